This is an optimization exercise on Yosys and OpenROAD, whose aim is small area, not a production implementation. At most, simulation tests tie the RTL to the original design; equivalence was not proved. The runs stand in the order in which they began. Some may have run side by side, so a run need not build on the results above it, and the first need not be the original design. Some runs may be left out. An edit can pass the tests and still lose a function that they never use. For runs 1, 7 and 9, only the layout was checked, not whether the RTL still works. No activity file was given, so power comes from the tool's default toggle rates.

<file path="constraint.sdc">
create_clock -name core_clock -period 20.0 [get_ports {clk}]
set_input_delay 4.0000 -clock core_clock [delete_from_list [all_inputs] [get_ports {clk}]]
set_output_delay 4.0000 -clock core_clock [all_outputs]
set_load 0.01 [all_outputs]
</file>
<file path="design.v">
module stackvm_core (
    input  wire        clk,
    input  wire        rst,         
    input  wire        run,         
    input  wire        ld_we,       
    input  wire [4:0]  ld_addr,
    input  wire [31:0] ld_data,
    input  wire [4:0]  rd_addr,     
    output wire [31:0] rd_data,
    output reg  [1:0]  run_state,   
    output reg  [2:0]  fault,
    output reg  [31:0] pc,
    output reg         sp_empty,
    output reg  [4:0]  sp,
    output reg  [1:0]  stage,       
    output reg  [31:0] ir           
);
    localparam [1:0] RS_RESET = 2'd0, RS_RUN = 2'd1, RS_HALT = 2'd2;
    localparam [1:0] ST_FETCH = 2'd0, ST_DECODE = 2'd1, ST_EXECUTE = 2'd2;
    localparam [2:0] F_NONE       = 3'd0;
    localparam [2:0] F_ADDR       = 3'd1;
    localparam [2:0] F_UNDERFLOW  = 3'd2;
    localparam [2:0] F_OVERFLOW   = 3'd3;
    localparam [2:0] F_DIVZERO    = 3'd4;
    localparam [2:0] F_UNDEFINED  = 3'd5;
    localparam [4:0] OP_HALT = 5'd0,  OP_ADD = 5'd1,  OP_SUB = 5'd2,  OP_MUL = 5'd3;
    localparam [4:0] OP_DIV  = 5'd4,  OP_AND = 5'd5,  OP_OR  = 5'd6,  OP_NOT = 5'd7;
    localparam [4:0] OP_XOR  = 5'd8,  OP_LT  = 5'd9,  OP_GT  = 5'd10, OP_LE  = 5'd11;
    localparam [4:0] OP_GE   = 5'd12, OP_EQ  = 5'd13, OP_NE  = 5'd14, OP_BR  = 5'd15;
    localparam [4:0] OP_BRT  = 5'd16, OP_BRF = 5'd17, OP_RET = 5'd18;
    reg [31:0] mem [0:31];
    reg        div_busy;
    reg [5:0]  div_cnt;
    reg [32:0] div_rem;
    reg [31:0] div_quo;
    reg [31:0] div_dvs;
    reg        div_neg;
    assign rd_data = mem[rd_addr];
    wire [1:0]  kind    = ir[31:30];
    wire [29:0] payload = ir[29:0];
    wire        is_lit  = (kind == 2'b00) || (kind == 2'b10);
    wire        is_prim = (kind == 2'b01);
    wire        op_ok   = is_prim && (payload <= 30'd18);
    wire [4:0]  op      = payload[4:0];
    wire [31:0] lit_val = (kind == 2'b10) ? (32'd0 - {2'b00, payload}) : {2'b00, payload};
    wire [4:0]  sp_m1 = sp - 5'd1;
    wire [31:0] opa   = mem[sp_m1];
    wire [31:0] opb   = mem[sp];
    wire        depth_ge1 = !sp_empty;
    wire        depth_ge2 = !sp_empty && (sp != 5'd0);
    wire        full      = !sp_empty && (sp == 5'd31);
    wire signed [31:0] sa = opa;
    wire signed [31:0] sb = opb;
    reg [31:0] bin_res;
    always @(*) begin
        case (op)
            OP_ADD:  bin_res = opa + opb;
            OP_SUB:  bin_res = opa - opb;
            OP_MUL:  bin_res = opa * opb;
            OP_AND:  bin_res = opa & opb;
            OP_OR:   bin_res = opa | opb;
            OP_XOR:  bin_res = opa ^ opb;
            OP_LT:   bin_res = {31'd0, sa <  sb};
            OP_GT:   bin_res = {31'd0, sa >  sb};
            OP_LE:   bin_res = {31'd0, sa <= sb};
            OP_GE:   bin_res = {31'd0, sa >= sb};
            OP_EQ:   bin_res = {31'd0, opa == opb};
            OP_NE:   bin_res = {31'd0, opa != opb};
            default: bin_res = 32'd0;
        endcase
    end
    wire [32:0] div_shift = {div_rem[31:0], div_quo[31]};
    wire [32:0] div_trial = div_shift - {1'b0, div_dvs};
    wire        div_take  = !div_trial[32];
    wire [31:0] div_q_mag = {div_quo[30:0], div_take};
    wire [31:0] div_res   = div_neg ? (32'd0 - div_q_mag) : div_q_mag;
    integer i;
    always @(posedge clk) begin
        if (rst) begin
            run_state <= RS_RESET;
            fault     <= F_NONE;
            pc        <= 32'hFFFF_FFFF;
            sp_empty  <= 1'b1;
            sp        <= 5'd0;
            stage     <= ST_FETCH;
            ir        <= 32'd0;
            div_busy  <= 1'b0;
            div_cnt   <= 6'd0;
            div_rem   <= 33'd0;
            div_quo   <= 32'd0;
            div_dvs   <= 32'd0;
            div_neg   <= 1'b0;
            for (i = 0; i < 32; i = i + 1)
                mem[i] <= 32'd0;
        end else begin
            case (run_state)
                RS_RESET: begin
                    if (ld_we)
                        mem[ld_addr] <= ld_data;
                    if (run)
                        run_state <= RS_RUN;
                end
                RS_RUN: begin
                    case (stage)
                        ST_FETCH: begin
                            pc    <= pc + 32'd1;
                            stage <= ST_DECODE;
                        end
                        ST_DECODE: begin
                            if (pc[31:5] != 27'd0) begin
                                fault     <= F_ADDR;
                                run_state <= RS_HALT;
                            end else begin
                                ir    <= mem[pc[4:0]];
                                stage <= ST_EXECUTE;
                            end
                        end
                        default: begin  
                            if (div_busy) begin
                                div_rem <= div_take ? div_trial : div_shift;
                                div_quo <= div_q_mag;
                                div_cnt <= div_cnt + 6'd1;
                                if (div_cnt == 6'd31) begin
                                    div_busy   <= 1'b0;
                                    mem[sp_m1] <= div_res;
                                    sp         <= sp_m1;
                                    stage      <= ST_FETCH;
                                end
                            end else if (is_lit) begin
                                if (full) begin
                                    fault     <= F_OVERFLOW;
                                    run_state <= RS_HALT;
                                end else if (sp_empty) begin
                                    sp_empty <= 1'b0;
                                    sp       <= 5'd0;
                                    mem[0]   <= lit_val;
                                    stage    <= ST_FETCH;
                                end else begin
                                    sp               <= sp + 5'd1;
                                    mem[sp + 5'd1]   <= lit_val;
                                    stage            <= ST_FETCH;
                                end
                            end else if (!op_ok) begin
                                fault     <= F_UNDEFINED;
                                run_state <= RS_HALT;
                            end else begin
                                case (op)
                                    OP_HALT: begin
                                        run_state <= RS_HALT;
                                    end
                                    OP_NOT: begin
                                        if (!depth_ge1) begin
                                            fault     <= F_UNDERFLOW;
                                            run_state <= RS_HALT;
                                        end else begin
                                            mem[sp] <= ~opb;
                                            stage   <= ST_FETCH;
                                        end
                                    end
                                    OP_BR: begin
                                        pc    <= {2'b00, payload};
                                        stage <= ST_FETCH;
                                    end
                                    OP_BRT, OP_BRF: begin
                                        if (!depth_ge1) begin
                                            fault     <= F_UNDERFLOW;
                                            run_state <= RS_HALT;
                                        end else begin
                                            if ((op == OP_BRT) == (opb != 32'd0))
                                                pc <= {2'b00, payload};
                                            if (sp == 5'd0)
                                                sp_empty <= 1'b1;
                                            else
                                                sp <= sp_m1;
                                            stage <= ST_FETCH;
                                        end
                                    end
                                    OP_RET: begin
                                        if (!sp_empty) begin
                                            pc <= opb;
                                            if (sp == 5'd0)
                                                sp_empty <= 1'b1;
                                            else
                                                sp <= sp_m1;
                                        end
                                        stage <= ST_FETCH;
                                    end
                                    OP_DIV: begin
                                        if (!depth_ge2) begin
                                            fault     <= F_UNDERFLOW;
                                            run_state <= RS_HALT;
                                        end else if (opb == 32'd0) begin
                                            fault     <= F_DIVZERO;
                                            run_state <= RS_HALT;
                                        end else begin
                                            div_busy <= 1'b1;
                                            div_cnt  <= 6'd0;
                                            div_rem  <= 33'd0;
                                            div_quo  <= opa[31] ? (32'd0 - opa) : opa;
                                            div_dvs  <= opb[31] ? (32'd0 - opb) : opb;
                                            div_neg  <= opa[31] ^ opb[31];
                                        end
                                    end
                                    default: begin  
                                        if (!depth_ge2) begin
                                            fault     <= F_UNDERFLOW;
                                            run_state <= RS_HALT;
                                        end else begin
                                            mem[sp_m1] <= bin_res;
                                            sp         <= sp_m1;
                                            stage      <= ST_FETCH;
                                        end
                                    end
                                endcase
                            end
                        end
                    endcase
                end
                default: ;  
            endcase
        end
    end
endmodule
</file>
<file path="config.mk">
export PLATFORM = sky130hd
export DESIGN_NAME = stackvm_core
export DESIGN_NICKNAME = stackvm_core
export VERILOG_FILES = /design/flow/design.v
export SDC_FILE = /design/flow/constraint.sdc
export NUM_CORES = 4
export LEC_CHECK = 0
export CAP_MARGIN = 20
export CORE_MARGIN = 2
export CORE_UTILIZATION = 30
export SLEW_MARGIN = 20
</file>
<file path="run.sh">
#!/bin/bash
# synth_recipe.tcl (not shown) runs the flow's synth.tcl, then flattens the netlist and writes it again
# the make line also repeats each setting of config.mk as NAME=value (left out here)
make -C /OpenROAD-flow-scripts/flow DESIGN_CONFIG=/design/flow/config.mk WORK_HOME=/design/flow/orfs CLKGATE_MAP_FILE= SYNTH_SCRIPT=/design/flow/synth_recipe.tcl finish
</file>
==> summary.md, run 1 <==
| Metric | Value |
|---|---|
| Synth Register Bits | `1,210` |
| Post-Syn Nets | `9,632` |
| EDFF count, synth | `1,024` |
| Final period util | `0.6674` |
| Nets | `9,444` |
| CP Class | `reg2reg` |
| Sum Neg Setup Slack | `0 ns` |
| Pleak | `41.69 nW` |
| RD Place Congestion | `1.018` |
| Final setup vio count | `0` |
| TritonCTS Buffers | `142` |
| Power density cells | `74.85 mW/mm^2` |
| Aggregate global routing overflow | `0` |
| Die Height | `588.1 um` |
| First-pass GRT wire length | `676.2 mm` |
| Total GRT Usage | `0.2768` |
| Post_cts resized | `0` |
| Slew headroom | `0.1675` |
| Root buffer cell | `clkbuf_16` |
| Setup Buffers After CTS | `0` |
| Status | `finished clean` |
| CP Data Required Time | `20.54 ns` |
| Final Hold Viols | `0` |
| Most frequent CP cell | `fa_1` |
| Routed len/inst | `36.55 um` |
| Non-filler cells, final | `13,390` |
| Leading area contributor after synthesis | `edfxtp_1` |
| Crit path max fanout | `40` |
| FMAX | `0.07492 GHz` |
| Startpoint Class | `flop` |
| Post-synth top cells | `nor2_1 (1,577), mux4_2 (1,212), edfxtp_1 (1,024)` |
| HP Class | `reg2reg` |
| Vias in the first global route | `83,800` |
| Area contributors post-synth | `edfxtp_1 (30%), mux4_2 (27%), fa_1 (8.0%)` |
| Shortest period the worst path allows | `13.35 ns` |
| CP max stage delay | `0.72 ns` |
| I/O Buffers | `154` |
| IO Pins | `155` |
| Row count | `214` |
| Total Wirelength | `489.6 mm` |
| DRC | `0` |
| Worst Setup End Kind | `flop` |
| Largest net degree at the start of global routing | `116` |
| Cts hold-fix bufs | `0` |
| Max-Cap Viols | `0` |
| Die area | `0.3459 mm^2` |
| Layout filler cell count | `33,440` |
| Final Max Slew Viols | `0` |
| Die Wd | `588.1 um` |
| Initial antenna violation count | `34` |
| Clk_skew | `0.08223 ns` |
| Core area | `0.3398 mm^2` |
| Antenna Nets Post-Route | `0` |
| Cell Area, Synth | `0.1023 mm^2` |
| # placed instances | `13,110` |
| Slowest cell on crit path | `dfxtp_4` |
| Post-synthesis instance total | `8,909` |
| Worst-margin pin slew | `1.244 ns` |
| Initial DRC count | `15,330` |
| Primary FF master, synth | `edfxtp_1` |
| Skew-Pair Late Insertion Delay | `0.85 ns` |
| Unique masters post-synth | `96` |
| Post-synthesis async set-or-reset flop share | `0` |
| CP Data Arrival Time | `13.89 ns` |
| CTS Buffer Depth | `3` |
| Avg Cell Area, Syn | `11.49 um^2` |
| First drt pass iteration count | `6` |
| Buf+Inv Stages, Crit Path | `7` |
| H-tree levels | `4` |
| Via density | `6.471` |
| Clock Sink Count | `1,210` |
| Post-DP HPWL | `322.8 mm` |
| Hold Slack | `0.4688 ns` |
| Worst VDD drop | `0.1488 mV` |
| Crit-path leading delay family | `adder cells` |
| Area delta synth->final | `11.48%` |
| CTS tree | `built` |
| Total number of vias | `86,670` |
| Sequential share of the synthesized area | `0.3368` |
| Share of layout cells above drive strength 1 | `0.2260` |
| RSZ-0062 raised after global routing | `false` |
| Starting Density | `0.3012` |
| Most instantiated library cell after synthesis | `nor2_1` |
| Share of the synthesized area in the top cell type | `0.3004` |
| Clk slew on worst S/H paths | `0.06 ns` |
| Synth warn | `1` |
-- layout by cell type (no fill, tap or decap), types with 45 or more instances in the layout --
cell	count
edfxtp_1	1024
nor2_1	1575
o21ai_0	248
xnor2_1	172
buf_4	308
nand2_2	64
inv_1	572
ha_1	265
mux4_2	1212
mux2_2	56
xor2_1	52
o22ai_1	45
dfxtp_1	175
nor3_1	153
mux2i_1	87
a21oi_1	294
clkdlybuf4s50_1	148
nand2_1	642
a21o_1	57
a211oi_1	92
fa_1	411
nand3_1	142
clkbuf_16	146
-- final cells by class --
cell class / count / area, um^2 / share of cell area
flip-flops and latches: 1210 / 34510 / 0.3025
repair buffers: 470 / 4021 / 0.03525
inverters: 599 / 2253 / 0.01975
multi-input cells: 6298 / 62860 / 0.5510
diodes: 29 / 72.57 / 0.0006360
clock inverters: 71 / 854.6 / 0.007490
clock buffers: 181 / 3845 / 0.03370
well taps: 4536 / 5675 / 0.04974
-- sequential cells by signal (all words and copies together) (netlist names), named ones only --
name,flops
stage,2
div_rem,32
pc,32
run_state,2
div_cnt,6
sp_empty,1
div_busy,1
div_quo,32
ir,32
div_neg,1
mem,1024
div_dvs,32
fault,3
sp,5
-- where the power goes --
| group | internal [W] | switching, W | total (W) |
|---|---|---|---|
| clock | 0.00153 | 0.00117 | 0.00270 |
| sequential | 0.00281 | 0.000114 | 0.00293 |
| combinational | 0.00108 | 0.00183 | 0.00291 |
| total | 0.00543 | 0.00311 | 0.00854 |
-- cells by family after synthesis --
family	after synthesis	share of synthesized area
xor gates and xnor gates	234	0.02070
and+or+nand+nor	2828	0.1144
muxes	1382	0.2848
DFF	1210	0.3368
adders and majority gates	677	0.1129
AOI/OAI and AO/OA	1177	0.07461
buffers and inverters	1401	0.05572
-- tightest hold or removal path, cell delays in order, from the launching register on --
cell	delay, ns
dfxtp_1	0.32
nand2_1	0.06
a21oi_1	0.05
-- metal layers --
layer / GRT usage / wire length [um] / vias to the layer above
met5: 0.003147 / 416 / -
met2: 0.4001 / 205400 / 8174
met3: 0.1227 / 77930 / 2062
met1: 0.3221 / 159400 / 43720
li1: - / - / 32690
met4: 0.2098 / 46540 / 22
-- stage by stage --
| stage | utilization | instance area, um^2 | power [W] | setup WS (ns) |
|---|---|---|---|---|
| floorplan | - | 102300 | 0.004682 | 8.259 |
| global route | 0.3357 | 114100 | 0.008764 | 6.524 |
| CTS | 0.3355 | 114000 | 0.008437 | 6.608 |
| global placement | 0.3215 | 109200 | 0.005771 | 6.881 |
| detailed placement | 0.3217 | 109300 | 0.005784 | 6.592 |
| finish | 0.3358 | 114100 | 0.008540 | 6.653 |
-- worst paths after layout --
| check | start | to | slack (ns) | cells past startpoint |
|---|---|---|---|---|
| min reg2reg | div_cnt[1]$_SDFFE_PP0P_ | div_cnt[1]$_SDFFE_PP0P_ | 0.47 | 2 |
| min | div_cnt[1]$_SDFFE_PP0P_ | div_cnt[1]$_SDFFE_PP0P_ | 0.47 | 2 |
| max | sp[0]$_SDFFE_PP0P_ | mem[1][31]$_SDFFCE_PN0P_ | 6.65 | 31 |
| max reg2reg | sp[0]$_SDFFE_PP0P_ | mem[1][31]$_SDFFCE_PN0P_ | 6.65 | 31 |
==> inputs of run 2 (changes only) <==
==> design.v (replaced) <==
module stackvm_core (
    input  wire        clk,
    input  wire        rst,
    input  wire        run,
    input  wire        ld_we,
    input  wire [4:0]  ld_addr,
    input  wire [31:0] ld_data,
    input  wire [4:0]  rd_addr,
    output wire [31:0] rd_data,
    output reg  [1:0]  run_state,
    output reg  [2:0]  fault,
    output reg  [31:0] pc,
    output reg         sp_empty,
    output reg  [4:0]  sp,
    output wire [1:0]  stage,
    output reg  [31:0] ir
);
    localparam [1:0] RS_RESET = 2'd0, RS_RUN = 2'd1, RS_HALT = 2'd2;
    localparam [2:0] F_NONE      = 3'd0;
    localparam [2:0] F_ADDR      = 3'd1;
    localparam [2:0] F_UNDERFLOW = 3'd2;
    localparam [2:0] F_OVERFLOW  = 3'd3;
    localparam [2:0] F_DIVZERO   = 3'd4;
    localparam [2:0] F_UNDEFINED = 3'd5;
    localparam [4:0] OP_HALT = 5'd0,  OP_ADD = 5'd1,  OP_SUB = 5'd2,  OP_MUL = 5'd3;
    localparam [4:0] OP_DIV  = 5'd4,  OP_AND = 5'd5,  OP_OR  = 5'd6,  OP_NOT = 5'd7;
    localparam [4:0] OP_XOR  = 5'd8,  OP_LT  = 5'd9,  OP_GT  = 5'd10, OP_LE  = 5'd11;
    localparam [4:0] OP_GE   = 5'd12, OP_EQ  = 5'd13, OP_NE  = 5'd14, OP_BR  = 5'd15;
    localparam [4:0] OP_BRT  = 5'd16, OP_BRF = 5'd17, OP_RET = 5'd18;
    localparam [4:0] P_DEC = 5'd0,  P_EX  = 5'd1,  P_B2  = 5'd2,  P_RI  = 5'd3;
    localparam [4:0] P_S1  = 5'd4,  P_S2  = 5'd5,  P_M1  = 5'd6,  P_M2  = 5'd7;
    localparam [4:0] P_V1  = 5'd8,  P_V2  = 5'd9,  P_V3  = 5'd10;
    localparam [4:0] P_VA  = 5'd11, P_VB  = 5'd12, P_VC  = 5'd13;
    localparam [4:0] P_E2  = 5'd14, P_E3  = 5'd15, P_E4  = 5'd16, P_B3  = 5'd17;
    localparam [1:0] W_S = 2'd0, W_SH = 2'd1, W_BIT = 2'd2, W_NONE = 2'd3;
    wire [1023:0] rows;   
    reg [4:0]  ph;
    reg [4:0]  cnt;       
    reg        t, q, aneg, bneg;
    wire running = (run_state == RS_RUN);
    wire halted  = (run_state == RS_HALT);
    assign stage = {halted & (fault != F_ADDR), halted & (fault == F_ADDR)};
    wire [4:0] sp_m1 = sp - 5'd1;
    wire [4:0] sp_p1 = sp + 5'd1;
    wire       full  = !sp_empty && (sp == 5'd31);
    wire       ge2   = !sp_empty && (sp != 5'd0);
    wire [1:0] kind   = ir[31:30];
    wire       is_lit = !kind[0];
    wire       op_ok  = (kind == 2'b01) && (ir[29:5] == 25'd0) &&
                        !(ir[4] && (ir[3:0] > 4'd2));
    wire [4:0] op     = ir[4:0];
    wire       op_logic = (op == OP_AND) || (op == OP_OR) || (op == OP_XOR);
    reg  [1:0]  asel;    
    reg         ren;     
    reg  [4:0]  ia;
    always @(*) begin
        case (asel)
            2'd0: ia = pc[4:0];
            2'd1: ia = sp;
            2'd2: ia = sp_m1;
            default: ia = sp_p1;
        endcase
    end
    wire [4:0]  ra  = running ? ia : rd_addr;
    wire [31:0] rsel_n;
    wire [31:0] rdw;
    stackvm_dec5n u_rdec(.en(!running || ren), .a(ra), .y_n(rsel_n));
    stackvm_rmux u_rmux(.rows_n(rows), .sel_n(rsel_n), .y(rdw));
    assign rd_data = rdw;
    reg         qen, qinv, qlit;      
    reg         cin;
    reg  [1:0]  wmode;
    reg         bit0;                 
    wire [31:0] pv = rdw;
    wire [31:0] qv;
    wire [31:0] s;
    wire [32:0] cy;
    assign cy[0] = cin;
    wire        qen_hi = qen & !qlit;
    genvar b;
    generate
        for (b = 0; b < 32; b = b + 1) begin : alu
            stackvm_qgate u_q(.a(ir[b]), .en(b >= 30 ? qen_hi : qen), .inv(qinv), .y(qv[b]));
            stackvm_fa    u_a(.a(pv[b]), .b(qv[b]), .ci(cy[b]), .s(s[b]), .co(cy[b+1]));
        end
    endgenerate
    wire        cout = cy[32];
    wire        dsgn = t ^ ir[31];
    wire        lt   = dsgn ? t : !q;
    wire        gt   = dsgn ? ir[31] : cout;
    wire        eq   = !dsgn && q && !cout;
    reg         cmp;
    always @(*) begin
        case (cnt)
            OP_LT:   cmp = lt;
            OP_GT:   cmp = gt;
            OP_LE:   cmp = !gt;
            OP_GE:   cmp = !lt;
            OP_EQ:   cmp = eq;
            default: cmp = !eq;
        endcase
    end
    reg lbit;
    always @(*) begin
        case (op)
            OP_AND:  lbit = rdw[31] & t;
            OP_OR:   lbit = rdw[31] | t;
            OP_XOR:  lbit = rdw[31] ^ t;
            default: lbit = !rdw[31];
        endcase
    end
    wire        e_s  = running && !rst && (wmode == W_S);
    wire        e_sh = running && !rst && (wmode == W_SH);
    wire        e_b  = running && !rst && (wmode == W_BIT);
    wire        e_ld = !running && !rst;
    wire [31:0] wd_n;     
    generate
        for (b = 0; b < 32; b = b + 1) begin : wr
            stackvm_aoi222 u_w(.a0(s[b]), .s0(e_s),
                               .a1(b == 0 ? bit0 : s[b > 0 ? b - 1 : 0]), .s1(b == 0 ? (e_sh | e_b) : e_sh),
                               .a2(ld_data[b]), .s2(e_ld), .y(wd_n[b]));
        end
    endgenerate
    reg         mw;
    wire        we = running ? mw : (run_state == RS_RESET && ld_we);
    wire [4:0]  wa = running ? ia : ld_addr;
    wire [31:0] wsel;
    stackvm_dec5w u_wdec(.rst(rst), .en(we), .a(wa), .y(wsel));
    genvar g;
    generate
        for (g = 0; g < 32; g = g + 1) begin : row
            reg [31:0] r;     
            always @(posedge clk)
                if (wsel[g])
                    r <= wd_n;
            assign rows[g*32 +: 32] = r;
        end
    endgenerate
    wire [31:0] pc_inc = {26'd0, {1'b0, pc[4:0]} + 6'd1};
    wire        negab  = aneg ^ bneg;
    wire        sub_op = (cnt != OP_ADD);
    wire        last   = (cnt == 5'd31);
    wire        dq     = q && !bneg;
    always @(*) begin
        asel = 2'd1; ren = 1'b1;
        qen = 1'b0; qinv = 1'b0; qlit = 1'b0; cin = 1'b0;
        wmode = W_NONE; bit0 = 1'b0; mw = 1'b0;
        case (ph)
            P_DEC, P_RI: asel = 2'd0;
            P_EX: begin
                if (is_lit) begin
                    asel = 2'd3; ren = 1'b0; qen = 1'b1; qlit = 1'b1;
                    qinv = kind[1]; cin = kind[1];
                    wmode = W_S; mw = !full;
                end else if (op == OP_MUL) begin
                    asel = 2'd2;
                end else if (op == OP_RET) begin
                    cin = 1'b1;                   
                end else begin
                    qinv = 1'b1;                  
                end
            end
            P_B2: begin                           
                asel = 2'd2; qen = 1'b1; qinv = sub_op; cin = sub_op;
                wmode = W_S; mw = (cnt == OP_ADD) || (cnt == OP_SUB);
            end
            P_B3: begin                           
                asel = 2'd2; qen = 1'b1; qinv = 1'b1;
                wmode = W_BIT; bit0 = cmp; mw = 1'b1;
            end
            P_S1, P_M1: begin                     
                wmode = W_SH; bit0 = rdw[31]; mw = 1'b1;
            end
            P_S2: begin                           
                asel = (op == OP_NOT) ? 2'd1 : 2'd2;
                wmode = W_SH; bit0 = lbit; mw = 1'b1;
            end
            P_M2: begin                           
                asel = 2'd2; ren = (cnt != 5'd0); qen = t;
                wmode = last ? W_S : W_SH; mw = 1'b1;
            end
            P_V1: asel = 2'd2;                    
            P_V2: begin                           
                asel = 2'd2; ren = 1'b0; qen = 1'b1; qinv = aneg; cin = aneg;
                wmode = W_SH; mw = 1'b1;
            end
            P_V3: begin                           
                wmode = W_BIT; bit0 = t; mw = 1'b1;
            end
            P_VB: begin                           
                qen = 1'b1; qinv = !bneg; cin = !bneg;
            end
            P_VA: begin                           
                asel = 2'd2; wmode = W_SH; bit0 = q; mw = 1'b1;
            end
            P_VC: begin                           
                qen = q; qinv = dq; cin = dq;
                wmode = W_SH; bit0 = t; mw = 1'b1;
            end
            P_E2: begin                           
                ren = 1'b0; qen = 1'b1; wmode = W_S; mw = 1'b1;
            end
            P_E3: asel = 2'd2;                    
            P_E4: begin                           
                asel = 2'd2; ren = 1'b0; qen = 1'b1; qinv = negab; cin = negab;
                wmode = W_S; mw = 1'b1;
            end
            default: ;
        endcase
    end
    always @(posedge clk) begin
        if (rst) begin
            run_state <= RS_RESET;
            fault     <= F_NONE;
            pc        <= 32'hFFFF_FFFF;
            sp_empty  <= 1'b1;
            sp        <= 5'd31;
            ir        <= 32'd0;
        end else if (run_state == RS_RESET) begin
            if (run) begin
                run_state <= RS_RUN;
                pc        <= 32'd0;
                ph        <= P_DEC;
            end
        end else if (running) begin
            case (ph)
                P_DEC: begin
                    if (pc[31:5] != 27'd0) begin
                        fault     <= F_ADDR;
                        run_state <= RS_HALT;
                    end else begin
                        ir <= rdw;
                        ph <= P_EX;
                    end
                end
                P_EX: begin
                    ph <= P_DEC;
                    if (is_lit) begin
                        if (full) begin
                            fault     <= F_OVERFLOW;
                            run_state <= RS_HALT;
                        end else begin
                            sp       <= sp_p1;
                            sp_empty <= 1'b0;
                            pc       <= pc_inc;
                        end
                    end else if (!op_ok) begin
                        fault     <= F_UNDEFINED;
                        run_state <= RS_HALT;
                    end else if (op == OP_HALT) begin
                        run_state <= RS_HALT;
                    end else if (op == OP_BR) begin
                        pc <= 32'd16;
                    end else if (op == OP_RET) begin
                        if (sp_empty) begin
                            pc <= pc_inc;
                        end else begin
                            pc       <= s;
                            sp       <= sp_m1;
                            sp_empty <= (sp == 5'd0);
                        end
                    end else if (op == OP_NOT) begin
                        if (sp_empty) begin
                            fault     <= F_UNDERFLOW;
                            run_state <= RS_HALT;
                        end else begin
                            cnt <= 5'd0;
                            ph  <= P_S2;
                        end
                    end else if (op == OP_BRT || op == OP_BRF) begin
                        if (sp_empty) begin
                            fault     <= F_UNDERFLOW;
                            run_state <= RS_HALT;
                        end else begin
                            if ((op == OP_BRT) == cout)
                                pc <= {27'd0, op + 5'd1};
                            else
                                pc <= pc_inc;
                            sp       <= sp_m1;
                            sp_empty <= (sp == 5'd0);
                        end
                    end else begin  
                        if (!ge2) begin
                            fault     <= F_UNDERFLOW;
                            run_state <= RS_HALT;
                        end else if (op == OP_DIV) begin
                            if (!cout) begin
                                fault     <= F_DIVZERO;
                                run_state <= RS_HALT;
                            end else begin
                                bneg <= rdw[31];
                                ph   <= P_V1;
                            end
                        end else if (op == OP_MUL) begin
                            ir  <= rdw;           
                            cnt <= 5'd0;
                            ph  <= P_M1;
                        end else if (op_logic) begin
                            cnt <= 5'd0;
                            ph  <= P_S1;
                        end else begin
                            ir  <= rdw;           
                            cnt <= op;
                            ph  <= P_B2;
                        end
                    end
                end
                P_B2: begin
                    q <= cout;
                    t <= rdw[31];
                    if ((cnt == OP_ADD) || (cnt == OP_SUB)) begin
                        sp <= sp_m1;
                        ph <= P_RI;
                    end else begin
                        ph <= P_B3;
                    end
                end
                P_B3: begin
                    sp <= sp_m1;
                    ph <= P_RI;
                end
                P_RI: begin                       
                    ir <= rdw;
                    pc <= pc_inc;
                    ph <= P_DEC;
                end
                P_S1, P_M1: begin
                    t  <= rdw[31];
                    ph <= ph + 5'd1;              
                end
                P_S2, P_M2: begin
                    cnt <= cnt + 5'd1;
                    if (last) begin
                        if (op != OP_NOT || ph == P_M2)
                            sp <= sp_m1;
                        if (ph == P_M2) begin
                            ph <= P_RI;
                        end else begin
                            pc <= pc_inc;
                            ph <= P_DEC;
                        end
                    end else begin
                        ph <= (ph == P_M2) ? P_M1 :
                              (op == OP_NOT) ? P_S2 : P_S1;
                    end
                end
                P_V1: begin
                    ir   <= rdw;              
                    aneg <= rdw[31];
                    ph   <= P_V2;
                end
                P_V2: begin
                    t  <= s[31];
                    ph <= P_V3;
                end
                P_V3: begin
                    ir  <= rdw;               
                    cnt <= 5'd0;
                    ph  <= P_VB;
                end
                P_VB: begin
                    q  <= cout;
                    ph <= P_VA;
                end
                P_VA: begin
                    t  <= rdw[31];
                    ph <= P_VC;
                end
                P_VC: begin
                    cnt <= cnt + 5'd1;
                    ph  <= last ? P_E2 : P_VB;
                end
                P_E2: ph <= P_E3;
                P_E3: begin
                    ir <= rdw;                
                    ph <= P_E4;
                end
                P_E4: begin
                    sp <= sp_m1;
                    ph <= P_RI;
                end
                default: ;
            endcase
        end
    end
endmodule
module stackvm_dec5n (
    input  wire        en,
    input  wire [4:0]  a,
    output wire [31:0] y_n
);
    assign y_n = ~(en ? (32'd1 << a) : 32'd0);
endmodule
module stackvm_dec5w (
    input  wire        rst,
    input  wire        en,
    input  wire [4:0]  a,
    output wire [31:0] y
);
    assign y = {32{rst}} | (en ? (32'd1 << a) : 32'd0);
endmodule
module stackvm_rmux (
    input  wire [1023:0] rows_n,
    input  wire [31:0]   sel_n,
    output wire [31:0]   y
);
    genvar b, j;
    generate
        for (b = 0; b < 32; b = b + 1) begin : bit_
            wire [15:0] o;
            for (j = 0; j < 16; j = j + 1) begin : grp
                stackvm_oai22 u(.a0(sel_n[2*j]),   .b0(rows_n[(2*j)*32+b]),
                                .a1(sel_n[2*j+1]), .b1(rows_n[(2*j+1)*32+b]),
                                .y(o[j]));
            end
            assign y[b] = |o;
        end
    endgenerate
endmodule
module stackvm_oai22 (
    input  wire a0, b0, a1, b1,
    output wire y
);
    assign y = ~((a0 | b0) & (a1 | b1));
endmodule
module stackvm_aoi222 (
    input  wire a0, s0, a1, s1, a2, s2,
    output wire y
);
    assign y = ~((a0 & s0) | (a1 & s1) | (a2 & s2));
endmodule
module stackvm_qgate (
    input  wire a, en, inv,
    output wire y
);
    assign y = (a & en) ^ inv;
endmodule
module stackvm_fa (
    input  wire a, b, ci,
    output wire s, co
);
    assign s  = a ^ b ^ ci;
    assign co = (a & b) | (ci & (a ^ b));
endmodule
--- a/config.mk
+++ b/config.mk
@@ -9,3 +9,4 @@
 export CORE_MARGIN = 2
-export CORE_UTILIZATION = 30
+export CORE_UTILIZATION = 50
 export SLEW_MARGIN = 20
+export SYNTH_HIERARCHICAL = 1
==> run 2 against run 1 <==
  * Area after synthesis down 58%
  * Wire length down 69%
  * Clock power down 25%
  * Combinational power down 74%
  * Die area down 74%
  * Critical endpoint is now row[23].r[0]$_DFFE_PP_
  * Largest power group unchanged
==> summary.md, run 2 <==
| Metric | Value |
|---|---|
| Status | `finished clean (unchanged)` |
| Power density cells | `107.9 mW/mm^2 (was 74.85 mW/mm^2)` |
| Critical Path Source | `rd_addr[0] (was sp[0]$_SDFFE_PP0P_)` |
| Clk slew on worst S/H paths | `0.05 ns (was 0.06 ns)` |
| Routed len/inst | `34.45 um (was 36.55 um)` |
| Shortest period the worst path allows | `19.55 ns (was 13.35 ns)` |
| Core area | `0.08541 mm^2 (was 0.3398 mm^2)` |
| Skew-Pair Late Insertion Delay | `0.70 ns (was 0.85 ns)` |
| Share of the synthesized area in the top cell type | `0.7222 (was 0.3004)` |
| Total Wirelength | `150.9 mm (was 489.6 mm)` |
| Crit-path leading delay family | `adder cells (unchanged)` |
| EDFF count, synth | `1,038 (was 1,024)` |
| H-tree levels | `3 (was 4)` |
| Startpoint Class | `primary input (was flop)` |
| RD Place Congestion | `0.9455 (was 1.018)` |
| CP Class | `in2reg (was reg2reg)` |
| Starting Density | `0.5053 (was 0.3012)` |
| I/O Buffers | `154 (unchanged)` |
| Hold Slack | `0.5056 ns (was 0.4688 ns)` |
| IO Pins | `155 (unchanged)` |
| CP Data Required Time | `20.52 ns (was 20.54 ns)` |
| Final Max Slew Viols | `0 (unchanged)` |
| Avg Cell Area, Syn | `15.86 um^2 (was 11.49 um^2)` |
| Total GRT Usage | `0.3359 (was 0.2768)` |
| Max reg flops | `1,024 (unchanged)` |
| Sequential share of the synthesized area | `0.7570 (was 0.3368)` |
| Crit path max fanout | `19 (was 40)` |
| Biggest register | `row.r (was mem)` |
| Pleak | `15.92 nW (was 41.69 nW)` |
| DRC | `0 (unchanged)` |
| Hold_sp | `fault[0]$_SDFFE_PP0P_ (was div_cnt[1]$_SDFFE_PP0P_)` |
| Leading area contributor after synthesis | `edfxtp_1 (unchanged)` |
| Top Registers | `row.r x1024, ir x32, pc x32` |
| Commonest non-fill, non-tap cell in the layout | `edfxtp_1 (was nor2_1)` |
| Unique masters post-synth | `88 (was 96)` |
| Worst-margin pin slew | `1.317 ns (was 1.244 ns)` |
| CTS Buffer Depth | `3 (unchanged)` |
| Most instantiated library cell after synthesis | `edfxtp_1 (was nor2_1)` |
| Post-DP HPWL | `96.69 mm (was 322.8 mm)` |
| Cell Area, Synth | `0.04316 mm^2 (was 0.1023 mm^2)` |
| CTS tree | `built (unchanged)` |
| Slowest cell on crit path | `fa_1 (was dfxtp_4)` |
| Vias in the first global route | `28,130 (was 83,800)` |
| Max-Cap Viols | `0 (unchanged)` |
| Pre-CTS setup slack | `-0.3898 ns (was 6.592 ns)` |
| FMAX | `0.05115 GHz (was 0.07492 GHz)` |
| Die area | `0.08869 mm^2 (was 0.3459 mm^2)` |
| Area delta synth->final | `20.01% (was 11.48%)` |
| Die Wd | `297.8 um (was 588.1 um)` |
| Post-synth top cells | `edfxtp_1 (1,038), o22ai_1 (518), nor4_1 (140) (was nor2_1 (1,577), mux4_2 (1,212), edfxtp_1 (1,024))` |
| Root buffer cell | `clkbuf_16 (unchanged)` |
| Aggregate global routing overflow | `0 (unchanged)` |
| Row count | `107 (was 214)` |
| Synth Register Bits | `1,113 (was 1,210)` |
| Post-synthesis async set-or-reset flop share | `0 (unchanged)` |
| Worst Setup End Kind | `flop (unchanged)` |
| Die Height | `297.8 um (was 588.1 um)` |
| Area contributors post-synth | `edfxtp_1 (72%), o22ai_1 (7.5%), dfxtp_1 (3.5%) (was edfxtp_1 (30%), mux4_2 (27%), fa_1 (8.0%))` |
| First drt pass iteration count | `10 (was 6)` |
| Initial antenna violation count | `6 (was 34)` |
| Total number of vias | `29,630 (was 86,670)` |
| Initial DRC count | `3,891 (was 15,330)` |
| Final setup vio count | `0 (unchanged)` |
| Post-Syn Nets | `2,822 (was 9,632)` |
| Antenna Nets Post-Route | `0 (unchanged)` |
| Final period util | `0.9775 (was 0.6674)` |
| HP Class | `reg2reg (unchanged)` |
| Slew headroom | `0.1125 (was 0.1675)` |
| Largest net degree at the start of global routing | `60 (was 116)` |
| Clk_skew | `0.04186 ns (was 0.08223 ns)` |
| Post-synthesis instance total | `2,722 (was 8,909)` |
| CP Data Arrival Time | `20.07 ns (was 13.89 ns)` |
| Most frequent cells in the layout | `edfxtp_1 (1,038), o22ai_1 (518), buf_4 (221) (was nor2_1 (1,575), mux4_2 (1,212), edfxtp_1 (1,024))` |
| Layout filler cell count | `6,555 (was 33,440)` |
| Share of layout cells above drive strength 1 | `0.1533 (was 0.2260)` |
| Setup WS post-layout | `0.4507 ns (was 6.653 ns)` |
| TritonCTS Buffers | `110 (was 142)` |
| Worst VDD drop | `0.08366 mV (was 0.1488 mV)` |
| First-pass GRT wire length | `212.2 mm (was 676.2 mm)` |
| Via density | `6.763 (was 6.471)` |
| Buf+Inv Stages, Crit Path | `5 (was 7)` |
| CP max stage delay | `0.53 ns (was 0.72 ns)` |
| Clock Sink Count | `1,113 (was 1,210)` |
| Final Hold Viols | `0 (unchanged)` |
| Nets | `3,246 (was 9,444)` |
| Most frequent CP cell | `fa_1 (unchanged)` |
| Final Util | `0.6064 (was 0.3358)` |
| Primary FF master, synth | `edfxtp_1 (unchanged)` |
| Reg-to-Reg Start | `ir[0]$_SDFFE_PP0P_ (was sp[0]$_SDFFE_PP0P_)` |
| Synth warn | `7 (was 1)` |
[run 2: report_power, final]
group | internal [W] | switching, W
Clock | 0.00114 | 0.000880
Combinational | 0.000222 | 0.000522
Sequential | 0.00277 | 0.0000580
Total | 0.00413 | 0.00146
[run 2: cell type report]
| cell class | count | area, um^2 | area share |
|---|---|---|---|
| diodes | 1 | 2.502 | 0.00004831 |
| well taps | 1144 | 1431 | 0.02763 |
| inverters | 33 | 123.9 | 0.002391 |
| repair buffers | 377 | 3236 | 0.06247 |
| clock inverters | 69 | 643.1 | 0.01242 |
| flip-flops and latches | 1113 | 32670 | 0.6308 |
| multi-input cells | 1511 | 10830 | 0.2090 |
| clock buffers | 133 | 2860 | 0.05522 |
[run 2: modules after synthesis, one instance, submodules excluded, excerpt]
module         copies in the design  cells inside  flops+latches  area, um^2
stackvm_rmux                      1           160              0        1001
stackvm_core                      1          1809           1113       36880
stackvm_oai22                   512             1              0       6.256
stackvm_dec5w                     1            63              0       416.6
stackvm_dec5n                     1            50              0       297.8
stackvm_qgate                    32             2              0       12.51
[run 2: worst paths after layout]
path | slack, ns | cells after the start | to
max | 0.45 | 51 | row[23].r[0]$_DFFE_PP_
min | 0.51 | 2 | fault[0]$_SDFFE_PP0P_
max reg2reg | 1.09 | 56 | row[23].r[0]$_DFFE_PP_
min reg2reg | 0.51 | 2 | fault[0]$_SDFFE_PP0P_
[run 2: worst reg2reg max path, delay by kind of cell, from the launching register on]
family	cells	cell delay, ns
adder cells (fa/ha/maj)	32	12.78
AO/OA/AOI/OAI	10	2.62
flip-flops	1	0.35
AND/OR/NAND/NOR	9	1.92
buffers and inverters	5	1.07
[run 2: timing repair]
| item | 4_1_cts | 5_1_grt |
|---|---|---|
| setup endpoints to repair | 0 | 32 |
| hold endpoints to repair | 0 | 0 |
| hold buffers | 0 | 0 |
| resized for setup | 0 | 7 |
| setup buffers | 0 | 2 |
[run 2: routing by layer]
layer | GRT usage | wire length, um | vias to the layer above
met5 | 0 | 13 | -
met4 | 0.09201 | 4237 | 2
met3 | 0.06315 | 15740 | 249
met2 | 0.5335 | 71020 | 1898
met1 | 0.4792 | 59920 | 15220
li1 | - | - | 12260
[run 2: logic make-up after synthesis]
| logic type | Yosys count | synth area share |
|---|---|---|
| XOR/XNOR | 48 | 0.009740 |
| multiplexers | 45 | 0.01049 |
| AO/OA/AOI/OAI | 813 | 0.1219 |
| buffers and inverters | 98 | 0.01058 |
| AND/OR/NAND/NOR | 551 | 0.06911 |
| adder cells (fa/ha/maj) | 54 | 0.02122 |
| flip-flops | 1113 | 0.7570 |
[run 2: stage by stage]
stage                     power, W  setup TNS (ns)  instance area, um^2  cells
after CTS                 0.005590               0                51740   4378
after detailed placement  0.003601          -12.26                48240   4176
after global routing      0.005730        -0.02986                51790   4380
after floorplan           0.003186               0                43620   2722
after global placement    0.003589          -11.34                48200   4176
final                     0.005586               0                51800   4381
==> inputs of run 3 (changes only) <==
--- a/design.v
+++ b/design.v
@@ -11,3 +11,3 @@
     output reg  [2:0]  fault,
-    output reg  [31:0] pc,
+    output wire [31:0] pc,
     output reg         sp_empty,
@@ -15,3 +15,3 @@
     output wire [1:0]  stage,
-    output reg  [31:0] ir
+    output wire [31:0] ir
 );
@@ -38,2 +38,5 @@
     reg [4:0]  cnt;       
+    reg [31:0] irr;       
+    reg [5:0]  pcl;       
+    reg        pch;       
     reg        t, q, aneg, bneg;
@@ -41,2 +44,6 @@
     wire halted  = (run_state == RS_HALT);
+    wire in_reset = (run_state == RS_RESET);
+    localparam [31:0] RET_WORD = 32'h4000_0012;
+    assign ir = pch ? {RET_WORD[31:6], irr[5:0]} : irr;
+    assign pc = {pch ? irr[31:6] : {26{in_reset}}, pcl};
     assign stage = {halted & (fault != F_ADDR), halted & (fault == F_ADDR)};
@@ -46,7 +53,7 @@
     wire       ge2   = !sp_empty && (sp != 5'd0);
-    wire [1:0] kind   = ir[31:30];
+    wire [1:0] kind   = irr[31:30];
     wire       is_lit = !kind[0];
-    wire       op_ok  = (kind == 2'b01) && (ir[29:5] == 25'd0) &&
-                        !(ir[4] && (ir[3:0] > 4'd2));
-    wire [4:0] op     = ir[4:0];
+    wire       op_ok  = (kind == 2'b01) && (irr[29:5] == 25'd0) &&
+                        !(irr[4] && (irr[3:0] > 4'd2));
+    wire [4:0] op     = irr[4:0];
     wire       op_logic = (op == OP_AND) || (op == OP_OR) || (op == OP_XOR);
@@ -57,3 +64,3 @@
         case (asel)
-            2'd0: ia = pc[4:0];
+            2'd0: ia = pcl[4:0];
             2'd1: ia = sp;
@@ -82,3 +89,3 @@
         for (b = 0; b < 32; b = b + 1) begin : alu
-            stackvm_qgate u_q(.a(ir[b]), .en(b >= 30 ? qen_hi : qen), .inv(qinv), .y(qv[b]));
+            stackvm_qgate u_q(.a(irr[b]), .en(b >= 30 ? qen_hi : qen), .inv(qinv), .y(qv[b]));
             stackvm_fa    u_a(.a(pv[b]), .b(qv[b]), .ci(cy[b]), .s(s[b]), .co(cy[b+1]));
@@ -87,5 +94,5 @@
     wire        cout = cy[32];
-    wire        dsgn = t ^ ir[31];
+    wire        dsgn = t ^ irr[31];
     wire        lt   = dsgn ? t : !q;
-    wire        gt   = dsgn ? ir[31] : cout;
+    wire        gt   = dsgn ? irr[31] : cout;
     wire        eq   = !dsgn && q && !cout;
@@ -138,3 +145,3 @@
     endgenerate
-    wire [31:0] pc_inc = {26'd0, {1'b0, pc[4:0]} + 6'd1};
+    wire [5:0]  pc_inc = {1'b0, pcl[4:0]} + 6'd1;
     wire        negab  = aneg ^ bneg;
@@ -214,6 +221,7 @@
             fault     <= F_NONE;
-            pc        <= 32'hFFFF_FFFF;
+            pcl       <= 6'h3F;
+            pch       <= 1'b0;
             sp_empty  <= 1'b1;
             sp        <= 5'd31;
-            ir        <= 32'd0;
+            irr       <= 32'd0;
         end else if (run_state == RS_RESET) begin
@@ -221,3 +229,3 @@
                 run_state <= RS_RUN;
-                pc        <= 32'd0;
+                pcl       <= 6'd0;
                 ph        <= P_DEC;
@@ -227,3 +235,3 @@
                 P_DEC: begin
-                    if (pc[31:5] != 27'd0) begin
+                    if (pcl[5] || (pch && irr[31:6] != 26'd0)) begin
                         fault     <= F_ADDR;
@@ -231,4 +239,5 @@
                     end else begin
-                        ir <= rdw;
-                        ph <= P_EX;
+                        irr <= rdw;
+                        pch <= 1'b0;
+                        ph  <= P_EX;
                     end
@@ -244,3 +253,3 @@
                             sp_empty <= 1'b0;
-                            pc       <= pc_inc;
+                            pcl      <= pc_inc;
                         end
@@ -252,8 +261,10 @@
                     end else if (op == OP_BR) begin
-                        pc <= 32'd16;
+                        pcl <= 6'd16;
                     end else if (op == OP_RET) begin
                         if (sp_empty) begin
-                            pc <= pc_inc;
+                            pcl <= pc_inc;
                         end else begin
-                            pc       <= s;
+                            pcl      <= s[5:0];
+                            irr[31:6] <= s[31:6];
+                            pch      <= 1'b1;
                             sp       <= sp_m1;
@@ -275,5 +286,5 @@
                             if ((op == OP_BRT) == cout)
-                                pc <= {27'd0, op + 5'd1};
+                                pcl <= {1'b0, op + 5'd1};
                             else
-                                pc <= pc_inc;
+                                pcl <= pc_inc;
                             sp       <= sp_m1;
@@ -294,3 +305,3 @@
                         end else if (op == OP_MUL) begin
-                            ir  <= rdw;           
+                            irr  <= rdw;           
                             cnt <= 5'd0;
@@ -301,3 +312,3 @@
                         end else begin
-                            ir  <= rdw;           
+                            irr  <= rdw;           
                             cnt <= op;
@@ -322,4 +333,4 @@
                 P_RI: begin                       
-                    ir <= rdw;
-                    pc <= pc_inc;
+                    irr <= rdw;
+                    pcl <= pc_inc;
                     ph <= P_DEC;
@@ -338,3 +349,3 @@
                         end else begin
-                            pc <= pc_inc;
+                            pcl <= pc_inc;
                             ph <= P_DEC;
@@ -347,3 +358,3 @@
                 P_V1: begin
-                    ir   <= rdw;              
+                    irr   <= rdw;              
                     aneg <= rdw[31];
@@ -356,3 +367,3 @@
                 P_V3: begin
-                    ir  <= rdw;               
+                    irr  <= rdw;               
                     cnt <= 5'd0;
@@ -374,3 +385,3 @@
                 P_E3: begin
-                    ir <= rdw;                
+                    irr <= rdw;                
                     ph <= P_E4;
--- a/config.mk
+++ b/config.mk
@@ -10,2 +10,4 @@
 export CORE_UTILIZATION = 50
+export CTS_BUF_LIST = sky130_fd_sc_hd__clkbuf_8
+export CTS_CLUSTER_SIZE = 20
 export SLEW_MARGIN = 20
==> run 3 against run 2 <==
  * Final area is 0.17% lower
  * Global-route usage is 1.1 points lower
  * Fmax is 0.39% higher
  * Critical endpoint is now row[6].r[0]$_DFFE_PP_
  * Critical path depth is 2 higher
  * Sequential power is 3% lower
  * Still clean
  * Highest routed layer unchanged
  * Register-to-register slack better by 0.06 ns
  * Die area is 0.43% higher
==> summary.md, run 3 <==
| Metric | Value |
|---|---|
| Status | `finished clean (unchanged)` |
| CP Class | `in2reg (unchanged)` |
| Crit-path leading delay family | `adder cells (unchanged)` |
| Avg Cell Area, Syn | `15.66 um^2 (was 15.86 um^2)` |
| Synth Register Bits | `1,088 (was 1,113)` |
| Clock Sink Count | `1,088 (was 1,113)` |
| Crit path max fanout | `16 (was 19)` |
| Max-Cap Viols | `0 (unchanged)` |
| First drt pass iteration count | `9 (was 10)` |
| Row count | `107 (unchanged)` |
| Slew headroom | `0.3017 (was 0.1125)` |
| I/O Buffers | `154 (unchanged)` |
| Clk_skew | `0.06303 ns (was 0.04186 ns)` |
| Unique masters post-synth | `95 (was 88)` |
| Skew-Pair Late Insertion Delay | `0.88 ns (was 0.70 ns)` |
| Total Wirelength | `146.2 mm (was 150.9 mm)` |
| Met2 wire len | `65.96 mm (was 71.02 mm)` |
| First-pass GRT wire length | `205.9 mm (was 212.2 mm)` |
| Commonest non-fill, non-tap cell in the layout | `edfxtp_1 (unchanged)` |
| Routed metal-1 wire length | `57.84 mm (was 59.92 mm)` |
| CP Data Arrival Time | `20.05 ns (was 20.07 ns)` |
| CTS Buffer Depth | `3 (unchanged)` |
| Area contributors post-synth | `edfxtp_1 (72%), o22ai_1 (7.5%), dfxtp_1 (2.3%) (was edfxtp_1 (72%), o22ai_1 (7.5%), dfxtp_1 (3.5%))` |
| CTS tree | `built (unchanged)` |
| Root buffer cell | `clkbuf_8 (was clkbuf_16)` |
| Power density cells | `103.0 mW/mm^2 (was 107.9 mW/mm^2)` |
| Worst VDD drop | `0.06522 mV (was 0.08366 mV)` |
| Met3 Routed Length | `16.64 mm (was 15.74 mm)` |
| Sum Neg Setup Slack | `0 ns (unchanged)` |
| FMAX | `0.05135 GHz (was 0.05115 GHz)` |
| Total number of vias | `30,160 (was 29,630)` |
| Post-DP HPWL | `91.90 mm (was 96.69 mm)` |
| Total GRT Usage | `0.3247 (was 0.3359)` |
| Worst-margin pin slew | `1.047 ns (was 1.317 ns)` |
| Max Used Layer | `met5 (unchanged)` |
| Via density | `6.673 (was 6.763)` |
| CP max stage delay | `0.43 ns (was 0.53 ns)` |
| Largest net degree at the start of global routing | `70 (was 60)` |
| Aggregate global routing overflow | `0 (unchanged)` |
| Primary FF master, synth | `edfxtp_1 (unchanged)` |
| Core area | `0.08555 mm^2 (was 0.08541 mm^2)` |
| Pleak | `16.12 nW (was 15.92 nW)` |
| Initial DRC count | `3,988 (was 3,891)` |
| IO Pins | `155 (unchanged)` |
| Sequential share of the synthesized area | `0.7421 (was 0.7570)` |
| CP Data Required Time | `20.58 ns (was 20.52 ns)` |
| Post-synth top cells | `edfxtp_1 (1,038), o22ai_1 (518), nor4_1 (138) (was edfxtp_1 (1,038), o22ai_1 (518), nor4_1 (140))` |
| RSZ-0062 raised after global routing | `false` |
| Share of the synthesized area in the top cell type | `0.7190 (was 0.7222)` |
| Cell Area, Synth | `0.04335 mm^2 (was 0.04316 mm^2)` |
| Post-synthesis instance total | `2,768 (was 2,722)` |
| Routed len/inst | `32.35 um (was 34.45 um)` |
| Final period util | `0.9737 (was 0.9775)` |
| Post-Syn Nets | `2,868 (was 2,822)` |
| Pre-CTS setup slack | `-0.7682 ns (was -0.3898 ns)` |
| Vias in the first global route | `28,890 (was 28,130)` |
| Synth warn | `7 (unchanged)` |
| Max reg flops | `1,024 (unchanged)` |
| TritonCTS Buffers | `172 (was 110)` |
| HP Class | `reg2reg (unchanged)` |
| Post-synthesis async set-or-reset flop share | `0 (unchanged)` |
| Antenna Nets Post-Route | `0 (unchanged)` |
| Worst Setup End Kind | `flop (unchanged)` |
| Share of layout cells above drive strength 1 | `0.1811 (was 0.1533)` |
| RD Place Congestion | `0.9356 (was 0.9455)` |
| Most frequent cells in the layout | `edfxtp_1 (1,038), o22ai_1 (518), buf_4 (227) (was edfxtp_1 (1,038), o22ai_1 (518), buf_4 (221))` |
| Nets | `3,341 (was 3,246)` |
| Initial antenna violation count | `8 (was 6)` |
| Setup WS post-layout | `0.5267 ns (was 0.4507 ns)` |
| Final Hold Viols | `0 (unchanged)` |
| Most frequent CP cell | `fa_1 (unchanged)` |
| H-tree levels | `4 (was 3)` |
| Top Registers | `row.r x1024, irr x32, pcl x6 (was row.r x1024, ir x32, pc x32)` |
| Most instantiated library cell after synthesis | `edfxtp_1 (unchanged)` |
| Buf+Inv Stages, Crit Path | `7 (was 5)` |
| Area delta synth->final | `19.28% (was 20.01%)` |
| Layout filler cell count | `6,478 (was 6,555)` |
| Hold Slack | `0.5041 ns (was 0.5056 ns)` |
| Die area | `0.08907 mm^2 (was 0.08869 mm^2)` |
| Leading area contributor after synthesis | `edfxtp_1 (unchanged)` |
| Biggest register | `row.r (unchanged)` |
| Slowest cell on crit path | `fa_1 (unchanged)` |
| Die Wd | `298.5 um (was 297.8 um)` |
| Die Height | `298.5 um (was 297.8 um)` |
| Final Max Slew Viols | `0 (unchanged)` |
| DRC | `0 (unchanged)` |
| EDFF count, synth | `1,038 (unchanged)` |
| Clk slew on worst S/H paths | `0.06 ns (was 0.05 ns)` |
| Final setup vio count | `0 (unchanged)` |
| Startpoint Class | `primary input (unchanged)` |
| Shortest period the worst path allows | `19.47 ns (was 19.55 ns)` |
| Cts hold-fix bufs | `0 (unchanged)` |
| Starting Density | `0.5067 (was 0.5053)` |
[run 3: worst min-delay path, delay by kind of cell, from the launching register on]
kind             cells  cell delay (ns)
flip-flops           1             0.33
AO/OA/AOI/OAI        1             0.06
AND/OR/NAND/NOR      1             0.07
[run 3: metrics by stage]
stage / instance area [um^2] / power, W / instances / util
after floorplan: 43810 / 0.003146 / 2768 / -
after global placement: 48310 / 0.003504 / 4209 / 0.5648
after detailed placement: 48310 / 0.003519 / 4209 / 0.5648
after CTS: 51620 / 0.005331 / 4511 / 0.6034
after global routing: 51690 / 0.005488 / 4514 / 0.6043
final: 51710 / 0.005326 / 4520 / 0.6044
[run 3: final timing paths]
check,cells past startpoint,slack (ns),from,end
setup reg to reg,58,1.15,ph[1]$_SDFFCE_PP0P_,row[6].r[0]$_DFFE_PP_
setup / recovery,53,0.53,rd_addr[1],row[6].r[0]$_DFFE_PP_
hold / removal,2,0.50,fault[0]$_SDFFE_PP0P_,fault[0]$_SDFFE_PP0P_
hold reg to reg,2,0.50,fault[0]$_SDFFE_PP0P_,fault[0]$_SDFFE_PP0P_
[run 3: Yosys stat by module, one instance, submodules excluded]
module | area, um^2 | flip-flops and latches | cells inside | copies in the design
stackvm_rmux | 1001 | 0 | 160 | 1
stackvm_qgate | 12.51 | 0 | 2 | 32
stackvm_dec5n | 297.8 | 0 | 50 | 1
stackvm_aoi222 | 10.01 | 0 | 1 | 32
stackvm_fa | 20.02 | 0 | 1 | 32
stackvm_core | 37070 | 1088 | 1855 | 1
stackvm_dec5w | 416.6 | 0 | 63 | 1
stackvm_oai22 | 6.256 | 0 | 1 | 512
[run 3: kinds of logic (layout without fill, tap and decap cells)]
family | count (synthesis) | after routing | synth area share
buffers and inverters | 114 | 715 | 0.01273
muxes | 21 | 21 | 0.005022
AOI/OAI and AO/OA | 855 | 855 | 0.1335
xor gates and xnor gates | 50 | 50 | 0.01010
DFF | 1088 | 1088 | 0.7421
adders and majority gates | 55 | 55 | 0.02136
other | 0 | 7 | 0
and+or+nand+nor | 585 | 585 | 0.07513
[run 3: area by class of cell]
cell class              instances  area, um^2  share of cell area
well taps                    1144        1431             0.02768
flip-flops and latches       1088       32170              0.6222
clock inverters               122       829.5             0.01604
clock buffers                 180        2477             0.04791
repair buffers                383        3281             0.06345
inverters                      30       112.6            0.002178
multi-input cells            1566       11390              0.2202
diodes                          7       17.52           0.0003388
[run 3: repair_timing]
action / in CTS / in global routing
resized for setup: 0 / 13
setup endpoints to repair: 0 / 35
setup buffers: 0 / 1
[run 3: power breakdown]
group / switching (W) / leakage [nW] / internal [W]
Sequential: 0.0000523 / 9.28 / 0.00269
Clock: 0.000880 / 1.87 / 0.000956
Combinational: 0.000501 / 4.97 / 0.000244
[run 3: metal layers]
layer	track usage	up-vias
met4	0.1333	4
li1	-	12550
met5	0	-
met2	0.4935	2032
met3	0.07677	307
met1	0.4537	15270
==> inputs of run 4 (changes only) <==
--- a/config.mk
+++ b/config.mk
@@ -7,8 +7,9 @@
 export LEC_CHECK = 0
-export CAP_MARGIN = 20
+export CAP_MARGIN = 0
 export CORE_MARGIN = 2
-export CORE_UTILIZATION = 50
+export CORE_UTILIZATION = 60
 export CTS_BUF_LIST = sky130_fd_sc_hd__clkbuf_8
-export CTS_CLUSTER_SIZE = 20
-export SLEW_MARGIN = 20
+export CTS_CLUSTER_DIAMETER = 70
+export CTS_CLUSTER_SIZE = 16
+export SLEW_MARGIN = 0
 export SYNTH_HIERARCHICAL = 1
==> run 4 against run 3 <==
  * Area after synthesis unchanged
  * Wire length decreased by 5.2%
  * Still clean
  * Highest routed layer is now met4
  * Clock power is 41% lower
  * Largest power group unchanged
==> summary.md, run 4 <==
| Metric | Value |
|---|---|
| Status | `finished clean (unchanged)` |
| Die Height | `272.8 um (was 298.5 um)` |
| Final Max Slew Viols | `0 (unchanged)` |
| Total number of vias | `29,640 (was 30,160)` |
| Placed instance area | `0.04794 mm^2 (was 0.04831 mm^2)` |
| I/O Buffers | `154 (unchanged)` |
| Startpoint Class | `primary input (unchanged)` |
| TritonCTS Buffers | `80 (was 172)` |
| CP Class | `in2reg (unchanged)` |
| Routed len/inst | `33.74 um (was 32.35 um)` |
| Stages on worst setup path | `50 (was 53)` |
| Post-synthesis instance total | `2,768 (unchanged)` |
| Clk slew on worst S/H paths | `0.10 ns (was 0.06 ns)` |
| Biggest register | `row.r (unchanged)` |
| Post-DP HPWL | `86.81 mm (was 91.90 mm)` |
| Sw Share | `0.2706 (was 0.2690)` |
| Final period util | `0.9862 (was 0.9737)` |
| Reg2reg setup slack | `0.89 ns (was 1.15 ns)` |
| Crit path max fanout | `16 (unchanged)` |
| Row count | `98 (was 107)` |
| Worst VDD drop | `0.07798 mV (was 0.06522 mV)` |
| Final Hold Viols | `0 (unchanged)` |
| Crit-path leading delay family | `adder cells (unchanged)` |
| H-tree levels | `3 (was 4)` |
| Most frequent CP cell | `fa_1 (unchanged)` |
| DRC | `0 (unchanged)` |
| Power density cells | `92.52 mW/mm^2 (was 103.0 mW/mm^2)` |
| CP Data Required Time | `20.45 ns (was 20.58 ns)` |
| Sequential share of the synthesized area | `0.7421 (unchanged)` |
| Shortest period the worst path allows | `19.72 ns (was 19.47 ns)` |
| Cts hold-fix bufs | `0 (unchanged)` |
| Final Util | `0.6905 (was 0.6044)` |
| Combinational power share | `0.162 (was 0.140)` |
| Share of layout cells above drive strength 1 | `0.1478 (was 0.1811)` |
| Initial DRC count | `4,574 (was 3,988)` |
| Total GRT Usage | `0.3698 (was 0.3247)` |
| Root buffer cell | `clkbuf_8 (unchanged)` |
| Hold Slack | `0.5032 ns (was 0.5041 ns)` |
| IO Pins | `155 (unchanged)` |
| R2r worst-path depth | `56 (was 58)` |
| Max-Cap Viols | `0 (unchanged)` |
| Post-synth top cells | `edfxtp_1 (1,038), o22ai_1 (518), nor4_1 (138) (unchanged)` |
| Pleak | `14.89 nW (was 16.12 nW)` |
| Aggregate global routing overflow | `0 (unchanged)` |
| Final setup vio count | `0 (unchanged)` |
| Synth warn | `7 (unchanged)` |
| Hold endpoint | `fault[0]$_SDFFE_PP0P_ (unchanged)` |
| Cell Area, Synth | `0.04335 mm^2 (unchanged)` |
| Layout filler cell count | `4,797 (was 6,478)` |
| Non-filler cells, final | `4,106 (was 4,520)` |
| Slowest cell on crit path | `and4bb_4 (was fa_1)` |
| Internal power | `0.003331 W (was 0.003893 W)` |
| Die Wd | `272.8 um (was 298.5 um)` |
| CTS Buffer Depth | `3 (unchanged)` |
| Reg-to-Reg Start | `irr[1]$_SDFFE_PP0P_ (was ph[1]$_SDFFCE_PP0P_)` |
| Area delta synth->final | `13.86% (was 19.28%)` |
| First-pass GRT wire length | `195.5 mm (was 205.9 mm)` |
| Worst Setup End Kind | `flop (unchanged)` |
| Share of the synthesized area in the top cell type | `0.7190 (unchanged)` |
| Switching power | `0.001236 W (was 0.001433 W)` |
| Hold depth | `2 (unchanged)` |
| Starting Density | `0.6064 (was 0.5067)` |
| Post-synthesis async set-or-reset flop share | `0 (unchanged)` |
| Top Registers | `row.r x1024, irr x32, pcl x6 (unchanged)` |
| Worst-margin pin slew | `1.277 ns (was 1.047 ns)` |
| Core area | `0.07149 mm^2 (was 0.08555 mm^2)` |
| Post-Syn Nets | `2,868 (unchanged)` |
| Area contributors post-synth | `edfxtp_1 (72%), o22ai_1 (7.5%), dfxtp_1 (2.3%) (unchanged)` |
| Skew-Pair Late Insertion Delay | `0.74 ns (was 0.88 ns)` |
| Via density | `7.218 (was 6.673)` |
| Worst R2R End | `row[14].r[0]$_DFFE_PP_ (was row[6].r[0]$_DFFE_PP_)` |
| Initial antenna violation count | `3 (was 8)` |
| # placed instances | `3,996 (was 4,209)` |
| Vias in the first global route | `27,700 (was 28,890)` |
| HP Class | `reg2reg (unchanged)` |
| Most instantiated library cell after synthesis | `edfxtp_1 (unchanged)` |
| Unique masters post-synth | `95 (unchanged)` |
| Avg Cell Area, Syn | `15.66 um^2 (unchanged)` |
| Primary FF master, synth | `edfxtp_1 (unchanged)` |
| Buf+Inv Stages, Crit Path | `4 (was 7)` |
| Hold_sp | `fault[0]$_SDFFE_PP0P_ (unchanged)` |
| Slew headroom | `0.1409 (was 0.3017)` |
| First drt pass iteration count | `14 (was 9)` |
| CP Data Arrival Time | `20.17 ns (was 20.05 ns)` |
| Overall power | `0.004567 W (was 0.005326 W)` |
| Die area | `0.07442 mm^2 (was 0.08907 mm^2)` |
| Largest net degree at the start of global routing | `56 (was 70)` |
| Nets | `3,230 (was 3,341)` |
| RD Place Congestion | `0.9816 (was 0.9356)` |
| Clk_skew | `0.04297 ns (was 0.06303 ns)` |
| Clk pwr share | `0.238 (was 0.345)` |
| CTS tree | `built (unchanged)` |
| Most frequent cells in the layout | `edfxtp_1 (1,038), o22ai_1 (518), buf_4 (204) (was edfxtp_1 (1,038), o22ai_1 (518), buf_4 (227))` |
| Design area | `0.04936 mm^2 (was 0.05171 mm^2)` |
| FMAX | `0.05070 GHz (was 0.05135 GHz)` |
| Clock Sink Count | `1,088 (unchanged)` |
| Total Wirelength | `138.6 mm (was 146.2 mm)` |
| Commonest non-fill, non-tap cell in the layout | `edfxtp_1 (unchanged)` |
| Sequential power share | `0.600 (was 0.515)` |
| Synth Register Bits | `1,088 (unchanged)` |
| EDFF count, synth | `1,038 (unchanged)` |
| CP max stage delay | `0.42 ns (was 0.43 ns)` |
| Antenna Nets Post-Route | `0 (unchanged)` |
| Max reg flops | `1,024 (unchanged)` |
| Leading area contributor after synthesis | `edfxtp_1 (unchanged)` |
[run 4: logic make-up (layout without fill, tap and decap cells)]
family          count (synthesis)  after routing  synth area share
other cells                     0              4                 0
buf+inv                       114            498           0.01273
flops                        1088           1088            0.7421
mux                            21             21          0.005022
compound gates                855            855            0.1335
simple gates                  585            585           0.07513
fa+ha+maj                      55             55           0.02136
xor+xnor                       50             50           0.01010
[run 4: worst max-delay path by stage]
| stage | startpoint | to | slack, ns |
|---|---|---|---|
| 2_1_floorplan | rd_addr[1] | row[0].r[0]$_DFFE_PP_ | 0.02 |
| 3_3_place_gp | rd_addr[1] | row[1].r[0]$_DFFE_PP_ | -0.46 |
| 3_5_place_dp | rd_addr[1] | row[1].r[0]$_DFFE_PP_ | -0.53 |
| 4_1_cts | rd_addr[1] | row[3].r[0]$_DFFE_PP_ | 0.11 |
| 5_1_grt | rd_addr[1] | row[14].r[0]$_DFFE_PP_ | -0.005 |
| 6_report | rd_addr[3] | row[14].r[0]$_DFFE_PP_ | 0.28 |
[run 4: repair_timing]
action / in CTS / in global routing
setup buffers: 0 / 1
resized for setup: 0 / 17
setup endpoints to repair: 0 / 49
[run 4: tightest hold or removal path, cell delays in order, from the launching register on]
cell and delay, ns:
dfxtp_1 0.34, nand2b_1 0.07, a21oi_1 0.06
[run 4: metrics by stage]
| stage | worst slack (ns) | setup TNS [ns] |
|---|---|---|
| after global routing | -0.004663 | -0.006377 |
| after detailed placement | -0.5304 | -21.75 |
| after floorplan | 0.01843 | 0 |
| after CTS | 0.1075 | 0 |
| final | 0.2759 | 0 |
| after global placement | -0.4632 | -15.68 |
[run 4: routing by layer]
metal,share of wire,global-route usage
met1,0.38,0.5207
met3,0.13,0.09463
met2,0.45,0.5622
met4,0.040,0.1405
met5,0,0
[run 4: area by class of cell]
cell class                      count  area, um^2  area share
Sequential cell                  1088       32170      0.6518
Multi-Input combinational cell   1566       11390      0.2307
Timing Repair Buffer              364        3161     0.06403
Tap cell                          950        1189     0.02408
Clock buffer                       83        1142     0.02314
Clock inverter                     21       183.9    0.003726
Inverter                           30       112.6    0.002281
Antenna cell                        4       10.01   0.0002028
[run 4: power groups by stage]
| stage | sequential (W) | combinational [W] | clock [W] |
|---|---|---|---|
| floorplan | 0.00278 | 0.000366 | 0 |
| global placement | 0.00279 | 0.000708 | 0 |
| detailed placement | 0.00279 | 0.000718 | 0 |
| CTS | 0.00274 | 0.000720 | 0.00109 |
| global route | 0.00275 | 0.000769 | 0.00117 |
| finish | 0.00274 | 0.000739 | 0.00109 |
[run 4: per-module statistics from Yosys, one instance, submodules excluded, excerpt]
module	cell area (um^2)	flops+latches	cells inside
stackvm_fa	20.02	0	1
stackvm_core	37070	1088	1855
stackvm_dec5n	297.8	0	50
stackvm_aoi222	10.01	0	1
stackvm_qgate	12.51	0	2
stackvm_dec5w	416.6	0	63
stackvm_oai22	6.256	0	1
==> inputs of run 5 (changes only) <==
--- a/config.mk
+++ b/config.mk
@@ -10,5 +10,5 @@
 export CORE_UTILIZATION = 60
-export CTS_BUF_LIST = sky130_fd_sc_hd__clkbuf_8
-export CTS_CLUSTER_DIAMETER = 70
-export CTS_CLUSTER_SIZE = 16
+export CTS_BUF_LIST = sky130_fd_sc_hd__clkbuf_16
+export CTS_CLUSTER_DIAMETER = 100
+export CTS_CLUSTER_SIZE = 25
 export SLEW_MARGIN = 0
==> run 5 against run 4 <==
  * Final cell count down 0.83%
  * Sequential share of layout area down 0.14 points
  * Hold slack better by 0.0024 ns
  * Global-route usage down 0.20 points
  * Flip-flop and latch count unchanged
  * Still clean
  * Die area unchanged
  * Critical path type unchanged
  * Fmax up 0.41%
  * Total power up 1.1%
  * Non-clock buffer count up 3
==> summary.md, run 5 <==
| Metric | Value |
|---|---|
| Status | `finished clean (unchanged)` |
| Clk slew on worst S/H paths | `0.10 ns (about the same)` |
| Total GRT Usage | `0.3678 (was 0.3698)` |
| Placed instance area | `0.04794 mm^2 (unchanged)` |
| Die area | `0.07442 mm^2 (unchanged)` |
| Cell Area, Synth | `0.04335 mm^2 (unchanged)` |
| Switching power | `0.001225 W (was 0.001236 W)` |
| CTS tree | `built (unchanged)` |
| Skew-Pair Late Insertion Delay | `0.66 ns (was 0.74 ns)` |
| Synth Register Bits | `1,088 (unchanged)` |
| TritonCTS Buffers | `50 (was 80)` |
| Share of the synthesized area in the top cell type | `0.7190 (unchanged)` |
| IO Pins | `155 (unchanged)` |
| Critical Path Source | `rd_addr[4] (was rd_addr[3])` |
| Routed len/inst | `33.92 um (was 33.74 um)` |
| Power density cells | `93.35 mW/mm^2 (was 92.52 mW/mm^2)` |
| Worst VDD drop | `0.08175 mV (was 0.07798 mV)` |
| Antenna Nets Post-Route | `0 (unchanged)` |
| Share of layout cells above drive strength 1 | `0.1391 (was 0.1478)` |
| Layout filler cell count | `4,794 (was 4,797)` |
| First drt pass iteration count | `9 (was 14)` |
| Post-synthesis async set-or-reset flop share | `0 (unchanged)` |
| Top Registers | `row.r x1024, irr x32, pcl x6 (unchanged)` |
| Aggregate global routing overflow | `0 (unchanged)` |
| Clk_skew | `0.05237 ns (was 0.04297 ns)` |
| Final Hold Viols | `0 (unchanged)` |
| FMAX | `0.05091 GHz (was 0.05070 GHz)` |
| Crit path max fanout | `16 (unchanged)` |
| Final Util | `0.6920 (was 0.6905)` |
| Die Wd | `272.8 um (unchanged)` |
| Clock Sink Count | `1,088 (unchanged)` |
| Worst Setup End Kind | `flop (unchanged)` |
| Max-Cap Viols | `0 (unchanged)` |
| Total Wirelength | `138.1 mm (was 138.6 mm)` |
| Sequential power share | `0.594 (was 0.600)` |
| Sequential share of the synthesized area | `0.7421 (unchanged)` |
| CP Data Required Time | `20.47 ns (was 20.45 ns)` |
| Unique masters post-synth | `95 (unchanged)` |
| Row count | `98 (unchanged)` |
| Nets | `3,203 (was 3,230)` |
| Clk pwr share | `0.246 (was 0.238)` |
| Reg2reg setup slack | `1.16 ns (was 0.89 ns)` |
| Reg-to-Reg Start | `ph[1]$_SDFFCE_PP0P_ (was irr[1]$_SDFFE_PP0P_)` |
| I/O Buffers | `154 (unchanged)` |
| Total number of vias | `29,430 (was 29,640)` |
| Initial DRC count | `4,399 (was 4,574)` |
| Max reg flops | `1,024 (unchanged)` |
| CTS Buffer Depth | `3 (unchanged)` |
| Critical path capture point | `row[26].r[0]$_DFFE_PP_ (was row[14].r[0]$_DFFE_PP_)` |
| Worst R2R End | `row[26].r[0]$_DFFE_PP_ (was row[14].r[0]$_DFFE_PP_)` |
| Largest net degree at the start of global routing | `56 (unchanged)` |
| Pleak | `14.93 nW (was 14.89 nW)` |
| Sequential cell area | `0.03217 mm^2 (unchanged)` |
| Primary FF master, synth | `edfxtp_1 (unchanged)` |
| Internal power | `0.003393 W (was 0.003331 W)` |
| Slew headroom | `0.1041 (was 0.1409)` |
| DRC | `0 (unchanged)` |
| CP max stage delay | `0.49 ns (was 0.42 ns)` |
| Avg Cell Area, Syn | `15.66 um^2 (unchanged)` |
| Slowest cell on crit path | `clkdlybuf4s50_1 (was and4bb_4)` |
| Post-synthesis instance total | `2,768 (unchanged)` |
| Hold Slack | `0.5056 ns (was 0.5032 ns)` |
| Overall power | `0.004618 W (was 0.004567 W)` |
| Sw Share | `0.2652 (was 0.2706)` |
| EDFF count, synth | `1,038 (unchanged)` |
| HP Class | `reg2reg (unchanged)` |
| Vias in the first global route | `27,450 (was 27,700)` |
| Via density | `7.226 (was 7.218)` |
| H-tree levels | `2 (was 3)` |
| Synth warn | `7 (unchanged)` |
| Shortest period the worst path allows | `19.64 ns (was 19.72 ns)` |
| Root buffer cell | `clkbuf_16 (was clkbuf_8)` |
| Biggest register | `row.r (unchanged)` |
| CP Data Arrival Time | `20.12 ns (was 20.17 ns)` |
| Core area | `0.07149 mm^2 (unchanged)` |
| Final Max Slew Viols | `0 (unchanged)` |
| Most frequent cells in the layout | `edfxtp_1 (1,038), o22ai_1 (518), buf_4 (205) (was edfxtp_1 (1,038), o22ai_1 (518), buf_4 (204))` |
| Area contributors post-synth | `edfxtp_1 (72%), o22ai_1 (7.5%), dfxtp_1 (2.3%) (unchanged)` |
| RD Place Congestion | `0.9816 (unchanged)` |
| Leading area contributor after synthesis | `edfxtp_1 (unchanged)` |
| First-pass GRT wire length | `194.7 mm (was 195.5 mm)` |
| Die Height | `272.8 um (unchanged)` |
| R2r worst-path depth | `56 (unchanged)` |
| CP Class | `in2reg (unchanged)` |
| Post-synth top cells | `edfxtp_1 (1,038), o22ai_1 (518), nor4_1 (138) (unchanged)` |
| Commonest non-fill, non-tap cell in the layout | `edfxtp_1 (unchanged)` |
| Final setup vio count | `0 (unchanged)` |
| Combinational power share | `0.161 (was 0.162)` |
| Area occupied by multi-input gates | `0.01140 mm^2 (was 0.01139 mm^2)` |
| Startpoint Class | `primary input (unchanged)` |
| Final period util | `0.9822 (was 0.9862)` |
| Most instantiated library cell after synthesis | `edfxtp_1 (unchanged)` |
| Starting Density | `0.6064 (unchanged)` |
| Initial antenna violation count | `3 (unchanged)` |
| Most frequent CP cell | `fa_1 (unchanged)` |
| Post-DP HPWL | `86.81 mm (unchanged)` |
| Post-Syn Nets | `2,868 (unchanged)` |
| Area delta synth->final | `14.11% (was 13.86%)` |
| Worst-margin pin slew | `1.332 ns (was 1.277 ns)` |
| Design area | `0.04947 mm^2 (was 0.04936 mm^2)` |
run 5: cell type report:
class                           instances  share of cell area
Multi-Input combinational cell       1566              0.2305
Timing Repair Buffer                  367             0.06460
Inverter                               30            0.002276
Clock buffer                           50             0.02529
Antenna cell                            1          0.00005059
Sequential cell                      1088              0.6504
Clock inverter                         20            0.002909
Tap cell                              950             0.02403
run 5: kinds of logic after synthesis:
group,after synthesis,share of synthesized area
adder cells (fa/ha/maj),55,0.02136
AND/OR/NAND/NOR,585,0.07513
multiplexers,21,0.005022
XOR/XNOR,50,0.01010
AO/OA/AOI/OAI,855,0.1335
buffers and inverters,114,0.01273
flip-flops,1088,0.7421
run 5: per-module statistics from Yosys, one instance, submodules excluded, excerpt:
module | times used | area, um^2
stackvm_qgate | 32 | 12.51
stackvm_dec5n | 1 | 297.8
stackvm_rmux | 1 | 1001
stackvm_oai22 | 512 | 6.256
stackvm_aoi222 | 32 | 10.01
stackvm_core | 1 | 37070
run 5: how the worst min path moves through the flow:
stage / slack, ns / depth (start not counted) / endpoint / startpoint
after global placement: 0.48 / 2 / fault[0]$_SDFFE_PP0P_ / fault[0]$_SDFFE_PP0P_
final: 0.51 / 2 / fault[0]$_SDFFE_PP0P_ / fault[0]$_SDFFE_PP0P_
after detailed placement: 0.50 / 2 / fault[0]$_SDFFE_PP0P_ / fault[0]$_SDFFE_PP0P_
after global routing: 0.56 / 2 / fault[0]$_SDFFE_PP0P_ / fault[0]$_SDFFE_PP0P_
after floorplan: 0.50 / 2 / fault[0]$_SDFFE_PP0P_ / fault[0]$_SDFFE_PP0P_
after CTS: 0.51 / 2 / fault[0]$_SDFFE_PP0P_ / fault[0]$_SDFFE_PP0P_
run 5: what timing repair did:
action	CTS	global route
setup buffers	0	4
setup endpoints to repair	0	75
resized for setup	0	25
hold buffers	0	0
run 5: power by group through the flow:
stage | sequential [W] | clock, W | combinational, W
6_report | 0.00274 | 0.00113 | 0.000742
5_1_grt | 0.00275 | 0.00121 | 0.000773
4_1_cts | 0.00274 | 0.00114 | 0.000720
3_5_place_dp | 0.00279 | 0 | 0.000718
3_3_place_gp | 0.00279 | 0 | 0.000708
2_1_floorplan | 0.00278 | 0 | 0.000366
run 5: metrics by stage:
step	std cells	TNS (ns)	setup WS (ns)
after floorplan	2768	0	0.01843
after global placement	3996	-15.68	-0.4632
after detailed placement	3996	-21.75	-0.5304
after CTS	4066	0	0.006477
after global routing	4071	-0.1001	-0.02116
final	4072	0	0.3568
run 5: worst max-delay path: cells and delay by family:
kind / cells / cell delay [ns]
fa+ha+maj: 32 / 12.62
buf+inv: 5 / 1.28
simple gates: 6 / 1.04
compound gates: 7 / 0.98
mux: 1 / 0.16
run 5: metal layers:
layer,GRT usage,part of all wire,vias up
met1,0.5208,0.37,14820
li1,-,-,12190
met3,0.08804,0.13,278
met5,0,0,-
met2,0.5601,0.45,2138
met4,0.1410,0.043,0
==> inputs of run 6 (changes only) <==
--- a/design.v
+++ b/design.v
@@ -86,2 +86,6 @@
     wire        qen_hi = qen & !qlit;
+    wire [32:16] cy0, cy1;
+    wire [31:16] s0, s1;
+    assign cy0[16] = 1'b0;
+    assign cy1[16] = 1'b1;
     genvar b;
@@ -90,5 +94,12 @@
             stackvm_qgate u_q(.a(irr[b]), .en(b >= 30 ? qen_hi : qen), .inv(qinv), .y(qv[b]));
-            stackvm_fa    u_a(.a(pv[b]), .b(qv[b]), .ci(cy[b]), .s(s[b]), .co(cy[b+1]));
+            if (b < 16) begin : lo
+                stackvm_fa u_a(.a(pv[b]), .b(qv[b]), .ci(cy[b]), .s(s[b]), .co(cy[b+1]));
+            end else begin : hi
+                stackvm_fa u_a0(.a(pv[b]), .b(qv[b]), .ci(cy0[b]), .s(s0[b]), .co(cy0[b+1]));
+                stackvm_fa u_a1(.a(pv[b]), .b(qv[b]), .ci(cy1[b]), .s(s1[b]), .co(cy1[b+1]));
+                stackvm_mux2 u_m(.a(s0[b]), .b(s1[b]), .s(cy[16]), .y(s[b]));
+            end
         end
     endgenerate
+    stackvm_mux2 u_mc(.a(cy0[32]), .b(cy1[32]), .s(cy[16]), .y(cy[32]));
     wire        cout = cy[32];
@@ -448,2 +459,8 @@
 endmodule
+module stackvm_mux2 (
+    input  wire a, b, s,
+    output wire y
+);
+    assign y = s ? b : a;
+endmodule
 module stackvm_fa (
==> run 6 against run 5 <==
  * Register-to-register slack better by 3.8 ns
  * Highest routed layer is now met5
  * Critical endpoint is now row[16].r[0]$_DFFE_PP_
  * Flip-flop and latch count unchanged
  * Core utilization is 2.0 points lower
  * First-iteration DRC count fell by 3.3%
  * Still clean
  * Sequential power about the same
==> summary.md, run 6 <==
| Metric | Value |
|---|---|
| Biggest register | `row.r (unchanged)` |
| Max Used Layer | `met5 (was met4)` |
| Post-Syn Nets | `2,919 (was 2,868)` |
| Core area | `0.07271 mm^2 (was 0.07149 mm^2)` |
| Reg-to-Reg Start | `irr[0]$_SDFFE_PP0P_ (was ph[1]$_SDFFCE_PP0P_)` |
| Row count | `99 (was 98)` |
| Top Registers | `row.r x1024, irr x32, pcl x6 (unchanged)` |
| Sequential cell area | `0.03217 mm^2 (unchanged)` |
| IO Pins | `155 (unchanged)` |
| First drt pass iteration count | `10 (was 9)` |
| Met2 wire len | `60.83 mm (was 62.37 mm)` |
| Starting Density | `0.6042 (was 0.6064)` |
| CTS Buffer Depth | `3 (unchanged)` |
| Die area | `0.07540 mm^2 (was 0.07442 mm^2)` |
| Worst R2R End | `row[16].r[0]$_DFFE_PP_ (was row[26].r[0]$_DFFE_PP_)` |
| Cts hold-fix bufs | `0 (unchanged)` |
| Area contributors post-synth | `edfxtp_1 (71%), o22ai_1 (7.4%), dfxtp_1 (2.3%) (was edfxtp_1 (72%), o22ai_1 (7.5%), dfxtp_1 (2.3%))` |
| CP Data Required Time | `20.43 ns (was 20.47 ns)` |
| Worst-margin pin slew | `1.391 ns (was 1.332 ns)` |
| Power density cells | `95.41 mW/mm^2 (was 93.35 mW/mm^2)` |
| Critical Path Source | `rd_addr[2] (was rd_addr[4])` |
| Commonest non-fill, non-tap cell in the layout | `edfxtp_1 (unchanged)` |
| Sum Neg Setup Slack | `0 ns (unchanged)` |
| H-tree levels | `2 (unchanged)` |
| Initial DRC count | `4,252 (was 4,399)` |
| Post-synth top cells | `edfxtp_1 (1,038), o22ai_1 (518), nor4_1 (138) (unchanged)` |
| Final Util | `0.6723 (was 0.6920)` |
| CP Data Arrival Time | `15.88 ns (was 20.12 ns)` |
| Startpoint Class | `primary input (unchanged)` |
| Layout filler cell count | `4,937 (was 4,794)` |
| Skew-Pair Late Insertion Delay | `0.66 ns (about the same)` |
| Vias in the first global route | `26,950 (was 27,450)` |
| Area occupied by multi-input gates | `0.01148 mm^2 (was 0.01140 mm^2)` |
| Die Wd | `274.6 um (was 272.8 um)` |
| Pleak | `14.65 nW (was 14.93 nW)` |
| Post-synthesis async set-or-reset flop share | `0 (unchanged)` |
| CP max stage delay | `0.67 ns (was 0.49 ns)` |
| Met3 Routed Length | `15.41 mm (was 18.12 mm)` |
| Die Height | `274.6 um (was 272.8 um)` |
| Setup WS post-layout | `4.544 ns (was 0.3568 ns)` |
| Via density | `7.207 (was 7.226)` |
| Synth warn | `7 (unchanged)` |
| Total GRT Usage | `0.3489 (was 0.3678)` |
| Aggregate global routing overflow | `0 (unchanged)` |
| Most frequent CP cell | `fa_1 (unchanged)` |
| Crit path max fanout | `32 (was 16)` |
| RSZ-0062 raised after global routing | `false` |
| Worst VDD drop | `0.1068 mV (was 0.08175 mV)` |
| Stages on worst setup path | `34 (was 51)` |
| Hold Slack | `0.5023 ns (was 0.5056 ns)` |
| Final Hold Viols | `0 (unchanged)` |
| Sequential share of the synthesized area | `0.7323 (was 0.7421)` |
| DRC | `0 (unchanged)` |
| Unique masters post-synth | `97 (was 95)` |
| Crit-path leading delay family | `adder cells (unchanged)` |
| CP Class | `in2reg (unchanged)` |
| Initial antenna violation count | `4 (was 3)` |
| Final setup vio count | `0 (unchanged)` |
| Clk slew on worst S/H paths | `0.09 ns (was 0.10 ns)` |
| Post-DP HPWL | `85.20 mm (was 86.81 mm)` |
| Slowest cell on crit path | `nand2_1 (was clkdlybuf4s50_1)` |
| Post-synthesis instance total | `2,803 (was 2,768)` |
| Final period util | `0.7728 (was 0.9822)` |
| Leading area contributor after synthesis | `edfxtp_1 (unchanged)` |
| I/O Buffers | `154 (unchanged)` |
| Avg Cell Area, Syn | `15.67 um^2 (was 15.66 um^2)` |
| Status | `finished clean (unchanged)` |
| Buf+Inv Stages, Crit Path | `4 (was 5)` |
| R2r worst-path depth | `39 (was 56)` |
| Area delta synth->final | `11.27% (was 14.11%)` |
| Primary FF master, synth | `edfxtp_1 (unchanged)` |
| Total Wirelength | `133.1 mm (was 138.1 mm)` |
| Final Max Slew Viols | `0 (unchanged)` |
| Worst Setup End Kind | `flop (unchanged)` |
| HP Class | `reg2reg (unchanged)` |
| Pre-CTS setup slack | `4.163 ns (was -0.5304 ns)` |
| Largest net degree at the start of global routing | `56 (unchanged)` |
| Max-Cap Viols | `0 (unchanged)` |
| Routed len/inst | `33.07 um (was 33.92 um)` |
| First-pass GRT wire length | `188.7 mm (was 194.7 mm)` |
| Most instantiated library cell after synthesis | `edfxtp_1 (unchanged)` |
| Share of layout cells above drive strength 1 | `0.09821 (was 0.1391)` |
| EDFF count, synth | `1,038 (unchanged)` |
| RD Place Congestion | `0.9448 (was 0.9816)` |
| Root buffer cell | `clkbuf_16 (unchanged)` |
| Antenna Nets Post-Route | `0 (unchanged)` |
| Shortest period the worst path allows | `15.46 ns (was 19.64 ns)` |
| Total number of vias | `29,010 (was 29,430)` |
| Critical path capture point | `row[16].r[0]$_DFFE_PP_ (was row[26].r[0]$_DFFE_PP_)` |
| FMAX | `0.06470 GHz (was 0.05091 GHz)` |
| Nets | `3,160 (was 3,203)` |
| TritonCTS Buffers | `51 (was 50)` |
| Post_cts resized | `0 (unchanged)` |
| Clock Sink Count | `1,088 (unchanged)` |
| Most frequent cells in the layout | `edfxtp_1 (1,038), o22ai_1 (518), clkdlybuf4s50_1 (153) (was edfxtp_1 (1,038), o22ai_1 (518), buf_4 (205))` |
| Slew headroom | `0.06394 (was 0.1041)` |
| Setup Buffers After CTS | `0 (unchanged)` |
| Share of the synthesized area in the top cell type | `0.7095 (was 0.7190)` |
| Routed metal-1 wire length | `52.26 mm (was 51.74 mm)` |
| Reg2reg setup slack | `5.00 ns (was 1.16 ns)` |
| Max reg flops | `1,024 (unchanged)` |
| CTS tree | `built (unchanged)` |
| Cell Area, Synth | `0.04393 mm^2 (was 0.04335 mm^2)` |
| Clk_skew | `0.03707 ns (was 0.05237 ns)` |
| Synth Register Bits | `1,088 (unchanged)` |
## run 6: cell types whose count changed after synthesis, sizes merged
cell  before  now
conb       0    2
mux2       6   23
fa        32   48
## run 6: per-stage QoR
step / area [um^2] / power (W) / instances
2_1_floorplan: 43930 / 0.003174 / 2803
3_3_place_gp: 47390 / 0.003493 / 3950
3_5_place_dp: 47390 / 0.003517 / 3950
4_1_cts: 48880 / 0.004657 / 4024
5_1_grt: 48880 / 0.004793 / 4024
6_report: 48880 / 0.004664 / 4025
## run 6: metal layers
layer / track usage / up-vias
met5: 0 / -
met4: 0.1108 / 2
met3: 0.07000 / 254
met2: 0.5354 / 1927
met1: 0.5102 / 14700
li1: - / 12130
## run 6: worst min-delay path by stage
stage	depth (start not counted)	slack, ns	startpoint	to
6_report	2	0.50	fault[0]$_SDFFE_PP0P_	fault[0]$_SDFFE_PP0P_
5_1_grt	2	0.53	fault[0]$_SDFFE_PP0P_	fault[0]$_SDFFE_PP0P_
4_1_cts	2	0.50	fault[0]$_SDFFE_PP0P_	fault[0]$_SDFFE_PP0P_
3_5_place_dp	2	0.48	fault[0]$_SDFFE_PP0P_	fault[0]$_SDFFE_PP0P_
3_3_place_gp	2	0.48	fault[0]$_SDFFE_PP0P_	fault[0]$_SDFFE_PP0P_
2_1_floorplan	2	0.50	fault[0]$_SDFFE_PP0P_	fault[0]$_SDFFE_PP0P_
## run 6: per-module statistics from Yosys (local to each module, per instance), a selection
module         cells  area (um^2)  flops+latches  copies in the design
stackvm_core    1857        37080           1088                     1
stackvm_fa         1        20.02              0                    48
stackvm_dec5w     63        416.6              0                     1
stackvm_oai22      1        6.256              0                   512
stackvm_dec5n     50        297.8              0                     1
stackvm_rmux     160         1001              0                     1
## run 6: worst min-delay path, cell delays in order, from the launching register on
cell and delay, ns:
dfxtp_1 0.33, nand2b_1 0.07, a21oi_1 0.06
## run 6: cell type report
cell class / count / share of cell area
antenna: 1 / 0.00005119
clock buffer: 53 / 0.02713
clock inverter: 21 / 0.003353
inverter: 30 / 0.002304
multi-input combinational: 1601 / 0.2349
sequential: 1088 / 0.6581
tap: 959 / 0.02455
timing repair buffer: 272 / 0.04955
## run 6: report_power, final
| group | internal (W) | total [W] | switching [W] | leakage (nW) |
|---|---|---|---|---|
| clock network | 0.000500 | 0.00118 | 0.000683 | 0.778 |
| registers | 0.00269 | 0.00274 | 0.0000523 | 9.28 |
| logic | 0.000239 | 0.000738 | 0.000499 | 4.59 |
## run 6: cell families (layout without fill, tap and decap cells)
| logic type | count (synthesis) | after routing | share of synthesized area |
|---|---|---|---|
| XOR/XNOR | 50 | 50 | 0.009968 |
| buffers and inverters | 114 | 376 | 0.01256 |
| flip-flops | 1088 | 1088 | 0.7323 |
| other | 2 | 3 | 0.0001709 |
| AO/OA/AOI/OAI | 855 | 855 | 0.1318 |
| AND/OR/NAND/NOR | 585 | 585 | 0.07413 |
| multiplexers | 38 | 38 | 0.01076 |
| adder cells (fa/ha/maj) | 71 | 71 | 0.02837 |
==> inputs of run 7 (changes only) <==
--- a/design.v
+++ b/design.v
@@ -86,6 +86,6 @@
     wire        qen_hi = qen & !qlit;
-    wire [32:16] cy0, cy1;
-    wire [31:16] s0, s1;
-    assign cy0[16] = 1'b0;
-    assign cy1[16] = 1'b1;
+    wire [32:22] cy0, cy1;
+    wire [31:22] s0, s1;
+    assign cy0[22] = 1'b0;
+    assign cy1[22] = 1'b1;
     genvar b;
@@ -94,3 +94,3 @@
             stackvm_qgate u_q(.a(irr[b]), .en(b >= 30 ? qen_hi : qen), .inv(qinv), .y(qv[b]));
-            if (b < 16) begin : lo
+            if (b < 22) begin : lo
                 stackvm_fa u_a(.a(pv[b]), .b(qv[b]), .ci(cy[b]), .s(s[b]), .co(cy[b+1]));
@@ -99,3 +99,3 @@
                 stackvm_fa u_a1(.a(pv[b]), .b(qv[b]), .ci(cy1[b]), .s(s1[b]), .co(cy1[b+1]));
-                stackvm_mux2 u_m(.a(s0[b]), .b(s1[b]), .s(cy[16]), .y(s[b]));
+                stackvm_mux2 u_m(.a(s0[b]), .b(s1[b]), .s(cy[22]), .y(s[b]));
             end
@@ -103,3 +103,3 @@
     endgenerate
-    stackvm_mux2 u_mc(.a(cy0[32]), .b(cy1[32]), .s(cy[16]), .y(cy[32]));
+    stackvm_mux2 u_mc(.a(cy0[32]), .b(cy1[32]), .s(cy[22]), .y(cy[32]));
     wire        cout = cy[32];
==> flow/run.sh (new file) <==
#!/bin/bash
# Standard layout, with the port buffers made from the platform's smallest
# buffer instead of the one buffer_ports picks by default.
set -euo pipefail
cp standard.sh standard_sh_copy.log
export BUFFER_PORTS_ARGS="-buffer_cell sky130_fd_sc_hd__buf_1"
bash standard.sh > standard_flow.log 2>&1
==> standard.sh (new file) <==
#!/bin/bash
# synth_recipe.tcl (not shown) runs the flow's synth.tcl, then flattens the netlist and writes it again
# the make line also repeats each setting of config.mk as NAME=value (left out here)
make -C /OpenROAD-flow-scripts/flow DESIGN_CONFIG=/design/flow/config.mk WORK_HOME=/design/flow/orfs CLKGATE_MAP_FILE= SYNTH_SCRIPT=/design/flow/synth_recipe.tcl "${@:-finish}"
removed: run.sh
==> run 7 against run 6 <==
  * Hold slack better by 0.013 ns
  * Synthesized cell count down 0.43%
  * Sequential power about the same
  * Critical endpoint is now row[11].r[0]$_DFFE_PP_
==> summary.md, run 7 <==
| Metric | Value |
|---|---|
| Pleak | `14.17 nW (was 14.65 nW)` |
| Final Hold Viols | `0 (unchanged)` |
| Clock Sink Count | `1,088 (unchanged)` |
| DRC | `0 (unchanged)` |
| Post-synth top cells | `edfxtp_1 (1,038), o22ai_1 (518), nor4_1 (138) (unchanged)` |
| Total Wirelength | `133.8 mm (was 133.1 mm)` |
| CTS Buffer Depth | `3 (unchanged)` |
| Top Registers | `row.r x1024, irr x32, pcl x6 (unchanged)` |
| Total GRT Usage | `0.3552 (was 0.3489)` |
| Sequential power share | `0.597 (was 0.588)` |
| Initial DRC count | `4,396 (was 4,252)` |
| Most frequent CP cell | `fa_1 (unchanged)` |
| Die Height | `274.0 um (was 274.6 um)` |
| Vias in the first global route | `27,210 (was 26,950)` |
| Synth Register Bits | `1,088 (unchanged)` |
| Status | `finished clean (unchanged)` |
| Unique masters post-synth | `97 (unchanged)` |
| Pre-CTS setup slack | `1.845 ns (was 4.163 ns)` |
| Synth warn | `7 (unchanged)` |
| Final Util | `0.6652 (was 0.6723)` |
| RSZ-0062 raised after global routing | `false (unchanged)` |
| Worst R2R End | `row[11].r[0]$_DFFE_PP_ (was row[16].r[0]$_DFFE_PP_)` |
| RD Place Congestion | `0.9685 (was 0.9448)` |
| Biggest register | `row.r (unchanged)` |
| Share of the synthesized area in the top cell type | `0.7129 (was 0.7095)` |
| Sequential share of the synthesized area | `0.7358 (was 0.7323)` |
| Worst VDD drop | `0.1039 mV (was 0.1068 mV)` |
| Clk_skew | `0.03400 ns (was 0.03707 ns)` |
| Area contributors post-synth | `edfxtp_1 (71%), o22ai_1 (7.4%), dfxtp_1 (2.3%) (unchanged)` |
| EDFF count, synth | `1,038 (unchanged)` |
| Setup WS post-layout | `2.212 ns (was 4.544 ns)` |
| Row count | `98 (was 99)` |
| Crit path max fanout | `32 (unchanged)` |
| Die Wd | `274.0 um (was 274.6 um)` |
| Internal power | `0.003353 W (was 0.003430 W)` |
| Primary FF master, synth | `edfxtp_1 (unchanged)` |
| Initial antenna violation count | `3 (was 4)` |
| First-pass GRT wire length | `191.4 mm (was 188.7 mm)` |
| First drt pass iteration count | `13 (was 10)` |
| Cell Area, Synth | `0.04372 mm^2 (was 0.04393 mm^2)` |
| Setup Buffers After CTS | `0 (unchanged)` |
| Power density cells | `96.13 mW/mm^2 (was 95.41 mW/mm^2)` |
| Routed len/inst | `33.34 um (was 33.07 um)` |
| Clk slew on worst S/H paths | `0.10 ns (was 0.09 ns)` |
| Worst-margin pin slew | `1.350 ns (was 1.391 ns)` |
| Max-Cap Viols | `0 (unchanged)` |
| Final period util | `0.8894 (was 0.7728)` |
| Reg2reg setup slack | `2.55 ns (was 5.00 ns)` |
| Sum Neg Setup Slack | `0 ns (unchanged)` |
| CP Data Required Time | `20.41 ns (was 20.43 ns)` |
| Post_cts resized | `0 (unchanged)` |
| Max reg flops | `1,024 (unchanged)` |
| Skew-Pair Late Insertion Delay | `0.65 ns (was 0.66 ns)` |
| Sw Share | `0.2701 (was 0.2647)` |
| I/O Buffers | `154 (unchanged)` |
| Die area | `0.07505 mm^2 (was 0.07540 mm^2)` |
| Layout filler cell count | `5,044 (was 4,937)` |
| CP Data Arrival Time | `18.20 ns (was 15.88 ns)` |
| Cts hold-fix bufs | `0 (unchanged)` |
| Most instantiated library cell after synthesis | `edfxtp_1 (unchanged)` |
| Post-synthesis instance total | `2,791 (was 2,803)` |
| Nets | `3,151 (was 3,160)` |
| Slowest cell on crit path | `nor2_1 (was nand2_1)` |
| Critical path capture point | `row[11].r[0]$_DFFE_PP_ (was row[16].r[0]$_DFFE_PP_)` |
| Total number of vias | `28,970 (was 29,010)` |
| Slew headroom | `0.09155 (was 0.06394)` |
| Core area | `0.07185 mm^2 (was 0.07271 mm^2)` |
| Switching power | `0.001241 W (was 0.001234 W)` |
| R2r worst-path depth | `44 (was 39)` |
| Leading area contributor after synthesis | `edfxtp_1 (unchanged)` |
| Root buffer cell | `clkbuf_16 (unchanged)` |
| CP max stage delay | `0.95 ns (was 0.67 ns)` |
| Antenna Nets Post-Route | `0 (unchanged)` |
| Combinational power share | `0.151 (was 0.158)` |
| Shortest period the worst path allows | `17.79 ns (was 15.46 ns)` |
| H-tree levels | `2 (unchanged)` |
| Post-DP HPWL | `86.29 mm (was 85.20 mm)` |
| Final setup vio count | `0 (unchanged)` |
| HP Class | `reg2reg (unchanged)` |
| Post-Syn Nets | `2,901 (was 2,919)` |
| Final Max Slew Viols | `0 (unchanged)` |
| CTS tree | `built (unchanged)` |
| Worst Setup End Kind | `flop (unchanged)` |
| Commonest non-fill, non-tap cell in the layout | `edfxtp_1 (unchanged)` |
| Startpoint Class | `primary input (unchanged)` |
| Starting Density | `0.6085 (was 0.6042)` |
| FMAX | `0.05622 GHz (was 0.06470 GHz)` |
| Post-synthesis async set-or-reset flop share | `0 (unchanged)` |
| TritonCTS Buffers | `51 (unchanged)` |
| Share of layout cells above drive strength 1 | `0.1029 (was 0.09821)` |
| Area delta synth->final | `9.312% (was 11.27%)` |
| Via density | `7.221 (was 7.207)` |
| Critical Path Source | `rd_addr[1] (was rd_addr[2])` |
| Avg Cell Area, Syn | `15.67 um^2 (about the same)` |
| Reg-to-Reg Start | `irr[0]$_SDFFE_PP0P_ (unchanged)` |
| Aggregate global routing overflow | `0 (unchanged)` |
| CP Class | `in2reg (unchanged)` |
| Clk pwr share | `0.252 (was 0.254)` |
| Largest net degree at the start of global routing | `56 (unchanged)` |
| IO Pins | `155 (unchanged)` |
| Most frequent cells in the layout | `edfxtp_1 (1,038), o22ai_1 (518), buf_1 (153) (was edfxtp_1 (1,038), o22ai_1 (518), clkdlybuf4s50_1 (153))` |
-- run 7: cell type report --
type / count / area [um^2] / share of cell area
antenna: 1 / 2.502 / 0.00005236
sequential: 1088 / 32170 / 0.6731
clock buffer: 51 / 1276 / 0.02670
tap: 950 / 1189 / 0.02487
inverter: 30 / 112.6 / 0.002356
clock inverter: 22 / 168.9 / 0.003534
multi-input combinational: 1589 / 11340 / 0.2373
timing repair buffer: 281 / 1533 / 0.03207
-- run 7: worst min-delay path by stage --
stage                                      from  slack (ns)  cells past startpoint               endpoint
after floorplan           fault[0]$_SDFFE_PP0P_        0.50                      2  fault[0]$_SDFFE_PP0P_
after global placement    fault[0]$_SDFFE_PP0P_        0.48                      2  fault[0]$_SDFFE_PP0P_
after detailed placement  fault[0]$_SDFFE_PP0P_        0.50                      2  fault[0]$_SDFFE_PP0P_
after CTS                 fault[0]$_SDFFE_PP0P_        0.52                      2  fault[0]$_SDFFE_PP0P_
after global routing      fault[0]$_SDFFE_PP0P_        0.57                      2  fault[0]$_SDFFE_PP0P_
final                     fault[0]$_SDFFE_PP0P_        0.52                      2  fault[0]$_SDFFE_PP0P_
-- run 7: through the flow --
stage          hold slack (ns)  instances  area (um^2)  total power (W)
2_1_floorplan           0.5011       2791        43720         0.003157
3_3_place_gp            0.4801       3938        46350         0.003450
3_5_place_dp            0.5014       3938        46350         0.003472
4_1_cts                 0.5153       4011        47790         0.004593
5_1_grt                 0.5734       4011        47790         0.004726
6_report                0.5157       4012        47790         0.004595
-- run 7: Yosys stat by module, one instance, submodules excluded --
| module | cells inside | flops+latches | cell area (um^2) | times used |
|---|---|---|---|---|
| stackvm_dec5w | 63 | 0 | 416.6 | 1 |
| stackvm_rmux | 160 | 0 | 1001 | 1 |
| stackvm_fa | 1 | 0 | 20.02 | 42 |
| stackvm_core | 1857 | 1088 | 37080 | 1 |
| stackvm_qgate | 2 | 0 | 12.51 | 32 |
| stackvm_mux2 | 1 | 0 | 15.01 | 11 |
| stackvm_oai22 | 1 | 0 | 6.256 | 512 |
| stackvm_dec5n | 50 | 0 | 297.8 | 1 |
| stackvm_aoi222 | 1 | 0 | 10.01 | 32 |
-- run 7: routing by layer --
metal | vias up | routed length [um] | part of all wire | track usage
met5 | - | 13 | 0.000097 | 0
met4 | 2 | 5390 | 0.040 | 0.1229
met3 | 245 | 14600 | 0.11 | 0.06340
met2 | 1889 | 61660 | 0.46 | 0.5512
met1 | 14740 | 52090 | 0.39 | 0.5141
li1 | 12100 | - | - | -
-- run 7: power groups by stage --
| stage | sequential, W | combinational (W) | clock [W] |
|---|---|---|---|
| 6_report | 0.00274 | 0.000693 | 0.00116 |
| 5_1_grt | 0.00275 | 0.000726 | 0.00125 |
| 4_1_cts | 0.00274 | 0.000681 | 0.00117 |
| 3_5_place_dp | 0.00279 | 0.000679 | 0 |
| 3_3_place_gp | 0.00279 | 0.000664 | 0 |
| 2_1_floorplan | 0.00278 | 0.000375 | 0 |
-- run 7: worst max-delay path, delay by kind of cell --
kind | cells | cell delay, ns
and+or+nand+nor | 6 | 2.07
adders and majority gates | 22 | 9.48
muxes | 2 | 0.63
AOI/OAI and AO/OA | 6 | 0.92
buffers and inverters | 4 | 1.05
-- run 7: logic make-up after synthesis --
family,after synthesis,synth area share
other,2,0.0001718
DFF,1088,0.7358
muxes,32,0.008756
adders and majority gates,65,0.02575
and+or+nand+nor,585,0.07449
xor gates and xnor gates,50,0.01002
AOI/OAI and AO/OA,855,0.1324
buffers and inverters,114,0.01262
==> inputs of run 8 (changes only) <==
--- a/design.v
+++ b/design.v
@@ -86,6 +86,6 @@
     wire        qen_hi = qen & !qlit;
-    wire [32:22] cy0, cy1;
-    wire [31:22] s0, s1;
-    assign cy0[22] = 1'b0;
-    assign cy1[22] = 1'b1;
+    wire [32:16] cy0, cy1;
+    wire [31:16] s0, s1;
+    assign cy0[16] = 1'b0;
+    assign cy1[16] = 1'b1;
     genvar b;
@@ -94,3 +94,3 @@
             stackvm_qgate u_q(.a(irr[b]), .en(b >= 30 ? qen_hi : qen), .inv(qinv), .y(qv[b]));
-            if (b < 22) begin : lo
+            if (b < 16) begin : lo
                 stackvm_fa u_a(.a(pv[b]), .b(qv[b]), .ci(cy[b]), .s(s[b]), .co(cy[b+1]));
@@ -99,3 +99,3 @@
                 stackvm_fa u_a1(.a(pv[b]), .b(qv[b]), .ci(cy1[b]), .s(s1[b]), .co(cy1[b+1]));
-                stackvm_mux2 u_m(.a(s0[b]), .b(s1[b]), .s(cy[22]), .y(s[b]));
+                stackvm_mux2 u_m(.a(s0[b]), .b(s1[b]), .s(cy[16]), .y(s[b]));
             end
@@ -103,3 +103,3 @@
     endgenerate
-    stackvm_mux2 u_mc(.a(cy0[32]), .b(cy1[32]), .s(cy[22]), .y(cy[32]));
+    stackvm_mux2 u_mc(.a(cy0[32]), .b(cy1[32]), .s(cy[16]), .y(cy[32]));
     wire        cout = cy[32];
==> run 8 against run 7 <==
  * Still clean
  * Die area increased by 0.47%
  * Synthesized cell count grew 0.43%
  * Sequential power barely moved
  * Clock skew decreased by 0.0090 ns
  * Final area increased by 0.45%
  * Via count barely moved
  * Critical path depth down 12
  * Hold slack worse by 0.026 ns
  * Total power up 0.75%
  * First-iteration DRC count grew 3.4%
  * Largest cell class unchanged
  * Largest power group unchanged
==> summary.md, run 8 <==
| Metric | Value |
|---|---|
| Most frequent CP cell | `fa_1 (unchanged)` |
| Root buffer cell | `clkbuf_16 (unchanged)` |
| Status | `finished clean (unchanged)` |
| Share of the synthesized area in the top cell type | `0.7095 (was 0.7129)` |
| First-pass GRT wire length | `191.9 mm (was 191.4 mm)` |
| Clk_skew | `0.02501 ns (was 0.03400 ns)` |
| I/O Buffers | `154 (unchanged)` |
| Final Hold Viols | `0 (unchanged)` |
| Crit path max fanout | `24 (was 32)` |
| Skew-Pair Late Insertion Delay | `0.65 ns (about the same)` |
| Sum Neg Setup Slack | `0 ns (unchanged)` |
| Worst VDD drop | `0.09647 mV (was 0.1039 mV)` |
| Met3 Routed Length | `15.62 mm (was 14.60 mm)` |
| Slew headroom | `0.06627 (was 0.09155)` |
| Slowest cell on crit path | `a222oi_1 (was nor2_1)` |
| Vias in the first global route | `27,360 (was 27,210)` |
| HP Class | `reg2reg (unchanged)` |
| FMAX | `0.06440 GHz (was 0.05622 GHz)` |
| Non-filler cells, final | `4,033 (was 4,012)` |
| Top Registers | `row.r x1024, irr x32, pcl x6 (unchanged)` |
| Power density cells | `96.42 mW/mm^2 (was 96.13 mW/mm^2)` |
| Starting Density | `0.6042 (was 0.6085)` |
| Initial antenna violation count | `7 (was 3)` |
| H-tree levels | `2 (unchanged)` |
| Synth Register Bits | `1,088 (unchanged)` |
| Antenna Nets Post-Route | `0 (unchanged)` |
| Share of layout cells above drive strength 1 | `0.1013 (was 0.1029)` |
| EDFF count, synth | `1,038 (unchanged)` |
| Nets | `3,166 (was 3,151)` |
| CP Data Arrival Time | `15.96 ns (was 18.20 ns)` |
| Initial DRC count | `4,547 (was 4,396)` |
| Sequential share of the synthesized area | `0.7323 (was 0.7358)` |
| TritonCTS Buffers | `51 (unchanged)` |
| Biggest register | `row.r (unchanged)` |
| CTS Buffer Depth | `3 (unchanged)` |
| First drt pass iteration count | `11 (was 13)` |
| DRC | `0 (unchanged)` |
| Commonest non-fill, non-tap cell in the layout | `edfxtp_1 (unchanged)` |
| Final Util | `0.6603 (was 0.6652)` |
| Core area | `0.07271 mm^2 (was 0.07185 mm^2)` |
| Synth warn | `7 (unchanged)` |
| Unique masters post-synth | `97 (unchanged)` |
| Final Max Slew Viols | `0 (unchanged)` |
| Routed len/inst | `33.51 um (was 33.34 um)` |
| CP Data Required Time | `20.44 ns (was 20.41 ns)` |
| Area delta synth->final | `9.276% (was 9.312%)` |
| Post-synth top cells | `edfxtp_1 (1,038), o22ai_1 (518), nor4_1 (138) (unchanged)` |
| # placed instances | `3,954 (was 3,938)` |
| Worst-margin pin slew | `1.401 ns (was 1.350 ns)` |
| Primary FF master, synth | `edfxtp_1 (unchanged)` |
| Via density | `7.188 (was 7.221)` |
| Worst Setup End Kind | `flop (unchanged)` |
| Leading area contributor after synthesis | `edfxtp_1 (unchanged)` |
| Shortest period the worst path allows | `15.53 ns (was 17.79 ns)` |
| Reg2reg setup slack | `4.67 ns (was 2.55 ns)` |
| CTS tree | `built (unchanged)` |
| Die Height | `274.6 um (was 274.0 um)` |
| Met2 wire len | `62.37 mm (was 61.66 mm)` |
| Die Wd | `274.6 um (was 274.0 um)` |
| Most instantiated library cell after synthesis | `edfxtp_1 (unchanged)` |
| Most frequent cells in the layout | `edfxtp_1 (1,038), o22ai_1 (518), buf_1 (153) (unchanged)` |
| Post-synthesis async set-or-reset flop share | `0 (unchanged)` |
| Post-synthesis instance total | `2,803 (was 2,791)` |
| Total GRT Usage | `0.3569 (was 0.3552)` |
| Max Used Layer | `met5 (unchanged)` |
| Setup Buffers After CTS | `0 (unchanged)` |
| CP Class | `in2reg (unchanged)` |
| Final period util | `0.7763 (was 0.8894)` |
| Cts hold-fix bufs | `0 (unchanged)` |
| RD Place Congestion | `0.9609 (was 0.9685)` |
| Area contributors post-synth | `edfxtp_1 (71%), o22ai_1 (7.4%), dfxtp_1 (2.3%) (unchanged)` |
| Max reg flops | `1,024 (unchanged)` |
| Setup WS post-layout | `4.473 ns (was 2.212 ns)` |
| Final setup vio count | `0 (unchanged)` |
| Post-DP HPWL | `85.75 mm (was 86.29 mm)` |
| Total number of vias | `28,990 (was 28,970)` |
| Routed metal-1 wire length | `52.31 mm (was 52.09 mm)` |
| Max-Cap Viols | `0 (unchanged)` |
| Row count | `99 (was 98)` |
| Clk slew on worst S/H paths | `0.10 ns (about the same)` |
| Cell Area, Synth | `0.04393 mm^2 (was 0.04372 mm^2)` |
| IO Pins | `155 (unchanged)` |
| Pleak | `14.28 nW (was 14.17 nW)` |
| Pre-CTS setup slack | `4.102 ns (was 1.845 ns)` |
| Largest net degree at the start of global routing | `56 (unchanged)` |
| Aggregate global routing overflow | `0 (unchanged)` |
| Total Wirelength | `135.2 mm (was 133.8 mm)` |
| RSZ-0062 raised after global routing | `false (unchanged)` |
| Post_cts resized | `0 (unchanged)` |
| Startpoint Class | `primary input (unchanged)` |
| Avg Cell Area, Syn | `15.67 um^2 (about the same)` |
| Post-Syn Nets | `2,919 (was 2,901)` |
| Die area | `0.07540 mm^2 (was 0.07505 mm^2)` |
| Clock Sink Count | `1,088 (unchanged)` |
| CP max stage delay | `1.18 ns (was 0.95 ns)` |
[run 8: final cells by class]
type	instances	area [um^2]
sequential	1088	32170
inverter	30	112.6
timing repair buffer	278	1508
fill	5130	24700
antenna	4	10.01
tap	959	1200
multi-input combinational	1601	11520
clock inverter	21	185.2
clock buffer	52	1301
[run 8: worst max-delay path, delay by kind of cell]
family	cells	cell delay [ns]
adders and majority gates	16	7.11
and+or+nand+nor	6	2.04
AOI/OAI and AO/OA	2	1.30
buffers and inverters	3	0.98
muxes	1	0.49
[run 8: metal layers]
| layer | up-vias | global-route usage |
|---|---|---|
| met3 | 257 | 0.07070 |
| met1 | 14730 | 0.5159 |
| met5 | - | 0 |
| li1 | 12130 | - |
| met2 | 1876 | 0.5513 |
| met4 | 6 | 0.1210 |
[run 8: logic make-up after synthesis]
group / synth area share
buffers and inverters: 0.01256
adder cells (fa/ha/maj): 0.02837
flip-flops: 0.7323
AO/OA/AOI/OAI: 0.1318
AND/OR/NAND/NOR: 0.07413
XOR/XNOR: 0.009968
multiplexers: 0.01076
other: 0.0001709
[run 8: modules after synthesis, one instance, submodules excluded]
module          area (um^2)  times used  flip-flops and latches
stackvm_qgate         12.51          32                       0
stackvm_mux2          15.01          17                       0
stackvm_oai22         6.256         512                       0
stackvm_core          37080           1                    1088
stackvm_aoi222        10.01          32                       0
stackvm_dec5w         416.6           1                       0
stackvm_fa            20.02          48                       0
stackvm_rmux           1001           1                       0
stackvm_dec5n         297.8           1                       0
[run 8: worst paths after layout]
| kind | from | endpoint | cells after the start |
|---|---|---|---|
| setup / recovery | rd_addr[3] | row[9].r[25]$_DFFE_PP_ | 28 |
| hold reg to reg | fault[0]$_SDFFE_PP0P_ | fault[0]$_SDFFE_PP0P_ | 2 |
| setup reg to reg | irr[1]$_SDFFE_PP0P_ | row[8].r[0]$_DFFE_PP_ | 38 |
| hold / removal | fault[0]$_SDFFE_PP0P_ | fault[0]$_SDFFE_PP0P_ | 2 |
[run 8: through the flow]
stage / instance area [um^2] / hold WS [ns] / total power, W
floorplan: 43930 / 0.5011 / 0.003174
global placement: 46490 / 0.4725 / 0.003465
detailed placement: 46490 / 0.4748 / 0.003488
CTS: 47980 / 0.4896 / 0.004620
global route: 48000 / 0.5070 / 0.004755
finish: 48010 / 0.4897 / 0.004629
[run 8: power by group]
group / switching (W) / leakage [nW] / internal (W)
clock network: 0.000683 / 0.778 / 0.000493
registers: 0.0000520 / 9.28 / 0.00269
logic: 0.000511 / 4.23 / 0.000199
total: 0.00125 / 14.3 / 0.00338
==> inputs of run 9 (changes only) <==
--- a/design.v
+++ b/design.v
@@ -34,2 +34,3 @@
     localparam [4:0] P_E2  = 5'd14, P_E3  = 5'd15, P_E4  = 5'd16, P_B3  = 5'd17;
+    localparam [4:0] P_R2  = 5'd18;
     localparam [1:0] W_S = 2'd0, W_SH = 2'd1, W_BIT = 2'd2, W_NONE = 2'd3;
@@ -46,3 +47,3 @@
     localparam [31:0] RET_WORD = 32'h4000_0012;
-    assign ir = pch ? {RET_WORD[31:6], irr[5:0]} : irr;
+    assign ir = pch ? RET_WORD : irr;
     assign pc = {pch ? irr[31:6] : {26{in_reset}}, pcl};
@@ -174,4 +175,4 @@
                     asel = 2'd2;
-                end else if (op == OP_RET) begin
-                    cin = 1'b1;                   
+                end else if (op == OP_RET) begin  
+                    cin = 1'b1; wmode = W_S; mw = op_ok && !sp_empty;
                 end else begin
@@ -184,2 +185,5 @@
             end
+            P_R2: begin                           
+                qinv = 1'b1; wmode = W_S; mw = 1'b1;
+            end
             P_B3: begin                           
@@ -228,2 +232,19 @@
     end
+    wire dec_ok = !(pcl[5] || (pch && irr[31:6] != 26'd0));
+    wire is_bin = op_ok && !(op == OP_HALT || op == OP_BR || op == OP_RET ||
+                             op == OP_NOT || op == OP_BRT || op == OP_BRF);
+    wire ex_ld  = is_bin && ge2 && (op != OP_DIV) && !op_logic;
+    wire ir_ld  = running && ((ph == P_DEC && dec_ok) || (ph == P_EX && ex_ld) ||
+                              ph == P_V1 || ph == P_V3 || ph == P_E3 || ph == P_RI ||
+                              ph == P_R2);
+    wire ir_new = !rst && ir_ld;
+    wire ir_old = !rst && !ir_ld;
+    wire [31:0] ir_d;
+    generate
+        for (b = 0; b < 32; b = b + 1) begin : irb
+            stackvm_ao22 u(.a0(rdw[b]), .s0(ir_new), .a1(irr[b]), .s1(ir_old), .y(ir_d[b]));
+        end
+    endgenerate
+    always @(posedge clk)
+        irr <= ir_d;
     always @(posedge clk) begin
@@ -236,3 +257,2 @@
             sp        <= 5'd31;
-            irr       <= 32'd0;
         end else if (run_state == RS_RESET) begin
@@ -250,4 +270,3 @@
                     end else begin
-                        irr <= rdw;
-                        pch <= 1'b0;
+                            pch <= 1'b0;
                         ph  <= P_EX;
@@ -277,7 +296,3 @@
                         end else begin
-                            pcl      <= s[5:0];
-                            irr[31:6] <= s[31:6];
-                            pch      <= 1'b1;
-                            sp       <= sp_m1;
-                            sp_empty <= (sp == 5'd0);
+                            ph <= P_R2;
                         end
@@ -316,3 +331,2 @@
                         end else if (op == OP_MUL) begin
-                            irr  <= rdw;           
                             cnt <= 5'd0;
@@ -323,3 +337,2 @@
                         end else begin
-                            irr  <= rdw;           
                             cnt <= op;
@@ -343,4 +356,10 @@
                 end
+                P_R2: begin
+                    pcl      <= rdw[5:0];
+                    pch      <= 1'b1;
+                    sp       <= sp_m1;
+                    sp_empty <= (sp == 5'd0);
+                    ph       <= P_DEC;
+                end
                 P_RI: begin                       
-                    irr <= rdw;
                     pcl <= pc_inc;
@@ -369,3 +388,2 @@
                 P_V1: begin
-                    irr   <= rdw;              
                     aneg <= rdw[31];
@@ -378,3 +396,2 @@
                 P_V3: begin
-                    irr  <= rdw;               
                     cnt <= 5'd0;
@@ -396,3 +413,2 @@
                 P_E3: begin
-                    irr <= rdw;                
                     ph <= P_E4;
@@ -459,2 +475,8 @@
 endmodule
+module stackvm_ao22 (
+    input  wire a0, s0, a1, s1,
+    output wire y
+);
+    assign y = (a0 & s0) | (a1 & s1);
+endmodule
 module stackvm_mux2 (
==> run 9 against run 8 <==
  * Register-to-register slack worse by 0.15 ns
  * Final area is 1.1% lower
  * Non-clock buffer count increased by 2
  * Clock power barely moved
  * Die area decreased by 1.5%
  * Critical endpoint is now row[22].r[0]$_DFFE_PP_
  * Flip-flop and latch count did not move
  * Fmax down 0.43%
==> summary.md, run 9 <==
| Metric | Value |
|---|---|
| Status | `finished clean (unchanged)` |
| RD Place Congestion | `0.9693 (was 0.9609)` |
| Clock Sink Count | `1,088 (unchanged)` |
| Hold Slack | `0.5124 ns (was 0.4897 ns)` |
| Placed instance area | `0.04595 mm^2 (was 0.04649 mm^2)` |
| First-pass GRT wire length | `186.0 mm (was 191.9 mm)` |
| Largest net degree at the start of global routing | `62 (was 56)` |
| Layout filler cell count | `5,036 (was 5,130)` |
| Final setup vio count | `0 (unchanged)` |
| Share of layout cells above drive strength 1 | `0.09405 (was 0.1013)` |
| Post-synthesis async set-or-reset flop share | `0 (unchanged)` |
| Shortest period the worst path allows | `15.59 ns (was 15.53 ns)` |
| Area occupied by multi-input gates | `0.01095 mm^2 (was 0.01152 mm^2)` |
| FMAX | `0.06413 GHz (was 0.06440 GHz)` |
| Most frequent CP cell | `fa_1 (unchanged)` |
| Max reg flops | `1,024 (unchanged)` |
| Initial antenna violation count | `6 (was 7)` |
| Area contributors post-synth | `edfxtp_1 (72%), o22ai_1 (7.5%), dfxtp_1 (2.3%) (was edfxtp_1 (71%), o22ai_1 (7.4%), dfxtp_1 (2.3%))` |
| Clk slew on worst S/H paths | `0.10 ns (about the same)` |
| I/O Buffers | `154 (unchanged)` |
| Die Height | `272.5 um (was 274.6 um)` |
| Total GRT Usage | `0.3483 (was 0.3569)` |
| TritonCTS Buffers | `51 (unchanged)` |
| Total number of vias | `28,370 (was 28,990)` |
| IO Pins | `155 (unchanged)` |
| Primary FF master, synth | `edfxtp_1 (unchanged)` |
| Row count | `98 (was 99)` |
| Sequential share of the synthesized area | `0.7437 (was 0.7323)` |
| Die area | `0.07426 mm^2 (was 0.07540 mm^2)` |
| Final Hold Viols | `0 (unchanged)` |
| Core area | `0.07149 mm^2 (was 0.07271 mm^2)` |
| Sum Neg Setup Slack | `0 ns (unchanged)` |
| Worst-margin pin slew | `1.436 ns (was 1.401 ns)` |
| DRC | `0 (unchanged)` |
| Post-DP HPWL | `84.97 mm (was 85.75 mm)` |
| Synth Register Bits | `1,088 (unchanged)` |
| Die Wd | `272.5 um (was 274.6 um)` |
| Via density | `7.163 (was 7.188)` |
| First drt pass iteration count | `8 (was 11)` |
| Avg Cell Area, Syn | `15.98 um^2 (was 15.67 um^2)` |
| CTS Buffer Depth | `3 (unchanged)` |
| Cts hold-fix bufs | `0 (unchanged)` |
| Nets | `3,094 (was 3,166)` |
| Post_cts resized | `0 (unchanged)` |
| Root buffer cell | `clkbuf_16 (unchanged)` |
| Vias in the first global route | `26,430 (was 27,360)` |
| Post-synthesis instance total | `2,707 (was 2,803)` |
| Slowest cell on crit path | `fa_1 (was a222oi_1)` |
| EDFF count, synth | `1,038 (unchanged)` |
| Post-Syn Nets | `2,823 (was 2,919)` |
| Clk_skew | `0.04011 ns (was 0.02501 ns)` |
| Commonest non-fill, non-tap cell in the layout | `edfxtp_1 (unchanged)` |
| HP Class | `reg2reg (unchanged)` |
| Cell Area, Synth | `0.04326 mm^2 (was 0.04393 mm^2)` |
| CP Class | `in2reg (unchanged)` |
| Pleak | `14.31 nW (was 14.28 nW)` |
| CP max stage delay | `0.62 ns (was 1.18 ns)` |
| Worst Setup End Kind | `flop (unchanged)` |
| Worst VDD drop | `0.09242 mV (was 0.09647 mV)` |
| Routed len/inst | `33.04 um (was 33.51 um)` |
| Sequential cell area | `0.03217 mm^2 (unchanged)` |
| Setup Buffers After CTS | `0 (unchanged)` |
| Area delta synth->final | `9.704% (was 9.276%)` |
| CTS tree | `built (unchanged)` |
| Power density cells | `96.57 mW/mm^2 (was 96.42 mW/mm^2)` |
| Setup WS post-layout | `4.406 ns (was 4.473 ns)` |
| Skew-Pair Late Insertion Delay | `0.66 ns (was 0.65 ns)` |
| Initial DRC count | `4,566 (was 4,547)` |
| CP Data Required Time | `20.43 ns (was 20.44 ns)` |
| Max-Cap Viols | `0 (unchanged)` |
| Startpoint Class | `primary input (unchanged)` |
| Top Registers | `row.r x1024, irr x32, pcl x6 (unchanged)` |
| Total Wirelength | `130.9 mm (was 135.2 mm)` |
| Slew headroom | `0.03401 (was 0.06627)` |
| Unique masters post-synth | `91 (was 97)` |
| Synth warn | `7 (unchanged)` |
| Aggregate global routing overflow | `0 (unchanged)` |
| Leading area contributor after synthesis | `edfxtp_1 (unchanged)` |
| Biggest register | `row.r (unchanged)` |
| Pre-CTS setup slack | `3.976 ns (was 4.102 ns)` |
| Design area | `0.04746 mm^2 (was 0.04801 mm^2)` |
| CP Data Arrival Time | `16.03 ns (was 15.96 ns)` |
| Share of the synthesized area in the top cell type | `0.7205 (was 0.7095)` |
| Antenna Nets Post-Route | `0 (unchanged)` |
| Crit path max fanout | `32 (was 24)` |
| Most instantiated library cell after synthesis | `edfxtp_1 (unchanged)` |
| Final period util | `0.7797 (was 0.7763)` |
| Most frequent cells in the layout | `edfxtp_1 (1,038), o22ai_1 (520), buf_1 (154) (was edfxtp_1 (1,038), o22ai_1 (518), buf_1 (153))` |
| RSZ-0062 raised after global routing | `false (unchanged)` |
| Starting Density | `0.6051 (was 0.6042)` |
| Final Max Slew Viols | `0 (unchanged)` |
| Final Util | `0.6639 (was 0.6603)` |
| H-tree levels | `2 (unchanged)` |
| Post-synth top cells | `edfxtp_1 (1,038), o22ai_1 (520), nor4_1 (138) (was edfxtp_1 (1,038), o22ai_1 (518), nor4_1 (138))` |
==> run 9: changes by cell type in the layout (fill, tap and decap cells not counted), moves of 7 or more <==
cell and delta:
xnor2_1 -8, a211oi_1 -23, a22o_4 -9, nand3_1 +10
mux2i_1 -7, a21oi_1 -39, inv_1 +12, a22o_1 +14
nor2_1 -46, a211oi_2 -12
==> run 9: final cells by class <==
| type | count | share of cell area |
|---|---|---|
| Tap cell | 950 | 0.02505 |
| Inverter | 33 | 0.002610 |
| Clock buffer | 51 | 0.02689 |
| Antenna cell | 2 | 0.0001055 |
| Multi-Input combinational cell | 1524 | 0.2306 |
| Sequential cell | 1088 | 0.6779 |
| Timing Repair Buffer | 280 | 0.03211 |
| Clock inverter | 33 | 0.004667 |
==> run 9: path summary, 6_finish.rpt <==
check	start	end	slack (ns)	cells after the start
setup / recovery	rd_addr[4]	row[22].r[0]$_DFFE_PP_	4.41	33
hold / removal	fault[1]$_SDFFE_PP0P_	fault[1]$_SDFFE_PP0P_	0.51	2
setup reg to reg	irr[1]$_DFF_P_	row[22].r[0]$_DFFE_PP_	4.52	37
hold reg to reg	fault[1]$_SDFFE_PP0P_	fault[1]$_SDFFE_PP0P_	0.51	2
==> run 9: metrics by stage <==
step / power (W) / cells
finish: 0.004583 / 3961
global route: 0.004717 / 3959
CTS: 0.004581 / 3959
detailed placement: 0.003461 / 3875
global placement: 0.003439 / 3875
floorplan: 0.003153 / 2707
==> run 9: cell families after synthesis <==
family,synth area share
mux,0.009574
buf+inv,0.009400
flops,0.7437
compound gates,0.1266
fa+ha+maj,0.02904
other cells,0.0001736
simple gates,0.07242
xor+xnor,0.009111
==> run 9: routing by layer <==
metal	track usage	share of wire
met5	0	0.000092
met4	0.1031	0.033
met3	0.06300	0.11
met2	0.5322	0.46
met1	0.5201	0.40
==> run 9: power by group <==
part	switching, W	total, W	internal [W]
sequential	0.0000509	0.00275	0.00270
combinational	0.000489	0.000671	0.000181
clock	0.000685	0.00116	0.000476
total	0.00122	0.00458	0.00336
==> run 9: per-module statistics from Yosys (local to each module, per instance), excerpt <==
| module | cells | copies in the design |
|---|---|---|
| stackvm_dec5w | 63 | 1 |
| stackvm_aoi222 | 1 | 32 |
| stackvm_core | 1729 | 1 |
| stackvm_oai22 | 1 | 512 |
| stackvm_ao22 | 1 | 32 |
| stackvm_dec5n | 50 | 1 |
| stackvm_rmux | 160 | 1 |
| stackvm_qgate | 2 | 32 |
| stackvm_fa | 1 | 48 |
==> run 9: critical path: cells and delay by family <==
family	cells	cell delay [ns]
compound gates	4	0.91
simple gates	6	2.37
fa+ha+maj	17	6.97
mux	3	0.72
buf+inv	3	1.03
==> inputs of run 10 (changes only) <==
--- a/design.v
+++ b/design.v
@@ -87,6 +87,6 @@
     wire        qen_hi = qen & !qlit;
-    wire [32:16] cy0, cy1;
-    wire [31:16] s0, s1;
-    assign cy0[16] = 1'b0;
-    assign cy1[16] = 1'b1;
+    wire [32:22] cy0, cy1;
+    wire [31:22] s0, s1;
+    assign cy0[22] = 1'b0;
+    assign cy1[22] = 1'b1;
     genvar b;
@@ -95,3 +95,3 @@
             stackvm_qgate u_q(.a(irr[b]), .en(b >= 30 ? qen_hi : qen), .inv(qinv), .y(qv[b]));
-            if (b < 16) begin : lo
+            if (b < 22) begin : lo
                 stackvm_fa u_a(.a(pv[b]), .b(qv[b]), .ci(cy[b]), .s(s[b]), .co(cy[b+1]));
@@ -100,3 +100,3 @@
                 stackvm_fa u_a1(.a(pv[b]), .b(qv[b]), .ci(cy1[b]), .s(s1[b]), .co(cy1[b+1]));
-                stackvm_mux2 u_m(.a(s0[b]), .b(s1[b]), .s(cy[16]), .y(s[b]));
+                stackvm_mux2 u_m(.a(s0[b]), .b(s1[b]), .s(cy[22]), .y(s[b]));
             end
@@ -104,3 +104,3 @@
     endgenerate
-    stackvm_mux2 u_mc(.a(cy0[32]), .b(cy1[32]), .s(cy[16]), .y(cy[32]));
+    stackvm_mux2 u_mc(.a(cy0[32]), .b(cy1[32]), .s(cy[22]), .y(cy[32]));
     wire        cout = cy[32];
==> run 10 against run 9 <==
  * Register-to-register slack lost 2.2 ns
  * Critical path type unchanged
  * Final cell count shrank 0.53%
  * Core utilization shrank 0.11 points
  * Critical endpoint is now row[29].r[0]$_DFFE_PP_
==> summary.md, run 10 <==
| Metric | Value |
|---|---|
| # placed instances | `3,864 (was 3,875)` |
| Shortest period the worst path allows | `18.00 ns (was 15.59 ns)` |
| CTS Buffer Depth | `3 (unchanged)` |
| IO Pins | `155 (unchanged)` |
| Share of layout cells above drive strength 1 | `0.09200 (was 0.09405)` |
| Leading area contributor after synthesis | `edfxtp_1 (unchanged)` |
| Power density cells | `96.51 mW/mm^2 (was 96.57 mW/mm^2)` |
| Status | `finished clean (unchanged)` |
| Clk_skew | `0.06563 ns (was 0.04011 ns)` |
| TritonCTS Buffers | `51 (unchanged)` |
| Most instantiated library cell after synthesis | `edfxtp_1 (unchanged)` |
| First-pass GRT wire length | `184.1 mm (was 186.0 mm)` |
| Root buffer cell | `clkbuf_16 (unchanged)` |
| Most Crowded Layer GR | `met1 (was met2)` |
| Die area | `0.07391 mm^2 (was 0.07426 mm^2)` |
| Via density | `7.158 (was 7.163)` |
| Share of the synthesized area in the top cell type | `0.7241 (was 0.7205)` |
| Hold Slack | `0.4924 ns (was 0.5124 ns)` |
| Area delta synth->final | `9.676% (was 9.704%)` |
| Die Wd | `271.9 um (was 272.5 um)` |
| Max-Cap Viols | `0 (unchanged)` |
| Final period util | `0.8998 (was 0.7797)` |
| Initial DRC count | `4,748 (was 4,566)` |
| RD Place Congestion | `0.9503 (was 0.9693)` |
| EDFF count, synth | `1,038 (unchanged)` |
| Cell Area, Synth | `0.04305 mm^2 (was 0.04326 mm^2)` |
| Biggest register | `row.r (unchanged)` |
| Post-synth top cells | `edfxtp_1 (1,038), o22ai_1 (520), nor4_1 (138) (unchanged)` |
| Setup WS post-layout | `2.003 ns (was 4.406 ns)` |
| Sequential cell area | `0.03217 mm^2 (unchanged)` |
| Row count | `98 (unchanged)` |
| Met1 Usage GRT | `0.5286 (was 0.5201)` |
| Most frequent cells in the layout | `edfxtp_1 (1,038), o22ai_1 (520), buf_1 (154) (unchanged)` |
| DRC | `0 (unchanged)` |
| Aggregate global routing overflow | `0 (unchanged)` |
| Setup Buffers After CTS | `0 (unchanged)` |
| Commonest non-fill, non-tap cell in the layout | `edfxtp_1 (unchanged)` |
| Worst-margin pin slew | `1.339 ns (was 1.436 ns)` |
| CP Class | `in2reg (unchanged)` |
| Final Hold Viols | `0 (unchanged)` |
| First drt pass iteration count | `15 (was 8)` |
| M3 GR Usage | `0.06259 (was 0.06300)` |
| Worst VDD drop | `0.07975 mV (was 0.09242 mV)` |
| CTS tree | `built (unchanged)` |
| Synth warn | `7 (unchanged)` |
| Area contributors post-synth | `edfxtp_1 (72%), o22ai_1 (7.6%), dfxtp_1 (2.3%) (was edfxtp_1 (72%), o22ai_1 (7.5%), dfxtp_1 (2.3%))` |
| Non-filler cells, final | `3,940 (was 3,961)` |
| Unique masters post-synth | `91 (unchanged)` |
| Post-synthesis async set-or-reset flop share | `0 (unchanged)` |
| Largest net degree at the start of global routing | `62 (unchanged)` |
| Vias in the first global route | `26,100 (was 26,430)` |
| Skew-Pair Late Insertion Delay | `0.67 ns (was 0.66 ns)` |
| Post-DP HPWL | `84.08 mm (was 84.97 mm)` |
| CP max stage delay | `0.68 ns (was 0.62 ns)` |
| Antenna Nets Post-Route | `0 (unchanged)` |
| Crit path max fanout | `32 (unchanged)` |
| Cts hold-fix bufs | `0 (unchanged)` |
| HP Class | `reg2reg (unchanged)` |
| Die Height | `271.9 um (was 272.5 um)` |
| Sequential share of the synthesized area | `0.7473 (was 0.7437)` |
| Total Wirelength | `128.3 mm (was 130.9 mm)` |
| Final Max Slew Viols | `0 (unchanged)` |
| Avg Cell Area, Syn | `15.97 um^2 (was 15.98 um^2)` |
| Synth Register Bits | `1,088 (unchanged)` |
| Worst Setup End Kind | `flop (unchanged)` |
| Nets | `3,078 (was 3,094)` |
| Core area | `0.07124 mm^2 (was 0.07149 mm^2)` |
| Max reg flops | `1,024 (unchanged)` |
| H-tree levels | `2 (unchanged)` |
| Starting Density | `0.6043 (was 0.6051)` |
| I/O Buffers | `154 (unchanged)` |
| Routed len/inst | `32.55 um (was 33.04 um)` |
| Post-synthesis instance total | `2,695 (was 2,707)` |
| Slowest cell on crit path | `fa_1 (unchanged)` |
| Total GRT Usage | `0.3438 (was 0.3483)` |
| CP Data Required Time | `20.42 ns (was 20.43 ns)` |
| Pre-CTS setup slack | `1.747 ns (was 3.976 ns)` |
| Post_cts resized | `0 (unchanged)` |
| FMAX | `0.05556 GHz (was 0.06413 GHz)` |
| CP Data Arrival Time | `18.41 ns (was 16.03 ns)` |
| Layout filler cell count | `5,001 (was 5,036)` |
| Met2 Resource Use GR | `0.5143 (was 0.5322)` |
| Initial antenna violation count | `5 (was 6)` |
| Clock Sink Count | `1,088 (unchanged)` |
| Area occupied by multi-input gates | `0.01072 mm^2 (was 0.01095 mm^2)` |
| Total number of vias | `28,200 (was 28,370)` |
| Final setup vio count | `0 (unchanged)` |
| Pleak | `14.17 nW (was 14.31 nW)` |
| Post-Syn Nets | `2,805 (was 2,823)` |
| RSZ-0062 raised after global routing | `false (unchanged)` |
| Clk slew on worst S/H paths | `0.10 ns (about the same)` |
| Startpoint Class | `primary input (unchanged)` |
| Slew headroom | `0.09932 (was 0.03401)` |
| Top Registers | `row.r x1024, irr x32, pcl x6 (unchanged)` |
| Sum Neg Setup Slack | `0 ns (unchanged)` |
| Most frequent CP cell | `fa_1 (unchanged)` |
| Primary FF master, synth | `edfxtp_1 (unchanged)` |
run 10: changes by cell type after synthesis, sizes merged:
cell / change
mux2: -6
fa: -6
run 10: path summary, 6_finish.rpt:
kind,from,endpoint,slack (ns),cells past startpoint
max,rd_addr[3],row[29].r[0]$_DFFE_PP_,2.00,38
min,fault[2]$_SDFFE_PP0P_,fault[2]$_SDFFE_PP0P_,0.49,2
max reg2reg,irr[1]$_DFF_P_,row[29].r[0]$_DFFE_PP_,2.35,42
min reg2reg,fault[2]$_SDFFE_PP0P_,fault[2]$_SDFFE_PP0P_,0.49,2
run 10: layer usage:
metal  vias to the layer above  routed length [um]  part of all wire
li1                      11830                   -                 -
met1                     14280               52560              0.41
met2                      1854               57710              0.45
met3                       237               14350              0.11
met4                         6                3596             0.028
met5                         -                  34           0.00027
run 10: final cells by class:
| type | instances | share of cell area |
|---|---|---|
| sequential | 1088 | 0.6814 |
| multi-input combinational | 1512 | 0.2271 |
| timing repair buffer | 282 | 0.03254 |
| clock buffer | 52 | 0.02756 |
| tap | 950 | 0.02518 |
| clock inverter | 22 | 0.003498 |
| inverter | 33 | 0.002624 |
| antenna | 1 | 0.00005300 |
run 10: kinds of logic (layout without fill, tap and decap cells):
| group | Yosys count | in the layout | synth area share |
|---|---|---|---|
| compound gates | 817 | 817 | 0.1272 |
| xor+xnor | 45 | 45 | 0.009155 |
| fa+ha+maj | 66 | 66 | 0.02639 |
| buf+inv | 95 | 389 | 0.009446 |
| flops | 1088 | 1088 | 0.7473 |
| mux | 26 | 26 | 0.007528 |
| other cells | 2 | 3 | 0.0001745 |
| simple gates | 556 | 556 | 0.07278 |
run 10: worst max-delay path: cells and delay by family:
| kind | cells | cell delay, ns |
|---|---|---|
| buf+inv | 2 | 0.57 |
| simple gates | 5 | 1.78 |
| mux | 3 | 0.88 |
| compound gates | 5 | 1.35 |
| fa+ha+maj | 23 | 9.82 |
run 10: stage by stage:
stage            util  total power (W)  instance area, um^2
2_1_floorplan       -         0.003134                43050
3_3_place_gp   0.6420         0.003410                45740
3_5_place_dp   0.6420         0.003429                45740
4_1_cts        0.6626         0.004549                47210
5_1_grt        0.6627         0.004683                47210
6_report       0.6627         0.004556                47210
run 10: Yosys stat by module, one instance, submodules excluded:
| module | cells | copies in the design | flip-flops and latches |
|---|---|---|---|
| stackvm_rmux | 160 | 1 | 0 |
| stackvm_qgate | 2 | 32 | 0 |
| stackvm_dec5n | 50 | 1 | 0 |
| stackvm_oai22 | 1 | 512 | 0 |
| stackvm_core | 1729 | 1 | 1088 |
| stackvm_fa | 1 | 42 | 0 |
| stackvm_mux2 | 1 | 11 | 0 |
| stackvm_ao22 | 1 | 32 | 0 |
| stackvm_aoi222 | 1 | 32 | 0 |
| stackvm_dec5w | 63 | 1 | 0 |
run 10: power by group:
group | switching (W) | internal (W)
Combinational | 0.000471 | 0.000171
Clock | 0.000684 | 0.000480
Sequential | 0.0000514 | 0.00270
==> inputs of run 11 (changes only) <==
==> flow/run.sh (replaced) <==
#!/bin/bash
# Standard layout, with the port buffers made from the platform's smallest
# buffer instead of the one buffer_ports picks by default, and a clock tree
# built without dummy loads; cells off the critical paths are downsized
# after global routing (power recovery).
set -euo pipefail
cp standard.sh standard_sh_copy.log
export BUFFER_PORTS_ARGS="-buffer_cell sky130_fd_sc_hd__buf_1"
export CTS_ARGS="-sink_clustering_enable -repair_clock_nets -sink_clustering_size 25 -sink_clustering_max_diameter 100 -buf_list sky130_fd_sc_hd__clkbuf_16 -dont_use_dummy_load"
export RECOVER_POWER=100
bash standard.sh > standard_flow.log 2>&1
==> run 11 against run 10 <==
  * The layout now fails its checks (capacitance limit, slew limit)
  * Final area decreased by 1.1%
  * Clock skew grew 0.045 ns
  * Critical path depth up 4
  * Core utilization down 0.74 points
  * Register-to-register slack worse by 0.69 ns
  * Die area stayed put
  * Sequential share of layout area is 0.77 points higher
  * Clock-buffer cell count decreased by 1
  * Area after synthesis is the same
  * Flip-flop and latch count is the same
  * Combinational power is 3.3% lower
  * Critical path type is now reg2reg
  * Largest power group unchanged
==> summary.md, run 11 <==
| Metric | Value |
|---|---|
| Status | `failed layout checks (was finished clean)` |
| Layout Check Fails | `capacitance limit, slew limit` |
| Shortest period the worst path allows | `18.34 ns (was 18.00 ns)` |
| Final Max Slew Viols | `1,902 (was 0)` |
| Post-synthesis async set-or-reset flop share | `0 (unchanged)` |
| Crit path max fanout | `32 (unchanged)` |
| Area delta synth->final | `8.452% (was 9.676%)` |
| Final Hold Viols | `0 (unchanged)` |
| Max-Cap Viols | `59 (was 0)` |
| Clock Sink Count | `1,088 (unchanged)` |
| Commonest non-fill, non-tap cell in the layout | `edfxtp_1 (unchanged)` |
| TritonCTS Buffers | `51 (unchanged)` |
| Most frequent cells in the layout | `edfxtp_1 (1,038), o22ai_1 (520), buf_1 (153) (was edfxtp_1 (1,038), o22ai_1 (520), buf_1 (154))` |
| Post-DP HPWL | `84.08 mm (unchanged)` |
| Slowest cell on crit path | `clkbuf_1 (was fa_1)` |
| Pleak | `13.78 nW (was 14.17 nW)` |
| Total number of vias | `28,160 (was 28,200)` |
| Initial antenna violation count | `4 (was 5)` |
| IO Pins | `155 (unchanged)` |
| Die Height | `271.9 um (unchanged)` |
| Cts hold-fix bufs | `0 (unchanged)` |
| Max reg flops | `1,024 (unchanged)` |
| CP Class | `reg2reg (was in2reg)` |
| Core area | `0.07124 mm^2 (unchanged)` |
| Antenna Nets Post-Route | `0 (unchanged)` |
| Overall power | `0.004484 W (was 0.004556 W)` |
| Sum Neg Setup Slack | `0 ns (unchanged)` |
| First drt pass iteration count | `11 (was 15)` |
| Die area | `0.07391 mm^2 (unchanged)` |
| Primary FF master, synth | `edfxtp_1 (unchanged)` |
| CP Data Required Time | `20.36 ns (was 20.42 ns)` |
| Synth warn | `7 (unchanged)` |
| Most frequent CP cell | `fa_1 (unchanged)` |
| Leading area contributor after synthesis | `edfxtp_1 (unchanged)` |
| I/O Buffers | `154 (unchanged)` |
| CP Data Arrival Time | `18.70 ns (was 18.41 ns)` |
| Biggest register | `row.r (unchanged)` |
| Unique masters post-synth | `91 (unchanged)` |
| Total Wirelength | `128.3 mm (about the same)` |
| Worst VDD drop | `0.07976 mV (was 0.07975 mV)` |
| CTS tree | `built (unchanged)` |
| Worst Setup End Kind | `flop (unchanged)` |
| Aggregate global routing overflow | `0 (unchanged)` |
| Final period util | `0.9170 (was 0.8998)` |
| Share of layout cells above drive strength 1 | `0.05801 (was 0.09200)` |
| RSZ-0062 raised after global routing | `false (unchanged)` |
| First-pass GRT wire length | `183.7 mm (was 184.1 mm)` |
| Final setup vio count | `0 (unchanged)` |
| Post-synthesis instance total | `2,695 (unchanged)` |
| RD Place Congestion | `0.9503 (unchanged)` |
| Slew headroom | `-2.093 (was 0.09932)` |
| Synth Register Bits | `1,088 (unchanged)` |
| Startpoint Class | `flop (was primary input)` |
| Layout filler cell count | `5,101 (was 5,001)` |
| Most instantiated library cell after synthesis | `edfxtp_1 (unchanged)` |
| Hold Slack | `0.4887 ns (was 0.4924 ns)` |
| Area contributors post-synth | `edfxtp_1 (72%), o22ai_1 (7.6%), dfxtp_1 (2.3%) (unchanged)` |
| Post_cts resized | `0 (unchanged)` |
| Post-synth top cells | `edfxtp_1 (1,038), o22ai_1 (520), nor4_1 (138) (unchanged)` |
| Power density cells | `96.05 mW/mm^2 (was 96.51 mW/mm^2)` |
| Post-Syn Nets | `2,805 (unchanged)` |
| Skew-Pair Late Insertion Delay | `0.66 ns (was 0.67 ns)` |
| Die Wd | `271.9 um (unchanged)` |
| Setup Buffers After CTS | `0 (unchanged)` |
| Avg Cell Area, Syn | `15.97 um^2 (unchanged)` |
| Share of the synthesized area in the top cell type | `0.7241 (unchanged)` |
| CP max stage delay | `1.28 ns (was 0.68 ns)` |
| Top Registers | `row.r x1024, irr x32, pcl x6 (unchanged)` |
| FMAX | `0.05453 GHz (was 0.05556 GHz)` |
| Clk_skew | `0.1103 ns (was 0.06563 ns)` |
| Total GRT Usage | `0.3431 (was 0.3438)` |
| Clk slew on worst S/H paths | `0.08 ns (was 0.10 ns)` |
| Initial DRC count | `4,668 (was 4,748)` |
| H-tree levels | `2 (unchanged)` |
| Cell Area, Synth | `0.04305 mm^2 (unchanged)` |
| EDFF count, synth | `1,038 (unchanged)` |
| Worst-margin pin slew | `4.591 ns (was 1.339 ns)` |
| Vias in the first global route | `26,120 (was 26,100)` |
| Nets | `3,077 (was 3,078)` |
| CTS Buffer Depth | `3 (unchanged)` |
| Starting Density | `0.6043 (unchanged)` |
| Routed len/inst | `32.76 um (was 32.55 um)` |
| Via density | `7.188 (was 7.158)` |
| DRC | `0 (unchanged)` |
| Largest net degree at the start of global routing | `62 (unchanged)` |
| Row count | `98 (unchanged)` |
| HP Class | `reg2reg (unchanged)` |
| Root buffer cell | `clkbuf_16 (unchanged)` |
| Sequential share of the synthesized area | `0.7473 (unchanged)` |
==> run 11: cell counts after synthesis <==
No cell type changed its count.
==> run 11: worst paths after layout <==
kind	start	endpoint	slack [ns]	depth (start not counted)
worst min register to register	fault[2]$_SDFFE_PP0P_	fault[2]$_SDFFE_PP0P_	0.49	2
worst max register to register	ph[1]$_SDFFCE_PP0P_	row[16].r[0]$_DFFE_PP_	1.66	42
worst min-delay path	fault[2]$_SDFFE_PP0P_	fault[2]$_SDFFE_PP0P_	0.49	2
worst max-delay path	ph[1]$_SDFFCE_PP0P_	row[16].r[0]$_DFFE_PP_	1.66	42
==> run 11: per-module statistics from Yosys, one instance, submodules excluded <==
| module | flops+latches | cells inside | times used |
|---|---|---|---|
| stackvm_core | 1088 | 1729 | 1 |
| stackvm_rmux | 0 | 160 | 1 |
| stackvm_dec5w | 0 | 63 | 1 |
| stackvm_dec5n | 0 | 50 | 1 |
| stackvm_fa | 0 | 1 | 42 |
| stackvm_mux2 | 0 | 1 | 11 |
| stackvm_qgate | 0 | 2 | 32 |
| stackvm_aoi222 | 0 | 1 | 32 |
| stackvm_ao22 | 0 | 1 | 32 |
| stackvm_oai22 | 0 | 1 | 512 |
==> run 11: worst max-delay path, delay by kind of cell (launching register included) <==
family                   cells  cell delay [ns]
AO/OA/AOI/OAI                6             1.83
multiplexers                 3             0.99
buffers and inverters        4             2.59
AND/OR/NAND/NOR              8             3.45
flip-flops                   1             0.44
adder cells (fa/ha/maj)     21             8.82
==> run 11: layer usage <==
layer	GRT usage	wire length, um
met1	0.5237	52200
met2	0.5128	57060
met3	0.06577	15000
met4	0.09500	4046
met5	0	12
==> run 11: cells by family (layout without fill, tap and decap cells) <==
family	count (synthesis)	after routing	share of synthesized area
fa+ha+maj	66	66	0.02639
simple gates	556	556	0.07278
xor+xnor	45	45	0.009155
flops	1088	1088	0.7473
mux	26	26	0.007528
compound gates	817	817	0.1272
other cells	2	4	0.0001745
buf+inv	95	365	0.009446
==> run 11: area by class of cell <==
type	count	area (um^2)	share of cell area
Timing Repair Buffer	281	1287	0.02758
Tap cell	950	1189	0.02546
Multi-Input combinational cell	1512	10640	0.2278
Antenna cell	2	5.005	0.0001072
Clock buffer	51	1276	0.02734
Sequential cell	1088	32170	0.6891
Inverter	33	123.9	0.002653
==> run 11: through the flow <==
step	instances	util	worst slack [ns]	area, um^2
2_1_floorplan	2695	-	1.771	43050
3_3_place_gp	3864	0.6420	2.062	45740
3_5_place_dp	3864	0.6420	1.747	45740
4_1_cts	3915	0.6600	2.265	47020
5_1_grt	3915	0.6553	1.185	46680
6_report	3917	0.6553	1.661	46690
==> run 11: power breakdown <==
group	internal (W)	leakage (nW)	switching (W)	total, W
Combinational	0.000150	3.86	0.000471	0.000621
Sequential	0.00271	9.30	0.0000514	0.00276
Clock	0.000455	0.628	0.000647	0.00110
Total	0.00332	13.8	0.00117	0.00448
==> inputs of run 12 (changes only) <==
==> flow/run.sh (replaced) <==
#!/bin/bash
# Standard layout, with the port buffers made from the platform's smallest
# buffer instead of the one buffer_ports picks by default, and a clock tree
# built without dummy loads.
set -euo pipefail
cp standard.sh standard_sh_copy.log
export BUFFER_PORTS_ARGS="-buffer_cell sky130_fd_sc_hd__buf_1"
export CTS_ARGS="-sink_clustering_enable -repair_clock_nets -sink_clustering_size 25 -sink_clustering_max_diameter 100 -buf_list sky130_fd_sc_hd__clkbuf_16 -dont_use_dummy_load"
bash standard.sh > standard_flow.log 2>&1
==> run 12 against run 11 <==
  * The run now finishes clean
  * Worst setup slack improved by 0.35 ns
  * Core utilization increased by 0.48 points
  * Clock skew decreased by 0.0017 ns
  * Total power increased by 0.21%
  * Non-clock buffer count unchanged
  * Critical endpoint is now row[20].r[0]$_DFFE_PP_
  * Largest cell class unchanged
==> summary.md, run 12 <==
| Metric | Value |
|---|---|
| Final setup vio count | `0 (unchanged)` |
| Leading area contributor after synthesis | `edfxtp_1 (unchanged)` |
| Area delta synth->final | `9.246% (was 8.452%)` |
| Total Wirelength | `128.3 mm (about the same)` |
| Placed instance area | `0.04574 mm^2 (unchanged)` |
| Sequential share of the synthesized area | `0.7473 (unchanged)` |
| Max reg flops | `1,024 (unchanged)` |
| Sum Neg Setup Slack | `0 ns (unchanged)` |
| Hold depth | `2 (unchanged)` |
| CP Class | `in2reg (was reg2reg)` |
| Post-synthesis instance total | `2,695 (unchanged)` |
| Worst Setup End Kind | `flop (unchanged)` |
| Clock Sink Count | `1,088 (unchanged)` |
| First-pass GRT wire length | `183.7 mm (unchanged)` |
| IO Pins | `155 (unchanged)` |
| FMAX | `0.05558 GHz (was 0.05453 GHz)` |
| Share of the synthesized area in the top cell type | `0.7241 (unchanged)` |
| CP max stage delay | `0.68 ns (was 1.28 ns)` |
| Antenna Nets Post-Route | `0 (unchanged)` |
| R2r worst-path depth | `42 (unchanged)` |
| Clk_skew | `0.1086 ns (was 0.1103 ns)` |
| Die Wd | `271.9 um (unchanged)` |
| H-tree levels | `2 (unchanged)` |
| Worst-margin pin slew | `1.374 ns (was 4.591 ns)` |
| Synth warn | `7 (unchanged)` |
| Initial antenna violation count | `4 (unchanged)` |
| Slowest cell on crit path | `fa_1 (was clkbuf_1)` |
| Unique masters post-synth | `91 (unchanged)` |
| Most instantiated library cell after synthesis | `edfxtp_1 (unchanged)` |
| Reg-to-Reg Start | `irr[1]$_DFF_P_ (was ph[1]$_SDFFCE_PP0P_)` |
| Post_cts resized | `0 (unchanged)` |
| Post-Syn Nets | `2,805 (unchanged)` |
| Worst VDD drop | `0.07927 mV (was 0.07976 mV)` |
| Post-synthesis async set-or-reset flop share | `0 (unchanged)` |
| Routed len/inst | `32.73 um (was 32.76 um)` |
| Startpoint Class | `primary input (was flop)` |
| CTS tree | `built (unchanged)` |
| Aggregate global routing overflow | `0 (unchanged)` |
| DRC | `0 (unchanged)` |
| Status | `finished clean (was failed layout checks)` |
| Crit path max fanout | `32 (unchanged)` |
| CP Data Required Time | `20.36 ns (about the same)` |
| Vias in the first global route | `26,120 (unchanged)` |
| Worst R2R End | `row[20].r[0]$_DFFE_PP_ (was row[16].r[0]$_DFFE_PP_)` |
| EDFF count, synth | `1,038 (unchanged)` |
| Root buffer cell | `clkbuf_16 (unchanged)` |
| Initial DRC count | `4,780 (was 4,668)` |
| Cts hold-fix bufs | `0 (unchanged)` |
| Top Registers | `row.r x1024, irr x32, pcl x6 (unchanged)` |
| Final period util | `0.8996 (was 0.9170)` |
| Final Util | `0.6601 (was 0.6553)` |
| Avg Cell Area, Syn | `15.97 um^2 (unchanged)` |
| Hold_sp | `fault[2]$_SDFFE_PP0P_ (unchanged)` |
| Reg2reg setup slack | `2.44 ns (was 1.66 ns)` |
| RSZ-0062 raised after global routing | `false (unchanged)` |
| Shortest period the worst path allows | `17.99 ns (was 18.34 ns)` |
| Setup Buffers After CTS | `0 (unchanged)` |
| Design area | `0.04703 mm^2 (was 0.04669 mm^2)` |
| I/O Buffers | `154 (unchanged)` |
| Final Max Slew Viols | `0 (was 1,902)` |
| Pre-CTS setup slack | `1.747 ns (unchanged)` |
| Total number of vias | `28,210 (was 28,160)` |
| TritonCTS Buffers | `51 (unchanged)` |
| Most frequent CP cell | `fa_1 (unchanged)` |
| Post-DP HPWL | `84.08 mm (unchanged)` |
| Commonest non-fill, non-tap cell in the layout | `edfxtp_1 (unchanged)` |
| Post-synth top cells | `edfxtp_1 (1,038), o22ai_1 (520), nor4_1 (138) (unchanged)` |
| Setup WS post-layout | `2.008 ns (was 1.661 ns)` |
| HP Class | `reg2reg (unchanged)` |
| Cell Area, Synth | `0.04305 mm^2 (unchanged)` |
| Starting Density | `0.6043 (unchanged)` |
| Power density cells | `95.56 mW/mm^2 (was 96.05 mW/mm^2)` |
| Area contributors post-synth | `edfxtp_1 (72%), o22ai_1 (7.6%), dfxtp_1 (2.3%) (unchanged)` |
| CTS Buffer Depth | `3 (unchanged)` |
| First drt pass iteration count | `10 (was 11)` |
| Core area | `0.07124 mm^2 (unchanged)` |
| Skew-Pair Late Insertion Delay | `0.65 ns (was 0.66 ns)` |
| Share of layout cells above drive strength 1 | `0.08938 (was 0.05801)` |
| Synth Register Bits | `1,088 (unchanged)` |
| Via density | `7.197 (was 7.188)` |
| Die area | `0.07391 mm^2 (unchanged)` |
| Hold endpoint | `fault[2]$_SDFFE_PP0P_ (unchanged)` |
| RD Place Congestion | `0.9503 (unchanged)` |
| Biggest register | `row.r (unchanged)` |
| Final Hold Viols | `0 (unchanged)` |
| Row count | `98 (unchanged)` |
| Most frequent cells in the layout | `edfxtp_1 (1,038), o22ai_1 (520), buf_1 (154) (was edfxtp_1 (1,038), o22ai_1 (520), buf_1 (153))` |
| Primary FF master, synth | `edfxtp_1 (unchanged)` |
| Nets | `3,077 (unchanged)` |
| Die Height | `271.9 um (unchanged)` |
| Total GRT Usage | `0.3431 (unchanged)` |
| Clk slew on worst S/H paths | `0.08 ns (about the same)` |
| Largest net degree at the start of global routing | `62 (unchanged)` |
| CP Data Arrival Time | `18.35 ns (was 18.70 ns)` |
| Slew headroom | `0.07550 (was -2.093)` |
| Pleak | `14.03 nW (was 13.78 nW)` |
| Max-Cap Viols | `0 (was 59)` |
[run 12: final cells by class]
| class | count | area (um^2) |
|---|---|---|
| Antenna cell | 5 | 12.51 |
| Sequential cell | 1088 | 32170 |
| Multi-Input combinational cell | 1512 | 10720 |
| Inverter | 33 | 123.9 |
| Clock buffer | 51 | 1276 |
| Tap cell | 950 | 1189 |
| Timing Repair Buffer | 281 | 1531 |
| Fill cell | 5015 | 24210 |
[run 12: worst max-delay path by stage]
stage	startpoint	end	slack, ns	cells after the start
CTS	rd_addr[3]	row[16].r[0]$_DFFE_PP_	2.26	38
floorplan	rd_addr[3]	row[0].r[0]$_DFFE_PP_	1.77	37
global route	rd_addr[3]	row[23].r[0]$_DFFE_PP_	1.70	38
finish	rd_addr[3]	row[20].r[0]$_DFFE_PP_	2.01	38
global placement	rd_addr[3]	row[13].r[0]$_DFFE_PP_	2.06	39
detailed placement	rd_addr[3]	row[13].r[0]$_DFFE_PP_	1.75	38
[run 12: worst max-delay path, delay by kind of cell]
family          cells  cell delay, ns
compound gates      5            1.36
fa+ha+maj          23            9.82
buf+inv             2            0.66
mux                 3            0.88
simple gates        5            1.65
[run 12: cell families after synthesis]
family                     after synthesis  share of synthesized area
buffers and inverters                   95                   0.009446
DFF                                   1088                     0.7473
other                                    2                  0.0001745
xor gates and xnor gates                45                   0.009155
adders and majority gates               66                    0.02639
and+or+nand+nor                        556                    0.07278
muxes                                   26                   0.007528
AOI/OAI and AO/OA                      817                     0.1272
[run 12: power by group]
| part | internal [W] | leakage (nW) | switching, W |
|---|---|---|---|
| clock network | 0.000455 | 0.629 | 0.000646 |
| registers | 0.00270 | 9.30 | 0.0000513 |
| logic | 0.000170 | 4.10 | 0.000472 |
| total | 0.00332 | 14.0 | 0.00117 |
[run 12: layer usage]
layer	routed length [um]	vias up	track usage	part of all wire
met4	3761	2	0.09500	0.029
met2	57410	1860	0.5128	0.45
met5	12	-	0	0.000094
met3	14700	223	0.06577	0.11
li1	-	11810	-	-
met1	52430	14310	0.5237	0.41
[run 12: through the flow]
step | instances | total power, W | hold slack [ns]
floorplan | 2695 | 0.003134 | 0.4628
global placement | 3864 | 0.003410 | 0.4755
detailed placement | 3864 | 0.003429 | 0.4798
CTS | 3915 | 0.004488 | 0.4881
global route | 3915 | 0.004620 | 0.5062
finish | 3920 | 0.004494 | 0.4892
[run 12: per-module statistics from Yosys, one instance, submodules excluded]
module,copies in the design,cells,flip-flops and latches
stackvm_fa,42,1,0
stackvm_qgate,32,2,0
stackvm_rmux,1,160,0
stackvm_oai22,512,1,0
stackvm_ao22,32,1,0
stackvm_aoi222,32,1,0
stackvm_core,1,1729,1088
stackvm_dec5w,1,63,0
stackvm_dec5n,1,50,0
stackvm_mux2,11,1,0
==> inputs of run 13 (changes only) <==
--- a/flow/run.sh
+++ b/flow/run.sh
@@ -7,3 +7,3 @@
 export BUFFER_PORTS_ARGS="-buffer_cell sky130_fd_sc_hd__buf_1"
-export CTS_ARGS="-sink_clustering_enable -repair_clock_nets -sink_clustering_size 25 -sink_clustering_max_diameter 100 -buf_list sky130_fd_sc_hd__clkbuf_16 -dont_use_dummy_load"
+export CTS_ARGS="-sink_clustering_enable -repair_clock_nets -sink_clustering_size 16 -sink_clustering_max_diameter 70 -buf_list sky130_fd_sc_hd__clkbuf_8 -dont_use_dummy_load"
 bash standard.sh > standard_flow.log 2>&1
--- a/config.mk
+++ b/config.mk
@@ -10,5 +10,5 @@
 export CORE_UTILIZATION = 60
-export CTS_BUF_LIST = sky130_fd_sc_hd__clkbuf_16
-export CTS_CLUSTER_DIAMETER = 100
-export CTS_CLUSTER_SIZE = 25
+export CTS_BUF_LIST = sky130_fd_sc_hd__clkbuf_8
+export CTS_CLUSTER_DIAMETER = 70
+export CTS_CLUSTER_SIZE = 16
 export SLEW_MARGIN = 0
==> run 13 against run 12 <==
  * The layout now fails its checks (capacitance limit)
  * Synthesized cell count unchanged
  * Core utilization decreased by 0.24 points
  * Total power decreased by 2.0%
  * Wire length increased by 0.29%
  * Largest power group unchanged
==> summary.md, run 13 <==
| Metric | Value |
|---|---|
| Status | `failed layout checks (was finished clean)` |
| Layout Check Fails | `capacitance limit` |
| Worst Setup End Kind | `flop (unchanged)` |
| Total GRT Usage | `0.3455 (was 0.3431)` |
| CP Class | `in2reg (unchanged)` |
| DRC | `0 (unchanged)` |
| Top Registers | `row.r x1024, irr x32, pcl x6 (unchanged)` |
| Vias in the first global route | `26,300 (was 26,120)` |
| Crit path max fanout | `32 (unchanged)` |
| Final setup vio count | `0 (unchanged)` |
| HP Class | `reg2reg (unchanged)` |
| RD Place Congestion | `0.9503 (unchanged)` |
| Primary FF master, synth | `edfxtp_1 (unchanged)` |
| Overall power | `0.004406 W (was 0.004494 W)` |
| Setup Buffers After CTS | `0 (unchanged)` |
| Cell Area, Synth | `0.04305 mm^2 (unchanged)` |
| Crit-path leading delay family | `adder cells (unchanged)` |
| Die area | `0.07391 mm^2 (unchanged)` |
| Slowest cell on crit path | `fa_1 (unchanged)` |
| Root buffer cell | `clkbuf_8 (was clkbuf_16)` |
| Post-synthesis async set-or-reset flop share | `0 (unchanged)` |
| Max-Cap Viols | `1 (was 0)` |
| Reg2reg setup slack | `2.34 ns (was 2.44 ns)` |
| Core area | `0.07124 mm^2 (unchanged)` |
| Routed len/inst | `32.60 um (was 32.73 um)` |
| Antenna Nets Post-Route | `0 (unchanged)` |
| Leading area contributor after synthesis | `edfxtp_1 (unchanged)` |
| Unique masters post-synth | `91 (unchanged)` |
| Post-synthesis instance total | `2,695 (unchanged)` |
| Startpoint Class | `primary input (unchanged)` |
| RSZ-0062 raised after global routing | `false (unchanged)` |
| Post-synth top cells | `edfxtp_1 (1,038), o22ai_1 (520), nor4_1 (138) (unchanged)` |
| Final period util | `0.8977 (was 0.8996)` |
| Die Wd | `271.9 um (unchanged)` |
| Total number of vias | `28,320 (was 28,210)` |
| Row count | `98 (unchanged)` |
| Clk_skew | `0.08554 ns (was 0.1086 ns)` |
| IO Pins | `155 (unchanged)` |
| Post-Syn Nets | `2,805 (unchanged)` |
| EDFF count, synth | `1,038 (unchanged)` |
| I/O Buffers | `154 (unchanged)` |
| Biggest register | `row.r (unchanged)` |
| Aggregate global routing overflow | `0 (unchanged)` |
| Worst VDD drop | `0.07127 mV (was 0.07927 mV)` |
| Area occupied by multi-input gates | `0.01072 mm^2 (unchanged)` |
| Reg-to-Reg Start | `irr[1]$_DFF_P_ (unchanged)` |
| Starting Density | `0.6043 (unchanged)` |
| Buf+Inv Stages, Crit Path | `2 (unchanged)` |
| Max reg flops | `1,024 (unchanged)` |
| Synth Register Bits | `1,088 (unchanged)` |
| Share of the synthesized area in the top cell type | `0.7241 (unchanged)` |
| Worst R2R End | `row[23].r[0]$_DFFE_PP_ (was row[20].r[0]$_DFFE_PP_)` |
| Shortest period the worst path allows | `17.95 ns (was 17.99 ns)` |
| CTS Buffer Depth | `3 (unchanged)` |
| H-tree levels | `3 (was 2)` |
| Commonest non-fill, non-tap cell in the layout | `edfxtp_1 (unchanged)` |
| Final Max Slew Viols | `2 (was 0)` |
| Most frequent CP cell | `fa_1 (unchanged)` |
| Sequential cell area | `0.03217 mm^2 (unchanged)` |
| Largest net degree at the start of global routing | `62 (unchanged)` |
| Stages on worst setup path | `38 (unchanged)` |
| Post-DP HPWL | `84.08 mm (unchanged)` |
| Most frequent cells in the layout | `edfxtp_1 (1,038), o22ai_1 (520), buf_1 (154) (unchanged)` |
| CP Data Arrival Time | `18.40 ns (was 18.35 ns)` |
| CP Data Required Time | `20.45 ns (was 20.36 ns)` |
| TritonCTS Buffers | `81 (was 51)` |
| First-pass GRT wire length | `184.7 mm (was 183.7 mm)` |
| CP max stage delay | `0.68 ns (about the same)` |
| Synth warn | `7 (unchanged)` |
| Cts hold-fix bufs | `0 (unchanged)` |
| Layout filler cell count | `5,068 (was 5,015)` |
| Post_cts resized | `0 (unchanged)` |
| R2r worst-path depth | `42 (unchanged)` |
| Clk slew on worst S/H paths | `0.07 ns (was 0.08 ns)` |
| FMAX | `0.05570 GHz (was 0.05558 GHz)` |
| Pleak | `13.98 nW (was 14.03 nW)` |
| Initial antenna violation count | `4 (unchanged)` |
| First drt pass iteration count | `14 (was 10)` |
| Critical Path Source | `rd_addr[3] (unchanged)` |
| CTS tree | `built (unchanged)` |
| Worst-margin pin slew | `1.507 ns (was 1.374 ns)` |
| Final Hold Viols | `0 (unchanged)` |
| Via density | `7.175 (was 7.197)` |
| Critical path capture point | `row[23].r[0]$_DFFE_PP_ (was row[20].r[0]$_DFFE_PP_)` |
| Die Height | `271.9 um (unchanged)` |
| Most instantiated library cell after synthesis | `edfxtp_1 (unchanged)` |
| Slew headroom | `-0.01397 (was 0.07550)` |
| Share of layout cells above drive strength 1 | `0.09850 (was 0.08938)` |
| Nets | `3,107 (was 3,077)` |
| Initial DRC count | `4,627 (was 4,780)` |
| Sequential share of the synthesized area | `0.7473 (unchanged)` |
| Total Wirelength | `128.7 mm (was 128.3 mm)` |
| Area delta synth->final | `8.853% (was 9.246%)` |
| Clock Sink Count | `1,088 (unchanged)` |
| Sum Neg Setup Slack | `0 ns (unchanged)` |
| Power density cells | `94.02 mW/mm^2 (was 95.56 mW/mm^2)` |
| Skew-Pair Late Insertion Delay | `0.73 ns (was 0.65 ns)` |
| Avg Cell Area, Syn | `15.97 um^2 (unchanged)` |
| Area contributors post-synth | `edfxtp_1 (72%), o22ai_1 (7.6%), dfxtp_1 (2.3%) (unchanged)` |
[run 13: cells by family after synthesis]
group                      after synthesis  synth area share
adders and majority gates               66           0.02639
muxes                                   26          0.007528
other                                    2         0.0001745
buffers and inverters                   95          0.009446
AOI/OAI and AO/OA                      817            0.1272
and+or+nand+nor                        556           0.07278
xor gates and xnor gates                45          0.009155
DFF                                   1088            0.7473
[run 13: layer usage]
metal / vias up / track usage / share of wire
li1: 11850 / - / -
met1: 14300 / 0.5261 / 0.40
met2: 1914 / 0.5111 / 0.45
met3: 249 / 0.06894 / 0.12
met4: 4 / 0.1050 / 0.031
met5: - / 0 / 0.00021
[run 13: area by class of cell]
cell class | instances | area share
Multi-Input combinational cell | 1512 | 0.2289
Antenna cell | 2 | 0.0001068
Sequential cell | 1088 | 0.6866
Timing Repair Buffer | 281 | 0.03268
Clock buffer | 81 | 0.02379
Inverter | 33 | 0.002643
Tap cell | 950 | 0.02537
[run 13: worst register-to-register path: cells and delay by family (launching register included)]
kind                       cells  cell delay, ns
AOI/OAI and AO/OA              7            2.15
and+or+nand+nor                6            2.89
muxes                          4            1.28
adders and majority gates     24           10.13
DFF                            1            0.60
buffers and inverters          1            0.38
[run 13: worst min-delay path by stage]
stage | to | slack (ns) | cells past startpoint | startpoint
after floorplan | irr[30]$_DFF_P_ | 0.46 | 1 | irr[30]$_DFF_P_
after global placement | fault[2]$_SDFFE_PP0P_ | 0.48 | 2 | fault[2]$_SDFFE_PP0P_
after detailed placement | fault[2]$_SDFFE_PP0P_ | 0.48 | 2 | fault[2]$_SDFFE_PP0P_
after CTS | fault[2]$_SDFFE_PP0P_ | 0.49 | 2 | fault[2]$_SDFFE_PP0P_
after global routing | fault[2]$_SDFFE_PP0P_ | 0.51 | 2 | fault[2]$_SDFFE_PP0P_
final | fault[2]$_SDFFE_PP0P_ | 0.49 | 2 | fault[2]$_SDFFE_PP0P_
[run 13: modules after synthesis (local to each module, per instance)]
module          times used  cells inside  cell area, um^2
stackvm_ao22            32             1            8.758
stackvm_aoi222          32             1            10.01
stackvm_core             1          1729            36120
stackvm_dec5n            1            50            297.8
stackvm_dec5w            1            63            416.6
stackvm_fa              42             1            20.02
stackvm_mux2            11             1            15.01
stackvm_oai22          512             1            6.256
stackvm_qgate           32             2            12.51
stackvm_rmux             1           160             1001
[run 13: per-stage QoR]
step / area (um^2) / hold WS [ns] / util / worst slack, ns / std cells
CTS: 46850 / 0.4892 / 0.6577 / 2.395 / 3945
global route: 46860 / 0.5073 / 0.6577 / 1.762 / 3946
floorplan: 43050 / 0.4628 / - / 1.771 / 2695
detailed placement: 45740 / 0.4798 / 0.6420 / 1.747 / 3864
global placement: 45740 / 0.4755 / 0.6420 / 2.062 / 3864
finish: 46860 / 0.4946 / 0.6578 / 2.046 / 3947
[run 13: power breakdown]
part / switching [W] / internal (W)
clock: 0.000651 / 0.000363
sequential: 0.0000515 / 0.00270
combinational: 0.000470 / 0.000170
==> inputs of run 14 (changes only) <==
==> run.sh (new file) <==
#!/bin/bash
# synth_recipe.tcl (not shown) runs the flow's synth.tcl, then flattens the netlist and writes it again
# the make line also repeats each setting of config.mk as NAME=value (left out here)
make -C /OpenROAD-flow-scripts/flow DESIGN_CONFIG=/design/flow/config.mk WORK_HOME=/design/flow/orfs CLKGATE_MAP_FILE= SYNTH_SCRIPT=/design/flow/synth_recipe.tcl finish
==> config.mk (replaced) <==
export PLATFORM = sky130hd
export DESIGN_NAME = stackvm_core
export DESIGN_NICKNAME = stackvm_core
export VERILOG_FILES = /design/flow/design.v
export SDC_FILE = /design/flow/constraint.sdc
export NUM_CORES = 4
export LEC_CHECK = 0
export CAP_MARGIN = 20
export CORE_MARGIN = 2
export CORE_UTILIZATION = 60
export CTS_BUF_LIST = sky130_fd_sc_hd__clkbuf_16
export CTS_CLUSTER_DIAMETER = 100
export CTS_CLUSTER_SIZE = 25
export SLEW_MARGIN = 20
export SYNTH_HIERARCHICAL = 1
removed: flow/run.sh
removed: standard.sh
==> run 14 against run 13 <==
  * The run now finishes clean
  * First-iteration DRC count rose by 8.7%
  * Sequential share of layout area down 2.0 points
  * Synthesized cell count is the same
  * Largest power group unchanged
==> summary.md, run 14 <==
| Metric | Value |
|---|---|
| CP max stage delay | `0.69 ns (was 0.68 ns)` |
| Most frequent cells in the layout | `edfxtp_1 (1,038), o22ai_1 (520), clkdlybuf4s50_1 (154) (was edfxtp_1 (1,038), o22ai_1 (520), buf_1 (154))` |
| Post-synth top cells | `edfxtp_1 (1,038), o22ai_1 (520), nor4_1 (138) (unchanged)` |
| Sequential share of the synthesized area | `0.7473 (unchanged)` |
| Hold_sp | `fault[2]$_SDFFE_PP0P_ (unchanged)` |
| Setup Buffers After CTS | `0 (unchanged)` |
| Reg2reg setup slack | `2.04 ns (was 2.34 ns)` |
| Initial DRC count | `5,028 (was 4,627)` |
| Nets | `3,074 (was 3,107)` |
| Max-Cap Viols | `0 (was 1)` |
| Final Max Slew Viols | `0 (was 2)` |
| CP Class | `in2reg (unchanged)` |
| M3 GR Usage | `0.05157 (was 0.06894)` |
| Top Registers | `row.r x1024, irr x32, pcl x6 (unchanged)` |
| Post-synthesis async set-or-reset flop share | `0 (unchanged)` |
| DRC | `0 (unchanged)` |
| Most frequent CP cell | `fa_1 (unchanged)` |
| Area delta synth->final | `12.06% (was 8.853%)` |
| Antenna Nets Post-Route | `0 (unchanged)` |
| Crit path max fanout | `32 (unchanged)` |
| Area occupied by multi-input gates | `0.01078 mm^2 (was 0.01072 mm^2)` |
| Slowest cell on crit path | `fa_1 (unchanged)` |
| Leading area contributor after synthesis | `edfxtp_1 (unchanged)` |
| HP Class | `reg2reg (unchanged)` |
| Root buffer cell | `clkbuf_16 (was clkbuf_8)` |
| Post_cts resized | `0 (unchanged)` |
| Worst VDD drop | `0.08894 mV (was 0.07127 mV)` |
| H-tree levels | `2 (was 3)` |
| Synth warn | `7 (unchanged)` |
| I/O Buffers | `154 (unchanged)` |
| Reg-to-Reg Start | `irr[1]$_DFF_P_ (unchanged)` |
| Sequential cell area | `0.03217 mm^2 (unchanged)` |
| Skew-Pair Late Insertion Delay | `0.66 ns (was 0.73 ns)` |
| Routed len/inst | `32.66 um (was 32.60 um)` |
| Power density cells | `95.18 mW/mm^2 (was 94.02 mW/mm^2)` |
| Met1 Usage GRT | `0.5315 (was 0.5261)` |
| Largest net degree at the start of global routing | `62 (unchanged)` |
| RSZ-0062 raised after global routing | `false (unchanged)` |
| Post-synthesis instance total | `2,695 (unchanged)` |
| Core area | `0.07124 mm^2 (unchanged)` |
| Slew headroom | `0.1880 (was -0.01397)` |
| First drt pass iteration count | `11 (was 14)` |
| TritonCTS Buffers | `51 (was 81)` |
| Worst R2R End | `row[30].r[0]$_DFFE_PP_ (was row[23].r[0]$_DFFE_PP_)` |
| Die Height | `271.9 um (unchanged)` |
| RD Place Congestion | `0.9520 (was 0.9503)` |
| Primary FF master, synth | `edfxtp_1 (unchanged)` |
| Share of layout cells above drive strength 1 | `0.09246 (was 0.09850)` |
| CP Data Required Time | `20.42 ns (was 20.45 ns)` |
| Commonest non-fill, non-tap cell in the layout | `edfxtp_1 (unchanged)` |
| Final setup vio count | `0 (unchanged)` |
| Share of the synthesized area in the top cell type | `0.7241 (unchanged)` |
| Final Hold Viols | `0 (unchanged)` |
| Die area | `0.07391 mm^2 (unchanged)` |
| Cts hold-fix bufs | `0 (unchanged)` |
| Startpoint Class | `primary input (unchanged)` |
| Starting Density | `0.6043 (unchanged)` |
| Most Crowded Layer GR | `met1 (unchanged)` |
| Die Wd | `271.9 um (unchanged)` |
| Initial antenna violation count | `6 (was 4)` |
| Worst Setup End Kind | `flop (unchanged)` |
| Stages on worst setup path | `38 (unchanged)` |
| Status | `finished clean (was failed layout checks)` |
| Pleak | `14.57 nW (was 13.98 nW)` |
| Synth Register Bits | `1,088 (unchanged)` |
| Clk slew on worst S/H paths | `0.09 ns (was 0.07 ns)` |
| Total GRT Usage | `0.3426 (was 0.3455)` |
| CTS tree | `built (unchanged)` |
| CP Data Arrival Time | `18.80 ns (was 18.40 ns)` |
| FMAX | `0.05439 GHz (was 0.05570 GHz)` |
| Final period util | `0.9192 (was 0.8977)` |
| Crit-path leading delay family | `adder cells (unchanged)` |
| Hold endpoint | `fault[2]$_SDFFE_PP0P_ (unchanged)` |
| EDFF count, synth | `1,038 (unchanged)` |
| Hold depth | `2 (unchanged)` |
| Via density | `7.222 (was 7.175)` |
| Worst-margin pin slew | `1.207 ns (was 1.507 ns)` |
| First-pass GRT wire length | `183.9 mm (was 184.7 mm)` |
| Aggregate global routing overflow | `0 (unchanged)` |
| Row count | `98 (unchanged)` |
| Overall power | `0.004592 W (was 0.004406 W)` |
| Post-Syn Nets | `2,805 (unchanged)` |
| Clock Sink Count | `1,088 (unchanged)` |
| R2r worst-path depth | `42 (unchanged)` |
| CTS Buffer Depth | `3 (unchanged)` |
| Biggest register | `row.r (unchanged)` |
| Max reg flops | `1,024 (unchanged)` |
| Total number of vias | `28,440 (was 28,320)` |
| Layout filler cell count | `4,841 (was 5,068)` |
| Cell Area, Synth | `0.04305 mm^2 (unchanged)` |
| Clk_skew | `0.03075 ns (was 0.08554 ns)` |
| Buf+Inv Stages, Crit Path | `2 (unchanged)` |
| Shortest period the worst path allows | `18.38 ns (was 17.95 ns)` |
| Total Wirelength | `128.6 mm (was 128.7 mm)` |
| Sum Neg Setup Slack | `0 ns (unchanged)` |
| Met2 Resource Use GR | `0.5170 (was 0.5111)` |
| Most instantiated library cell after synthesis | `edfxtp_1 (unchanged)` |
| Avg Cell Area, Syn | `15.97 um^2 (unchanged)` |
| Critical Path Source | `rd_addr[3] (unchanged)` |
| Unique masters post-synth | `91 (unchanged)` |
| IO Pins | `155 (unchanged)` |
| Vias in the first global route | `26,160 (was 26,300)` |
| Area contributors post-synth | `edfxtp_1 (72%), o22ai_1 (7.6%), dfxtp_1 (2.3%) (unchanged)` |
| Post-DP HPWL | `84.91 mm (was 84.08 mm)` |
==> run 14: cell counts after synthesis <==
No cell type changed its count.
==> run 14: worst register-to-register path: cells and delay by family, from the launching register on <==
kind                       cells  cell delay, ns
and+or+nand+nor                6            3.08
muxes                          4            1.26
DFF                            1            0.61
buffers and inverters          1            0.39
adders and majority gates     24           10.18
AOI/OAI and AO/OA              7            2.18
==> run 14: logic make-up (layout without fill, tap and decap cells) <==
group / after synthesis / count (layout) / share of synthesized area
flops: 1088 / 1088 / 0.7473
other cells: 2 / 5 / 0.0001745
xor+xnor: 45 / 45 / 0.009155
simple gates: 556 / 556 / 0.07278
mux: 26 / 26 / 0.007528
buf+inv: 95 / 385 / 0.009446
fa+ha+maj: 66 / 66 / 0.02639
compound gates: 817 / 817 / 0.1272
==> run 14: Yosys stat by module (local to each module, per instance) <==
module / flip-flops and latches / cells inside / copies in the design / area [um^2]
stackvm_ao22: 0 / 1 / 32 / 8.758
stackvm_aoi222: 0 / 1 / 32 / 10.01
stackvm_core: 1088 / 1729 / 1 / 36120
stackvm_dec5n: 0 / 50 / 1 / 297.8
stackvm_dec5w: 0 / 63 / 1 / 416.6
stackvm_fa: 0 / 1 / 42 / 20.02
stackvm_mux2: 0 / 1 / 11 / 15.01
stackvm_oai22: 0 / 1 / 512 / 6.256
stackvm_qgate: 0 / 2 / 32 / 12.51
stackvm_rmux: 0 / 160 / 1 / 1001
==> run 14: metrics by stage <==
| step | hold slack [ns] | utilization | area [um^2] | setup WS [ns] | instances |
|---|---|---|---|---|---|
| floorplan | 0.4628 | - | 43050 | 1.771 | 2695 |
| detailed placement | 0.4725 | 0.6558 | 46720 | 1.223 | 3859 |
| CTS | 0.4852 | 0.6763 | 48180 | 1.871 | 3933 |
| global placement | 0.4804 | 0.6547 | 46640 | 1.121 | 3856 |
| global route | 0.5064 | 0.6770 | 48230 | 1.301 | 3935 |
| finish | 0.4849 | 0.6771 | 48240 | 1.616 | 3938 |
==> run 14: power by group <==
part / total [W] / internal, W / switching, W
registers: 0.00275 / 0.00270 / 0.0000530
clock network: 0.00116 / 0.000473 / 0.000685
logic: 0.000681 / 0.000213 / 0.000468
==> run 14: worst max path at each step <==
stage | slack, ns | endpoint
after floorplan | 1.77 | row[0].r[0]$_DFFE_PP_
after global placement | 1.12 | row[9].r[0]$_DFFE_PP_
after detailed placement | 1.22 | row[9].r[0]$_DFFE_PP_
after CTS | 1.87 | row[9].r[0]$_DFFE_PP_
after global routing | 1.30 | row[30].r[0]$_DFFE_PP_
final | 1.62 | row[30].r[0]$_DFFE_PP_
==> run 14: cell type report <==
class | instances | share of cell area
flip-flops and latches | 1088 | 0.6669
multi-input cells | 1512 | 0.2235
repair buffers | 278 | 0.05193
clock buffers | 51 | 0.02646
well taps | 950 | 0.02464
clock inverters | 23 | 0.003839
inverters | 33 | 0.002568
diodes | 3 | 0.0001556
==> run 14: metal layers <==
metal | routed length [um] | share of wire | vias to the layer above
li1 | - | - | 11820
met1 | 51730 | 0.40 | 14470
met2 | 58650 | 0.46 | 1980
met3 | 14950 | 0.12 | 179
met4 | 3291 | 0.026 | 2
met5 | 12 | 0.000093 | -

-- port drivers added, routing unchanged --
The results above use ideal ports. As a check the final layouts listed here were re-extracted and re-timed, cells and wires unchanged. Step 1, drivers: a clkbuf_16 drives clk and a buf_2 each remaining input, both assumed. Step 2 times the ports against the registers' clock, not the clock port: input delays grow and output delays shrink by t, the midpoint of the rising clock arrivals with the driver on. Three values: ideal ports, drivers, drivers and shift; two values: the first two.
run	t (ns)	setup WS [ns]	worst setup path after step 2	slew at the worst register clock pin (ns)	worst data-port slew with drivers (ns)
run 1	0.912	6.653 / 6.653 / 6.653	register to register	0.07 / 0.07	0.15
run 2	0.752	0.451 / 0.485 / -0.267	input to register	0.07 / 0.07	0.05
run 3	0.906	0.527 / 0.550 / -0.356	input to register	0.08 / 0.08	0.15
run 4	0.784	0.276 / 0.313 / -0.472	input to register	0.11 / 0.11	0.10
run 5	0.701	0.357 / 0.392 / -0.309	input to register	0.11 / 0.11	0.10
run 6	0.710	4.544 / 4.590 / 3.880	input to register	0.10 / 0.10	0.08
run 7	0.706	2.212 / 2.247 / 1.541	input to register	0.11 / 0.11	0.05
run 8	0.710	4.473 / 4.509 / 3.800	input to register	0.11 / 0.11	0.07
run 9	0.712	4.406 / 4.444 / 3.732	input to register	0.11 / 0.11	0.07
run 10	0.703	2.003 / 2.049 / 1.346	input to register	0.11 / 0.11	0.08
run 11	0.669	1.661 / 1.661 / 1.051	input to register	0.11 / 0.11	0.08
run 12	0.664	2.008 / 2.049 / 1.385	input to register	0.11 / 0.11	0.08
run 13	0.750	2.046 / 2.090 / 1.340	input to register	0.10 / 0.10	0.08
run 14	0.714	1.616 / 1.653 / 0.939	input to register	0.11 / 0.11	0.09
With both steps, setup timing fails in run 2, run 3, run 4 and run 5, where it was met with ideal ports. The setup slack of run 3, which loses most, moves by +0.023 ns with the drivers and by -0.883 ns with both steps.
